This design comes from an exercise in tuning for small area, a short achievable clock period and few clock cycles on the open sky130 flow, not from production work. The RTL was checked by simulation tests, not by an equivalence proof against the original design. Runs are listed by start time; runs that overlapped did not see each other's results, and the first one shown may already differ from the original design. Not every run is shown, and edits may drop behaviour that the tests do not exercise.

$ cat flow/design.v
module hobd_core (
    input             clk,
    input             rst,
    input             p_valid,
    input      [9:0]  p_word,
    output     [1:0]  p_resp,
    input             c_valid,
    input      [3:0]  c_op,
    output            c_ready,
    output reg        c_done,
    output reg [1:0]  c_ref,
    output reg [31:0] c_resp,
    output reg        tx_valid,
    output reg [31:0] tx_id,
    output reg [3:0]  tx_dlc,
    output reg [63:0] tx_data,
    input             tx_fail,
    output            diag_valid,
    output     [7:0]  diag_code,
    output reg        msg_valid,
    output reg [7:0]  msg_type,
    output reg [7:0]  msg_len,
    output reg        rx_en
);
    localparam N          = 64;
    localparam S          = 128;
    localparam FRAME_SYNC = 8'hFA;
    localparam MSG_DATA   = 8'h36;
    localparam DIAG_OVF   = 8'h01;
    localparam DIAG_OVS   = 8'h02;
    localparam OP_NOP = 4'h0, OP_INIT = 4'h1, OP_ENABLE = 4'h2, OP_DISABLE = 4'h3,
               OP_UPDATE = 4'h4, OP_RB_INIT = 4'h5, OP_RB_FLUSH = 4'h6, OP_RB_GET = 4'h7,
               OP_DEC_STEP = 4'h8, OP_PUBLISH = 4'h9, OP_RD_STATUS = 4'hA, OP_RD_COUNT = 4'hB;
    localparam L_UNINIT = 2'd0, L_DISABLED = 2'd1, L_ENABLED = 2'd2;
    localparam D_IDLE = 3'd0, D_LEN = 3'd1, D_PAYLOAD = 3'd2, D_CSUM = 3'd3;
    localparam S_IDLE  = 3'd0, S_DRAIN = 3'd1, S_W0 = 3'd2, S_W1 = 3'd3,
               S_W2    = 3'd4, S_WD    = 3'd5, S_PUB = 3'd6, S_PFIN = 3'd7;
    reg [7:0]  buf_mem [0:N-1];
    reg [5:0]  head, tail;
    reg [6:0]  count;
    reg        overflow, err;
    reg [2:0]  dstate;
    reg [7:0]  dlen, didx, dsum;
    reg [7:0]  scratch [0:S-1];
    reg [7:0]  rec [0:91];           
    reg [1:0]  seen [0:6];
    reg [6:0]  ready;
    reg [1:0]  life;
    reg [2:0]  state;
    reg        is_update;
    reg [7:0]  last_b;               
    reg [9:0]  wp;                   
    reg [7:0]  eid_hi, eid_lo, esz;
    reg [3:0]  elem;                 
    reg [7:0]  k;                    
    reg [2:0]  pidx;                 
    reg        psub;
    reg        fail_acc;
    reg        dec_diag;
    wire ring_full  = (count == N);
    wire ring_empty = (count == 0);
    wire put_ok     = p_valid & rx_en & ~ring_full;
    wire put_ovf    = p_valid & rx_en & ring_full;
    assign p_resp     = {~rx_en, rx_en & ring_full};
    assign diag_valid = put_ovf | dec_diag;
    assign diag_code  = put_ovf ? DIAG_OVF : DIAG_OVS;
    assign c_ready    = (state == S_IDLE);
    function [3:0] elem_lookup(input [15:0] eid, input [7:0] sz);
        begin
            if      (eid == 16'h2010 && sz == 8'd16) elem_lookup = 4'd0;
            else if (eid == 16'h8020 && sz == 8'd12) elem_lookup = 4'd1;
            else if (eid == 16'h4020 && sz == 8'd12) elem_lookup = 4'd2;
            else if (eid == 16'hC020 && sz == 8'd12) elem_lookup = 4'd3;
            else if (eid == 16'h5040 && sz == 8'd8)  elem_lookup = 4'd4;
            else if (eid == 16'h5020 && sz == 8'd4)  elem_lookup = 4'd5;
            else if (eid == 16'hD010 && sz == 8'd12) elem_lookup = 4'd6;
            else if (eid == 16'h1010 && sz == 8'd12) elem_lookup = 4'd7;
            else if (eid == 16'h1060 && sz == 8'd4)  elem_lookup = 4'd8;
            else                                     elem_lookup = 4'd15;
        end
    endfunction
    function [6:0] elem_base(input [3:0] e);
        case (e)
            4'd0: elem_base = 7'd0;
            4'd1: elem_base = 7'd16;
            4'd2: elem_base = 7'd28;
            4'd3: elem_base = 7'd40;
            4'd4: elem_base = 7'd52;
            4'd5: elem_base = 7'd60;
            4'd6: elem_base = 7'd64;
            4'd7: elem_base = 7'd76;
            default: elem_base = 7'd88;
        endcase
    endfunction
    function [2:0] elem_group(input [3:0] e);
        case (e)
            4'd0: elem_group = 3'd0;
            4'd1: elem_group = 3'd1;
            4'd2: elem_group = 3'd2;
            4'd3: elem_group = 3'd3;
            4'd4, 4'd5: elem_group = 3'd4;
            4'd6: elem_group = 3'd5;
            default: elem_group = 3'd6;
        endcase
    endfunction
    function elem_bit(input [3:0] e);
        elem_bit = (e == 4'd5) || (e == 4'd8);
    endfunction
    function [1:0] group_all(input [2:0] g);
        group_all = (g == 3'd4 || g == 3'd6) ? 2'b11 : 2'b01;
    endfunction
    function [2:0] prio_group(input [2:0] i);
        case (i)
            3'd0: prio_group = 3'd1;
            3'd1: prio_group = 3'd2;
            3'd2: prio_group = 3'd0;
            3'd3: prio_group = 3'd3;
            3'd4: prio_group = 3'd4;
            3'd5: prio_group = 3'd5;
            default: prio_group = 3'd6;
        endcase
    endfunction
    function [31:0] le4(input [6:0] o);
        le4 = {rec[o], rec[o+7'd1], rec[o+7'd2], rec[o+7'd3]};
    endfunction
    wire [2:0] pub_g = prio_group(pidx);
    reg  [31:0] f_id;
    reg  [3:0]  f_dlc;
    reg  [63:0] f_data;
    always @(*) begin
        f_id   = 32'd0;
        f_dlc  = 4'd8;
        f_data = 64'd0;
        case (pub_g)
            3'd0: begin  
                f_id   = psub ? 32'h085 : 32'h084;
                f_data = psub ? {le4(7'd12), le4(7'd8)} : {le4(7'd4), le4(7'd0)};
            end
            3'd1: begin  
                f_id   = psub ? 32'h081 : 32'h080;
                f_dlc  = psub ? 4'd4 : 4'd8;
                f_data = psub ? {32'd0, le4(7'd24)} : {le4(7'd20), le4(7'd16)};
            end
            3'd2: begin  
                f_id   = psub ? 32'h083 : 32'h082;
                f_dlc  = psub ? 4'd4 : 4'd8;
                f_data = psub ? {32'd0, le4(7'd36)} : {le4(7'd32), le4(7'd28)};
            end
            3'd3: begin  
                f_id   = psub ? 32'h087 : 32'h086;
                f_dlc  = psub ? 4'd4 : 4'd8;
                f_data = psub ? {32'd0, le4(7'd48)} : {le4(7'd44), le4(7'd40)};
            end
            3'd4: begin  
                f_id   = psub ? 32'h089 : 32'h088;
                f_dlc  = psub ? 4'd4 : 4'd8;
                f_data = psub ? {32'd0, le4(7'd60)} : {le4(7'd56), le4(7'd52)};
            end
            3'd5: begin  
                f_id   = psub ? 32'h08B : 32'h08A;
                f_dlc  = psub ? 4'd4 : 4'd8;
                f_data = psub ? {32'd0, le4(7'd72)} : {le4(7'd68), le4(7'd64)};
            end
            default: begin  
                f_id   = psub ? 32'h08D : 32'h08C;
                f_data = psub ? {le4(7'd88), rec[87], rec[86], rec[85], rec[84]}
                              : {rec[83], rec[82], rec[80], rec[81], le4(7'd76)};
            end
        endcase
    end
    wire [7:0]  rd_byte  = buf_mem[tail];
    wire [7:0]  scr_byte = scratch[wp[6:0]];
    wire [31:0] status   = {9'd0, ready, 5'd0, dstate, 1'b0, ring_full, ring_empty,
                            err, overflow, rx_en, life};
    wire op_reserved = (c_op >= 4'hC);
    reg  op_refused;
    always @(*) begin
        case (c_op)
            OP_NOP, OP_INIT, OP_RD_STATUS: op_refused = 1'b0;
            OP_ENABLE, OP_RB_INIT, OP_RB_FLUSH: op_refused = (life != L_DISABLED);
            default: op_refused = (life == L_UNINIT);
        endcase
    end
    integer i;
    always @(posedge clk) begin
        if (put_ok)
            buf_mem[head] <= p_word[7:0];
    end
    wire cmd_ok   = (state == S_IDLE) & c_valid & ~op_reserved & ~op_refused;
    wire ring_clr = cmd_ok & (c_op == OP_INIT || c_op == OP_DISABLE || c_op == OP_ENABLE ||
                              c_op == OP_RB_INIT || c_op == OP_RB_FLUSH);
    wire ring_pop = (cmd_ok & (c_op == OP_RB_GET) & ~ring_empty) |
                    ((state == S_DRAIN) & ~ring_empty);
    always @(posedge clk) begin
        if (rst) begin
            life      <= L_UNINIT;
            rx_en     <= 1'b0;
            state     <= S_IDLE;
            c_done    <= 1'b0;
            c_ref     <= 2'd0;
            c_resp    <= 32'd0;
            tx_valid  <= 1'b0;
            msg_valid <= 1'b0;
            dec_diag  <= 1'b0;
            head      <= 6'd0;
            tail      <= 6'd0;
            count     <= 7'd0;
            overflow  <= 1'b0;
            err       <= 1'b0;
            dstate    <= D_IDLE;
            ready     <= 7'd0;
            for (i = 0; i < 7; i = i + 1) seen[i] <= 2'b00;
        end else begin
            c_done    <= 1'b0;
            tx_valid  <= 1'b0;
            msg_valid <= 1'b0;
            dec_diag  <= 1'b0;
            case (state)
            S_IDLE: if (c_valid) begin
                c_done <= 1'b1;
                c_ref  <= 2'd0;
                c_resp <= 32'd0;
                if (op_reserved) begin
                    c_ref <= 2'd2;
                end else if (op_refused) begin
                    c_ref <= 2'd1;
                end else begin
                    case (c_op)
                        OP_INIT, OP_DISABLE: begin
                            rx_en    <= 1'b0;
                            dstate   <= D_IDLE;
                            ready    <= 7'd0;
                            for (i = 0; i < 7; i = i + 1) seen[i] <= 2'b00;
                            life     <= L_DISABLED;
                        end
                        OP_ENABLE: begin
                            rx_en    <= 1'b1;
                            life     <= L_ENABLED;
                        end
                        OP_RB_GET: begin
                            if (ring_empty) begin
                                c_resp <= 32'h100;
                            end else begin
                                c_resp   <= {24'd0, rd_byte};
                            end
                        end
                        OP_RD_STATUS: c_resp <= status;
                        OP_RD_COUNT:  c_resp <= {25'd0, count};
                        OP_DEC_STEP, OP_UPDATE: begin
                            c_done    <= 1'b0;
                            is_update <= (c_op == OP_UPDATE);
                            state     <= S_DRAIN;
                        end
                        OP_PUBLISH: begin
                            c_done    <= 1'b0;
                            pidx      <= 3'd0;
                            psub      <= 1'b0;
                            fail_acc  <= 1'b0;
                            state     <= S_PUB;
                        end
                        default: ;
                    endcase
                end
            end
            S_DRAIN: begin
                if (ring_empty) begin
                    if (is_update) begin
                        pidx     <= 3'd0;
                        psub     <= 1'b0;
                        fail_acc <= 1'b0;
                        state    <= S_PUB;
                    end else begin
                        c_done <= 1'b1;
                        c_ref  <= 2'd0;
                        c_resp <= 32'h100;
                        state  <= S_IDLE;
                    end
                end else begin
                    last_b   <= rd_byte;
                    if (!is_update) begin
                        c_done <= 1'b1;
                        c_ref  <= 2'd0;
                        c_resp <= {24'd0, rd_byte};
                        state  <= S_IDLE;
                    end
                    case (dstate)
                        D_IDLE: if (rd_byte == FRAME_SYNC) dstate <= D_LEN;
                        D_LEN: begin
                            dlen <= rd_byte;
                            dsum <= rd_byte;
                            didx <= 8'd0;
                            if (rd_byte == 8'd0) begin
                                dstate <= D_IDLE;
                            end else if (rd_byte > S) begin
                                dstate   <= D_IDLE;
                                dec_diag <= 1'b1;
                            end else begin
                                dstate <= D_PAYLOAD;
                            end
                        end
                        D_PAYLOAD: begin
                            scratch[didx[6:0]] <= rd_byte;
                            dsum <= dsum + rd_byte;
                            didx <= didx + 8'd1;
                            if (didx + 8'd1 == dlen) dstate <= D_CSUM;
                        end
                        default: begin  
                            dstate <= D_IDLE;
                            if (dsum + rd_byte == 8'd0) begin
                                msg_valid <= 1'b1;
                                msg_type  <= scratch[0];
                                msg_len   <= dlen - 8'd1;
                                if (!is_update) c_resp <= {19'd0, 1'b1, 4'd0, rd_byte};
                                if (scratch[0] == MSG_DATA) begin
                                    c_done <= 1'b0;
                                    wp     <= 10'd1;
                                    state  <= S_W0;
                                end
                            end
                        end
                    endcase
                end
            end
            S_W0: begin
                if (wp + 10'd3 > {2'b00, dlen}) begin
                    if (is_update) begin
                        state <= S_DRAIN;
                    end else begin
                        c_done <= 1'b1;
                        c_ref  <= 2'd0;
                        c_resp <= {19'd0, 1'b1, 4'd0, last_b};
                        state  <= S_IDLE;
                    end
                end else begin
                    eid_hi <= scr_byte;
                    wp     <= wp + 10'd1;
                    state  <= S_W1;
                end
            end
            S_W1: begin
                eid_lo <= scr_byte;
                wp     <= wp + 10'd1;
                state  <= S_W2;
            end
            S_W2: begin
                esz <= scr_byte;
                if (wp + 10'd1 + {2'b00, scr_byte} > {2'b00, dlen}) begin
                    wp    <= {2'b00, dlen};
                    state <= S_W0;
                end else if (elem_lookup({eid_hi, eid_lo}, scr_byte) == 4'd15) begin
                    wp    <= wp + 10'd1 + {2'b00, scr_byte};
                    state <= S_W0;
                end else begin
                    elem  <= elem_lookup({eid_hi, eid_lo}, scr_byte);
                    k     <= 8'd0;
                    wp    <= wp + 10'd1;
                    state <= S_WD;
                end
            end
            S_WD: begin
                rec[elem_base(elem) + k[6:0]] <= scr_byte;
                wp <= wp + 10'd1;
                k  <= k + 8'd1;
                if (k + 8'd1 == esz) begin
                    if ((seen[elem_group(elem)] | (elem_bit(elem) ? 2'b10 : 2'b01))
                            == group_all(elem_group(elem)))
                        ready[elem_group(elem)] <= 1'b1;
                    seen[elem_group(elem)] <= seen[elem_group(elem)]
                                              | (elem_bit(elem) ? 2'b10 : 2'b01);
                    state <= S_W0;
                end
            end
            S_PUB: begin
                if (tx_valid && tx_fail) fail_acc <= 1'b1;
                if (ready[pub_g]) begin
                    tx_valid <= 1'b1;
                    tx_id    <= f_id;
                    tx_dlc   <= f_dlc;
                    tx_data  <= f_data;
                    if (psub) begin
                        ready[pub_g] <= 1'b0;
                        seen[pub_g]  <= 2'b00;
                        psub         <= 1'b0;
                        pidx         <= pidx + 3'd1;
                        if (pidx == 3'd6) state <= S_PFIN;
                    end else begin
                        psub <= 1'b1;
                    end
                end else begin
                    pidx <= pidx + 3'd1;
                    if (pidx == 3'd6) state <= S_PFIN;
                end
            end
            default: begin  
                c_done <= 1'b1;
                c_ref  <= 2'd0;
                c_resp <= {22'd0, fail_acc | (tx_valid & tx_fail), 9'd0};
                state  <= S_IDLE;
            end
            endcase
            if (ring_clr) begin
                head     <= 6'd0;
                tail     <= 6'd0;
                count    <= 7'd0;
                overflow <= 1'b0;
                err      <= 1'b0;
            end else begin
                if (put_ok)  head <= head + 6'd1;
                if (ring_pop) tail <= tail + 6'd1;
                count <= count + {6'd0, put_ok} - {6'd0, ring_pop};
                if (put_ovf) overflow <= 1'b1;
                if (p_valid && rx_en && (p_word[8] || p_word[9])) err <= 1'b1;
            end
        end
    end
endmodule
$ cat flow/run.sh
#!/bin/bash
# synth_recipe.tcl (not shown) runs the flow's synth.tcl, then flattens the netlist and writes it again
# the make line also repeats each setting of config.mk as NAME=value (left out here)
make -C /OpenROAD-flow-scripts/flow DESIGN_CONFIG=/design/flow/config.mk WORK_HOME=/design/flow/orfs CLKGATE_MAP_FILE= SYNTH_SCRIPT=/design/flow/synth_recipe.tcl finish
$ cat flow/config.mk
export PLATFORM = sky130hd
export DESIGN_NAME = hobd_core
export DESIGN_NICKNAME = hobd_core
export VERILOG_FILES = /design/flow/design.v
export SDC_FILE = /design/flow/constraint.sdc
export NUM_CORES = 4
export LEC_CHECK = 0
export CAP_MARGIN = 20
export CORE_MARGIN = 2
export CORE_UTILIZATION = 40
export SLEW_MARGIN = 20
$ cat flow/constraint.sdc
create_clock -name core_clock -period 10.0 [get_ports {clk}]
set_input_delay 2.0000 -clock core_clock [delete_from_list [all_inputs] [get_ports {clk}]]
set_output_delay 2.0000 -clock core_clock [all_outputs]
set_load 0.01 [all_outputs]
==> reports/metrics.yaml, run 1 <==
grt:
  track_usage: 0.1918
  global_route_wire_length_before_repair_um: 369000
  overflow: 0
  grt_antenna_before_repair: 3
  grt_start_max_net_pins: 126
  first_global_vias: 53770
worst_setup_path:
  cp-end-kind: "flop"
  arrival_ns: 9.32
  r2r_setup_slack_ns: 1.45
  worst-setup-path-type: "reg -> reg"
  cp_max_fanout: 41
  data_required_critical_path_ns: 10.78
  r2r_cells: 26
  crit_path_start_kind: "flop"
sta:
  finalCritPeriodShare: 0.8545
  timing.setup.tns_ns: 0
  post-route-min-period_ns: 8.545
  worst-slew-pin-transition_ns: 1.236
  grt_setup_unrepaired: "false"
  timing.final.max_slew_violations: 0
  max-slew-margin-rel: 0.1546
  fmax_mhz: 117.0
  hold_viol: 0
  setup_viol: 0
  timing.clock.skew_ns: 0.09011
synth:
  synth.ff_latch_count: 2545
  post_synth_num_cell_types: 93
  syn-cell-area_um2: 102300
  syn_avg_cell_area_um2: 17.64
  ys_async_sr_fraction: 0
  netlist_instances: 5799
  synth_top_flop_cell: "sky130_fd_sc_hd__edfxtp_1"
  seq_area_frac_synth: 0.7382
  synth_edf_count: 2454
  yosysWarningCount: 1
die:
  design.portCount: 185
  area_enclosed_by_the_die_boundary_um2: 259800
  floorplan_die_width_um: 509.7
  core_footprint_um2: 254200
  initial_core_util: 0.4025
  floorplan.rows: 185
  dieHeight_um: 509.7
clock_tree:
  clkSlewWorstSetupHoldPaths_ns: 0.06
  cts_tree: "built"
  cts_buffer_count: 284
  clockBufferDepth: 4
  cts-htree-levels: 5
  holdBufCountCts: 0
  cts_num_sinks: 2545
  cts_resized: 0
  clock_insertion_delay_worst_skew_ns: 0.96
  clock-root-buffer: "sky130_fd_sc_hd__clkbuf_16"
  cts_setup_buffers: 0
final_layout:
  area_used_by_multi_input_combinational_logic_um2: 25030
  register_area_um2: 75540
  mostFrequentLayoutCells: "2,454 x sky130_fd_sc_hd__edfxtp_1, 450 x sky130_fd_sc_hd__mux2i_1, 442 x sky130_fd_sc_hd__nor2_1, 344 x sky130_fd_sc_hd__mux4_2, 293 x sky130_fd_sc_hd__clkbuf_16"
  fin_nets: 6114
  fillCellCount: 21590
  drive_above_1_share: 0.1513
  areaGrowthSynthToFinish_pct: 13.56
  mostFrequentLayoutCell: "sky130_fd_sc_hd__edfxtp_1"
place:
  placement.io_buffers: 148
  globalplace.congestion: 0.8637
  hpwlAfterDp_um: 157600
route:
  drt-initial-drc-count: 5512
  vias: 54230
  postRouteWirelength_um: 253700
  route.antenna.remaining_nets: 0
  vias_per_cell: 5.658
  avgRoutedWirePerCell_um: 26.46
  drc_errors: 0
  drt_pass_1_iters: 7
run_status:
  outcome: "finished clean"
hold_path:
  hold_end: "c_resp[12]"
  worst_hold_startpoint: "c_resp[12]"
  worst_min_path_class: "reg -> reg"
  worstHoldPathCells: 2
run:
  max_cap_viol: 0
[sequential cells by signal, indices dropped and copies added, names as in the netlist, 10 cells and up, named ones only]
register and flops:
wp 10, tx_data 64, buf_mem 512, seen 12, c_resp 32, rec 736, scratch 1024
[cells in the mapped netlist (51+ instances only)]
cell type | count | area share
sky130_fd_sc_hd__clkbuf_1 | 202 | 0.0074
sky130_fd_sc_hd__a22oi_1 | 81 | 0.0059
sky130_fd_sc_hd__o21ai_0 | 75 | 0.0037
sky130_fd_sc_hd__ha_1 | 72 | 0.0088
sky130_fd_sc_hd__buf_4 | 57 | 0.0042
sky130_fd_sc_hd__o22ai_1 | 80 | 0.0049
sky130_fd_sc_hd__nor2_1 | 450 | 0.017
sky130_fd_sc_hd__a221oi_1 | 69 | 0.0059
sky130_fd_sc_hd__xnor2_1 | 51 | 0.0044
sky130_fd_sc_hd__a21oi_1 | 162 | 0.0079
sky130_fd_sc_hd__nand2_1 | 266 | 0.0098
sky130_fd_sc_hd__dfxtp_1 | 91 | 0.018
sky130_fd_sc_hd__mux4_2 | 352 | 0.078
sky130_fd_sc_hd__inv_1 | 71 | 0.0026
sky130_fd_sc_hd__buf_2 | 52 | 0.0025
sky130_fd_sc_hd__nand3_1 | 73 | 0.0036
sky130_fd_sc_hd__edfxtp_1 | 2454 | 0.72
sky130_fd_sc_hd__mux2i_1 | 450 | 0.044
[per-layer routing]
| metal | GRT usage | up-vias | routed length, um |
|---|---|---|---|
| met5 | 0 | - | 0 |
| met4 | 0.05593 | 0 | 7064 |
| met3 | 0.03411 | 428 | 17190 |
| met2 | 0.3143 | 2033 | 123000 |
| met1 | 0.2626 | 28140 | 106400 |
| li1 | - | 23630 | - |
[worst max-delay path, stage by stage, from the launching register on]
cell and delay, ns:
sky130_fd_sc_hd__dfxtp_4 0.94, sky130_fd_sc_hd__buf_4 0.57, sky130_fd_sc_hd__mux4_2 0.56, sky130_fd_sc_hd__mux2i_1 0.33, sky130_fd_sc_hd__a21oi_1 0.17, sky130_fd_sc_hd__a22oi_1 0.21
sky130_fd_sc_hd__o2111ai_1 0.16, sky130_fd_sc_hd__nor2_1 0.20, sky130_fd_sc_hd__clkinv_2 0.44, sky130_fd_sc_hd__ha_1 0.44, sky130_fd_sc_hd__fa_1 0.43, sky130_fd_sc_hd__a21o_1 0.20
sky130_fd_sc_hd__a21oi_1 0.25, sky130_fd_sc_hd__o21bai_1 0.11, sky130_fd_sc_hd__a21oi_1 0.18, sky130_fd_sc_hd__xnor2_1 0.20, sky130_fd_sc_hd__ha_1 0.31, sky130_fd_sc_hd__o211ai_1 0.10
sky130_fd_sc_hd__a21oi_1 0.07, sky130_fd_sc_hd__a211oi_1 0.22, sky130_fd_sc_hd__o21ai_1 0.23, sky130_fd_sc_hd__nor2_1 0.58, sky130_fd_sc_hd__o211a_1 0.55, sky130_fd_sc_hd__mux2i_1 0.37
sky130_fd_sc_hd__inv_1 0.08, sky130_fd_sc_hd__ha_1 0.20, sky130_fd_sc_hd__o211a_1 0.22
[logic make-up (layout without fill, tap and decap cells)]
logic type | Yosys count | count (layout) | share of synthesized area
XOR/XNOR | 85 | 85 | 0.007278
AND/OR/NAND/NOR | 1106 | 1106 | 0.05042
other | 2 | 39 | 0.00007342
buffers and inverters | 430 | 813 | 0.02042
AO/OA/AOI/OAI | 727 | 727 | 0.04925
multiplexers | 828 | 828 | 0.1247
adder cells (fa/ha/maj) | 76 | 76 | 0.009590
flip-flops | 2545 | 2545 | 0.7382
[area by class of cell]
type                       count  share of cell area
multi-input combinational   2860              0.2155
tap                         3366             0.03626
clock inverter               135             0.01013
antenna                        1          0.00002154
clock buffer                 350             0.06514
timing repair buffer         253             0.02023
sequential                  2545              0.6503
inverter                      75            0.002467
[how the worst max path moves through the flow]
stage	endpoint	cells past startpoint	slack [ns]
floorplan	seen[6][0]	6	1.59
detailed placement	flop	26	1.37
finish	flop	26	1.45
global placement	flop	26	1.30
CTS	flop	26	1.31
global route	flop	26	0.81
[metrics by stage]
stage | cells | cell area [um^2] | util | hold WS [ns] | setup WS, ns
finish | 9585 | 116200 | 0.4570 | 0.4538 | 1.455
global route | 9584 | 116200 | 0.4570 | 0.4750 | 0.8131
CTS | 9584 | 116100 | 0.4568 | 0.4540 | 1.307
detailed placement | 9099 | 107400 | 0.4224 | 0.4457 | 1.370
global placement | 9097 | 107300 | 0.4223 | 0.4420 | 1.298
floorplan | 5835 | 102400 | - | 0.4244 | 1.591
Testbench counts, summed over its fixed seeds: cycles 111,168.
Power of run 1 is not shown: the default activity estimate is doubtful for this run.
==> inputs of run 2 (changes only) <==
==> flow/design.v (replaced) <==
module hobd_core (
    input             clk,
    input             rst,
    input             p_valid,
    input      [9:0]  p_word,
    output     [1:0]  p_resp,
    input             c_valid,
    input      [3:0]  c_op,
    output            c_ready,
    output            c_done,
    output     [1:0]  c_ref,
    output     [31:0] c_resp,
    output            tx_valid,
    output     [31:0] tx_id,
    output     [3:0]  tx_dlc,
    output     [63:0] tx_data,
    input             tx_fail,
    output            diag_valid,
    output     [7:0]  diag_code,
    output            msg_valid,
    output     [7:0]  msg_type,
    output     [7:0]  msg_len,
    output reg        rx_en
);
    localparam FRAME_SYNC = 8'hFA;
    localparam MSG_DATA   = 8'h36;
    localparam OP_NOP = 4'h0, OP_INIT = 4'h1, OP_ENABLE = 4'h2, OP_DISABLE = 4'h3,
               OP_UPDATE = 4'h4, OP_RB_INIT = 4'h5, OP_RB_FLUSH = 4'h6, OP_RB_GET = 4'h7,
               OP_DEC_STEP = 4'h8, OP_PUBLISH = 4'h9, OP_RD_STATUS = 4'hA, OP_RD_COUNT = 4'hB;
    localparam L_UNINIT = 2'd0, L_DISABLED = 2'd1, L_ENABLED = 2'd2;
    localparam D_IDLE = 2'd0, D_LEN = 2'd1, D_PAYLOAD = 2'd2, D_CSUM = 2'd3;
    localparam W_TYPE = 2'd0, W_HI = 2'd1, W_LO = 2'd2, W_SZ = 2'd3;
    localparam S_IDLE = 3'd0, S_UPD = 3'd1, S_PUB = 3'd2, S_STEP = 3'd3, S_GET = 3'd4;
    reg [7:0]  buf_mem [0:63];
    reg [5:0]  head, tail, dptr;
    reg [6:0]  count;                
    reg [6:0]  ucnt;                 
    reg        overflow, err;
    reg [1:0]  ds;                   
    reg [7:0]  dlm1;                 
    reg [7:0]  rem;                  
    reg [7:0]  nsum;                 
    reg [7:0]  mtype;
    reg        isdata;
    reg        wact;                 
    reg [1:0]  wf;                   
    reg        wdat;                 
    reg [7:0]  whi;                  
    reg [8:0]  wcand;                
    reg [8:0]  welem;                
    reg [6:0]  wk;                   
    reg [3:0]  wo;                   
    reg [7:0]  stg [0:91];           
    reg [8:0]  sflag;                
    reg        pending;              
    reg [7:0]  rec [0:91];           
    reg [6:0]  ready;
    reg [1:0]  seen4, seen6;         
    reg [1:0]  qcnt;                 
    reg [15:0] q0, q1;
    reg [1:0]  dcnt;                 
    reg        step_emit;
    reg [1:0]  life;
    reg [2:0]  state;
    reg        pub_upd;
    reg [6:0]  gsel;                 
    reg        psub;
    reg        fail_acc;
    reg        done_r;
    reg [1:0]  ref_r;
    reg [22:0] resp_r;
    function [8:0] eid_match(input [15:0] eid);
        begin
            eid_match = 9'd0;
            eid_match[0] = (eid == 16'h2010);
            eid_match[1] = (eid == 16'h8020);
            eid_match[2] = (eid == 16'h4020);
            eid_match[3] = (eid == 16'hC020);
            eid_match[4] = (eid == 16'h5040);
            eid_match[5] = (eid == 16'h5020);
            eid_match[6] = (eid == 16'hD010);
            eid_match[7] = (eid == 16'h1010);
            eid_match[8] = (eid == 16'h1060);
        end
    endfunction
    function [8:0] esz_ok(input [7:0] sz);
        begin
            esz_ok[0] = (sz == 8'd16);
            esz_ok[1] = (sz == 8'd12);
            esz_ok[2] = (sz == 8'd12);
            esz_ok[3] = (sz == 8'd12);
            esz_ok[4] = (sz == 8'd8);
            esz_ok[5] = (sz == 8'd4);
            esz_ok[6] = (sz == 8'd12);
            esz_ok[7] = (sz == 8'd12);
            esz_ok[8] = (sz == 8'd4);
        end
    endfunction
    function [3:0] rec_elem(input integer j);
        rec_elem = (j < 16) ? 4'd0 : (j < 28) ? 4'd1 : (j < 40) ? 4'd2 : (j < 52) ? 4'd3 :
                   (j < 60) ? 4'd4 : (j < 64) ? 4'd5 : (j < 76) ? 4'd6 : (j < 88) ? 4'd7 : 4'd8;
    endfunction
    function [3:0] rec_off(input integer j);
        rec_off = (j < 16) ? j : (j < 28) ? j - 16 : (j < 40) ? j - 28 : (j < 52) ? j - 40 :
                  (j < 60) ? j - 52 : (j < 64) ? j - 60 : (j < 76) ? j - 64 : (j < 88) ? j - 76 :
                  j - 88;
    endfunction
    function [6:0] prio_first(input [6:0] r);
        begin
            prio_first = 7'd0;
            if      (r[1]) prio_first[1] = 1'b1;
            else if (r[2]) prio_first[2] = 1'b1;
            else if (r[0]) prio_first[0] = 1'b1;
            else if (r[3]) prio_first[3] = 1'b1;
            else if (r[4]) prio_first[4] = 1'b1;
            else if (r[5]) prio_first[5] = 1'b1;
            else if (r[6]) prio_first[6] = 1'b1;
        end
    endfunction
    function [31:0] le4(input integer o);
        le4 = {rec[o], rec[o+1], rec[o+2], rec[o+3]};
    endfunction
    wire ring_full  = count[6];
    wire ring_empty = (count == 7'd0);
    wire ahead      = (count != ucnt);
    wire op_reserved = (c_op >= 4'hC);
    reg  op_refused;
    always @(*) begin
        case (c_op)
            OP_NOP, OP_INIT, OP_RD_STATUS: op_refused = 1'b0;
            OP_ENABLE, OP_RB_INIT, OP_RB_FLUSH: op_refused = (life != L_DISABLED);
            default: op_refused = (life == L_UNINIT);
        endcase
    end
    wire acc     = (state == S_IDLE) & c_valid;
    wire cmd_ok  = acc & ~op_reserved & ~op_refused;
    wire op_rst  = (c_op == OP_INIT) | (c_op == OP_DISABLE);
    wire op_rclr = op_rst | (c_op == OP_ENABLE) | (c_op == OP_RB_INIT) | (c_op == OP_RB_FLUSH);
    wire ring_clr = cmd_ok & op_rclr;
    wire upd_acc  = cmd_ok & (c_op == OP_UPDATE);
    wire pub_acc  = cmd_ok & (c_op == OP_PUBLISH);
    wire step_acc = cmd_ok & (c_op == OP_DEC_STEP);
    wire get_acc  = cmd_ok & (c_op == OP_RB_GET);
    wire rollback = ring_clr | step_acc | get_acc;
    wire [31:0] status = {9'd0, ready, 5'd0, 1'b0, (ahead ? D_IDLE : ds), 1'b0, ring_full,
                          ring_empty, err, overflow, rx_en, life};
    wire put_ok  = p_valid & rx_en & ~ring_full;
    wire put_ovf = p_valid & rx_en & ring_full;
    assign p_resp  = {~rx_en, rx_en & ring_full};
    assign c_ready = (state == S_IDLE);
    always @(posedge clk) begin
        if (put_ok)
            buf_mem[head] <= p_word[7:0];
    end
    wire [7:0] b = buf_mem[dptr];
    wire cmdm = upd_acc | (state == S_UPD) | (state == S_STEP);
    wire run_ok = (state == S_UPD) | (state == S_STEP) | upd_acc |
                  ((state == S_IDLE) & ~(c_valid & rollback) & (ahead | (ds == D_IDLE)));
    wire stall = (~cmdm & pending & (ds == D_LEN || ds == D_PAYLOAD)) |
                 ((qcnt == 2'd2) & (ds == D_CSUM)) |
                 ((dcnt == 2'd3) & (ds == D_LEN));
    wire dgo = (ucnt != 7'd0) & run_ok & ~stall;
    wire dispatch  = dgo & (ds == D_CSUM) & (b == nsum);
    wire diag_push = dgo & (ds == D_LEN) & (b > 8'd128);
    wire commit    = cmdm & (pending | (dispatch & isdata));
    wire sz_fits   = (b < rem);
    wire [8:0] sz_match = wcand & esz_ok(b);
    wire stg_we    = dgo & (ds == D_PAYLOAD) & wdat;
    wire [8:0] cm = commit ? sflag : 9'd0;
    wire [1:0] seen4_c = seen4 | {cm[5], cm[4]};
    wire [1:0] seen6_c = seen6 | {cm[8], cm[7]};
    wire [6:0] ready_c = ready | {&seen6_c, cm[6], &seen4_c, cm[3], cm[2], cm[1], cm[0]};
    wire       pub_on  = (state == S_PUB);
    wire [6:0] rest    = ready & ~gsel;
    wire       tx_more = (gsel != 7'd0) & (~psub | (rest != 7'd0));
    wire       q_more  = pub_upd & ((qcnt > 2'd1) | (dcnt > 2'd1));
    wire       pub_done = pub_on & ~tx_more & ~q_more;
    wire emit_ok = (((state == S_UPD) | pub_on) & pub_upd) | step_emit;
    wire q_pop   = emit_ok & (qcnt != 2'd0);
    wire d_pop   = emit_ok & (dcnt != 2'd0);
    assign tx_valid = pub_on & (gsel != 7'd0);
    reg [31:0] f_id;
    reg [3:0]  f_dlc;
    reg [63:0] f_data;
    always @(*) begin
        f_id   = 32'd0;
        f_dlc  = 4'd0;
        f_data = 64'd0;
        if (gsel[0]) begin  
            f_id   = f_id   | (psub ? 32'h085 : 32'h084);
            f_dlc  = f_dlc  | 4'd8;
            f_data = f_data | (psub ? {le4(12), le4(8)} : {le4(4), le4(0)});
        end
        if (gsel[1]) begin  
            f_id   = f_id   | (psub ? 32'h081 : 32'h080);
            f_dlc  = f_dlc  | (psub ? 4'd4 : 4'd8);
            f_data = f_data | (psub ? {32'd0, le4(24)} : {le4(20), le4(16)});
        end
        if (gsel[2]) begin  
            f_id   = f_id   | (psub ? 32'h083 : 32'h082);
            f_dlc  = f_dlc  | (psub ? 4'd4 : 4'd8);
            f_data = f_data | (psub ? {32'd0, le4(36)} : {le4(32), le4(28)});
        end
        if (gsel[3]) begin  
            f_id   = f_id   | (psub ? 32'h087 : 32'h086);
            f_dlc  = f_dlc  | (psub ? 4'd4 : 4'd8);
            f_data = f_data | (psub ? {32'd0, le4(48)} : {le4(44), le4(40)});
        end
        if (gsel[4]) begin  
            f_id   = f_id   | (psub ? 32'h089 : 32'h088);
            f_dlc  = f_dlc  | (psub ? 4'd4 : 4'd8);
            f_data = f_data | (psub ? {32'd0, le4(60)} : {le4(56), le4(52)});
        end
        if (gsel[5]) begin  
            f_id   = f_id   | (psub ? 32'h08B : 32'h08A);
            f_dlc  = f_dlc  | (psub ? 4'd4 : 4'd8);
            f_data = f_data | (psub ? {32'd0, le4(72)} : {le4(68), le4(64)});
        end
        if (gsel[6]) begin  
            f_id   = f_id   | (psub ? 32'h08D : 32'h08C);
            f_dlc  = f_dlc  | 4'd8;
            f_data = f_data | (psub ? {le4(88), rec[87], rec[86], rec[85], rec[84]}
                                    : {rec[83], rec[82], rec[80], rec[81], le4(76)});
        end
    end
    assign tx_id   = f_id;
    assign tx_dlc  = f_dlc;
    assign tx_data = f_data;
    assign c_done = done_r;
    assign c_ref  = ref_r;
    assign c_resp = {9'd0, resp_r};
    assign msg_valid = q_pop;
    assign msg_type  = q0[15:8];
    assign msg_len   = q0[7:0];
    assign diag_valid = put_ovf | d_pop;
    assign diag_code  = {6'd0, ~put_ovf, put_ovf};
    genvar gj;
    generate
        for (gj = 0; gj < 92; gj = gj + 1) begin : g_rec
            always @(posedge clk) begin
                if (stg_we && welem[rec_elem(gj)] && wo == rec_off(gj))
                    stg[gj] <= b;
                if (commit && sflag[rec_elem(gj)])
                    rec[gj] <= stg[gj];
            end
        end
    endgenerate
    always @(posedge clk) begin
        if (rst) begin
            life      <= L_UNINIT;
            rx_en     <= 1'b0;
            state     <= S_IDLE;
            done_r    <= 1'b0;
            ref_r     <= 2'd0;
            resp_r    <= 23'd0;
            head      <= 6'd0;
            tail      <= 6'd0;
            dptr      <= 6'd0;
            count     <= 7'd0;
            ucnt      <= 7'd0;
            overflow  <= 1'b0;
            err       <= 1'b0;
            ds        <= D_IDLE;
            pending   <= 1'b0;
            qcnt      <= 2'd0;
            dcnt      <= 2'd0;
            step_emit <= 1'b0;
            ready     <= 7'd0;
            seen4     <= 2'd0;
            seen6     <= 2'd0;
            gsel      <= 7'd0;
            psub      <= 1'b0;
            pub_upd   <= 1'b0;
            fail_acc  <= 1'b0;
        end else begin
            done_r    <= 1'b0;
            step_emit <= 1'b0;
            if (dgo) begin
                case (ds)
                    D_IDLE: if (b == FRAME_SYNC) ds <= D_LEN;
                    D_LEN: begin
                        dlm1  <= b - 8'd1;
                        rem   <= b;
                        nsum  <= 8'd0 - b;
                        wf    <= W_TYPE;
                        wdat  <= 1'b0;
                        wact  <= 1'b1;
                        sflag <= 9'd0;
                        if (b == 8'd0 || b > 8'd128) ds <= D_IDLE;
                        else                         ds <= D_PAYLOAD;
                    end
                    D_PAYLOAD: begin
                        nsum <= nsum - b;
                        rem  <= rem - 8'd1;
                        if (rem == 8'd1) ds <= D_CSUM;
                        if (wf == W_TYPE && !wdat) begin
                            mtype  <= b;
                            isdata <= (b == MSG_DATA);
                            wact   <= (b == MSG_DATA);
                            wf     <= W_HI;
                        end else if (wact) begin
                            if (wdat) begin
                                wo <= wo + 4'd1;
                                wk <= wk - 7'd1;
                                if (wk == 7'd1) wdat <= 1'b0;
                            end else begin
                                case (wf)
                                    W_HI: begin
                                        if (rem < 8'd3) wact <= 1'b0;
                                        whi <= b;
                                        wf  <= W_LO;
                                    end
                                    W_LO: begin
                                        wcand <= eid_match({whi, b});
                                        wf    <= W_SZ;
                                    end
                                    default: begin  
                                        wf <= W_HI;
                                        if (!sz_fits) begin
                                            wact <= 1'b0;
                                        end else if (b != 8'd0) begin
                                            wdat  <= 1'b1;
                                            wk    <= b[6:0];
                                            wo    <= 4'd0;
                                            welem <= sz_match;
                                            sflag <= sflag | sz_match;
                                        end
                                    end
                                endcase
                            end
                        end
                    end
                    default: ds <= D_IDLE;  
                endcase
            end
            if (commit)
                pending <= 1'b0;
            else if (dispatch & isdata)
                pending <= 1'b1;
            ready <= ready_c;
            seen4 <= seen4_c;
            seen6 <= seen6_c;
            case ({dispatch, q_pop})
                2'b10: begin
                    if (qcnt == 2'd0) q0 <= {mtype, dlm1};
                    else              q1 <= {mtype, dlm1};
                    qcnt <= qcnt + 2'd1;
                end
                2'b01: begin
                    q0   <= q1;
                    qcnt <= qcnt - 2'd1;
                end
                2'b11: begin
                    if (qcnt == 2'd1) q0 <= {mtype, dlm1};
                    else begin
                        q0 <= q1;
                        q1 <= {mtype, dlm1};
                    end
                end
                default: ;
            endcase
            dcnt <= dcnt + {1'b0, diag_push} - {1'b0, d_pop};
            if (put_ok) head <= head + 6'd1;
            if (dgo)    dptr <= dptr + 6'd1;
            ucnt <= ucnt + {6'd0, put_ok} - {6'd0, dgo};
            if (cmdm) begin
                tail  <= dptr + {5'd0, dgo};
                count <= ucnt - {6'd0, dgo};
            end else begin
                count <= count + {6'd0, put_ok};
            end
            if (put_ovf) overflow <= 1'b1;
            if (p_valid && rx_en && (p_word[8] || p_word[9])) err <= 1'b1;
            case (state)
            S_IDLE: if (c_valid) begin
                done_r <= 1'b1;
                ref_r  <= 2'd0;
                resp_r <= 23'd0;
                if (op_reserved) begin
                    ref_r <= 2'd2;
                end else if (op_refused) begin
                    ref_r <= 2'd1;
                end else begin
                    case (c_op)
                        OP_INIT, OP_DISABLE: begin
                            rx_en <= 1'b0;
                            life  <= L_DISABLED;
                        end
                        OP_ENABLE: begin
                            rx_en <= 1'b1;
                            life  <= L_ENABLED;
                        end
                        OP_RD_STATUS: resp_r <= status[22:0];
                        OP_RD_COUNT:  resp_r <= {16'd0, count};
                        OP_RB_GET: begin
                            done_r <= 1'b0;
                            state  <= S_GET;
                        end
                        OP_DEC_STEP: begin
                            done_r <= 1'b0;
                            state  <= S_STEP;
                        end
                        OP_UPDATE: begin
                            done_r   <= 1'b0;
                            pub_upd  <= 1'b1;
                            fail_acc <= 1'b0;
                            psub     <= 1'b0;
                            if (ucnt == 7'd0 || (ucnt == 7'd1 && dgo)) begin
                                gsel  <= prio_first(ready_c);
                                state <= S_PUB;
                            end else begin
                                state <= S_UPD;
                            end
                        end
                        OP_PUBLISH: begin
                            done_r   <= 1'b0;
                            pub_upd  <= 1'b0;
                            fail_acc <= 1'b0;
                            psub     <= 1'b0;
                            gsel     <= prio_first(ready);
                            state    <= S_PUB;
                        end
                        default: ;
                    endcase
                end
            end
            S_UPD: begin
                if (ucnt == 7'd0 || (ucnt == 7'd1 && dgo)) begin
                    gsel  <= prio_first(ready_c);
                    state <= S_PUB;
                end
            end
            S_PUB: begin
                if (tx_valid && tx_fail) fail_acc <= 1'b1;
                if (tx_valid) begin
                    if (psub) begin
                        psub <= 1'b0;
                        gsel <= prio_first(rest);
                        if (gsel[4]) seen4 <= 2'd0;
                        if (gsel[6]) seen6 <= 2'd0;
                        ready <= rest;
                    end else begin
                        psub <= 1'b1;
                    end
                end
                if (pub_done) begin
                    done_r <= 1'b1;
                    ref_r  <= 2'd0;
                    resp_r <= {13'd0, fail_acc | (tx_valid & tx_fail), 9'd0};
                    state  <= S_IDLE;
                end
            end
            S_STEP: begin
                done_r    <= 1'b1;
                step_emit <= 1'b1;
                resp_r    <= (ucnt == 7'd0) ? 23'h100 : {10'd0, dispatch, 4'd0, b};
                state     <= S_IDLE;
            end
            default: begin  
                done_r <= 1'b1;
                if (count == 7'd0) begin
                    resp_r <= 23'h100;
                end else begin
                    resp_r <= {15'd0, b};
                    tail   <= tail + 6'd1;
                    dptr   <= dptr + 6'd1;
                    count  <= count - 7'd1;
                    ucnt   <= ucnt - 7'd1;
                end
                state <= S_IDLE;
            end
            endcase
            if (rollback) begin
                dptr    <= tail;
                ucnt    <= count;
                pending <= 1'b0;
                qcnt    <= 2'd0;
                dcnt    <= 2'd0;
                if (ahead) ds <= D_IDLE;
            end
            if (ring_clr) begin
                head     <= 6'd0;
                tail     <= 6'd0;
                dptr     <= 6'd0;
                count    <= 7'd0;
                ucnt     <= 7'd0;
                overflow <= 1'b0;
                err      <= 1'b0;
            end
            if (cmd_ok && op_rst) begin
                ds    <= D_IDLE;
                ready <= 7'd0;
                seen4 <= 2'd0;
                seen6 <= 2'd0;
            end
        end
    end
endmodule
==> run 2 against run 1 <==
Net effect:
- flip-flop and latch count fell by 357
- maximum frequency grew 12%
- wire length is 25% lower
- critical path depth shrank 12
- via count down 24%
- count of clock-buffer cells in the layout shrank 60
- area after synthesis decreased by 20%
- global-route usage is 1.1 points lower
- final area shrank 20%
- largest cell class unchanged
==> reports/metrics.yaml, run 2 <==
run_status:
  outcome: "finished clean"
worst_setup_path:
  r2r_cells: 14
  cp_top_family: "simple AND/OR/NAND/NOR gates"
  data_required_critical_path_ns: 10.46
  worst_r2r_startpoint: "dptr[0]"
  crit_path_start_kind: "flop"
  critical_path.reg2reg.endpoint: "rec[86][1]"
  critical_path.n_buffers_inverters: 3
  r2r_setup_slack_ns: 2.40
  worst-setup-path-type: "reg -> reg"
  path_cells: "buf_4 -> mux4_2 -> mux4_2 -> a22o_1 -> a221oi_4 -> inv_4 -> ha_1 -> nand4_1 -> or3_1 -> nor4b_1 -> mux2i_1 -> nand2_1 -> and2_4 -> buf_4"
  cp_max_fanout: 59
  critical_path.endpoint: "rec[86][1]"
  cp-end-kind: "flop"
  worst_path_max_delay_cell: "sky130_fd_sc_hd__dfxtp_4"
  cp_slowest_stage_delay_ns: 0.89
  arrival_ns: 8.06
  critical_path_cell_count: 14
  crit_path_start: "dptr[0]"
clock_tree:
  cts-htree-levels: 4
  cts_tree: "built"
  clockBufferDepth: 3
  clock_insertion_delay_worst_skew_ns: 0.86
  cts_setup_buffers: 0
  clock-root-buffer: "sky130_fd_sc_hd__clkbuf_16"
  holdBufCountCts: 0
  cts_num_sinks: 2188
  cts_resized: 0
  clkSlewWorstSetupHoldPaths_ns: 0.07
  cts_buffer_count: 208
hold_path:
  worst_min_path_class: "reg -> reg"
  worstHoldPathCells: 0
sta:
  grt_setup_unrepaired: "false"
  setup_viol: 0
  finalCritPeriodShare: 0.7598
  worst-slew-pin-transition_ns: 1.145
  max-slew-margin-rel: 0.2364
  timing.clock.skew_ns: 0.07606
  timing.final.max_slew_violations: 0
  fmax_mhz: 131.6
  hold_viol: 0
  timing.setup.tns_ns: 0
  post-route-min-period_ns: 7.598
route:
  avgRoutedWirePerCell_um: 25.49
  route.antenna.remaining_nets: 0
  vias: 41010
  postRouteWirelength_um: 191400
  drt_pass_1_iters: 7
  vias_per_cell: 5.462
  drt-initial-drc-count: 4565
  drc_errors: 0
synth:
  ys_async_sr_fraction: 0
  post_synth_num_cell_types: 85
  yosysWarningCount: 3
  synth.most_common_cell: "sky130_fd_sc_hd__edfxtp_1"
  synth_top_cells_by_area: "sky130_fd_sc_hd__edfxtp_1 77%, sky130_fd_sc_hd__mux4_2 3.7%, sky130_fd_sc_hd__mux2_2 2.5%"
  synth_top_flop_cell: "sky130_fd_sc_hd__edfxtp_1"
  syn_avg_cell_area_um2: 18.30
  synth_edf_count: 2099
  yosys.area.top_type_share: 0.7719
  seq_area_frac_synth: 0.7938
  leading_cell_types_by_count_after_synthesis: "2,099 x sky130_fd_sc_hd__edfxtp_1, 314 x sky130_fd_sc_hd__nor2_1, 198 x sky130_fd_sc_hd__nand2_1"
  netlist_instances: 4463
  syn-cell-area_um2: 81650
  synth.ff_latch_count: 2188
  yosysTopAreaCell: "sky130_fd_sc_hd__edfxtp_1"
grt:
  track_usage: 0.1806
  grt_antenna_before_repair: 0
  first_global_vias: 41220
  overflow: 0
  grt_start_max_net_pins: 141
  global_route_wire_length_before_repair_um: 279400
place:
  placement.io_buffers: 135
  hpwlAfterDp_um: 112800
  globalplace.congestion: 0.8332
final_layout:
  drive_above_1_share: 0.1555
  mostFrequentLayoutCell: "sky130_fd_sc_hd__edfxtp_1"
  fin_nets: 4743
  mostFrequentLayoutCells: "2,099 x sky130_fd_sc_hd__edfxtp_1, 313 x sky130_fd_sc_hd__nor2_1, 210 x sky130_fd_sc_hd__clkbuf_16, 198 x sky130_fd_sc_hd__nand2_1, 188 x sky130_fd_sc_hd__a22oi_1"
  areaGrowthSynthToFinish_pct: 13.48
die:
  area_enclosed_by_the_die_boundary_um2: 207800
  initial_core_util: 0.4032
  design.portCount: 185
  floorplan.rows: 165
  core_footprint_um2: 202500
  dieHeight_um: 455.8
  floorplan_die_width_um: 455.8
run:
  max_cap_viol: 0
-- run 2: changes by cell type after synthesis, moves of 34 or more --
cell	change
sky130_fd_sc_hd__a22oi_1	+107
sky130_fd_sc_hd__mux4_2	-217
sky130_fd_sc_hd__o22ai_1	-71
sky130_fd_sc_hd__nor2_1	-136
sky130_fd_sc_hd__o31ai_1	-34
sky130_fd_sc_hd__mux2i_1	-433
sky130_fd_sc_hd__nand4_1	-38
sky130_fd_sc_hd__edfxtp_1	-355
sky130_fd_sc_hd__mux2_2	+156
sky130_fd_sc_hd__buf_2	-42
sky130_fd_sc_hd__nand2_1	-68
sky130_fd_sc_hd__a222oi_1	+57
-- run 2: cell families (layout without fill, tap and decap cells) --
family | count (synthesis) | count (layout) | share of synthesized area
adder cells (fa/ha/maj) | 68 | 68 | 0.01060
buffers and inverters | 344 | 668 | 0.01955
flip-flops | 2188 | 2188 | 0.7938
other | 1 | 50 | 0.00004593
XOR/XNOR | 70 | 70 | 0.007509
AO/OA/AOI/OAI | 671 | 671 | 0.05988
multiplexers | 331 | 331 | 0.06401
AND/OR/NAND/NOR | 790 | 790 | 0.04464
-- run 2: layout make-up --
| class | count | area (um^2) |
|---|---|---|
| Antenna cell | 1 | 2.502 |
| Timing Repair Buffer | 209 | 1989 |
| Fill cell | 17020 | 109900 |
| Clock inverter | 99 | 1007 |
| Tap cell | 2672 | 3343 |
| Clock buffer | 290 | 5685 |
| Multi-Input combinational cell | 1979 | 15510 |
| Inverter | 70 | 272.8 |
| Sequential cell | 2188 | 64850 |
-- run 2: routing by layer --
layer,global-route usage,routed length (um),up-vias
li1,-,-,18050
met1,0.2462,81130,21250
met2,0.3038,94880,1419
met3,0.02828,11250,285
met4,0.04405,4098,0
met5,0,0,-
-- run 2: worst min-delay path by stage --
| stage | endpoint | slack [ns] | start |
|---|---|---|---|
| floorplan | rec[0][0] | 0.40 | stg[0][0] |
| global placement | rec[12][3] | 0.40 | stg[12][3] |
| detailed placement | rec[10][1] | 0.40 | stg[10][1] |
| CTS | rec[19][5] | 0.37 | stg[19][5] |
| global route | rec[27][4] | 0.37 | stg[27][4] |
| finish | rec[31][1] | 0.37 | stg[31][1] |
-- run 2: through the flow --
step	util	hold slack [ns]	worst slack, ns	instances	instance area, um^2
2_1_floorplan	-	0.4003	1.566	4511	81830
3_3_place_gp	0.4240	0.4001	2.449	7115	85870
3_5_place_dp	0.4240	0.4045	2.363	7115	85870
4_1_cts	0.4571	0.3677	2.315	7504	92570
5_1_grt	0.4575	0.3709	1.871	7507	92660
6_report	0.4575	0.3686	2.402	7508	92660
Testbench counts for the RTL of run 2, summed over its fixed seeds: cycles 39,367.
Power of run 2 is not shown: the default activity estimate is doubtful for this run.
==> inputs of run 3 (changes only) <==
--- a/flow/design.v
+++ b/flow/design.v
@@ -35,2 +35,5 @@
     reg [5:0]  head, tail, dptr;
+    reg [5:0]  rptr;                 
+    reg [7:0]  bq;                   
+    reg        bqv;
     reg [6:0]  count;                
@@ -154,3 +157,5 @@
     end
-    wire [7:0] b = buf_mem[dptr];
+    wire [7:0] rd_byte = buf_mem[rptr];
+    wire       fetch_avail = (ucnt != 7'd0) & ~((ucnt == 7'd1) & bqv);
+    wire [7:0] b = bq;
     wire cmdm = upd_acc | (state == S_UPD) | (state == S_STEP);
@@ -161,3 +166,3 @@
                  ((dcnt == 2'd3) & (ds == D_LEN));
-    wire dgo = (ucnt != 7'd0) & run_ok & ~stall;
+    wire dgo = bqv & run_ok & ~stall;
     wire dispatch  = dgo & (ds == D_CSUM) & (b == nsum);
@@ -167,3 +172,3 @@
     wire [8:0] sz_match = wcand & esz_ok(b);
-    wire stg_we    = dgo & (ds == D_PAYLOAD) & wdat;
+    wire stg_we    = bqv & (ds == D_PAYLOAD) & wdat;
     wire [8:0] cm = commit ? sflag : 9'd0;
@@ -258,2 +263,4 @@
             dptr      <= 6'd0;
+            rptr      <= 6'd0;
+            bqv       <= 1'b0;
             count     <= 7'd0;
@@ -364,2 +371,15 @@
             if (dgo)    dptr <= dptr + 6'd1;
+            if (~bqv | dgo) begin
+                if (fetch_avail) begin
+                    bq   <= rd_byte;
+                    bqv  <= 1'b1;
+                    rptr <= rptr + 6'd1;
+                end else if (put_ok) begin
+                    bq   <= p_word[7:0];
+                    bqv  <= 1'b1;
+                    rptr <= rptr + 6'd1;
+                end else begin
+                    bqv  <= 1'b0;
+                end
+            end
             ucnt <= ucnt + {6'd0, put_ok} - {6'd0, dgo};
@@ -452,3 +472,3 @@
             end
-            S_STEP: begin
+            S_STEP: if (ucnt == 7'd0 || bqv) begin
                 done_r    <= 1'b1;
@@ -460,2 +480,3 @@
                 done_r <= 1'b1;
+                bqv <= 1'b0;
                 if (count == 7'd0) begin
@@ -463,5 +484,6 @@
                 end else begin
-                    resp_r <= {15'd0, b};
+                    resp_r <= {15'd0, rd_byte};
                     tail   <= tail + 6'd1;
                     dptr   <= dptr + 6'd1;
+                    rptr   <= rptr + 6'd1;
                     count  <= count - 7'd1;
@@ -474,2 +496,4 @@
                 dptr    <= tail;
+                rptr    <= tail;
+                bqv     <= 1'b0;
                 ucnt    <= count;
@@ -484,2 +508,4 @@
                 dptr     <= 6'd0;
+                rptr     <= 6'd0;
+                bqv      <= 1'b0;
                 count    <= 7'd0;
--- a/flow/config.mk
+++ b/flow/config.mk
@@ -7,2 +7,3 @@
 export LEC_CHECK = 0
+export ABC_CLOCK_PERIOD_IN_PS = 5000
 export CAP_MARGIN = 20
@@ -10,2 +11,3 @@
 export CORE_UTILIZATION = 40
+export SETUP_SLACK_MARGIN = 5
 export SLEW_MARGIN = 20
==> run 3 against run 2 <==
Net effect:
- non-clock buffer count grew 90
- critical path depth shrank 8
- largest cell class unchanged
- worst setup slack gained 2.5 ns
==> reports/metrics.yaml, run 3 <==
run_status:
  outcome: "finished clean"
clock_tree:
  clock_insertion_delay_worst_skew_ns: 0.87
  clockBufferDepth: 3
  cts-htree-levels: 4
  clkSlewWorstSetupHoldPaths_ns: 0.06
  cts_buffer_count: 215
  cts_tree: "built"
  cts_num_sinks: 2203
  clock-root-buffer: "sky130_fd_sc_hd__clkbuf_16"
sta:
  grt_setup_unrepaired: "true"
  post-route-min-period_ns: 5.081
  setup_viol: 0
  hold_viol: 0
  max-slew-margin-rel: 0.2158
  timing.final.max_slew_violations: 0
  fmax_mhz: 196.8
  timing.clock.skew_ns: 0.09597
  worst-slew-pin-transition_ns: 1.176
  finalCritPeriodShare: 0.5081
  timing.setup.tns_ns: 0
route:
  drt-initial-drc-count: 4649
  drc_errors: 0
  vias_per_cell: 5.510
  drt_pass_1_iters: 8
  route.met2.wl_um: 104700
  postRouteWirelength_um: 205400
  avgRoutedWirePerCell_um: 26.67
  route.antenna.remaining_nets: 0
  route.met3.wl_um: 11610
  vias: 42430
  highest-signal-layer: "met4"
  wirelength_met1_um: 82760
worst_setup_path:
  worst_r2r_startpoint: "bq[4]"
  arrival_ns: 3.08
  cp_slowest_stage_delay_ns: 0.57
  cp-end-kind: "output port"
  r2r_cells: 10
  r2r_setup_slack_ns: 5.18
  data_required_critical_path_ns: 8.00
  worst_path_max_delay_cell: "sky130_fd_sc_hd__or4_1"
  worst-setup-path-type: "reg -> out"
  critical_path.reg2reg.endpoint: "rec[69][2]"
  crit_path_start_kind: "flop"
  cp_max_fanout: 26
  path_cells: "buf_12 -> clkbuf_16 -> a221oi_2 -> a21oi_1 -> or4_1 -> clkdlybuf4s50_1"
place:
  globalplace.congestion: 0.8754
  hpwlAfterDp_um: 119500
  placement.io_buffers: 135
synth:
  seq_area_frac_synth: 0.7918
  post_synth_num_cell_types: 90
  synth.ff_latch_count: 2203
  yosys.area.top_type_share: 0.7684
  leading_cell_types_by_count_after_synthesis: "2,107 x sky130_fd_sc_hd__edfxtp_1, 336 x sky130_fd_sc_hd__nor2_1, 195 x sky130_fd_sc_hd__nand2_1"
  syn_avg_cell_area_um2: 18.13
  ys_async_sr_fraction: 0
  syn-cell-area_um2: 82340
  yosysTopAreaCell: "sky130_fd_sc_hd__edfxtp_1"
  yosysWarningCount: 3
  synth_edf_count: 2107
  synth_top_flop_cell: "sky130_fd_sc_hd__edfxtp_1"
  synth_top_cells_by_area: "sky130_fd_sc_hd__edfxtp_1 77%, sky130_fd_sc_hd__mux4_2 4.4%, sky130_fd_sc_hd__dfxtp_1 2.3%"
  netlist_instances: 4541
  synth.most_common_cell: "sky130_fd_sc_hd__edfxtp_1"
grt:
  grt_antenna_before_repair: 8
  first_global_vias: 42280
  overflow: 0
  global_route_wire_length_before_repair_um: 295200
  track_usage: 0.1927
  grt_start_max_net_pins: 76
die:
  design.portCount: 185
  initial_core_util: 0.4025
  floorplan_die_width_um: 457.7
  core_footprint_um2: 204600
  dieHeight_um: 457.7
  area_enclosed_by_the_die_boundary_um2: 209500
  floorplan.rows: 166
final_layout:
  mostFrequentLayoutCells: "2,107 x sky130_fd_sc_hd__edfxtp_1, 312 x sky130_fd_sc_hd__nor2_1, 222 x sky130_fd_sc_hd__clkbuf_16, 195 x sky130_fd_sc_hd__nand2_1"
  drive_above_1_share: 0.1749
  fillCellCount: 17000
  register_area_um2: 65230
  areaGrowthSynthToFinish_pct: 16.27
  area_used_by_multi_input_combinational_logic_um2: 16560
  mostFrequentLayoutCell: "sky130_fd_sc_hd__edfxtp_1"
  fin_nets: 4914
hold_path:
  worst_hold_startpoint: "stg[70][7]"
  worstHoldPathCells: 0
  worst_min_path_class: "reg -> reg"
  hold_end: "rec[70][7]"
run:
  max_cap_viol: 0
## run 3: layout make-up
class                           count  area share
Multi-Input combinational cell   2028      0.1729
Timing Repair Buffer              299     0.03377
Clock inverter                    126     0.01269
Tap cell                         2688     0.03513
Sequential cell                  2203      0.6814
Antenna cell                        4   0.0001046
Clock buffer                      275     0.06062
Inverter                           77    0.003333
Timing Repair inverter              1  0.00005228
## run 3: timing repair
action	in CTS	in global routing
cloned	11	2
hold buffers	0	0
pin swaps	32	16
gates resized for setup	249	68
setup endpoints to repair	465	180
setup buffers	45	27
## run 3: critical path, delay by kind of cell (launching register included)
kind,cells,cell delay [ns]
buffers and inverters,3,0.88
and+or+nand+nor,1,0.57
DFF,1,0.39
AOI/OAI and AO/OA,2,0.35
## run 3: worst max path at each step
stage	to	cells past startpoint	from
finish	tx_data[8]	6	psub
global route	q1[9]	10	c_valid
CTS	tx_data[18]	6	psub
detailed placement	q0[9]	13	c_op[1]
global placement	q1[11]	11	c_op[1]
floorplan	rec[0][0]	5	c_op[0]
## run 3: stage by stage
| step | hold slack, ns | setup WS (ns) | instance area [um^2] | utilization | instances |
|---|---|---|---|---|---|
| floorplan | 0.4003 | 4.857 | 82600 | - | 4589 |
| global placement | 0.4001 | 3.451 | 86610 | 0.4234 | 7208 |
| detailed placement | 0.4045 | 3.270 | 86640 | 0.4235 | 7210 |
| CTS | 0.3329 | 4.818 | 95180 | 0.4652 | 7667 |
| global route | 0.3525 | 4.815 | 95730 | 0.4679 | 7699 |
| finish | 0.3391 | 4.919 | 95730 | 0.4679 | 7701 |
## run 3: metal layers
metal  global-route usage  vias to the layer above
met1               0.2506                    22090
met5                    0                        -
met3              0.02618                      318
li1                     -                    18520
met4              0.06337                        0
met2               0.3334                     1501
## run 3: cell families (layout without fill, tap and decap cells)
logic type,count (synthesis),in the layout,synth area share
multiplexers,353,353,0.06787
AND/OR/NAND/NOR,850,850,0.04872
XOR/XNOR,72,72,0.007659
flip-flops,2203,2203,0.7918
AO/OA/AOI/OAI,634,634,0.05366
adder cells (fa/ha/maj),70,70,0.01082
other,1,53,0.00004554
buffers and inverters,358,778,0.01947
Testbench counts for the RTL of run 3, summed over its fixed seeds: cycles 39,367.
Power of run 3 is not shown: the default activity estimate is doubtful for this run.
==> inputs of run 4 (changes only) <==
--- a/flow/config.mk
+++ b/flow/config.mk
@@ -11,2 +11,4 @@
 export CORE_UTILIZATION = 40
+export CTS_BUF_LIST = sky130_fd_sc_hd__clkbuf_8
+export CTS_CLUSTER_SIZE = 24
 export SETUP_SLACK_MARGIN = 5
==> run 4 against run 3 <==
Net effect:
- still clean
- clock skew increased by 0.045 ns
- wire length increased by 3.1%
- critical path depth increased by 2
- count of clock-buffer cells in the layout increased by 112
- worst setup slack got worse by 0.016 ns
- non-clock buffer count increased by 49
- die area unchanged
- largest cell class unchanged
- utilization increased by 0.46 points
- via count increased by 2.8%
- sequential share of layout area decreased by 0.66 points
- final area increased by 0.99%
- final cell count increased by 3.9%
==> reports/metrics.yaml, run 4 <==
grt:
  grt_start_max_net_pins: 76
  first_global_vias: 43840
  global_route_wire_length_before_repair_um: 303600
  grt-busiest-layer: "met2"
  grt_antenna_before_repair: 9
  met2_usage: 0.3377
  grt.met1_usage: 0.2543
  groute.layer.met3.usage: 0.03292
  overflow: 0
  track_usage: 0.1982
place:
  placement.io_buffers: 135
  hpwlAfterDp_um: 119500
  globalplace.congestion: 0.8754
worst_setup_path:
  most_used_cell_along_the_critical_path: "sky130_fd_sc_hd__buf_6"
  worst-setup-path-type: "reg -> out"
  worst_path_max_delay_cell: "sky130_fd_sc_hd__or4_4"
  data_required_critical_path_ns: 8.00
  cp_max_fanout: 7
  cp-end-kind: "output port"
  cp_slowest_stage_delay_ns: 0.60
  crit_path_start_kind: "flop"
  path_cells: "buf_12 -> buf_8 -> buf_16 -> buf_6 -> mux2i_2 -> o22ai_2 -> or4_4 -> buf_6"
  arrival_ns: 3.10
route:
  drt_pass_1_iters: 8
  route.antenna.remaining_nets: 0
  vias_per_cell: 5.454
  avgRoutedWirePerCell_um: 26.46
  drt-initial-drc-count: 4558
  vias: 43630
  drc_errors: 0
  postRouteWirelength_um: 211700
synth:
  syn-cell-area_um2: 82340
  seq_area_frac_synth: 0.7918
  netlist_instances: 4541
  synth_top_flop_cell: "sky130_fd_sc_hd__edfxtp_1"
  syn_avg_cell_area_um2: 18.13
  synth_top_cells_by_area: "sky130_fd_sc_hd__edfxtp_1 77%, sky130_fd_sc_hd__mux4_2 4.4%, sky130_fd_sc_hd__dfxtp_1 2.3%"
  leading_cell_types_by_count_after_synthesis: "2,107 x sky130_fd_sc_hd__edfxtp_1, 336 x sky130_fd_sc_hd__nor2_1, 195 x sky130_fd_sc_hd__nand2_1"
  synth_edf_count: 2107
  synth.ff_latch_count: 2203
  yosys.area.top_type_share: 0.7684
  post_synth_num_cell_types: 90
  synth.most_common_cell: "sky130_fd_sc_hd__edfxtp_1"
  yosysWarningCount: 3
  ys_async_sr_fraction: 0
  yosysTopAreaCell: "sky130_fd_sc_hd__edfxtp_1"
sta:
  timing.clock.skew_ns: 0.1414
  grt_setup_unrepaired: "true"
  timing.final.max_slew_violations: 0
  worst-slew-pin-transition_ns: 1.164
  timing.hold.ws_ns: 0.2890
  hold_viol: 0
  fmax_mhz: 196.2
  finalCritPeriodShare: 0.5097
  max-slew-margin-rel: 0.2241
  timing.setup.tns_ns: 0
  post-route-min-period_ns: 5.097
  setup_viol: 0
final_layout:
  fillCellCount: 17020
  areaGrowthSynthToFinish_pct: 17.42
  fin_nets: 5121
  register_area_um2: 65230
  drive_above_1_share: 0.2198
  mostFrequentLayoutCells: "2,107 x sky130_fd_sc_hd__edfxtp_1, 387 x sky130_fd_sc_hd__clkbuf_8, 306 x sky130_fd_sc_hd__nor2_1, 188 x sky130_fd_sc_hd__nand2_1, 179 x sky130_fd_sc_hd__inv_1"
  mostFrequentLayoutCell: "sky130_fd_sc_hd__edfxtp_1"
  area_used_by_multi_input_combinational_logic_um2: 17040
clock_tree:
  clock-root-buffer: "sky130_fd_sc_hd__clkbuf_8"
  cts-htree-levels: 5
  clock_insertion_delay_worst_skew_ns: 1.07
  holdBufCountCts: 0
  cts_tree: "built"
  cts_num_sinks: 2203
  clockBufferDepth: 4
  clkSlewWorstSetupHoldPaths_ns: 0.06
  cts_buffer_count: 373
die:
  core_footprint_um2: 204600
  dieHeight_um: 457.7
  initial_core_util: 0.4025
  floorplan_die_width_um: 457.7
  design.portCount: 185
  area_enclosed_by_the_die_boundary_um2: 209500
  floorplan.rows: 166
run:
  max_cap_viol: 0
run_status:
  outcome: "finished clean"
hold_path:
  worst_min_path_class: "reg -> reg"
[run 4: per-layer routing]
metal  part of all wire  wire [um]
met1               0.40      84170
met2               0.51     107100
met3              0.062      13150
met4              0.034       7229
met5                  0          0
[run 4: area by class of cell]
type,count,area share
multi-input combinational,2028,0.1763
antenna,8,0.0002071
timing repair inverter,1,0.00005177
clock buffer,387,0.05509
inverter,77,0.003313
sequential,2203,0.6747
tap,2688,0.03479
clock inverter,261,0.01336
timing repair buffer,348,0.04220
[run 4: cell families (layout without fill, tap and decap cells)]
logic type	after synthesis	after routing	synth area share
AOI/OAI and AO/OA	634	634	0.05366
xor gates and xnor gates	72	72	0.007659
adders and majority gates	70	70	0.01082
and+or+nand+nor	850	850	0.04872
muxes	353	353	0.06787
buffers and inverters	358	1074	0.01947
other	1	57	0.00004554
DFF	2203	2203	0.7918
[run 4: path summary, 6_finish.rpt]
| check | startpoint | end | slack (ns) | depth (start not counted) |
|---|---|---|---|---|
| worst max register to register | bq[4] | rec[69][2] | 5.30 | 10 |
| worst min-delay path | stg[70][7] | rec[70][7] | 0.29 | 0 |
| worst max-delay path | psub | tx_data[0] | 4.90 | 8 |
| worst min register to register | stg[70][7] | rec[70][7] | 0.29 | 0 |
[run 4: metrics by stage]
stage | util | instance area [um^2] | instances | setup slack (ns)
2_1_floorplan | - | 82600 | 4589 | 4.857
6_report | 0.4726 | 96680 | 8001 | 4.903
4_1_cts | 0.4689 | 95940 | 7959 | 4.792
3_3_place_gp | 0.4234 | 86610 | 7208 | 3.451
5_1_grt | 0.4726 | 96680 | 8001 | 4.801
3_5_place_dp | 0.4235 | 86640 | 7210 | 3.270
[run 4: critical path: cells and delay by family, from the launching register on]
family          cells  cell delay (ns)
mux                 1             0.21
compound gates      1             0.13
buf+inv             5             0.68
flops               1             0.40
simple gates        1             0.60
[run 4: what timing repair did]
item / in CTS / in global routing
setup endpoints to repair: 251 / 115
pin swaps: 95 / 35
setup buffers: 77 / 28
cloned: 24 / 6
resized for setup: 500 / 105
Power of run 4 is not shown: the default activity estimate is doubtful for this run.
==> inputs of run 5 (changes only) <==
--- a/flow/design.v
+++ b/flow/design.v
@@ -70,2 +70,4 @@
     reg        psub;
+    reg [6:0]  fs0, fs1;             
+    reg        txv;
     reg        fail_acc;
@@ -161,5 +163,5 @@
     wire cmdm = upd_acc | (state == S_UPD) | (state == S_STEP);
-    wire run_ok = (state == S_UPD) | (state == S_STEP) | upd_acc |
-                  ((state == S_IDLE) & ~(c_valid & rollback) & (ahead | (ds == D_IDLE)));
-    wire stall = (~cmdm & pending & (ds == D_LEN || ds == D_PAYLOAD)) |
+    wire run_ok = (state == S_UPD) | (state == S_STEP) |
+                  ((state == S_IDLE) & (ahead | (ds == D_IDLE)));
+    wire stall = (pending & (ds == D_LEN || ds == D_PAYLOAD)) |
                  ((qcnt == 2'd2) & (ds == D_CSUM)) |
@@ -185,3 +187,3 @@
     wire d_pop   = emit_ok & (dcnt != 2'd0);
-    assign tx_valid = pub_on & (gsel != 7'd0);
+    assign tx_valid = txv;
     reg [31:0] f_id;
@@ -193,37 +195,71 @@
         f_data = 64'd0;
-        if (gsel[0]) begin  
-            f_id   = f_id   | (psub ? 32'h085 : 32'h084);
+        if (fs0[0]) begin  
+            f_id   = f_id   | 32'h084;
             f_dlc  = f_dlc  | 4'd8;
-            f_data = f_data | (psub ? {le4(12), le4(8)} : {le4(4), le4(0)});
+            f_data = f_data | {le4(4), le4(0)};
         end
-        if (gsel[1]) begin  
-            f_id   = f_id   | (psub ? 32'h081 : 32'h080);
-            f_dlc  = f_dlc  | (psub ? 4'd4 : 4'd8);
-            f_data = f_data | (psub ? {32'd0, le4(24)} : {le4(20), le4(16)});
-        end
-        if (gsel[2]) begin  
-            f_id   = f_id   | (psub ? 32'h083 : 32'h082);
-            f_dlc  = f_dlc  | (psub ? 4'd4 : 4'd8);
-            f_data = f_data | (psub ? {32'd0, le4(36)} : {le4(32), le4(28)});
-        end
-        if (gsel[3]) begin  
-            f_id   = f_id   | (psub ? 32'h087 : 32'h086);
-            f_dlc  = f_dlc  | (psub ? 4'd4 : 4'd8);
-            f_data = f_data | (psub ? {32'd0, le4(48)} : {le4(44), le4(40)});
-        end
-        if (gsel[4]) begin  
-            f_id   = f_id   | (psub ? 32'h089 : 32'h088);
-            f_dlc  = f_dlc  | (psub ? 4'd4 : 4'd8);
-            f_data = f_data | (psub ? {32'd0, le4(60)} : {le4(56), le4(52)});
-        end
-        if (gsel[5]) begin  
-            f_id   = f_id   | (psub ? 32'h08B : 32'h08A);
-            f_dlc  = f_dlc  | (psub ? 4'd4 : 4'd8);
-            f_data = f_data | (psub ? {32'd0, le4(72)} : {le4(68), le4(64)});
+        if (fs1[0]) begin
+            f_id   = f_id   | 32'h085;
+            f_dlc  = f_dlc  | 4'd8;
+            f_data = f_data | {le4(12), le4(8)};
+        end
+        if (fs0[1]) begin  
+            f_id   = f_id   | 32'h080;
+            f_dlc  = f_dlc  | 4'd8;
+            f_data = f_data | {le4(20), le4(16)};
+        end
+        if (fs1[1]) begin
+            f_id   = f_id   | 32'h081;
+            f_dlc  = f_dlc  | 4'd4;
+            f_data = f_data | {32'd0, le4(24)};
+        end
+        if (fs0[2]) begin  
+            f_id   = f_id   | 32'h082;
+            f_dlc  = f_dlc  | 4'd8;
+            f_data = f_data | {le4(32), le4(28)};
+        end
+        if (fs1[2]) begin
+            f_id   = f_id   | 32'h083;
+            f_dlc  = f_dlc  | 4'd4;
+            f_data = f_data | {32'd0, le4(36)};
+        end
+        if (fs0[3]) begin  
+            f_id   = f_id   | 32'h086;
+            f_dlc  = f_dlc  | 4'd8;
+            f_data = f_data | {le4(44), le4(40)};
+        end
+        if (fs1[3]) begin
+            f_id   = f_id   | 32'h087;
+            f_dlc  = f_dlc  | 4'd4;
+            f_data = f_data | {32'd0, le4(48)};
+        end
+        if (fs0[4]) begin  
+            f_id   = f_id   | 32'h088;
+            f_dlc  = f_dlc  | 4'd8;
+            f_data = f_data | {le4(56), le4(52)};
+        end
+        if (fs1[4]) begin
+            f_id   = f_id   | 32'h089;
+            f_dlc  = f_dlc  | 4'd4;
+            f_data = f_data | {32'd0, le4(60)};
+        end
+        if (fs0[5]) begin  
+            f_id   = f_id   | 32'h08A;
+            f_dlc  = f_dlc  | 4'd8;
+            f_data = f_data | {le4(68), le4(64)};
+        end
+        if (fs1[5]) begin
+            f_id   = f_id   | 32'h08B;
+            f_dlc  = f_dlc  | 4'd4;
+            f_data = f_data | {32'd0, le4(72)};
+        end
+        if (fs0[6]) begin  
+            f_id   = f_id   | 32'h08C;
+            f_dlc  = f_dlc  | 4'd8;
+            f_data = f_data | {rec[83], rec[82], rec[80], rec[81], le4(76)};
         end
-        if (gsel[6]) begin  
-            f_id   = f_id   | (psub ? 32'h08D : 32'h08C);
+        if (fs1[6]) begin
+            f_id   = f_id   | 32'h08D;
             f_dlc  = f_dlc  | 4'd8;
-            f_data = f_data | (psub ? {le4(88), rec[87], rec[86], rec[85], rec[84]}
-                                    : {rec[83], rec[82], rec[80], rec[81], le4(76)});
+            f_data = f_data | {le4(88), rec[87], rec[86], rec[85], rec[84]};
         end
@@ -279,2 +315,5 @@
             psub      <= 1'b0;
+            fs0       <= 7'd0;
+            fs1       <= 7'd0;
+            txv       <= 1'b0;
             pub_upd   <= 1'b0;
@@ -429,2 +468,5 @@
                                 gsel  <= prio_first(ready_c);
+                                fs0   <= prio_first(ready_c);
+                                fs1   <= 7'd0;
+                                txv   <= (ready_c != 7'd0);
                                 state <= S_PUB;
@@ -440,2 +482,5 @@
                             gsel     <= prio_first(ready);
+                            fs0      <= prio_first(ready);
+                            fs1      <= 7'd0;
+                            txv      <= (ready != 7'd0);
                             state    <= S_PUB;
@@ -449,2 +494,5 @@
                     gsel  <= prio_first(ready_c);
+                    fs0   <= prio_first(ready_c);
+                    fs1   <= 7'd0;
+                    txv   <= (ready_c != 7'd0);
                     state <= S_PUB;
@@ -458,2 +506,5 @@
                         gsel <= prio_first(rest);
+                        fs0  <= prio_first(rest);
+                        fs1  <= 7'd0;
+                        txv  <= (rest != 7'd0);
                         if (gsel[4]) seen4 <= 2'd0;
@@ -463,2 +514,4 @@
                         psub <= 1'b1;
+                        fs0  <= 7'd0;
+                        fs1  <= gsel;
                     end
@@ -502,3 +555,3 @@
                 dcnt    <= 2'd0;
-                if (ahead) ds <= D_IDLE;
+                ds      <= ahead ? D_IDLE : ds;
             end
==> flow/flow/run.sh (new file) <==
#!/bin/bash
set -euo pipefail
cd "$(dirname "$0")/.."
bash standard.sh SETUP_SLACK_MARGIN=5.4 \
  "BUFFER_PORTS_ARGS=-buffer_cell sky130_fd_sc_hd__buf_4" finish > flow_make.log 2>&1
==> flow/standard.sh (new file) <==
#!/bin/bash
# synth_recipe.tcl (not shown) runs the flow's synth.tcl, then flattens the netlist and writes it again
# the make line also repeats each setting of config.mk as NAME=value (left out here)
make -C /OpenROAD-flow-scripts/flow DESIGN_CONFIG=/design/flow/config.mk WORK_HOME=/design/flow/orfs CLKGATE_MAP_FILE= SYNTH_SCRIPT=/design/flow/synth_recipe.tcl "${@:-finish}"
--- a/flow/config.mk
+++ b/flow/config.mk
@@ -11,4 +11,2 @@
 export CORE_UTILIZATION = 40
-export CTS_BUF_LIST = sky130_fd_sc_hd__clkbuf_8
-export CTS_CLUSTER_SIZE = 24
 export SETUP_SLACK_MARGIN = 5
removed: flow/run.sh
==> run 5 against run 4 <==
Net effect:
- hold slack better by 0.074 ns
- die area down 0.90%
- final area down 1.3%
- non-clock buffer count down 25
- sequential share of layout area up 1.3 points
- maximum frequency up 9.6%
- count of clock-buffer cells in the layout down 131
- critical path depth down 2
==> reports/metrics.yaml, run 5 <==
run_status:
  outcome: "finished clean"
synth:
  ys_async_sr_fraction: 0
  synth.most_common_cell: "sky130_fd_sc_hd__edfxtp_1"
  seq_area_frac_synth: 0.8027
  yosys.area.top_type_share: 0.7755
  synth_edf_count: 2107
  post_synth_num_cell_types: 83
  synth_top_flop_cell: "sky130_fd_sc_hd__edfxtp_1"
  synth.ff_latch_count: 2218
  synth_top_cells_by_area: "sky130_fd_sc_hd__edfxtp_1 78%, sky130_fd_sc_hd__mux4_2 4.6%, sky130_fd_sc_hd__dfxtp_1 2.7%"
  syn_avg_cell_area_um2: 18.48
  syn-cell-area_um2: 81590
  leading_cell_types_by_count_after_synthesis: "2,107 x sky130_fd_sc_hd__edfxtp_1, 326 x sky130_fd_sc_hd__nor2_1, 199 x sky130_fd_sc_hd__nand2_1"
  yosysWarningCount: 3
  yosysTopAreaCell: "sky130_fd_sc_hd__edfxtp_1"
  netlist_instances: 4415
die:
  design.portCount: 185
  floorplan_die_width_um: 455.6
  floorplan.rows: 165
  core_footprint_um2: 202500
  initial_core_util: 0.4028
  dieHeight_um: 455.6
  area_enclosed_by_the_die_boundary_um2: 207600
clock_tree:
  cts_tree: "built"
  clock_insertion_delay_worst_skew_ns: 0.87
  clkSlewWorstSetupHoldPaths_ns: 0.07
  cts_buffer_count: 209
  clock-root-buffer: "sky130_fd_sc_hd__clkbuf_16"
  cts-htree-levels: 4
  cts_num_sinks: 2218
  clockBufferDepth: 3
sta:
  post-route-min-period_ns: 4.649
  worst-slew-pin-transition_ns: 1.270
  timing.final.max_slew_violations: 0
  timing.setup.tns_ns: 0
  hold_viol: 0
  timing.clock.skew_ns: 0.07390
  grt_setup_unrepaired: "true"
  setup_viol: 0
  finalCritPeriodShare: 0.4649
  fmax_mhz: 215.1
  max-slew-margin-rel: 0.1504
final_layout:
  fin_util: 0.4710
  areaGrowthSynthToFinish_pct: 16.92
  drive_above_1_share: 0.2097
  antennaDiodeCount: 0
  mostFrequentLayoutCell: "sky130_fd_sc_hd__edfxtp_1"
  mostFrequentLayoutCells: "2,107 x sky130_fd_sc_hd__edfxtp_1, 312 x sky130_fd_sc_hd__nor2_1, 238 x sky130_fd_sc_hd__buf_4, 223 x sky130_fd_sc_hd__clkbuf_16, 192 x sky130_fd_sc_hd__nand2_1"
  layoutNonFillerInstCount: 7598
  fin_nets: 4828
  final_design_area_no_fill_um2: 95390
  fillCellCount: 16770
grt:
  track_usage: 0.2012
  grt_antenna_before_repair: 2
  grt_start_max_net_pins: 97
  first_global_vias: 41650
  overflow: 0
  global_route_wire_length_before_repair_um: 302800
worst_setup_path:
  worst-setup-path-type: "reg -> out"
  r2r_setup_slack_ns: 5.55
  path_cells: "bufbuf_16 -> a22oi_1 -> nand2_1 -> a221oi_2 -> nand4_1 -> buf_4"
  worst_path_max_delay_cell: "sky130_fd_sc_hd__dfxtp_4"
  cp_max_fanout: 7
  critical_path.n_buffers_inverters: 2
  crit_path_start: "fs1[6]"
  r2r_cells: 10
  worst_r2r_startpoint: "count[4]"
  arrival_ns: 2.65
  critical_path_cell_count: 6
  cp_top_family: "buffers and inverters"
  cp_slowest_stage_delay_ns: 0.41
  data_required_critical_path_ns: 8.00
  crit_path_start_kind: "flop"
  cp-end-kind: "output port"
hold_path:
  worst_hold_startpoint: "stg[44][3]"
  worst_min_path_class: "reg -> reg"
  worstHoldPathCells: 0
route:
  route.antenna.remaining_nets: 0
  drc_errors: 0
  avgRoutedWirePerCell_um: 28.70
  vias_per_cell: 5.646
  postRouteWirelength_um: 218100
  vias: 42900
  drt-initial-drc-count: 5257
  drt_pass_1_iters: 6
place:
  placed_cell_area_um2: 85600
  placement.io_buffers: 135
  post-place-cells: 7081
  globalplace.congestion: 0.8294
  hpwlAfterDp_um: 116900
run:
  max_cap_viol: 0
[run 5: area by class of cell]
class / count / area [um^2] / share of cell area
tap: 2672 / 3343 / 0.03505
sequential: 2218 / 65550 / 0.6872
inverter: 75 / 281.5 / 0.002951
clock buffer: 256 / 5512 / 0.05778
timing repair buffer: 323 / 3510 / 0.03679
multi-input combinational: 1914 / 15810 / 0.1657
clock inverter: 140 / 1380 / 0.01447
[run 5: cell families (layout without fill, tap and decap cells)]
logic type	Yosys count	count (layout)	share of synthesized area
other	1	49	0.00004596
buffers and inverters	339	794	0.01874
multiplexers	198	198	0.05027
XOR/XNOR	75	75	0.008051
AND/OR/NAND/NOR	842	849	0.04766
adder cells (fa/ha/maj)	68	68	0.01061
AO/OA/AOI/OAI	674	675	0.06187
flip-flops	2218	2218	0.8027
[run 5: metrics by stage]
step | hold WS [ns] | setup WS [ns]
floorplan | 0.4003 | 4.145
global placement | 0.4000 | 3.929
detailed placement | 0.4045 | 3.906
CTS | 0.3675 | 5.258
global route | 0.3692 | 5.252
finish | 0.3633 | 5.351
[run 5: final timing paths]
path                                    to
worst max register to register       q1[1]
worst min register to register  rec[44][3]
worst min-delay path            rec[44][3]
worst max-delay path            tx_data[1]
[run 5: worst register-to-register path: stages, from the launching register on]
cell and delay [ns]:
sky130_fd_sc_hd__dfxtp_1 0.57, sky130_fd_sc_hd__xor2_1 0.30, sky130_fd_sc_hd__nor2_1 0.12, sky130_fd_sc_hd__a31oi_1 0.56, sky130_fd_sc_hd__nand2b_1 0.36, sky130_fd_sc_hd__inv_1 0.34
sky130_fd_sc_hd__and4_1 0.40, sky130_fd_sc_hd__ha_1 0.69, sky130_fd_sc_hd__o21ai_0 0.19, sky130_fd_sc_hd__nor2_1 0.31, sky130_fd_sc_hd__buf_4 0.30
[run 5: timing repair]
action	in CTS	in global routing
endpoints found under the setup margin	424	250
cloned	20	11
hold buffers	0	0
pin swaps	46	44
setup buffers	56	31
resized for setup	164	85
[run 5: per-layer routing]
| metal | vias up | global-route usage | share of wire |
|---|---|---|---|
| met4 | 0 | 0.06723 | 0.032 |
| met1 | 22220 | 0.2678 | 0.39 |
| met2 | 2046 | 0.3355 | 0.50 |
| li1 | 18310 | - | - |
| met3 | 328 | 0.03483 | 0.079 |
| met5 | - | 0 | 0 |
Testbench counts for the RTL of run 5, summed over its fixed seeds: cycles 39,367.
Power of run 5 is not shown: the default activity estimate is doubtful for this run.
==> inputs of run 6 (changes only) <==
--- a/flow/design.v
+++ b/flow/design.v
@@ -62,3 +62,5 @@
     reg [1:0]  qcnt;                 
-    reg [15:0] q0, q1;
+    reg [15:0] qs0, qs1;             
+    reg        qwp, qrp;
+    reg        ahd;                  
     reg [1:0]  dcnt;                 
@@ -129,3 +131,3 @@
     wire ring_empty = (count == 7'd0);
-    wire ahead      = (count != ucnt);
+    wire ahead      = ahd;           
     wire op_reserved = (c_op >= 4'hC);
@@ -171,3 +173,9 @@
     wire diag_push = dgo & (ds == D_LEN) & (b > 8'd128);
-    wire commit    = cmdm & (pending | (dispatch & isdata));
+    wire cpend     = pending | (dispatch & isdata);
+    wire upd_op    = c_valid & (c_op == OP_UPDATE);
+    wire upd_ok    = (state == S_IDLE) & (life != L_UNINIT);
+    wire cmd_run   = (state == S_UPD) | (state == S_STEP);
+    wire commit    = (upd_op & upd_ok & cpend) | (cmd_run & cpend);
+    wire [8:0] commit_e = ({9{upd_op}} & {9{upd_ok & cpend}} & sflag) |
+                          ({9{cmd_run & cpend}} & sflag);
     wire sz_fits   = (b < rem);
@@ -175,6 +183,11 @@
     wire stg_we    = bqv & (ds == D_PAYLOAD) & wdat;
-    wire [8:0] cm = commit ? sflag : 9'd0;
-    wire [1:0] seen4_c = seen4 | {cm[5], cm[4]};
-    wire [1:0] seen6_c = seen6 | {cm[8], cm[7]};
-    wire [6:0] ready_c = ready | {&seen6_c, cm[6], &seen4_c, cm[3], cm[2], cm[1], cm[0]};
+    wire [1:0] seen4_if = seen4 | {sflag[5], sflag[4]};
+    wire [1:0] seen6_if = seen6 | {sflag[8], sflag[7]};
+    wire [6:0] ready_if = ready | {&seen6_if, sflag[6], &seen4_if, sflag[3], sflag[2], sflag[1],
+                                   sflag[0]};
+    wire [1:0] seen4_c  = commit ? seen4_if : seen4;
+    wire [1:0] seen6_c  = commit ? seen6_if : seen6;
+    wire [6:0] ready_c  = commit ? ready_if : ready;
+    wire [6:0] pf_c     = commit ? prio_first(ready_if) : prio_first(ready);
+    wire       any_c    = commit ? (ready_if != 7'd0) : (ready != 7'd0);
     wire       pub_on  = (state == S_PUB);
@@ -273,6 +286,6 @@
     assign msg_valid = q_pop;
-    assign msg_type  = q0[15:8];
-    assign msg_len   = q0[7:0];
+    assign msg_type  = qrp ? qs1[15:8] : qs0[15:8];
+    assign msg_len   = qrp ? qs1[7:0] : qs0[7:0];
     assign diag_valid = put_ovf | d_pop;
-    assign diag_code  = {6'd0, ~put_ovf, put_ovf};
+    assign diag_code  = {6'd0, ~(rx_en & ring_full), rx_en & ring_full};
     genvar gj;
@@ -283,3 +296,3 @@
                     stg[gj] <= b;
-                if (commit && sflag[rec_elem(gj)])
+                if (commit_e[rec_elem(gj)])
                     rec[gj] <= stg[gj];
@@ -308,2 +321,5 @@
             qcnt      <= 2'd0;
+            qwp       <= 1'b0;
+            qrp       <= 1'b0;
+            ahd       <= 1'b0;
             dcnt      <= 2'd0;
@@ -388,21 +404,11 @@
             seen6 <= seen6_c;
-            case ({dispatch, q_pop})
-                2'b10: begin
-                    if (qcnt == 2'd0) q0 <= {mtype, dlm1};
-                    else              q1 <= {mtype, dlm1};
-                    qcnt <= qcnt + 2'd1;
-                end
-                2'b01: begin
-                    q0   <= q1;
-                    qcnt <= qcnt - 2'd1;
-                end
-                2'b11: begin
-                    if (qcnt == 2'd1) q0 <= {mtype, dlm1};
-                    else begin
-                        q0 <= q1;
-                        q1 <= {mtype, dlm1};
-                    end
-                end
-                default: ;
-            endcase
+            if (dispatch) begin
+                if (qwp) qs1 <= {mtype, dlm1};
+                else     qs0 <= {mtype, dlm1};
+                qwp <= ~qwp;
+            end
+            if (q_pop) qrp <= ~qrp;
+            qcnt <= qcnt + {1'b0, dispatch} - {1'b0, q_pop};
+            if (cmdm)     ahd <= 1'b0;
+            else if (dgo) ahd <= 1'b1;
             dcnt <= dcnt + {1'b0, diag_push} - {1'b0, d_pop};
@@ -467,6 +473,6 @@
                             if (ucnt == 7'd0 || (ucnt == 7'd1 && dgo)) begin
-                                gsel  <= prio_first(ready_c);
-                                fs0   <= prio_first(ready_c);
+                                gsel  <= pf_c;
+                                fs0   <= pf_c;
                                 fs1   <= 7'd0;
-                                txv   <= (ready_c != 7'd0);
+                                txv   <= any_c;
                                 state <= S_PUB;
@@ -493,6 +499,6 @@
                 if (ucnt == 7'd0 || (ucnt == 7'd1 && dgo)) begin
-                    gsel  <= prio_first(ready_c);
-                    fs0   <= prio_first(ready_c);
+                    gsel  <= pf_c;
+                    fs0   <= pf_c;
                     fs1   <= 7'd0;
-                    txv   <= (ready_c != 7'd0);
+                    txv   <= any_c;
                     state <= S_PUB;
@@ -554,2 +560,5 @@
                 qcnt    <= 2'd0;
+                qwp     <= 1'b0;
+                qrp     <= 1'b0;
+                ahd     <= 1'b0;
                 dcnt    <= 2'd0;
==> flow/flow/run.sh (replaced) <==
#!/bin/bash
set -euo pipefail
cd "$(dirname "$0")/.."
bash standard.sh SETUP_SLACK_MARGIN=5.5 \
  "BUFFER_PORTS_ARGS=-buffer_cell sky130_fd_sc_hd__buf_4" finish > flow_make.log 2>&1
==> run 6 against run 5 <==
Net effect:
- critical path type unchanged
- worst setup slack better by 0.048 ns
- largest cell class unchanged
- global-route usage hardly changed
- critical path depth stayed put
==> reports/metrics.yaml, run 6 <==
run_status:
  outcome: "finished clean"
synth:
  ys_async_sr_fraction: 0
  leading_cell_types_by_count_after_synthesis: "2,107 x sky130_fd_sc_hd__edfxtp_1, 303 x sky130_fd_sc_hd__nor2_1, 178 x sky130_fd_sc_hd__nand2_1"
  seq_area_frac_synth: 0.8033
  synth_top_cells_by_area: "sky130_fd_sc_hd__edfxtp_1 78%, sky130_fd_sc_hd__mux4_2 2.9%, sky130_fd_sc_hd__dfxtp_1 2.8%"
  netlist_instances: 4477
  synth.most_common_cell: "sky130_fd_sc_hd__edfxtp_1"
  syn_avg_cell_area_um2: 18.23
  synth_top_flop_cell: "sky130_fd_sc_hd__edfxtp_1"
  syn-cell-area_um2: 81600
  post_synth_num_cell_types: 91
  synth.ff_latch_count: 2221
  yosysWarningCount: 3
  yosys.area.top_type_share: 0.7753
  synth_edf_count: 2107
  yosysTopAreaCell: "sky130_fd_sc_hd__edfxtp_1"
worst_setup_path:
  worst_r2r_startpoint: "bq[2]"
  cp_max_fanout: 8
  critical_path.reg2reg.endpoint: "rec[75][1]"
  data_required_critical_path_ns: 8.00
  worst-setup-path-type: "reg -> out"
  arrival_ns: 2.60
  r2r_setup_slack_ns: 5.57
  crit_path_start_kind: "flop"
  cp-end-kind: "output port"
  r2r_cells: 8
sta:
  crit_path_setup_slack_layout_ns: 5.399
  hold_viol: 0
  timing.clock.skew_ns: 0.1136
  post-route-min-period_ns: 4.601
  finalCritPeriodShare: 0.4601
  setup_viol: 0
  fmax_mhz: 217.4
  max-slew-margin-rel: 0.1902
  timing.final.max_slew_violations: 0
  timing.setup.tns_ns: 0
  grt_setup_unrepaired: "true"
  worst-slew-pin-transition_ns: 1.215
grt:
  grt_start_max_net_pins: 130
  track_usage: 0.2016
  first_global_vias: 42430
  overflow: 0
  grt_antenna_before_repair: 5
  global_route_wire_length_before_repair_um: 305800
die:
  initial_core_util: 0.4029
  design.portCount: 185
  area_enclosed_by_the_die_boundary_um2: 207600
  floorplan_die_width_um: 455.7
  core_footprint_um2: 202500
  dieHeight_um: 455.7
  floorplan.rows: 165
route:
  drt-initial-drc-count: 5149
  drt_pass_1_iters: 6
  vias_per_cell: 5.628
  drc_errors: 0
  postRouteWirelength_um: 215700
  route.antenna.remaining_nets: 0
  vias: 43120
  avgRoutedWirePerCell_um: 28.16
final_layout:
  drive_above_1_share: 0.2027
  mostFrequentLayoutCell: "sky130_fd_sc_hd__edfxtp_1"
  fin_nets: 4884
  fin_util: 0.4729
  fillCellCount: 16710
  areaGrowthSynthToFinish_pct: 17.36
  area_used_by_multi_input_combinational_logic_um2: 15760
  mostFrequentLayoutCells: "2,107 x sky130_fd_sc_hd__edfxtp_1, 288 x sky130_fd_sc_hd__nor2_1, 226 x sky130_fd_sc_hd__buf_4, 222 x sky130_fd_sc_hd__clkbuf_16, 168 x sky130_fd_sc_hd__nand2_1"
  register_area_um2: 65620
clock_tree:
  cts-htree-levels: 4
  clkSlewWorstSetupHoldPaths_ns: 0.06
  clock-root-buffer: "sky130_fd_sc_hd__clkbuf_16"
  cts_buffer_count: 216
  clock_insertion_delay_worst_skew_ns: 0.89
  cts_num_sinks: 2221
  clockBufferDepth: 3
  cts_tree: "built"
hold_path:
  hold_end: "rec[38][1]"
  worstHoldPathCells: 0
  worst_hold_startpoint: "stg[38][1]"
  worst_min_path_class: "reg -> reg"
place:
  placement.io_buffers: 135
  hpwlAfterDp_um: 117600
  preCtsSetupSlack_ns: 4.239
  globalplace.congestion: 0.8834
run:
  max_cap_viol: 0
-- run 6: cell types whose count changed after synthesis, moves of 20 or more --
cell and delta:
sky130_fd_sc_hd__clkbuf_1 -20, sky130_fd_sc_hd__mux4_2 -61, sky130_fd_sc_hd__nand2_1 -21, sky130_fd_sc_hd__mux2i_1 +79, sky130_fd_sc_hd__buf_2 +21, sky130_fd_sc_hd__nor2_1 -23
-- run 6: repair_timing --
item,CTS,global route
cloned,18,6
setup buffers,58,35
setup endpoints to repair,209,204
hold buffers,0,0
resized for setup,210,95
pin swaps,43,57
-- run 6: worst max-delay path, stage by stage (launching register included) --
cell	delay (ns)
sky130_fd_sc_hd__dfxtp_4	0.40
sky130_fd_sc_hd__buf_16	0.18
sky130_fd_sc_hd__a22oi_2	0.14
sky130_fd_sc_hd__nand2_1	0.09
sky130_fd_sc_hd__a221oi_2	0.19
sky130_fd_sc_hd__nand4_1	0.43
sky130_fd_sc_hd__buf_4	0.32
-- run 6: area by class of cell --
type                            instances  area share
Clock inverter                        139     0.01539
Antenna cell                            2  0.00005226
Inverter                               71    0.002822
Multi-Input combinational cell       1963      0.1645
Tap cell                             2672     0.03491
Clock buffer                          265     0.05836
Timing Repair Buffer                  328     0.03870
Sequential cell                      2221      0.6852
-- run 6: how the worst max path moves through the flow --
stage / startpoint / end / slack (ns) / cells after the start
after floorplan: bq[4] / rec[0][0] / 4.70 / 8
after global placement: c_op[3] / rec[35][0] / 4.22 / 9
after detailed placement: c_op[3] / rec[35][0] / 4.24 / 9
after CTS: fs0[0] / tx_data[25] / 5.29 / 6
after global routing: fs0[0] / tx_data[0] / 5.33 / 7
final: fs0[3] / tx_data[5] / 5.40 / 6
-- run 6: layer usage --
layer / part of all wire / track usage / vias to the layer above
met4: 0.028 / 0.05995 / 0
met1: 0.41 / 0.2732 / 22440
met3: 0.067 / 0.02936 / 329
met5: 0 / 0 / -
met2: 0.49 / 0.3382 / 1826
li1: - / - / 18520
-- run 6: stage by stage --
| step | hold WS [ns] | cell area (um^2) | cells |
|---|---|---|---|
| 6_report | 0.3063 | 95770 | 7661 |
| 5_1_grt | 0.3108 | 95770 | 7660 |
| 4_1_cts | 0.3059 | 94790 | 7618 |
| 3_5_place_dp | 0.4045 | 85530 | 7138 |
| 3_3_place_gp | 0.4002 | 85490 | 7136 |
| 2_1_floorplan | 0.4003 | 81850 | 4525 |
-- run 6: kinds of logic after synthesis --
logic type               synth area share
AO/OA/AOI/OAI                     0.06771
XOR/XNOR                         0.007498
adder cells (fa/ha/maj)          0.009997
buffers and inverters             0.02036
flip-flops                         0.8033
multiplexers                      0.04243
other                          0.00004595
AND/OR/NAND/NOR                   0.04867
Testbench counts for the RTL of run 6, summed over its fixed seeds: cycles 39,367.
Power of run 6 is not shown: the default activity estimate is doubtful for this run.
==> inputs of run 7 (changes only) <==
--- a/flow/config.mk
+++ b/flow/config.mk
@@ -11,2 +11,4 @@
 export CORE_UTILIZATION = 40
+export CTS_CLUSTER_DIAMETER = 120
+export CTS_CLUSTER_SIZE = 30
 export SETUP_SLACK_MARGIN = 5
==> run 7 against run 6 <==
Net effect:
- still clean
- maximum frequency grew 0.17%
- area after synthesis is the same
- first-iteration DRC count grew 1.7%
- non-clock buffer count shrank 24
- die area is the same
- hold slack gained 0.065 ns
- utilization shrank 2.6 points
- worst setup slack gained 0.0077 ns
- critical endpoint unchanged
- largest cell class unchanged
==> reports/metrics.yaml, run 7 <==
run_status:
  outcome: "finished clean"
route:
  drt-initial-drc-count: 5235
  vias_per_cell: 5.663
  vias: 41710
  route.antenna.remaining_nets: 0
  postRouteWirelength_um: 211100
  drc_errors: 0
  drt_pass_1_iters: 6
  avgRoutedWirePerCell_um: 28.66
worst_setup_path:
  cp_max_fanout: 7
  critical_path.n_buffers_inverters: 2
  worst-setup-path-type: "reg -> out"
  data_required_critical_path_ns: 8.00
  worst_r2r_startpoint: "bq[2]"
  r2r_setup_slack_ns: 5.72
  cp-end-kind: "output port"
  crit_path_start_kind: "flop"
  cp_slowest_stage_delay_ns: 0.48
  critical_path.reg2reg.endpoint: "rec[71][3]"
  path_cells: "buf_16 -> a22oi_2 -> nand2_1 -> a221oi_2 -> nand4_1 -> buf_4"
  arrival_ns: 2.59
  worst_path_max_delay_cell: "sky130_fd_sc_hd__nand4_1"
  r2r_cells: 8
  cp_top_family: "simple AND/OR/NAND/NOR gates"
  crit_path_start: "fs0[3]"
place:
  hpwlAfterDp_um: 117600
  placement.io_buffers: 135
  globalplace.congestion: 0.8834
synth:
  syn-cell-area_um2: 81600
  post_synth_num_cell_types: 91
  yosysWarningCount: 3
  seq_area_frac_synth: 0.8033
  syn_avg_cell_area_um2: 18.23
  synth.most_common_cell: "sky130_fd_sc_hd__edfxtp_1"
  netlist_instances: 4477
  yosys.area.top_type_share: 0.7753
  ys_async_sr_fraction: 0
  synth.ff_latch_count: 2221
  yosysTopAreaCell: "sky130_fd_sc_hd__edfxtp_1"
  synth_top_flop_cell: "sky130_fd_sc_hd__edfxtp_1"
  synth_top_cells_by_area: "sky130_fd_sc_hd__edfxtp_1 78%, sky130_fd_sc_hd__mux4_2 2.9%, sky130_fd_sc_hd__dfxtp_1 2.8%"
  leading_cell_types_by_count_after_synthesis: "2,107 x sky130_fd_sc_hd__edfxtp_1, 303 x sky130_fd_sc_hd__nor2_1, 178 x sky130_fd_sc_hd__nand2_1"
  synth_edf_count: 2107
final_layout:
  fin_nets: 4733
  mostFrequentLayoutCell: "sky130_fd_sc_hd__edfxtp_1"
  mostFrequentLayoutCells: "2,107 x sky130_fd_sc_hd__edfxtp_1, 288 x sky130_fd_sc_hd__nor2_1, 229 x sky130_fd_sc_hd__buf_4, 168 x sky130_fd_sc_hd__nand2_1, 134 x sky130_fd_sc_hd__a22oi_1"
  areaGrowthSynthToFinish_pct: 11.00
  area_used_by_multi_input_combinational_logic_um2: 15630
  fillCellCount: 17200
  drive_above_1_share: 0.1605
  register_area_um2: 65620
sta:
  max-slew-margin-rel: 0.2037
  fmax_mhz: 217.7
  post-route-min-period_ns: 4.593
  setup_viol: 0
  worst-slew-pin-transition_ns: 1.190
  timing.clock.skew_ns: 0.09494
  timing.setup.tns_ns: 0
  timing.final.max_slew_violations: 0
  finalCritPeriodShare: 0.4593
  hold_viol: 0
  grt_setup_unrepaired: "true"
die:
  floorplan.rows: 165
  area_enclosed_by_the_die_boundary_um2: 207600
  dieHeight_um: 455.7
  design.portCount: 185
  initial_core_util: 0.4029
  floorplan_die_width_um: 455.7
  core_footprint_um2: 202500
clock_tree:
  holdBufCountCts: 0
  cts-htree-levels: 3
  clock_insertion_delay_worst_skew_ns: 0.79
  cts_num_sinks: 2221
  clock-root-buffer: "sky130_fd_sc_hd__clkbuf_16"
  clkSlewWorstSetupHoldPaths_ns: 0.11
  cts_buffer_count: 85
  clockBufferDepth: 3
  cts_tree: "built"
hold_path:
  hold_end: "rec[24][0]"
  worstHoldPathCells: 0
  worst_hold_startpoint: "stg[24][0]"
  worst_min_path_class: "reg -> reg"
grt:
  grt_start_max_net_pins: 130
  global_route_wire_length_before_repair_um: 297900
  first_global_vias: 40990
  track_usage: 0.1964
  overflow: 0
  grt_antenna_before_repair: 5
run:
  max_cap_viol: 0
run 7: stage by stage:
step | cell area (um^2) | util | setup slack, ns | hold slack (ns) | std cells
after CTS | 89800 | 0.4434 | 5.310 | 0.3661 | 7337
after global routing | 90580 | 0.4472 | 5.370 | 0.3773 | 7364
after floorplan | 81850 | - | 4.699 | 0.4003 | 4525
after global placement | 85490 | 0.4221 | 4.217 | 0.4002 | 7136
after detailed placement | 85530 | 0.4223 | 4.239 | 0.4045 | 7138
final | 90580 | 0.4473 | 5.407 | 0.3714 | 7366
run 7: area by class of cell:
cell class              instances  area share
flip-flops and latches       2221      0.7244
multi-input cells            1967      0.1726
well taps                    2672     0.03691
repair buffers                304     0.03546
clock buffers                 119     0.02583
inverters                      71    0.002984
clock inverters                 9    0.001713
diodes                          3  0.00008288
run 7: worst max path at each step:
stage	cells after the start	to	slack, ns
floorplan	8	rec[0][0]	4.70
global placement	9	rec[35][0]	4.22
detailed placement	9	rec[35][0]	4.24
CTS	6	tx_data[25]	5.31
global route	6	tx_data[5]	5.37
finish	6	tx_data[5]	5.41
run 7: worst register-to-register path, delay by kind of cell (launching register included):
family	cells	cell delay (ns)
AO/OA/AOI/OAI	1	0.60
adder cells (fa/ha/maj)	1	0.39
buffers and inverters	3	1.28
flip-flops	1	0.34
AND/OR/NAND/NOR	3	1.23
run 7: metal layers:
layer  global-route usage  vias to the layer above  part of all wire
li1                     -                    18020                 -
met1               0.2703                    21880              0.42
met2               0.3306                     1571              0.49
met3              0.02232                      237             0.060
met4              0.05605                        0             0.031
met5                    0                        -                 0
run 7: timing repair:
| action | in CTS | in global routing |
|---|---|---|
| endpoints found under the setup margin | 265 | 260 |
| cloned | 13 | 6 |
| resized for setup | 145 | 97 |
| setup buffers | 58 | 20 |
| pin swaps | 45 | 55 |
| hold endpoints to repair | 0 | 0 |
run 7: logic make-up after synthesis:
family          Yosys count  share of synthesized area
compound gates          741                    0.06771
xor+xnor                 69                   0.007498
fa+ha+maj                64                   0.009997
buf+inv                 341                    0.02036
flops                  2221                     0.8033
mux                     211                    0.04243
other cells               1                 0.00004595
simple gates            829                    0.04867
Power of run 7 is not shown: the default activity estimate is doubtful for this run.
==> inputs of run 8 (changes only) <==
--- a/flow/design.v
+++ b/flow/design.v
@@ -51,3 +51,2 @@
     reg [7:0]  whi;                  
-    reg [8:0]  wcand;                
     reg [8:0]  welem;                
@@ -61,5 +60,5 @@
     reg [1:0]  seen4, seen6;         
-    reg [1:0]  qcnt;                 
-    reg [15:0] qs0, qs1;             
-    reg        qwp, qrp;
+    reg        mflag;                
+    reg [15:0] qs;                   
+    reg        qv;
     reg        ahd;                  
@@ -168,3 +167,3 @@
     wire stall = (pending & (ds == D_LEN || ds == D_PAYLOAD)) |
-                 ((qcnt == 2'd2) & (ds == D_CSUM)) |
+                 (mflag & qv & ~q_pop & (ds == D_LEN)) |
                  ((dcnt == 2'd3) & (ds == D_LEN));
@@ -181,3 +180,3 @@
     wire sz_fits   = (b < rem);
-    wire [8:0] sz_match = wcand & esz_ok(b);
+    wire [8:0] sz_match = welem & esz_ok(b);
     wire stg_we    = bqv & (ds == D_PAYLOAD) & wdat;
@@ -195,6 +194,7 @@
     wire       tx_more = (gsel != 7'd0) & (~psub | (rest != 7'd0));
-    wire       q_more  = pub_upd & ((qcnt > 2'd1) | (dcnt > 2'd1));
+    wire       q_more  = pub_upd & ((qv & mflag) | (dcnt > 2'd1));
     wire       pub_done = pub_on & ~tx_more & ~q_more;
     wire emit_ok = (((state == S_UPD) | pub_on) & pub_upd) | step_emit;
-    wire q_pop   = emit_ok & (qcnt != 2'd0);
+    wire q_pop   = emit_ok & (qv | mflag);
+    wire m_xfer  = dgo & (ds == D_LEN) & mflag & ~(q_pop & ~qv);
     wire d_pop   = emit_ok & (dcnt != 2'd0);
@@ -286,4 +286,4 @@
     assign msg_valid = q_pop;
-    assign msg_type  = qrp ? qs1[15:8] : qs0[15:8];
-    assign msg_len   = qrp ? qs1[7:0] : qs0[7:0];
+    assign msg_type  = qv ? qs[15:8] : mtype;
+    assign msg_len   = qv ? qs[7:0] : dlm1;
     assign diag_valid = put_ovf | d_pop;
@@ -320,5 +320,4 @@
             pending   <= 1'b0;
-            qcnt      <= 2'd0;
-            qwp       <= 1'b0;
-            qrp       <= 1'b0;
+            mflag     <= 1'b0;
+            qv        <= 1'b0;
             ahd       <= 1'b0;
@@ -375,3 +374,3 @@
                                     W_LO: begin
-                                        wcand <= eid_match({whi, b});
+                                        welem <= eid_match({whi, b});
                                         wf    <= W_SZ;
@@ -404,9 +403,10 @@
             seen6 <= seen6_c;
-            if (dispatch) begin
-                if (qwp) qs1 <= {mtype, dlm1};
-                else     qs0 <= {mtype, dlm1};
-                qwp <= ~qwp;
+            if (dispatch)                    mflag <= 1'b1;
+            else if (m_xfer | (q_pop & ~qv)) mflag <= 1'b0;
+            if (m_xfer) begin
+                qs <= {mtype, dlm1};
+                qv <= 1'b1;
+            end else if (q_pop & qv) begin
+                qv <= 1'b0;
             end
-            if (q_pop) qrp <= ~qrp;
-            qcnt <= qcnt + {1'b0, dispatch} - {1'b0, q_pop};
             if (cmdm)     ahd <= 1'b0;
@@ -559,5 +559,4 @@
                 pending <= 1'b0;
-                qcnt    <= 2'd0;
-                qwp     <= 1'b0;
-                qrp     <= 1'b0;
+                mflag   <= 1'b0;
+                qv      <= 1'b0;
                 ahd     <= 1'b0;
==> flow/flow/run.sh (replaced) <==
#!/bin/bash
set -euo pipefail
cd "$(dirname "$0")/.."
bash standard.sh SETUP_SLACK_MARGIN=5.55 \
  "BUFFER_PORTS_ARGS=-buffer_cell sky130_fd_sc_hd__buf_4" finish > flow_make.log 2>&1
--- a/flow/config.mk
+++ b/flow/config.mk
@@ -10,5 +10,5 @@
 export CORE_MARGIN = 2
-export CORE_UTILIZATION = 40
-export CTS_CLUSTER_DIAMETER = 120
-export CTS_CLUSTER_SIZE = 30
+export CORE_UTILIZATION = 55
+export CTS_CLUSTER_DIAMETER = 100
+export CTS_CLUSTER_SIZE = 26
 export SETUP_SLACK_MARGIN = 5
==> run 8 against run 7 <==
Net effect:
- hold slack improved by 0.018 ns
- clock skew fell by 0.058 ns
- die area fell by 28%
- final cell count fell by 11%
- final area fell by 0.95%
- synthesized cell count fell by 2.2%
- flip-flop and latch count fell by 27
- non-clock buffer count rose by 26
- wire length fell by 0.12%
- critical path depth fell by 1
==> reports/metrics.yaml, run 8 <==
sta:
  max-slew-margin-rel: 0.2270
  hold_viol: 0
  timing.hold.ws_ns: 0.3893
  fmax_mhz: 219.1
  timing.final.max_slew_violations: 0
  setup_viol: 0
  worst-slew-pin-transition_ns: 1.157
  post-route-min-period_ns: 4.565
  grt_setup_unrepaired: "true"
  finalCritPeriodShare: 0.4565
  timing.setup.tns_ns: 0
  crit_path_setup_slack_layout_ns: 5.435
  timing.clock.skew_ns: 0.03727
place:
  globalplace.congestion: 0.8458
  placement.io_buffers: 135
  hpwlAfterDp_um: 116100
  preCtsSetupSlack_ns: 4.396
synth:
  post_synth_num_cell_types: 83
  yosys.area.top_type_share: 0.7763
  synth.ff_latch_count: 2194
  yosysWarningCount: 3
  synth_edf_count: 2082
  synth.most_common_cell: "sky130_fd_sc_hd__edfxtp_1"
  seq_area_frac_synth: 0.8041
  leading_cell_types_by_count_after_synthesis: "2,082 x sky130_fd_sc_hd__edfxtp_1, 308 x sky130_fd_sc_hd__nor2_1, 182 x sky130_fd_sc_hd__nand2_1"
  synth_top_cells_by_area: "sky130_fd_sc_hd__edfxtp_1 78%, sky130_fd_sc_hd__mux4_2 4.2%, sky130_fd_sc_hd__dfxtp_1 2.8%"
  syn_avg_cell_area_um2: 18.40
  synth_top_flop_cell: "sky130_fd_sc_hd__edfxtp_1"
  yosysTopAreaCell: "sky130_fd_sc_hd__edfxtp_1"
  syn-cell-area_um2: 80540
  ys_async_sr_fraction: 0
  netlist_instances: 4377
hold_path:
  worstHoldPathCells: 0
  hold_end: "rec[29][0]"
  worst_min_path_class: "reg -> reg"
  worst_hold_startpoint: "stg[29][0]"
worst_setup_path:
  cp_slowest_stage_delay_ns: 0.42
  worst-setup-path-type: "reg -> out"
  cp-end-kind: "output port"
  path_cells: "buf_16 -> buf_6 -> a221oi_4 -> nand4_1 -> buf_4"
  worst_r2r_startpoint: "rptr[1]"
  cp_max_fanout: 8
  critical_path.reg2reg.endpoint: "resp_r[5]"
  crit_path_start_kind: "flop"
  arrival_ns: 2.57
  worst_path_max_delay_cell: "sky130_fd_sc_hd__dfxtp_4"
  data_required_critical_path_ns: 8.00
  r2r_cells: 8
  r2r_setup_slack_ns: 5.70
route:
  postRouteWirelength_um: 210900
  vias: 41830
  vias_per_cell: 6.385
  drc_errors: 0
  drt_pass_1_iters: 6
  route.antenna.remaining_nets: 0
  drt-initial-drc-count: 5874
  avgRoutedWirePerCell_um: 32.19
grt:
  overflow: 0
  global_route_wire_length_before_repair_um: 297900
  first_global_vias: 40310
  grt_start_max_net_pins: 83
  grt_antenna_before_repair: 3
  track_usage: 0.2787
clock_tree:
  clock-root-buffer: "sky130_fd_sc_hd__clkbuf_16"
  cts_buffer_count: 94
  clockBufferDepth: 3
  clkSlewWorstSetupHoldPaths_ns: 0.11
  cts_num_sinks: 2194
  cts_tree: "built"
  cts-htree-levels: 3
  clock_insertion_delay_worst_skew_ns: 0.77
final_layout:
  mostFrequentLayoutCell: "sky130_fd_sc_hd__edfxtp_1"
  fin_nets: 4676
  mostFrequentLayoutCells: "2,082 x sky130_fd_sc_hd__edfxtp_1, 295 x sky130_fd_sc_hd__nor2_1, 226 x sky130_fd_sc_hd__buf_4, 166 x sky130_fd_sc_hd__nand2_1, 149 x sky130_fd_sc_hd__mux4_2"
  drive_above_1_share: 0.1860
  areaGrowthSynthToFinish_pct: 11.40
die:
  floorplan_die_width_um: 386.7
  dieHeight_um: 386.7
  core_footprint_um2: 145600
  area_enclosed_by_the_die_boundary_um2: 149500
  design.portCount: 185
  floorplan.rows: 140
  initial_core_util: 0.5533
run_status:
  outcome: "finished clean"
run:
  max_cap_viol: 0
run 8: cell types whose count changed in the layout (fill, tap and decap cells not counted), sizes merged, moves of 7 or more:
cell / delta
o221ai: -12
mux4: +43
and3: -14
clkbuf: +7
o21a: -13
mux2: +15
a221oi: -15
o22ai: -8
a22o: -7
mux2i: -70
buf: +21
inv: +12
o211a: -8
edfxtp: -25
run 8: kinds of logic (layout without fill, tap and decap cells):
group | after synthesis | count (layout) | synth area share
mux | 199 | 199 | 0.04841
xor+xnor | 66 | 66 | 0.007178
compound gates | 707 | 707 | 0.06477
flops | 2194 | 2194 | 0.8041
fa+ha+maj | 62 | 62 | 0.009819
simple gates | 808 | 810 | 0.04659
other cells | 1 | 50 | 0.00004656
buf+inv | 340 | 547 | 0.01905
run 8: per-layer routing:
layer  share of wire  track usage
met1            0.42       0.4102
met2            0.48       0.4457
met3           0.077      0.03508
met4           0.026      0.07594
met5        0.000062            0
run 8: worst max-delay path by stage:
stage | from | to | slack, ns | cells after the start
after global routing | fs0[0] | tx_data[23] | 5.35 | 7
after detailed placement | c_op[1] | gsel[2] | 4.40 | 10
after floorplan | bq[6] | rec[0][0] | 4.79 | 8
final | fs1[0] | tx_data[19] | 5.43 | 5
after global placement | c_op[1] | gsel[2] | 4.40 | 10
after CTS | fs1[2] | tx_data[19] | 5.39 | 5
run 8: critical path: cells and delay by family (launching register included):
kind,cells,cell delay [ns]
AOI/OAI and AO/OA,1,0.38
and+or+nand+nor,1,0.39
DFF,1,0.42
buffers and inverters,3,0.57
run 8: timing repair:
action                                  CTS  global route
gates cloned                             24             3
resized for setup                       229            90
endpoints found under the setup margin  351           505
hold buffers                              0             0
pin swaps                                64            66
setup buffers                            58            32
run 8: area by class of cell:
cell class              count  area [um^2]
flip-flops and latches   2194        64830
fillers                 10350        55850
multi-input cells        1893        15770
repair buffers            330         3769
clock buffers             126         2494
well taps                1917         2399
inverters                  80        311.5
clock inverters             9        133.9
repair inverters            2        10.01
diodes                      1        2.502
run 8: metrics by stage:
step / area (um^2) / std cells / utilization
after floorplan: 80820 / 4425 / -
after global placement: 83640 / 6292 / 0.5746
after detailed placement: 83680 / 6294 / 0.5749
after CTS: 88800 / 6511 / 0.6101
after global routing: 89720 / 6551 / 0.6163
final: 89720 / 6552 / 0.6163
Testbench counts for the RTL of run 8, summed over its fixed seeds: cycles 39,405.
Power of run 8 is not shown: the default activity estimate is doubtful for this run.
==> inputs of run 9 (changes only) <==
--- a/flow/config.mk
+++ b/flow/config.mk
@@ -10,5 +10,5 @@
 export CORE_MARGIN = 2
-export CORE_UTILIZATION = 55
+export CORE_UTILIZATION = 50
 export CTS_CLUSTER_DIAMETER = 100
-export CTS_CLUSTER_SIZE = 26
+export CTS_CLUSTER_SIZE = 28
 export SETUP_SLACK_MARGIN = 5
==> run 9 against run 8 <==
Net effect:
- still clean on timing, DRC and antenna
- maximum frequency shrank 0.75%
- global-route usage shrank 2.6 points
- utilization shrank 5.8 points
- highest routed layer unchanged
==> reports/metrics.yaml, run 9 <==
worst_setup_path:
  cp_top_family: "compound AO/OA/AOI/OAI gates"
  arrival_ns: 2.60
  data_required_critical_path_ns: 8.00
  cp-end-kind: "output port"
  crit_path_start: "fs0[3]"
  worst_path_max_delay_cell: "sky130_fd_sc_hd__dfxtp_4"
  path_cells: "buf_12 -> a22o_4 -> a221oi_4 -> nand4_1 -> buf_4"
  worst_r2r_startpoint: "rptr[0]"
  critical_path.n_buffers_inverters: 2
  cp_slowest_stage_delay_ns: 0.44
  crit_path_start_kind: "flop"
  cp_max_fanout: 7
  worst-setup-path-type: "reg -> out"
final_layout:
  fin_util: 0.5584
  mostFrequentLayoutCell: "sky130_fd_sc_hd__edfxtp_1"
  areaGrowthSynthToFinish_pct: 11.08
  mostFrequentLayoutCells: "2,082 x sky130_fd_sc_hd__edfxtp_1, 300 x sky130_fd_sc_hd__nor2_1, 222 x sky130_fd_sc_hd__buf_4, 175 x sky130_fd_sc_hd__nand2_1, 149 x sky130_fd_sc_hd__mux4_2"
  final_design_area_no_fill_um2: 89460
  drive_above_1_share: 0.1774
  fin_nets: 4642
sta:
  fmax_mhz: 217.4
  hold_viol: 0
  max-slew-margin-rel: 0.1551
  grt_setup_unrepaired: "true"
  worst-slew-pin-transition_ns: 1.250
  timing.setup.tns_ns: 0
  setup_viol: 0
  crit_path_setup_slack_layout_ns: 5.400
  finalCritPeriodShare: 0.4600
  timing.clock.skew_ns: 0.05753
  timing.final.max_slew_violations: 0
  post-route-min-period_ns: 4.600
synth:
  synth_edf_count: 2082
  yosysWarningCount: 3
  post_synth_num_cell_types: 83
  leading_cell_types_by_count_after_synthesis: "2,082 x sky130_fd_sc_hd__edfxtp_1, 308 x sky130_fd_sc_hd__nor2_1, 182 x sky130_fd_sc_hd__nand2_1"
  syn-cell-area_um2: 80540
  yosysTopAreaCell: "sky130_fd_sc_hd__edfxtp_1"
  syn_avg_cell_area_um2: 18.40
  synth_top_cells_by_area: "sky130_fd_sc_hd__edfxtp_1 78%, sky130_fd_sc_hd__mux4_2 4.2%, sky130_fd_sc_hd__dfxtp_1 2.8%"
  seq_area_frac_synth: 0.8041
  ys_async_sr_fraction: 0
  yosys.area.top_type_share: 0.7763
  synth.most_common_cell: "sky130_fd_sc_hd__edfxtp_1"
  netlist_instances: 4377
  synth.ff_latch_count: 2194
  synth_top_flop_cell: "sky130_fd_sc_hd__edfxtp_1"
grt:
  first_global_vias: 39830
  grt_antenna_before_repair: 9
  grt_start_max_net_pins: 78
  overflow: 0
  track_usage: 0.2531
  global_route_wire_length_before_repair_um: 294300
route:
  avgRoutedWirePerCell_um: 31.29
  drt-initial-drc-count: 5369
  route.antenna.remaining_nets: 0
  drt_pass_1_iters: 7
  postRouteWirelength_um: 211200
  vias: 41510
  drc_errors: 0
  vias_per_cell: 6.149
die:
  core_footprint_um2: 160200
  design.portCount: 185
  floorplan.rows: 147
  initial_core_util: 0.5027
  floorplan_die_width_um: 405.3
  dieHeight_um: 405.3
  area_enclosed_by_the_die_boundary_um2: 164300
clock_tree:
  cts-htree-levels: 3
  cts_num_sinks: 2194
  clock-root-buffer: "sky130_fd_sc_hd__clkbuf_16"
  cts_tree: "built"
  clockBufferDepth: 3
  clock_insertion_delay_worst_skew_ns: 0.75
  clkSlewWorstSetupHoldPaths_ns: 0.11
  cts_buffer_count: 89
place:
  globalplace.congestion: 0.8742
  placement.io_buffers: 135
  preCtsSetupSlack_ns: 4.268
  hpwlAfterDp_um: 116600
  placed_cell_area_um2: 83910
run:
  max_cap_viol: 0
hold_path:
  worst_min_path_class: "reg -> reg"
  worst_hold_startpoint: "stg[64][1]"
run_status:
  outcome: "finished clean"
[run 9: per-layer routing]
metal  global-route usage  vias to the layer above  wire (um)
li1                     -                    17670          -
met1               0.3740                    21790      88010
met2               0.4040                     1853     101100
met3              0.03809                      186      18360
met4              0.05178                        2       3665
met5                    0                        -         13
[run 9: cells by family after synthesis]
kind of cell | synth area share
flip-flops | 0.8041
adder cells (fa/ha/maj) | 0.009819
multiplexers | 0.04841
XOR/XNOR | 0.007178
other | 0.00004656
AO/OA/AOI/OAI | 0.06477
buffers and inverters | 0.01905
AND/OR/NAND/NOR | 0.04659
[run 9: final timing paths]
path,end,slack (ns),cells past startpoint
setup / recovery,tx_data[1],5.40,5
hold / removal,rec[64][1],0.38,0
hold reg to reg,rec[64][1],0.38,0
setup reg to reg,resp_r[7],5.76,9
[run 9: through the flow]
stage | hold slack [ns] | cells
floorplan | 0.4003 | 4425
global placement | 0.4002 | 6532
detailed placement | 0.4045 | 6532
CTS | 0.3873 | 6727
global route | 0.3996 | 6748
finish | 0.3846 | 6750
[run 9: cell type report]
cell class                      instances  area (um^2)
Clock buffer                          108         2366
Clock inverter                         10        173.9
Timing Repair inverter                  1        5.005
Multi-Input combinational cell       1895        15800
Sequential cell                      2194        64820
Timing Repair Buffer                  300         3277
Inverter                               80        311.5
Antenna cell                            2        5.005
Tap cell                             2160         2703
Fill cell                           12150        70740
[run 9: timing repair]
item | CTS | global route
pin swaps | 45 | 47
cloned | 20 | 4
gates resized for setup | 182 | 110
setup endpoints to repair | 377 | 330
setup buffers | 57 | 16
hold buffers | 0 | 0
Power of run 9 is not shown: the default activity estimate is doubtful for this run.
==> inputs of run 10 (changes only) <==
==> flow/flow/run.sh (replaced) <==
#!/bin/bash
set -euo pipefail
cd "$(dirname "$0")/.."
bash standard.sh SETUP_SLACK_MARGIN=5.5 \
  "BUFFER_PORTS_ARGS=-buffer_cell sky130_fd_sc_hd__buf_4" finish > flow_make.log 2>&1
--- a/flow/config.mk
+++ b/flow/config.mk
@@ -10,3 +10,3 @@
 export CORE_MARGIN = 2
-export CORE_UTILIZATION = 50
+export CORE_UTILIZATION = 55
 export CTS_CLUSTER_DIAMETER = 100
==> run 10 against run 9 <==
Net effect:
- non-clock buffer count down 5
- utilization up 4.9 points
- first-iteration DRC count down 3.1%
- highest routed layer is now met4
- critical path depth up 1
- final cell count down 3.7%
- worst setup slack better by 0.028 ns
- clock skew down 0.0093 ns
- via count down 0.16%
- synthesized cell count unchanged
- hold slack better by 0.0057 ns
==> reports/metrics.yaml, run 10 <==
run_status:
  outcome: "finished clean"
synth:
  seq_area_frac_synth: 0.8041
  synth.most_common_cell: "sky130_fd_sc_hd__edfxtp_1"
  synth_edf_count: 2082
  yosysTopAreaCell: "sky130_fd_sc_hd__edfxtp_1"
  synth_top_cells_by_area: "sky130_fd_sc_hd__edfxtp_1 78%, sky130_fd_sc_hd__mux4_2 4.2%, sky130_fd_sc_hd__dfxtp_1 2.8%"
  yosys.area.top_type_share: 0.7763
  ys_async_sr_fraction: 0
  syn_avg_cell_area_um2: 18.40
  leading_cell_types_by_count_after_synthesis: "2,082 x sky130_fd_sc_hd__edfxtp_1, 308 x sky130_fd_sc_hd__nor2_1, 182 x sky130_fd_sc_hd__nand2_1"
  netlist_instances: 4377
  synth_top_flop_cell: "sky130_fd_sc_hd__edfxtp_1"
  post_synth_num_cell_types: 83
  yosysWarningCount: 3
  synth.ff_latch_count: 2194
  syn-cell-area_um2: 80540
route:
  drt-initial-drc-count: 5201
  route.antenna.remaining_nets: 0
  vias: 41440
  drc_errors: 0
  avgRoutedWirePerCell_um: 31.48
  vias_per_cell: 6.374
  postRouteWirelength_um: 204700
  drt_pass_1_iters: 5
clock_tree:
  clockBufferDepth: 3
  holdBufCountCts: 0
  cts_buffer_count: 88
  cts-htree-levels: 3
  cts_num_sinks: 2194
  cts_tree: "built"
  clock_insertion_delay_worst_skew_ns: 0.76
  clock-root-buffer: "sky130_fd_sc_hd__clkbuf_16"
  clkSlewWorstSetupHoldPaths_ns: 0.11
die:
  core_footprint_um2: 145600
  design.portCount: 185
  floorplan_die_width_um: 386.7
  dieHeight_um: 386.7
  area_enclosed_by_the_die_boundary_um2: 149500
  floorplan.rows: 140
  initial_core_util: 0.5533
sta:
  timing.final.max_slew_violations: 0
  timing.clock.skew_ns: 0.04824
  worst-slew-pin-transition_ns: 1.157
  post-route-min-period_ns: 4.571
  finalCritPeriodShare: 0.4571
  timing.setup.tns_ns: 0
  setup_viol: 0
  fmax_mhz: 218.8
  max-slew-margin-rel: 0.2259
  hold_viol: 0
  grt_setup_unrepaired: "true"
run:
  max_cap_viol: 0
place:
  placement.io_buffers: 135
  hpwlAfterDp_um: 114300
  placed_cell_area_um2: 83690
  globalplace.congestion: 0.8351
grt:
  grt_antenna_before_repair: 6
  global_route_wire_length_before_repair_um: 288500
  overflow: 0
  first_global_vias: 39540
  track_usage: 0.2697
  grt_start_max_net_pins: 78
worst_setup_path:
  worst_r2r_startpoint: "rptr[0]"
  critical_path.reg2reg.endpoint: "resp_r[6]"
  r2r_cells: 6
  worst-setup-path-type: "reg -> out"
  cp-end-kind: "output port"
  arrival_ns: 2.57
  crit_path_start_kind: "flop"
  r2r_setup_slack_ns: 5.75
  data_required_critical_path_ns: 8.00
  cp_max_fanout: 17
final_layout:
  mostFrequentLayoutCell: "sky130_fd_sc_hd__edfxtp_1"
  final_design_area_no_fill_um2: 88410
  areaGrowthSynthToFinish_pct: 9.778
  mostFrequentLayoutCells: "2,082 x sky130_fd_sc_hd__edfxtp_1, 295 x sky130_fd_sc_hd__nor2_1, 224 x sky130_fd_sc_hd__buf_4, 177 x sky130_fd_sc_hd__nand2_1, 149 x sky130_fd_sc_hd__mux4_2"
  drive_above_1_share: 0.1661
  fin_nets: 4634
  fillCellCount: 10490
hold_path:
  worstHoldPathCells: 0
  hold_end: "rec[5][1]"
  worst_min_path_class: "reg -> reg"
  worst_hold_startpoint: "stg[5][1]"
run 10: changes by cell type in the layout (fill, tap and decap cells not counted), sizes merged:
cell / delta
clkinvlp: -1
clkbuf: +3
buf: -12
clkinv: -2
bufinv: -1
diode: +1
and2: -1
inv: +2
bufbuf: +5
run 10: layout make-up:
cell class              instances  area (um^2)  area share
multi-input cells            1894        15310      0.1732
repair buffers                295         3114     0.03522
clock inverters                 9        120.1    0.001359
inverters                      80        311.5    0.003524
well taps                    1917         2399     0.02713
clock buffers                 109         2323     0.02628
flip-flops and latches       2194        64820      0.7332
diodes                          3        7.507  0.00008491
run 10: critical path, stage by stage, from the launching register on:
cell	delay [ns]
sky130_fd_sc_hd__dfxtp_4	0.41
sky130_fd_sc_hd__buf_16	0.19
sky130_fd_sc_hd__a22oi_2	0.19
sky130_fd_sc_hd__nand2_2	0.09
sky130_fd_sc_hd__a221oi_4	0.27
sky130_fd_sc_hd__nand4_1	0.38
sky130_fd_sc_hd__buf_4	0.28
run 10: metal layers:
metal  up-vias  global-route usage  share of wire
li1      17660                   -              -
met1     21750              0.3959           0.42
met2      1797              0.4398           0.48
met3       237             0.03230          0.073
met4         0             0.06025          0.023
met5         -                   0              0
run 10: logic make-up (layout without fill, tap and decap cells):
group / count (synthesis) / count (layout) / synth area share
flops: 2194 / 2194 / 0.8041
simple gates: 808 / 811 / 0.04659
compound gates: 707 / 707 / 0.06477
buf+inv: 340 / 493 / 0.01905
mux: 199 / 199 / 0.04841
xor+xnor: 66 / 66 / 0.007178
fa+ha+maj: 62 / 62 / 0.009819
other cells: 1 / 52 / 0.00004656
run 10: worst max-delay path by stage:
stage,depth (start not counted),start,end
after floorplan,8,bq[6],rec[0][0]
after global placement,9,c_op[1],rec[42][7]
after detailed placement,9,c_op[1],rec[78][3]
after CTS,6,fs0[6],tx_data[19]
after global routing,6,fs0[6],tx_data[22]
final,6,fs0[6],tx_data[22]
run 10: per-stage QoR:
| step | hold WS, ns | instances | setup WS [ns] | utilization |
|---|---|---|---|---|
| finish | 0.3904 | 6501 | 5.429 | 0.6074 |
| global route | 0.4149 | 6498 | 5.367 | 0.6073 |
| CTS | 0.4070 | 6482 | 5.394 | 0.6035 |
| detailed placement | 0.4045 | 6297 | 4.129 | 0.5749 |
| global placement | 0.4001 | 6296 | 4.157 | 0.5748 |
| floorplan | 0.4003 | 4425 | 4.788 | - |
run 10: repair_timing:
| item | 4_1_cts | 5_1_grt |
|---|---|---|
| setup buffers | 51 | 10 |
| endpoints found under the setup margin | 277 | 278 |
| pin swaps | 25 | 26 |
| cloned | 16 | 4 |
| gates resized for setup | 133 | 62 |
Power of run 10 is not shown: the default activity estimate is doubtful for this run.
==> inputs of run 11 (changes only) <==
--- a/flow/config.mk
+++ b/flow/config.mk
@@ -10,5 +10,6 @@
 export CORE_MARGIN = 2
-export CORE_UTILIZATION = 55
-export CTS_CLUSTER_DIAMETER = 100
-export CTS_CLUSTER_SIZE = 28
+export CORE_UTILIZATION = 65
+export CTS_CLUSTER_DIAMETER = 80
+export CTS_CLUSTER_SIZE = 30
+export PLACE_DENSITY = 0.72
 export SETUP_SLACK_MARGIN = 5
==> run 11 against run 10 <==
Net effect:
- critical path depth unchanged
- critical path type unchanged
- global-route usage increased by 3.8 points
- still clean
- largest cell class unchanged
- critical endpoint is now tx_data[30]
- sequential share of layout area increased by 0.83 points
- final area decreased by 1.1%
- register-to-register slack got worse by 0.20 ns
- flip-flop and latch count unchanged
==> reports/metrics.yaml, run 11 <==
synth:
  synth.most_common_cell: "sky130_fd_sc_hd__edfxtp_1"
  post_synth_num_cell_types: 83
  yosys.area.top_type_share: 0.7763
  syn_avg_cell_area_um2: 18.40
  synth_top_flop_cell: "sky130_fd_sc_hd__edfxtp_1"
  netlist_instances: 4377
  leading_cell_types_by_count_after_synthesis: "2,082 x sky130_fd_sc_hd__edfxtp_1, 308 x sky130_fd_sc_hd__nor2_1, 182 x sky130_fd_sc_hd__nand2_1"
  ys_async_sr_fraction: 0
  yosysWarningCount: 3
  synth_edf_count: 2082
  synth.ff_latch_count: 2194
  yosysTopAreaCell: "sky130_fd_sc_hd__edfxtp_1"
  synth_top_cells_by_area: "sky130_fd_sc_hd__edfxtp_1 78%, sky130_fd_sc_hd__mux4_2 4.2%, sky130_fd_sc_hd__dfxtp_1 2.8%"
  seq_area_frac_synth: 0.8041
  syn-cell-area_um2: 80540
worst_setup_path:
  arrival_ns: 2.55
  data_required_critical_path_ns: 8.00
  cp_max_fanout: 17
  cp-end-kind: "output port"
  worst-setup-path-type: "reg -> out"
  worst_path_max_delay_cell: "sky130_fd_sc_hd__dfxtp_4"
  crit_path_start_kind: "flop"
  path_cells: "buf_16 -> a22oi_1 -> nand2_1 -> a221oi_2 -> nand4_1 -> buf_4"
  cp_slowest_stage_delay_ns: 0.42
final_layout:
  mostFrequentLayoutCell: "sky130_fd_sc_hd__edfxtp_1"
  drive_above_1_share: 0.1520
  fillCellCount: 7504
  antennaDiodeCount: 0
  register_area_um2: 64820
  areaGrowthSynthToFinish_pct: 8.548
  fin_nets: 4597
  mostFrequentLayoutCells: "2,082 x sky130_fd_sc_hd__edfxtp_1, 300 x sky130_fd_sc_hd__nor2_1, 203 x sky130_fd_sc_hd__buf_4, 180 x sky130_fd_sc_hd__nand2_1, 164 x sky130_fd_sc_hd__a22oi_1"
  area_used_by_multi_input_combinational_logic_um2: 15040
die:
  floorplan_die_width_um: 356.0
  area_enclosed_by_the_die_boundary_um2: 126700
  floorplan.rows: 129
  dieHeight_um: 356.0
  core_footprint_um2: 123300
  design.portCount: 185
  initial_core_util: 0.6531
run_status:
  outcome: "finished clean"
sta:
  post-route-min-period_ns: 4.550
  timing.final.max_slew_violations: 0
  worst-slew-pin-transition_ns: 1.214
  grt_setup_unrepaired: "true"
  finalCritPeriodShare: 0.4550
  fmax_mhz: 219.8
  max-slew-margin-rel: 0.1876
  setup_viol: 0
  timing.clock.skew_ns: 0.03399
  hold_viol: 0
  timing.setup.tns_ns: 0
grt:
  global_route_wire_length_before_repair_um: 279200
  overflow: 0
  grt_antenna_before_repair: 1
  grt_start_max_net_pins: 99
  first_global_vias: 40340
  track_usage: 0.3077
clock_tree:
  clock_insertion_delay_worst_skew_ns: 0.73
  clkSlewWorstSetupHoldPaths_ns: 0.11
  cts_buffer_count: 89
  clockBufferDepth: 3
  clock-root-buffer: "sky130_fd_sc_hd__clkbuf_16"
  cts_num_sinks: 2194
  cts-htree-levels: 3
  cts_tree: "built"
place:
  hpwlAfterDp_um: 111600
  globalplace.congestion: 0.8969
  placement.io_buffers: 135
route:
  vias: 41760
  drt_pass_1_iters: 6
  vias_per_cell: 6.747
  route.antenna.remaining_nets: 0
  drc_errors: 0
  avgRoutedWirePerCell_um: 31.70
  drt-initial-drc-count: 6330
  postRouteWirelength_um: 196200
hold_path:
  worst_min_path_class: "reg -> reg"
run:
  max_cap_viol: 0
run 11: cell types whose count changed in the layout (fill, tap and decap cells not counted), moves of 7 or more:
cell / before / now
sky130_fd_sc_hd__a221oi_1: 40 / 57
sky130_fd_sc_hd__a221oi_2: 53 / 39
sky130_fd_sc_hd__a22oi_1: 142 / 164
sky130_fd_sc_hd__a22oi_2: 29 / 7
sky130_fd_sc_hd__buf_4: 224 / 203
sky130_fd_sc_hd__bufbuf_16: 9 / 2
sky130_fd_sc_hd__clkbuf_1: 19 / 12
run 11: what timing repair did:
item                                    4_1_cts  5_1_grt
pin swaps                                    18       12
endpoints found under the setup margin      437      170
gates cloned                                 10        3
endpoints found under the hold margin         0        0
hold buffers                                  0        0
resized for setup                           107       34
setup buffers                                35        5
run 11: layout make-up:
cell class                      count  area share
Sequential cell                  2194      0.7415
Timing Repair inverter              2   0.0001145
Clock inverter                     24    0.003707
Timing Repair Buffer              254     0.02897
Multi-Input combinational cell   1895      0.1721
Inverter                           80    0.003564
Tap cell                         1637     0.02343
Clock buffer                      104     0.02659
run 11: cells by family (layout without fill, tap and decap cells):
group | Yosys count | after routing | synth area share
DFF | 2194 | 2194 | 0.8041
and+or+nand+nor | 808 | 812 | 0.04659
AOI/OAI and AO/OA | 707 | 707 | 0.06477
buffers and inverters | 340 | 464 | 0.01905
muxes | 199 | 199 | 0.04841
xor gates and xnor gates | 66 | 66 | 0.007178
adders and majority gates | 62 | 62 | 0.009819
other | 1 | 49 | 0.00004656
run 11: critical path: cells and delay by family (launching register included):
family                 cells  cell delay, ns
AO/OA/AOI/OAI              2            0.51
flip-flops                 1            0.42
AND/OR/NAND/NOR            2            0.46
buffers and inverters      2            0.43
run 11: per-layer routing:
metal | track usage | part of all wire
met5 | 0 | 0.000071
met4 | 0.1014 | 0.035
met3 | 0.03698 | 0.093
met2 | 0.5054 | 0.49
met1 | 0.4388 | 0.38
run 11: path summary, 6_finish.rpt:
check / startpoint / to / slack (ns) / cells after the start
max: fs0[0] / tx_data[30] / 5.45 / 6
min: stg[17][0] / rec[17][0] / 0.40 / 0
max reg2reg: bq[6] / rec[30][3] / 5.55 / 10
min reg2reg: stg[17][0] / rec[17][0] / 0.40 / 0
run 11: metrics by stage:
step | cell area (um^2) | hold slack [ns] | utilization | cells | setup slack [ns]
3_3_place_gp | 83220 | 0.4000 | 0.6748 | 6004 | 4.450
3_5_place_dp | 83270 | 0.4045 | 0.6753 | 6007 | 4.313
5_1_grt | 87420 | 0.4168 | 0.7089 | 6190 | 5.410
2_1_floorplan | 80810 | 0.4003 | - | 4425 | 4.788
6_report | 87420 | 0.3997 | 0.7089 | 6190 | 5.450
4_1_cts | 87090 | 0.4119 | 0.7062 | 6180 | 5.316
Power of run 11 is not shown: the default activity estimate is doubtful for this run.
==> inputs of run 12 (changes only) <==
--- a/flow/config.mk
+++ b/flow/config.mk
@@ -7,9 +7,7 @@
 export LEC_CHECK = 0
-export ABC_CLOCK_PERIOD_IN_PS = 5000
 export CAP_MARGIN = 20
 export CORE_MARGIN = 2
-export CORE_UTILIZATION = 65
-export CTS_CLUSTER_DIAMETER = 80
-export CTS_CLUSTER_SIZE = 30
-export PLACE_DENSITY = 0.72
+export CORE_UTILIZATION = 55
+export CTS_CLUSTER_DIAMETER = 100
+export CTS_CLUSTER_SIZE = 28
 export SETUP_SLACK_MARGIN = 5
==> run 12 against run 11 <==
Net effect:
- still clean
- worst setup slack got worse by 0.022 ns
- area after synthesis did not move
- die area grew 18%
- final cell count rose by 5.0%
- count of clock-buffer cells in the layout grew 5
- wire length grew 4.3%
- flip-flop and latch count unchanged
- hold slack got worse by 0.0094 ns
- maximum frequency decreased by 0.47%
- utilization fell by 10 points
- critical path depth stayed put
==> reports/metrics.yaml, run 12 <==
sta:
  timing.setup.tns_ns: 0
  finalCritPeriodShare: 0.4571
  worst-slew-pin-transition_ns: 1.157
  hold_viol: 0
  grt_setup_unrepaired: "true"
  post-route-min-period_ns: 4.571
  fmax_mhz: 218.8
  max-slew-margin-rel: 0.2259
  timing.clock.skew_ns: 0.04824
  setup_viol: 0
  timing.final.max_slew_violations: 0
  crit_path_setup_slack_layout_ns: 5.429
clock_tree:
  clockBufferDepth: 3
  clkSlewWorstSetupHoldPaths_ns: 0.11
  cts_buffer_count: 88
  cts_tree: "built"
  cts_num_sinks: 2194
  clock_insertion_delay_worst_skew_ns: 0.76
  holdBufCountCts: 0
  cts-htree-levels: 3
  clock-root-buffer: "sky130_fd_sc_hd__clkbuf_16"
route:
  vias: 41440
  drt_pass_1_iters: 5
  drc_errors: 0
  drt-initial-drc-count: 5201
  postRouteWirelength_um: 204700
  vias_per_cell: 6.374
  route.antenna.remaining_nets: 0
  avgRoutedWirePerCell_um: 31.48
synth:
  synthXorXnorAreaFrac: 0.007178
  syn-cell-area_um2: 80540
  ys_async_sr_fraction: 0
  leading_cell_types_by_count_after_synthesis: "2,082 x sky130_fd_sc_hd__edfxtp_1, 308 x sky130_fd_sc_hd__nor2_1, 182 x sky130_fd_sc_hd__nand2_1"
  yosysWarningCount: 3
  muxShareOfSynthArea: 0.04841
  yosys.area.top_type_share: 0.7763
  netlist_instances: 4377
  yosys.area_share.adder: 0.009819
  post_synth_num_cell_types: 83
  synth.most_common_cell: "sky130_fd_sc_hd__edfxtp_1"
  syn_avg_cell_area_um2: 18.40
  synth_edf_count: 2082
  synth_top_flop_cell: "sky130_fd_sc_hd__edfxtp_1"
  largest_family_of_logic_cells_by_synthesized_area: "compound AO/OA/AOI/OAI gates"
  synth.ff_latch_count: 2194
  seq_area_frac_synth: 0.8041
  synth_simple_gate_area_frac: 0.04659
  synth_top_cells_by_area: "sky130_fd_sc_hd__edfxtp_1 78%, sky130_fd_sc_hd__mux4_2 4.2%, sky130_fd_sc_hd__dfxtp_1 2.8%"
  yosysTopAreaCell: "sky130_fd_sc_hd__edfxtp_1"
  synth-compound-area-share: 0.06477
final_layout:
  fillCellCount: 10490
  register_area_um2: 64820
  mostFrequentLayoutCell: "sky130_fd_sc_hd__edfxtp_1"
  fin_nets: 4634
  mostFrequentLayoutCells: "2,082 x sky130_fd_sc_hd__edfxtp_1, 295 x sky130_fd_sc_hd__nor2_1, 224 x sky130_fd_sc_hd__buf_4, 177 x sky130_fd_sc_hd__nand2_1, 149 x sky130_fd_sc_hd__mux4_2"
  drive_above_1_share: 0.1661
  areaGrowthSynthToFinish_pct: 9.778
  area_used_by_multi_input_combinational_logic_um2: 15310
  final_design_area_no_fill_um2: 88410
grt:
  grt_antenna_before_repair: 6
  overflow: 0
  global_route_wire_length_before_repair_um: 288500
  grt_start_max_net_pins: 78
  track_usage: 0.2697
  first_global_vias: 39540
worst_setup_path:
  worst-setup-path-type: "reg -> out"
  cp-end-kind: "output port"
  arrival_ns: 2.57
  data_required_critical_path_ns: 8.00
  crit_path_start_kind: "flop"
  cp_max_fanout: 17
place:
  placed_cell_area_um2: 83690
  placement.io_buffers: 135
  hpwlAfterDp_um: 114300
  preCtsSetupSlack_ns: 4.129
  globalplace.congestion: 0.8351
die:
  design.portCount: 185
  floorplan_die_width_um: 386.7
  area_enclosed_by_the_die_boundary_um2: 149500
  floorplan.rows: 140
  core_footprint_um2: 145600
  dieHeight_um: 386.7
  initial_core_util: 0.5533
run_status:
  outcome: "finished clean"
run:
  max_cap_viol: 0
hold_path:
  worst_min_path_class: "reg -> reg"
-- run 12: cell types whose count changed in the layout (fill, tap and decap cells not counted), moves of 4 or more --
| cell | previous run | this run |
|---|---|---|
| sky130_fd_sc_hd__a22oi_1 | 164 | 142 |
| sky130_fd_sc_hd__a22oi_2 | 7 | 29 |
| sky130_fd_sc_hd__buf_4 | 203 | 224 |
| sky130_fd_sc_hd__a221oi_1 | 57 | 40 |
| sky130_fd_sc_hd__a221oi_2 | 39 | 53 |
| sky130_fd_sc_hd__bufbuf_16 | 2 | 9 |
| sky130_fd_sc_hd__clkbuf_1 | 12 | 19 |
| sky130_fd_sc_hd__nor2_1 | 300 | 295 |
| sky130_fd_sc_hd__nor2_2 | 6 | 11 |
| sky130_fd_sc_hd__buf_6 | 12 | 16 |
| sky130_fd_sc_hd__inv_12 | 4 | 0 |
-- run 12: metrics by stage --
| stage | util | instances | hold slack [ns] |
|---|---|---|---|
| global route | 0.6073 | 6498 | 0.4149 |
| detailed placement | 0.5749 | 6297 | 0.4045 |
| floorplan | - | 4425 | 0.4003 |
| finish | 0.6074 | 6501 | 0.3904 |
| global placement | 0.5748 | 6296 | 0.4001 |
| CTS | 0.6035 | 6482 | 0.4070 |
-- run 12: final cells by class --
cell class | instances | area share
well taps | 1917 | 0.02713
repair buffers | 295 | 0.03522
diodes | 3 | 0.00008491
inverters | 80 | 0.003524
clock inverters | 9 | 0.001359
clock buffers | 109 | 0.02628
flip-flops and latches | 2194 | 0.7332
multi-input cells | 1894 | 0.1732
-- run 12: cell families after synthesis --
kind of cell,Yosys count
adders and majority gates,62
muxes,199
other,1
xor gates and xnor gates,66
and+or+nand+nor,808
DFF,2194
AOI/OAI and AO/OA,707
buffers and inverters,340
-- run 12: metal layers --
metal | track usage | wire length (um)
met1 | 0.3959 | 85840
met2 | 0.4398 | 99170
met3 | 0.03230 | 14990
met4 | 0.06025 | 4675
met5 | 0 | 0
-- run 12: timing repair --
item | CTS | global route
pin swaps | 25 | 26
gates resized for setup | 133 | 62
gates cloned | 16 | 4
setup endpoints to repair | 277 | 278
setup buffers | 51 | 10
-- run 12: final timing paths --
kind / cells past startpoint / to / slack (ns) / startpoint
setup / recovery: 6 / tx_data[22] / 5.43 / fs0[6]
hold / removal: 0 / rec[5][1] / 0.39 / stg[5][1]
setup reg to reg: 6 / resp_r[6] / 5.75 / rptr[0]
hold reg to reg: 0 / rec[5][1] / 0.39 / stg[5][1]
-- run 12: critical path, stage by stage, from the launching register on --
cell and delay [ns]:
sky130_fd_sc_hd__dfxtp_4 0.41, sky130_fd_sc_hd__buf_16 0.19, sky130_fd_sc_hd__a22oi_2 0.19, sky130_fd_sc_hd__nand2_2 0.09, sky130_fd_sc_hd__a221oi_4 0.27, sky130_fd_sc_hd__nand4_1 0.38
sky130_fd_sc_hd__buf_4 0.28
Power of run 12 is not shown: the default activity estimate is doubtful for this run.
==> inputs of run 13 (changes only) <==
--- a/flow/config.mk
+++ b/flow/config.mk
@@ -7,7 +7,9 @@
 export LEC_CHECK = 0
+export ABC_CLOCK_PERIOD_IN_PS = 5000
 export CAP_MARGIN = 20
 export CORE_MARGIN = 2
-export CORE_UTILIZATION = 55
-export CTS_CLUSTER_DIAMETER = 100
-export CTS_CLUSTER_SIZE = 28
+export CORE_UTILIZATION = 75
+export CTS_CLUSTER_DIAMETER = 70
+export CTS_CLUSTER_SIZE = 30
+export PLACE_DENSITY = 0.82
 export SETUP_SLACK_MARGIN = 5
==> run 13 against run 12 <==
Net effect:
- critical endpoint is now tx_data[7]
- area after synthesis stayed put
- hold slack better by 0.0023 ns
- largest cell class unchanged
- final area is 0.64% lower
- critical path type unchanged
- flip-flop and latch count stayed put
- via count is 9.1% higher
- first-iteration DRC count is 68% higher
- register-to-register slack worse by 0.20 ns
==> reports/metrics.yaml, run 13 <==
clock_tree:
  clockBufferDepth: 3
  clock-root-buffer: "sky130_fd_sc_hd__clkbuf_16"
  cts_buffer_count: 95
  clock_insertion_delay_worst_skew_ns: 0.78
  cts_num_sinks: 2194
  cts-htree-levels: 3
  cts_tree: "built"
  clkSlewWorstSetupHoldPaths_ns: 0.11
synth:
  synth-compound-area-share: 0.06477
  seq_area_frac_synth: 0.8041
  yosysWarningCount: 3
  syn-cell-area_um2: 80540
  ys_async_sr_fraction: 0
  syn_avg_cell_area_um2: 18.40
  muxShareOfSynthArea: 0.04841
  synth.most_common_cell: "sky130_fd_sc_hd__edfxtp_1"
  yosysTopAreaCell: "sky130_fd_sc_hd__edfxtp_1"
  synth_top_cells_by_area: "sky130_fd_sc_hd__edfxtp_1 78%, sky130_fd_sc_hd__mux4_2 4.2%, sky130_fd_sc_hd__dfxtp_1 2.8%"
  synth_simple_gate_area_frac: 0.04659
  synth_top_flop_cell: "sky130_fd_sc_hd__edfxtp_1"
  synth.ff_latch_count: 2194
  synth_edf_count: 2082
  post_synth_num_cell_types: 83
  yosys.area_share.adder: 0.009819
  leading_cell_types_by_count_after_synthesis: "2,082 x sky130_fd_sc_hd__edfxtp_1, 308 x sky130_fd_sc_hd__nor2_1, 182 x sky130_fd_sc_hd__nand2_1"
  yosys.area.top_type_share: 0.7763
  synthXorXnorAreaFrac: 0.007178
  largest_family_of_logic_cells_by_synthesized_area: "compound AO/OA/AOI/OAI gates"
  netlist_instances: 4377
final_layout:
  drive_above_1_share: 0.1601
  layoutNonFillerInstCount: 6001
  register_area_um2: 64830
  areaGrowthSynthToFinish_pct: 9.081
  fin_util: 0.8229
  mostFrequentLayoutCells: "2,082 x sky130_fd_sc_hd__edfxtp_1, 299 x sky130_fd_sc_hd__nor2_1, 205 x sky130_fd_sc_hd__buf_4, 179 x sky130_fd_sc_hd__nand2_1, 159 x sky130_fd_sc_hd__a22oi_1"
  fin_nets: 4607
  area_used_by_multi_input_combinational_logic_um2: 15150
  mostFrequentLayoutCell: "sky130_fd_sc_hd__edfxtp_1"
  fillCellCount: 4831
sta:
  worst-slew-pin-transition_ns: 1.274
  timing.final.max_slew_violations: 0
  post-route-min-period_ns: 4.755
  timing.clock.skew_ns: 0.07475
  finalCritPeriodShare: 0.4755
  hold_viol: 0
  timing.setup.tns_ns: 0
  crit_path_setup_slack_layout_ns: 5.245
  grt_setup_unrepaired: "true"
  setup_viol: 0
  fmax_mhz: 210.3
  max-slew-margin-rel: 0.1474
route:
  vias: 45230
  avgRoutedWirePerCell_um: 37.74
  postRouteWirelength_um: 226500
  drc_errors: 0
  drt-initial-drc-count: 8736
  drt_pass_1_iters: 10
  route.antenna.remaining_nets: 0
  vias_per_cell: 7.537
grt:
  track_usage: 0.3952
  overflow: 0
  first_global_vias: 43260
  global_route_wire_length_before_repair_um: 306900
  grt_start_max_net_pins: 132
  grt_antenna_before_repair: 3
die:
  floorplan_die_width_um: 331.7
  core_footprint_um2: 106800
  initial_core_util: 0.7544
  dieHeight_um: 331.7
  floorplan.rows: 120
  area_enclosed_by_the_die_boundary_um2: 110000
  design.portCount: 185
worst_setup_path:
  arrival_ns: 2.76
  worst_r2r_startpoint: "qv"
  critical_path.reg2reg.endpoint: "rec[21][5]"
  data_required_critical_path_ns: 8.00
  worst-setup-path-type: "reg -> out"
  cp-end-kind: "output port"
  cp_max_fanout: 12
  r2r_setup_slack_ns: 5.55
  r2r_cells: 5
  crit_path_start_kind: "flop"
run_status:
  outcome: "finished clean"
run:
  max_cap_viol: 0
place:
  placement.io_buffers: 135
  globalplace.congestion: 0.9015
  post-place-cells: 5765
  hpwlAfterDp_um: 111300
  preCtsSetupSlack_ns: 4.242
hold_path:
  hold_end: "rec[67][2]"
  worstHoldPathCells: 0
  worst_min_path_class: "reg -> reg"
  worst_hold_startpoint: "stg[67][2]"
-- run 13: layout make-up --
type,instances,share of cell area
Timing Repair Buffer,258,0.03031
Inverter,80,0.003546
Tap cell,1403,0.01998
Timing Repair inverter,2,0.0001139
Clock buffer,117,0.02884
Sequential cell,2194,0.7379
Multi-Input combinational cell,1895,0.1725
Antenna cell,2,0.00005697
Clock inverter,50,0.006751
-- run 13: stage by stage --
step / instance area, um^2 / hold slack, ns
3_3_place_gp: 82900 / 0.4003
6_report: 87850 / 0.3927
5_1_grt: 87840 / 0.3960
2_1_floorplan: 80810 / 0.4003
4_1_cts: 87260 / 0.4007
3_5_place_dp: 82900 / 0.4045
-- run 13: cells by family after synthesis --
group / count (synthesis)
flops: 2194
simple gates: 808
compound gates: 707
buf+inv: 340
mux: 199
xor+xnor: 66
fa+ha+maj: 62
other cells: 1
-- run 13: metal layers --
metal / global-route usage / vias to the layer above / share of wire
li1: - / 17620 / -
met1: 0.5174 / 22070 / 0.31
met2: 0.6424 / 4615 / 0.48
met3: 0.07677 / 919 / 0.13
met4: 0.2103 / 2 / 0.075
met5: 0 / - / 0.000088
-- run 13: worst max-delay path by stage --
stage / startpoint / endpoint / slack [ns]
6_report: fs0[0] / tx_data[7] / 5.24
5_1_grt: fs0[0] / tx_data[7] / 5.20
4_1_cts: fs1[0] / tx_data[25] / 5.36
3_5_place_dp: c_op[1] / rec[30][2] / 4.24
3_3_place_gp: c_op[1] / rec[30][5] / 4.31
2_1_floorplan: bq[6] / rec[0][0] / 4.79
-- run 13: critical path, cell delays in order, from the launching register on --
cell and delay [ns]:
sky130_fd_sc_hd__dfxtp_4 0.38, sky130_fd_sc_hd__buf_4 0.19, sky130_fd_sc_hd__clkbuf_16 0.23, sky130_fd_sc_hd__a22oi_1 0.20, sky130_fd_sc_hd__nand2_1 0.11, sky130_fd_sc_hd__a221oi_2 0.53
sky130_fd_sc_hd__nand4_1 0.20, sky130_fd_sc_hd__buf_4 0.19
-- run 13: timing repair --
item                                    CTS  global route
pin swaps                                11            23
gates cloned                              9             7
resized for setup                       109            48
setup buffers                            31            17
endpoints found under the setup margin  410           341
hold buffers                              0             0
Power of run 13 is not shown: the default activity estimate is doubtful for this run.
==> inputs of run 14 (changes only) <==
--- a/flow/config.mk
+++ b/flow/config.mk
@@ -10,6 +10,6 @@
 export CORE_MARGIN = 2
-export CORE_UTILIZATION = 75
-export CTS_CLUSTER_DIAMETER = 70
+export CORE_UTILIZATION = 60
+export CTS_CLUSTER_DIAMETER = 80
 export CTS_CLUSTER_SIZE = 30
-export PLACE_DENSITY = 0.82
+export PLACE_DENSITY = 0.68
 export SETUP_SLACK_MARGIN = 5
==> run 14 against run 13 <==
Net effect:
- flip-flop and latch count unchanged
- maximum frequency rose by 3.5%
- still clean on timing, DRC and antenna
- highest routed layer unchanged
- hold slack better by 0.0026 ns
- area after synthesis stayed put
- register-to-register slack improved by 0.33 ns
- worst setup slack better by 0.16 ns
- final cell count up 6.1%
- largest cell class unchanged
- global-route usage down 11 points
==> reports/metrics.yaml, run 14 <==
clock_tree:
  cts_buffer_count: 92
  clkSlewWorstSetupHoldPaths_ns: 0.11
  cts_num_sinks: 2194
  clock-root-buffer: "sky130_fd_sc_hd__clkbuf_16"
  clockBufferDepth: 3
  cts-htree-levels: 3
  cts_tree: "built"
  clock_insertion_delay_worst_skew_ns: 0.75
route:
  route.antenna.remaining_nets: 0
  drc_errors: 0
  vias: 41870
  avgRoutedWirePerCell_um: 31.14
  vias_per_cell: 6.575
  postRouteWirelength_um: 198300
  drt-initial-drc-count: 6155
  drt_pass_1_iters: 6
synth:
  synth.most_common_cell: "sky130_fd_sc_hd__edfxtp_1"
  post_synth_num_cell_types: 83
  synth.ff_latch_count: 2194
  synth_top_cells_by_area: "sky130_fd_sc_hd__edfxtp_1 78%, sky130_fd_sc_hd__mux4_2 4.2%, sky130_fd_sc_hd__dfxtp_1 2.8%"
  syn_avg_cell_area_um2: 18.40
  ys_async_sr_fraction: 0
  yosys.area_share.adder: 0.009819
  syn-cell-area_um2: 80540
  leading_cell_types_by_count_after_synthesis: "2,082 x sky130_fd_sc_hd__edfxtp_1, 308 x sky130_fd_sc_hd__nor2_1, 182 x sky130_fd_sc_hd__nand2_1"
  synth_edf_count: 2082
  synth-compound-area-share: 0.06477
  muxShareOfSynthArea: 0.04841
  synthXorXnorAreaFrac: 0.007178
  yosys.area.top_type_share: 0.7763
  synth_top_flop_cell: "sky130_fd_sc_hd__edfxtp_1"
  netlist_instances: 4377
  seq_area_frac_synth: 0.8041
  largest_family_of_logic_cells_by_synthesized_area: "compound AO/OA/AOI/OAI gates"
  yosysTopAreaCell: "sky130_fd_sc_hd__edfxtp_1"
  synth_simple_gate_area_frac: 0.04659
  yosysWarningCount: 3
final_layout:
  fillCellCount: 8680
  mostFrequentLayoutCell: "sky130_fd_sc_hd__edfxtp_1"
  fin_nets: 4626
  drive_above_1_share: 0.1696
  mostFrequentLayoutCells: "2,082 x sky130_fd_sc_hd__edfxtp_1, 300 x sky130_fd_sc_hd__nor2_1, 227 x sky130_fd_sc_hd__buf_4, 176 x sky130_fd_sc_hd__nand2_1, 149 x sky130_fd_sc_hd__mux4_2"
  areaGrowthSynthToFinish_pct: 10.07
die:
  design.portCount: 185
  initial_core_util: 0.6042
  floorplan_die_width_um: 370.4
  core_footprint_um2: 133300
  floorplan.rows: 134
  area_enclosed_by_the_die_boundary_um2: 137200
  dieHeight_um: 370.4
place:
  hpwlAfterDp_um: 109500
  placement.io_buffers: 135
  globalplace.congestion: 0.8735
grt:
  grt_antenna_before_repair: 10
  grt.met1_usage: 0.4186
  grt-busiest-layer: "met2"
  track_usage: 0.2871
  first_global_vias: 40220
  grt_start_max_net_pins: 88
  overflow: 0
  groute.layer.met3.usage: 0.04396
  global_route_wire_length_before_repair_um: 281800
  met2_usage: 0.4595
sta:
  timing.clock.skew_ns: 0.04418
  post-route-min-period_ns: 4.593
  finalCritPeriodShare: 0.4593
  grt_setup_unrepaired: "true"
  hold_viol: 0
  timing.final.max_slew_violations: 0
  worst-slew-pin-transition_ns: 1.224
  setup_viol: 0
  timing.setup.tns_ns: 0
  max-slew-margin-rel: 0.1776
  fmax_mhz: 217.7
worst_setup_path:
  cp-end-kind: "output port"
  arrival_ns: 2.59
  crit_path_start_kind: "flop"
  cp_max_fanout: 5
  worst-setup-path-type: "reg -> out"
  data_required_critical_path_ns: 8.00
run_status:
  outcome: "finished clean"
hold_path:
  worst_min_path_class: "reg -> reg"
run:
  max_cap_viol: 0
## run 14: routing by layer
layer | vias to the layer above | wire length (um) | part of all wire
met5 | - | 65 | 0.00033
met4 | 8 | 5814 | 0.029
met3 | 312 | 18470 | 0.093
met2 | 2379 | 95480 | 0.48
met1 | 21490 | 78460 | 0.40
li1 | 17680 | - | -
## run 14: cell families (layout without fill, tap and decap cells)
group / after synthesis / count (layout)
AO/OA/AOI/OAI: 707 / 707
XOR/XNOR: 66 / 66
adder cells (fa/ha/maj): 62 / 62
buffers and inverters: 340 / 511
flip-flops: 2194 / 2194
multiplexers: 199 / 199
other: 1 / 51
AND/OR/NAND/NOR: 808 / 810
## run 14: critical path: stages (launching register included)
cell	delay, ns
sky130_fd_sc_hd__dfxtp_4	0.39
sky130_fd_sc_hd__buf_6	0.14
sky130_fd_sc_hd__buf_16	0.15
sky130_fd_sc_hd__a22oi_2	0.16
sky130_fd_sc_hd__nand2_1	0.08
sky130_fd_sc_hd__a221oi_2	0.25
sky130_fd_sc_hd__nand4_1	0.40
sky130_fd_sc_hd__buf_4	0.30
## run 14: final cells by class
type | instances | area (um^2) | share of cell area
clock buffers | 106 | 2396 | 0.02703
inverters | 80 | 311.5 | 0.003514
diodes | 2 | 5.005 | 0.00005646
repair buffers | 283 | 3043 | 0.03433
repair inverters | 1 | 5.005 | 0.00005646
multi-input cells | 1893 | 15290 | 0.1724
well taps | 1768 | 2212 | 0.02495
flip-flops and latches | 2194 | 64830 | 0.7313
clock inverters | 41 | 560.5 | 0.006323
## run 14: final timing paths
path / to / startpoint / slack [ns] / cells after the start
min: rec[77][3] / stg[77][3] / 0.40 / 0
max: tx_data[22] / fs1[0] / 5.41 / 7
max reg2reg: stg[30][2] / wdat / 5.88 / 3
min reg2reg: rec[77][3] / stg[77][3] / 0.40 / 0
## run 14: through the flow
stage | setup slack [ns] | area [um^2] | hold slack [ns] | instances | utilization
CTS | 5.360 | 88080 | 0.3969 | 6344 | 0.6608
finish | 5.407 | 88650 | 0.3953 | 6368 | 0.6651
global placement | 4.539 | 83400 | 0.4001 | 6137 | 0.6257
detailed placement | 4.479 | 83420 | 0.4045 | 6137 | 0.6259
global route | 5.363 | 88650 | 0.4118 | 6368 | 0.6651
floorplan | 4.788 | 80810 | 0.4003 | 4425 | -
## run 14: what timing repair did
| item | CTS | global route |
|---|---|---|
| hold buffers | 0 | 0 |
| setup endpoints to repair | 294 | 255 |
| pin swaps | 25 | 32 |
| setup buffers | 41 | 15 |
| cloned | 19 | 3 |
| gates resized for setup | 128 | 56 |
Power of run 14 is not shown: the default activity estimate is doubtful for this run.
==> inputs of run 15 (changes only) <==
==> flow/flow/run.sh (replaced) <==
#!/bin/bash
set -euo pipefail
cd "$(dirname "$0")/.."
bash standard.sh SETUP_SLACK_MARGIN=5.6 \
  "BUFFER_PORTS_ARGS=-buffer_cell sky130_fd_sc_hd__buf_4" finish > flow_make.log 2>&1
--- a/flow/config.mk
+++ b/flow/config.mk
@@ -10,6 +10,6 @@
 export CORE_MARGIN = 2
-export CORE_UTILIZATION = 60
+export CORE_UTILIZATION = 65
 export CTS_CLUSTER_DIAMETER = 80
 export CTS_CLUSTER_SIZE = 30
-export PLACE_DENSITY = 0.68
+export PLACE_DENSITY = 0.72
 export SETUP_SLACK_MARGIN = 5
==> run 15 against run 14 <==
Net effect:
- global-route usage up 2.4 points
- first-iteration DRC count up 2.1%
- area after synthesis unchanged
==> reports/metrics.yaml, run 15 <==
run_status:
  outcome: "finished clean"
synth:
  yosys.area.top_type_share: 0.7763
  syn-cell-area_um2: 80540
  synth.most_common_cell: "sky130_fd_sc_hd__edfxtp_1"
  ys_async_sr_fraction: 0
  yosysWarningCount: 3
  synth_edf_count: 2082
  syn_avg_cell_area_um2: 18.40
  synth_top_cells_by_area: "sky130_fd_sc_hd__edfxtp_1 78%, sky130_fd_sc_hd__mux4_2 4.2%, sky130_fd_sc_hd__dfxtp_1 2.8%"
  synth_top_flop_cell: "sky130_fd_sc_hd__edfxtp_1"
  yosysTopAreaCell: "sky130_fd_sc_hd__edfxtp_1"
  seq_area_frac_synth: 0.8041
  post_synth_num_cell_types: 83
  netlist_instances: 4377
  synth.ff_latch_count: 2194
  leading_cell_types_by_count_after_synthesis: "2,082 x sky130_fd_sc_hd__edfxtp_1, 308 x sky130_fd_sc_hd__nor2_1, 182 x sky130_fd_sc_hd__nand2_1"
sta:
  timing.setup.tns_ns: 0
  timing.final.max_slew_violations: 0
  worst-slew-pin-transition_ns: 1.160
  max-slew-margin-rel: 0.2238
  fmax_mhz: 216.3
  finalCritPeriodShare: 0.4623
  grt_setup_unrepaired: "true"
  timing.clock.skew_ns: 0.04256
  setup_viol: 0
  hold_viol: 0
  post-route-min-period_ns: 4.623
route:
  drc_errors: 0
  vias_per_cell: 6.761
  postRouteWirelength_um: 201100
  drt-initial-drc-count: 6285
  avgRoutedWirePerCell_um: 32.15
  route.antenna.remaining_nets: 0
  drt_pass_1_iters: 8
  vias: 42300
clock_tree:
  cts_tree: "built"
  holdBufCountCts: 0
  cts_buffer_count: 87
  cts_num_sinks: 2194
  clkSlewWorstSetupHoldPaths_ns: 0.11
  cts-htree-levels: 3
  clockBufferDepth: 3
  clock-root-buffer: "sky130_fd_sc_hd__clkbuf_16"
  clock_insertion_delay_worst_skew_ns: 0.74
final_layout:
  fin_nets: 4658
  areaGrowthSynthToFinish_pct: 10.32
  fillCellCount: 7329
  antennaDiodeCount: 0
  mostFrequentLayoutCells: "2,082 x sky130_fd_sc_hd__edfxtp_1, 302 x sky130_fd_sc_hd__nor2_1, 213 x sky130_fd_sc_hd__buf_4, 174 x sky130_fd_sc_hd__nand2_1, 149 x sky130_fd_sc_hd__mux4_2"
  drive_above_1_share: 0.1792
  mostFrequentLayoutCell: "sky130_fd_sc_hd__edfxtp_1"
worst_setup_path:
  worst_path_max_delay_cell: "sky130_fd_sc_hd__dfxtp_4"
  arrival_ns: 2.62
  worst-setup-path-type: "reg -> out"
  crit_path_start_kind: "flop"
  cp-end-kind: "output port"
  data_required_critical_path_ns: 8.00
  cp_slowest_stage_delay_ns: 0.45
  cp_top_family: "simple AND/OR/NAND/NOR gates"
  cp_max_fanout: 8
  path_cells: "buf_12 -> a22oi_2 -> nand2_1 -> a221oi_2 -> nand4_1 -> buf_4"
  critical_path.n_buffers_inverters: 2
place:
  hpwlAfterDp_um: 109700
  placement.io_buffers: 135
  globalplace.congestion: 0.8810
die:
  floorplan_die_width_um: 356.0
  area_enclosed_by_the_die_boundary_um2: 126700
  initial_core_util: 0.6531
  floorplan.rows: 129
  dieHeight_um: 356.0
  design.portCount: 185
  core_footprint_um2: 123300
hold_path:
  worst_min_path_class: "reg -> reg"
grt:
  first_global_vias: 40070
  grt_start_max_net_pins: 85
  global_route_wire_length_before_repair_um: 280000
  grt_antenna_before_repair: 1
  overflow: 0
  track_usage: 0.3115
run:
  max_cap_viol: 0
==> run 15: worst register-to-register path, cell delays in order (launching register included) <==
cell,delay (ns)
sky130_fd_sc_hd__edfxtp_1,0.37
sky130_fd_sc_hd__buf_4,0.49
sky130_fd_sc_hd__ha_1,0.34
sky130_fd_sc_hd__a21o_1,0.18
sky130_fd_sc_hd__a21oi_1,0.14
sky130_fd_sc_hd__o21ai_0,0.11
sky130_fd_sc_hd__o41ai_1,0.92
sky130_fd_sc_hd__a41oi_1,0.27
sky130_fd_sc_hd__nor3b_2,0.95
==> run 15: kinds of logic after synthesis <==
| family | synth area share |
|---|---|
| adder cells (fa/ha/maj) | 0.009819 |
| other | 0.00004656 |
| flip-flops | 0.8041 |
| buffers and inverters | 0.01905 |
| AO/OA/AOI/OAI | 0.06477 |
| multiplexers | 0.04841 |
| XOR/XNOR | 0.007178 |
| AND/OR/NAND/NOR | 0.04659 |
==> run 15: routing by layer <==
| layer | vias up | track usage | part of all wire |
|---|---|---|---|
| met2 | 2589 | 0.5055 | 0.49 |
| met4 | 0 | 0.1159 | 0.041 |
| met3 | 387 | 0.04528 | 0.097 |
| li1 | 17710 | - | - |
| met1 | 21620 | 0.4386 | 0.37 |
| met5 | - | 0 | 0 |
==> run 15: cell type report <==
class / instances / area [um^2] / area share
Clock buffer: 109 / 2270 / 0.02555
Clock inverter: 23 / 299.0 / 0.003366
Inverter: 80 / 311.5 / 0.003507
Multi-Input combinational cell: 1896 / 15620 / 0.1758
Sequential cell: 2194 / 64820 / 0.7296
Tap cell: 1637 / 2048 / 0.02305
Timing Repair Buffer: 313 / 3443 / 0.03876
Timing Repair inverter: 5 / 30.03 / 0.0003380
==> run 15: final timing paths <==
path | from | endpoint | slack (ns) | cells after the start
max | fs1[4] | tx_data[18] | 5.38 | 6
max reg2reg | bq[1] | wk[4] | 5.85 | 8
min | stg[25][1] | rec[25][1] | 0.41 | 0
min reg2reg | stg[25][1] | rec[25][1] | 0.41 | 0
==> run 15: through the flow <==
step	util	hold WS, ns	instances	setup slack, ns	cell area (um^2)
3_5_place_dp	0.6749	0.4045	6003	4.140	83220
4_1_cts	0.7125	0.4009	6213	5.375	87860
3_3_place_gp	0.6748	0.4000	6003	4.194	83210
5_1_grt	0.7205	0.4246	6257	5.387	88850
2_1_floorplan	-	0.4003	4425	4.788	80830
6_report	0.7205	0.4075	6257	5.377	88850
==> run 15: what timing repair did <==
| item | CTS | global route |
|---|---|---|
| setup endpoints to repair | 479 | 367 |
| setup buffers | 53 | 36 |
| pin swaps | 45 | 66 |
| cloned | 25 | 5 |
| resized for setup | 188 | 89 |
Power of run 15 is not shown: the default activity estimate is doubtful for this run.
==> inputs of run 16 (changes only) <==
==> flow/flow/run.sh (replaced) <==
#!/bin/bash
set -euo pipefail
cd "$(dirname "$0")/.."
bash standard.sh SETUP_SLACK_MARGIN=5.5 \
  "BUFFER_PORTS_ARGS=-buffer_cell sky130_fd_sc_hd__buf_2" finish > flow_make.log 2>&1
==> run 16 against run 15 <==
Net effect:
- critical endpoint is now tx_data[47]
- sequential share of layout area rose by 1.3 points
- flip-flop and latch count did not move
- first-iteration DRC count fell by 0.94%
- still clean
- non-clock buffer count fell by 51
==> reports/metrics.yaml, run 16 <==
run_status:
  outcome: "finished clean"
grt:
  grt_start_max_net_pins: 129
  grt_antenna_before_repair: 3
  grt-busiest-layer: "met2"
  groute.layer.met3.usage: 0.03688
  first_global_vias: 40250
  grt.met1_usage: 0.4473
  met2_usage: 0.5009
  track_usage: 0.3081
  overflow: 0
  global_route_wire_length_before_repair_um: 280000
sta:
  post-route-min-period_ns: 4.515
  max-slew-margin-rel: 0.2229
  grt_setup_unrepaired: "true"
  setup_viol: 0
  finalCritPeriodShare: 0.4515
  timing.clock.skew_ns: 0.04120
  fmax_mhz: 221.5
  hold_viol: 0
  timing.hold.ws_ns: 0.4121
  timing.final.max_slew_violations: 0
  timing.setup.tns_ns: 0
  worst-slew-pin-transition_ns: 1.161
route:
  postRouteWirelength_um: 195800
  drc_errors: 0
  avgRoutedWirePerCell_um: 31.60
  vias: 41950
  route.antenna.remaining_nets: 0
  drt-initial-drc-count: 6226
  drt_pass_1_iters: 7
  vias_per_cell: 6.770
clock_tree:
  clock_insertion_delay_worst_skew_ns: 0.73
  holdBufCountCts: 0
  cts_num_sinks: 2194
  cts_buffer_count: 87
  clock-root-buffer: "sky130_fd_sc_hd__clkbuf_16"
  clockBufferDepth: 3
  clkSlewWorstSetupHoldPaths_ns: 0.11
  cts-htree-levels: 3
  cts_tree: "built"
final_layout:
  fin_util: 0.7083
  mostFrequentLayoutCell: "sky130_fd_sc_hd__edfxtp_1"
  drive_above_1_share: 0.1579
  areaGrowthSynthToFinish_pct: 8.448
  final_design_area_no_fill_um2: 87340
  fillCellCount: 7453
  fin_nets: 4601
  antennaDiodeCount: 0
  mostFrequentLayoutCells: "2,082 x sky130_fd_sc_hd__edfxtp_1, 294 x sky130_fd_sc_hd__nor2_1, 176 x sky130_fd_sc_hd__nand2_1, 159 x sky130_fd_sc_hd__a22oi_1, 149 x sky130_fd_sc_hd__mux4_2"
worst_setup_path:
  cp_max_fanout: 41
  crit_path_start_kind: "flop"
  worst-setup-path-type: "reg -> out"
  cp-end-kind: "output port"
  data_required_critical_path_ns: 8.00
  arrival_ns: 2.52
synth:
  netlist_instances: 4377
  yosysTopAreaCell: "sky130_fd_sc_hd__edfxtp_1"
  synth.most_common_cell: "sky130_fd_sc_hd__edfxtp_1"
  yosysWarningCount: 3
  yosys.area.top_type_share: 0.7763
  seq_area_frac_synth: 0.8041
  post_synth_num_cell_types: 83
  syn-cell-area_um2: 80540
  synth_top_cells_by_area: "sky130_fd_sc_hd__edfxtp_1 78%, sky130_fd_sc_hd__mux4_2 4.2%, sky130_fd_sc_hd__dfxtp_1 2.8%"
  synth_edf_count: 2082
  synth.ff_latch_count: 2194
  leading_cell_types_by_count_after_synthesis: "2,082 x sky130_fd_sc_hd__edfxtp_1, 308 x sky130_fd_sc_hd__nor2_1, 182 x sky130_fd_sc_hd__nand2_1"
  synth_top_flop_cell: "sky130_fd_sc_hd__edfxtp_1"
  ys_async_sr_fraction: 0
  syn_avg_cell_area_um2: 18.40
place:
  hpwlAfterDp_um: 111100
  placed_cell_area_um2: 82990
  placement.io_buffers: 135
  globalplace.congestion: 0.9031
die:
  design.portCount: 185
  core_footprint_um2: 123300
  area_enclosed_by_the_die_boundary_um2: 126700
  floorplan_die_width_um: 356.0
  dieHeight_um: 356.0
  floorplan.rows: 129
  initial_core_util: 0.6531
hold_path:
  worst_min_path_class: "reg -> reg"
run:
  max_cap_viol: 0
run 16: cell counts after synthesis:
No cell type changed its count.
run 16: repair_timing:
item	in CTS	in global routing
cloned	8	2
gates resized for setup	125	42
endpoints found under the hold margin	0	0
endpoints found under the setup margin	402	317
pin swaps	15	17
setup buffers	34	11
run 16: layer usage:
layer | vias up | wire length [um]
met3 | 326 | 19160
met1 | 21470 | 74620
met2 | 2558 | 95150
met4 | 0 | 6839
li1 | 17590 | -
met5 | - | 0
run 16: stage by stage:
stage | cells | setup WS, ns
after global placement | 6010 | 3.981
after floorplan | 4425 | 4.788
final | 6196 | 5.485
after global routing | 6196 | 5.445
after detailed placement | 6011 | 3.935
after CTS | 6181 | 5.395
run 16: cell families after synthesis:
group	count (synthesis)	synth area share
simple gates	808	0.04659
buf+inv	340	0.01905
compound gates	707	0.06477
other cells	1	0.00004656
fa+ha+maj	62	0.009819
flops	2194	0.8041
xor+xnor	66	0.007178
mux	199	0.04841
run 16: layout make-up:
type	count	area, um^2	share of cell area
timing repair buffer	262	2317	0.02653
sequential	2194	64820	0.7422
timing repair inverter	1	7.507	0.00008595
multi-input combinational	1894	15190	0.1739
clock inverter	20	271.5	0.003109
tap	1637	2048	0.02345
inverter	80	311.5	0.003567
clock buffer	108	2372	0.02716
run 16: worst max-delay path: stages (launching register included):
cell and delay [ns]:
sky130_fd_sc_hd__dfxtp_4 0.48, sky130_fd_sc_hd__buf_8 0.26, sky130_fd_sc_hd__a22o_1 0.24, sky130_fd_sc_hd__a221oi_1 0.47, sky130_fd_sc_hd__nand3_1 0.15, sky130_fd_sc_hd__buf_2 0.17
run 16: path summary, 6_finish.rpt:
path         cells past startpoint  slack [ns]        from     endpoint
max                              5        5.48      fs0[5]  tx_data[47]
max reg2reg                     10        5.58       bq[3]   rec[59][5]
min reg2reg                      0        0.41  stg[84][0]   rec[84][0]
min                              0        0.41  stg[84][0]   rec[84][0]
Power of run 16 is not shown: the default activity estimate is doubtful for this run.
==> inputs of run 17 (changes only) <==
==> flow/flow/run.sh (replaced) <==
#!/bin/bash
set -euo pipefail
cd "$(dirname "$0")/.."
bash standard.sh SETUP_SLACK_MARGIN=5.5 \
  "BUFFER_PORTS_ARGS=-buffer_cell sky130_fd_sc_hd__buf_4" finish > flow_make.log 2>&1
--- a/flow/config.mk
+++ b/flow/config.mk
@@ -11,4 +11,4 @@
 export CORE_UTILIZATION = 65
-export CTS_CLUSTER_DIAMETER = 80
-export CTS_CLUSTER_SIZE = 30
+export CTS_CLUSTER_DIAMETER = 90
+export CTS_CLUSTER_SIZE = 29
 export PLACE_DENSITY = 0.72
==> run 17 against run 16 <==
Net effect:
- worst setup slack worse by 0.019 ns
- non-clock buffer count decreased by 2
- maximum frequency shrank 0.43%
- area after synthesis unchanged
- critical path depth grew 1
==> reports/metrics.yaml, run 17 <==
worst_setup_path:
  crit_path_start_kind: "flop"
  arrival_ns: 2.53
  data_required_critical_path_ns: 8.00
  cp-end-kind: "output port"
  cp_max_fanout: 6
  worst-setup-path-type: "reg -> out"
grt:
  overflow: 0
  first_global_vias: 40390
  track_usage: 0.3084
  grt_antenna_before_repair: 2
  global_route_wire_length_before_repair_um: 279800
  grt_start_max_net_pins: 99
die:
  dieHeight_um: 356.0
  floorplan_die_width_um: 356.0
  core_footprint_um2: 123300
  design.portCount: 185
  area_enclosed_by_the_die_boundary_um2: 126700
  floorplan.rows: 129
  initial_core_util: 0.6531
final_layout:
  mostFrequentLayoutCells: "2,082 x sky130_fd_sc_hd__edfxtp_1, 300 x sky130_fd_sc_hd__nor2_1, 211 x sky130_fd_sc_hd__buf_4, 180 x sky130_fd_sc_hd__nand2_1, 167 x sky130_fd_sc_hd__a22oi_1"
  areaGrowthSynthToFinish_pct: 8.201
  mostFrequentLayoutCell: "sky130_fd_sc_hd__edfxtp_1"
  fin_nets: 4599
  antennaDiodeCount: 0
  fillCellCount: 7514
  drive_above_1_share: 0.1476
clock_tree:
  cts_buffer_count: 86
  cts-htree-levels: 3
  clockBufferDepth: 3
  clkSlewWorstSetupHoldPaths_ns: 0.11
  holdBufCountCts: 0
  cts_tree: "built"
  cts_num_sinks: 2194
  clock_insertion_delay_worst_skew_ns: 0.72
  clock-root-buffer: "sky130_fd_sc_hd__clkbuf_16"
route:
  drc_errors: 0
  avgRoutedWirePerCell_um: 31.48
  route.antenna.remaining_nets: 0
  vias_per_cell: 6.763
  drt_pass_1_iters: 6
  drt-initial-drc-count: 6244
  vias: 41820
  postRouteWirelength_um: 194600
synth:
  post_synth_num_cell_types: 83
  yosysTopAreaCell: "sky130_fd_sc_hd__edfxtp_1"
  yosys.area.top_type_share: 0.7763
  leading_cell_types_by_count_after_synthesis: "2,082 x sky130_fd_sc_hd__edfxtp_1, 308 x sky130_fd_sc_hd__nor2_1, 182 x sky130_fd_sc_hd__nand2_1"
  synth.most_common_cell: "sky130_fd_sc_hd__edfxtp_1"
  netlist_instances: 4377
  yosysWarningCount: 3
  synth_top_cells_by_area: "sky130_fd_sc_hd__edfxtp_1 78%, sky130_fd_sc_hd__mux4_2 4.2%, sky130_fd_sc_hd__dfxtp_1 2.8%"
  seq_area_frac_synth: 0.8041
  ys_async_sr_fraction: 0
  synth.ff_latch_count: 2194
  synth_top_flop_cell: "sky130_fd_sc_hd__edfxtp_1"
  syn_avg_cell_area_um2: 18.40
  syn-cell-area_um2: 80540
  synth_edf_count: 2082
run_status:
  outcome: "finished clean"
sta:
  worst-slew-pin-transition_ns: 1.208
  grt_setup_unrepaired: "true"
  timing.final.max_slew_violations: 0
  hold_viol: 0
  setup_viol: 0
  post-route-min-period_ns: 4.535
  finalCritPeriodShare: 0.4535
  max-slew-margin-rel: 0.1914
  fmax_mhz: 220.5
  timing.clock.skew_ns: 0.03743
  timing.setup.tns_ns: 0
place:
  globalplace.congestion: 0.8969
  hpwlAfterDp_um: 111600
  placement.io_buffers: 135
hold_path:
  worst_min_path_class: "reg -> reg"
run:
  max_cap_viol: 0
==> run 17: what timing repair did <==
item | 4_1_cts | 5_1_grt
gates resized for setup | 105 | 26
pin swaps | 17 | 11
setup endpoints to repair | 437 | 173
setup buffers | 29 | 18
gates cloned | 11 | 0
==> run 17: logic make-up (layout without fill, tap and decap cells) <==
group | count (synthesis) | in the layout | synth area share
flip-flops | 2194 | 2194 | 0.8041
AND/OR/NAND/NOR | 808 | 811 | 0.04659
AO/OA/AOI/OAI | 707 | 707 | 0.06477
buffers and inverters | 340 | 458 | 0.01905
multiplexers | 199 | 199 | 0.04841
XOR/XNOR | 66 | 66 | 0.007178
adder cells (fa/ha/maj) | 62 | 62 | 0.009819
other | 1 | 49 | 0.00004656
==> run 17: metal layers <==
layer | vias to the layer above | part of all wire | global-route usage
li1 | 17570 | - | -
met4 | 2 | 0.035 | 0.1020
met2 | 2532 | 0.50 | 0.5073
met1 | 21380 | 0.37 | 0.4386
met5 | - | 0.000036 | 0
met3 | 334 | 0.096 | 0.03734
==> run 17: final timing paths <==
check,startpoint,to,slack (ns),cells past startpoint
worst min register to register,stg[74][5],rec[74][5],0.41,0
worst min-delay path,stg[74][5],rec[74][5],0.41,0
worst max register to register,bq[4],rec[50][2],5.58,9
worst max-delay path,fs0[3],tx_data[51],5.47,6
==> run 17: metrics by stage <==
stage                     instance area (um^2)    util  instances  hold slack, ns  setup slack (ns)
after floorplan                          80810       -       4425          0.4003             4.788
after global placement                   83220  0.6748       6004          0.4000             4.450
after detailed placement                 83270  0.6753       6007          0.4045             4.313
after CTS                                86780  0.7037       6163          0.4182             5.311
after global routing                     87140  0.7067       6183          0.4248             5.446
final                                    87140  0.7067       6183          0.4077             5.465
==> run 17: critical path: stages (launching register included) <==
cell and delay (ns):
sky130_fd_sc_hd__dfxtp_4 0.42, sky130_fd_sc_hd__clkbuf_4 0.21, sky130_fd_sc_hd__buf_4 0.15, sky130_fd_sc_hd__buf_4 0.12, sky130_fd_sc_hd__a221oi_2 0.53, sky130_fd_sc_hd__nand3_1 0.20
sky130_fd_sc_hd__buf_4 0.18
==> run 17: area by class of cell <==
type,instances,area [um^2],share of cell area
Sequential cell,2194,64820,0.7438
Multi-Input combinational cell,1894,15010,0.1722
Timing Repair Buffer,260,2576,0.02956
Clock buffer,109,2281,0.02618
Tap cell,1637,2048,0.02350
Inverter,80,311.5,0.003575
Clock inverter,7,87.58,0.001005
Timing Repair inverter,2,10.01,0.0001149
Power of run 17 is not shown: the default activity estimate is doubtful for this run.
==> inputs of run 18 (changes only) <==
==> flow/flow/run.sh (replaced) <==
#!/bin/bash
set -euo pipefail
cd "$(dirname "$0")/.."
bash standard.sh SETUP_SLACK_MARGIN=5.5 \
  "BUFFER_PORTS_ARGS=-buffer_cell sky130_fd_sc_hd__buf_2" finish > flow_make.log 2>&1
==> run 18 against run 17 <==
Net effect:
- area after synthesis unchanged
- critical path depth decreased by 1
- clock skew is 0.011 ns higher
- hold slack got worse by 0.0070 ns
- wire length is 0.45% higher
- largest cell class unchanged
- via count rose by 0.27%
- die area unchanged
- sequential share of layout area rose by 0.18 points
- final area is 0.24% lower
- non-clock buffer count fell by 9
- global-route usage is 0.058 points higher
- utilization fell by 0.17 points
==> reports/metrics.yaml, run 18 <==
route:
  vias: 41930
  route.met3.wl_um: 19110
  drc_errors: 0
  drt_pass_1_iters: 6
  avgRoutedWirePerCell_um: 31.67
  vias_per_cell: 6.793
  drt-initial-drc-count: 6373
  highest-signal-layer: "met5"
  wirelength_met1_um: 74660
  route.met2.wl_um: 95030
  postRouteWirelength_um: 195500
  route.antenna.remaining_nets: 0
worst_setup_path:
  crit_path_start_kind: "flop"
  worst-setup-path-type: "reg -> out"
  path_cells: "buf_12 -> a22o_1 -> a221oi_1 -> nand4_1 -> buf_2"
  cp_max_fanout: 4
  data_required_critical_path_ns: 8.00
  arrival_ns: 2.59
  cp-end-kind: "output port"
  worst_path_max_delay_cell: "sky130_fd_sc_hd__a221oi_1"
  cp_slowest_stage_delay_ns: 0.45
final_layout:
  area_used_by_multi_input_combinational_logic_um2: 15200
  fin_nets: 4589
  mostFrequentLayoutCell: "sky130_fd_sc_hd__edfxtp_1"
  areaGrowthSynthToFinish_pct: 7.937
  drive_above_1_share: 0.1524
  fillCellCount: 7511
  mostFrequentLayoutCells: "2,082 x sky130_fd_sc_hd__edfxtp_1, 293 x sky130_fd_sc_hd__nor2_1, 178 x sky130_fd_sc_hd__nand2_1, 159 x sky130_fd_sc_hd__a22oi_1, 149 x sky130_fd_sc_hd__mux4_2"
  layoutNonFillerInstCount: 6172
  register_area_um2: 64820
synth:
  syn_avg_cell_area_um2: 18.40
  ys_async_sr_fraction: 0
  synth_top_flop_cell: "sky130_fd_sc_hd__edfxtp_1"
  synth.ff_latch_count: 2194
  leading_cell_types_by_count_after_synthesis: "2,082 x sky130_fd_sc_hd__edfxtp_1, 308 x sky130_fd_sc_hd__nor2_1, 182 x sky130_fd_sc_hd__nand2_1"
  synth_edf_count: 2082
  yosysTopAreaCell: "sky130_fd_sc_hd__edfxtp_1"
  yosysWarningCount: 3
  synth_top_cells_by_area: "sky130_fd_sc_hd__edfxtp_1 78%, sky130_fd_sc_hd__mux4_2 4.2%, sky130_fd_sc_hd__dfxtp_1 2.8%"
  synth.most_common_cell: "sky130_fd_sc_hd__edfxtp_1"
  netlist_instances: 4377
  syn-cell-area_um2: 80540
  post_synth_num_cell_types: 83
  seq_area_frac_synth: 0.8041
  yosys.area.top_type_share: 0.7763
clock_tree:
  cts_buffer_count: 86
  clock_insertion_delay_worst_skew_ns: 0.73
  holdBufCountCts: 0
  cts_num_sinks: 2194
  clockBufferDepth: 3
  clock-root-buffer: "sky130_fd_sc_hd__clkbuf_16"
  cts_tree: "built"
  clkSlewWorstSetupHoldPaths_ns: 0.11
  cts-htree-levels: 3
grt:
  grt_start_max_net_pins: 129
  overflow: 0
  global_route_wire_length_before_repair_um: 280100
  track_usage: 0.3090
  grt_antenna_before_repair: 1
  first_global_vias: 40150
place:
  placement.io_buffers: 135
  post-place-cells: 6011
  globalplace.congestion: 0.9031
  hpwlAfterDp_um: 111100
sta:
  fmax_mhz: 218.0
  timing.clock.skew_ns: 0.04826
  grt_setup_unrepaired: "true"
  timing.final.max_slew_violations: 0
  finalCritPeriodShare: 0.4588
  setup_viol: 0
  timing.setup.tns_ns: 0
  post-route-min-period_ns: 4.588
  worst-slew-pin-transition_ns: 1.147
  timing.hold.ws_ns: 0.4008
  max-slew-margin-rel: 0.2309
  hold_viol: 0
die:
  floorplan_die_width_um: 356.0
  initial_core_util: 0.6531
  floorplan.rows: 129
  core_footprint_um2: 123300
  design.portCount: 185
  dieHeight_um: 356.0
  area_enclosed_by_the_die_boundary_um2: 126700
hold_path:
  worst_min_path_class: "reg -> reg"
run:
  max_cap_viol: 0
run_status:
  outcome: "finished clean"
==> run 18: cell count changes in the layout (fill, tap and decap cells not counted), sizes merged <==
cell / previous run / this run
inv: 82 / 81
bufbuf: 6 / 4
diode: 0 / 1
buf: 253 / 244
clkbuf: 110 / 108
clkinv: 2 / 4
==> run 18: final timing paths <==
kind | start | end | slack (ns) | depth (start not counted)
worst max-delay path | fs1[4] | tx_data[1] | 5.41 | 5
worst min-delay path | stg[2][6] | rec[2][6] | 0.40 | 0
worst max register to register | bq[3] | rec[80][1] | 5.84 | 9
worst min register to register | stg[2][6] | rec[2][6] | 0.40 | 0
==> run 18: what timing repair did <==
| action | in CTS | in global routing |
|---|---|---|
| setup endpoints to repair | 402 | 293 |
| cloned | 9 | 2 |
| setup buffers | 27 | 8 |
| resized for setup | 121 | 47 |
| pin swaps | 14 | 16 |
==> run 18: logic make-up (layout without fill, tap and decap cells) <==
| kind of cell | count (synthesis) | after routing | synth area share |
|---|---|---|---|
| AND/OR/NAND/NOR | 808 | 811 | 0.04659 |
| XOR/XNOR | 66 | 66 | 0.007178 |
| adder cells (fa/ha/maj) | 62 | 62 | 0.009819 |
| buffers and inverters | 340 | 446 | 0.01905 |
| flip-flops | 2194 | 2194 | 0.8041 |
| multiplexers | 199 | 199 | 0.04841 |
| AO/OA/AOI/OAI | 707 | 707 | 0.06477 |
| other | 1 | 50 | 0.00004656 |
==> run 18: critical path: cells and delay by family, from the launching register on <==
family          cells  cell delay (ns)
buf+inv             2             0.41
simple gates        1             0.41
flops               1             0.40
compound gates      2             0.64
==> run 18: through the flow <==
| step | cell area (um^2) | utilization | worst slack, ns |
|---|---|---|---|
| 2_1_floorplan | 80810 | - | 4.788 |
| 3_3_place_gp | 82950 | 0.6727 | 3.981 |
| 3_5_place_dp | 82990 | 0.6730 | 3.935 |
| 4_1_cts | 86520 | 0.7016 | 5.397 |
| 5_1_grt | 86930 | 0.7049 | 5.384 |
| 6_report | 86930 | 0.7049 | 5.412 |
==> run 18: layer usage <==
layer	track usage	vias up
met3	0.04215	323
met4	0.09975	2
met1	0.4432	21500
met5	0	-
met2	0.5018	2542
li1	-	17560
==> run 18: final cells by class <==
cell class | count | area share
sequential | 2194 | 0.7457
clock buffer | 105 | 0.02582
multi-input combinational | 1894 | 0.1749
antenna | 1 | 0.00002879
tap | 1637 | 0.02356
inverter | 80 | 0.003584
timing repair buffer | 251 | 0.02522
clock inverter | 9 | 0.001151
timing repair inverter | 1 | 0.00005757
Power of run 18 is not shown: the default activity estimate is doubtful for this run.

-- port drivers added, routing unchanged --
No port has a modelled driver above. Below, the same layouts with a new extraction and two added sets of constraints. Step 1 assumes that a clkbuf_16 drives the clock port and a buf_2 every other input. Step 2, shift: input delay + t, output delay - t, t = (earliest + latest rising clock arrival at the registers) / 2. This alone moves slack from input paths to output paths. Three values: ideal, step 1, step 2; two values: the first two.
run | t, ns | setup WS [ns] | hold WS [ns] | worst slew at a driven data input, ns
run 1 | 1.013 | 1.455 / 1.455 / 1.455 | 0.454 / 0.454 / 0.454 | 0.06
run 2 | 0.906 | 2.402 / 2.402 / 2.402 | 0.369 / 0.369 / 0.369 | 0.06
run 3 | 0.902 | 4.919 / 4.843 / 4.021 | 0.339 / 0.339 / 0.339 | 0.17
run 4 | 1.074 | 4.903 / 4.831 / 3.998 | 0.289 / 0.289 / 0.289 | 0.17
run 5 | 0.917 | 5.351 / 5.265 / 4.621 | 0.363 / 0.363 / 0.363 | 0.05
run 6 | 0.902 | 5.399 / 5.324 / 4.680 | 0.306 / 0.306 / 0.306 | 0.06
run 7 | 0.818 | 5.407 / 5.330 / 4.825 | 0.371 / 0.371 / 0.371 | 0.06
run 8 | 0.832 | 5.435 / 5.353 / 4.812 | 0.389 / 0.389 / 0.389 | 0.08
run 9 | 0.815 | 5.400 / 5.317 / 4.901 | 0.385 / 0.385 / 0.385 | 0.03
run 10 | 0.820 | 5.429 / 5.348 / 4.809 | 0.390 / 0.390 / 0.390 | 0.07
run 11 | 0.794 | 5.450 / 5.370 / 4.873 | 0.400 / 0.400 / 0.400 | 0.06
run 12 | 0.820 | 5.429 / 5.348 / 4.809 | 0.390 / 0.390 / 0.390 | 0.07
run 13 | 0.819 | 5.245 / 5.166 / 4.616 | 0.393 / 0.393 / 0.393 | 0.04
run 14 | 0.815 | 5.407 / 5.327 / 4.812 | 0.395 / 0.395 / 0.395 | 0.10
run 15 | 0.794 | 5.377 / 5.298 / 4.973 | 0.408 / 0.408 / 0.408 | 0.05
run 16 | 0.787 | 5.485 / 5.404 / 4.867 | 0.412 / 0.412 / 0.412 | 0.06
run 17 | 0.783 | 5.465 / 5.387 / 4.827 | 0.408 / 0.408 / 0.408 | 0.05
run 18 | 0.780 | 5.412 / 5.333 / 4.880 | 0.401 / 0.401 / 0.401 | 0.06
After both steps setup and hold are still met in every run listed. The setup slack of run 4, which loses most, moves by -0.072 ns with the drivers and by -0.905 ns with both steps.
